Source: an optimization exercise on an open RTL-to-GDS flow (aim: small area, a short achievable clock period and few clock cycles). Production flows keep margins and buffers that such runs may drop. Where RTL was checked, it was by simulation tests only, not by an equivalence proof against the original. The runs stand in the order in which they began. Some may have run side by side, so a run need not build on the results above it, and the first need not be the original design. Some runs may be left out. An edit can pass the tests and still lose a function that they never use. Only the layout flow was run in runs 10, 11, 17 and 18; the RTL was not checked for function there.

[flow/run.sh]
#!/bin/bash
# synth_recipe.tcl (not shown) runs the flow's synth.tcl, then flattens the netlist and writes it again
# the make line also repeats each setting of config.mk as NAME=value (left out here)
make -C /OpenROAD-flow-scripts/flow DESIGN_CONFIG=/design/flow/config.mk WORK_HOME=/design/flow/orfs CLKGATE_MAP_FILE= SYNTH_SCRIPT=/design/flow/synth_recipe.tcl finish
[flow/config.mk]
export PLATFORM = sky130hd
export DESIGN_NAME = hrpt_sync
export DESIGN_NICKNAME = hrpt_sync
export VERILOG_FILES = /design/flow/design.v
export SDC_FILE = /design/flow/constraint.sdc
export NUM_CORES = 4
export LEC_CHECK = 0
export CAP_MARGIN = 20
export CORE_MARGIN = 2
export CORE_UTILIZATION = 40
export PLACE_DENSITY = 0.6
export SLEW_MARGIN = 20
[flow/constraint.sdc]
create_clock -name core_clock -period 10.0 [get_ports {clk}]
set_input_delay 2.0000 -clock core_clock [delete_from_list [all_inputs] [get_ports {clk}]]
set_output_delay 2.0000 -clock core_clock [all_outputs]
set_load 0.01 [all_outputs]
[flow/design.v]
module hrpt_sync #(
    parameter STRIDE_BITS   = 8192,
    parameter RESYNC_BUDGET = 8192
) (
    input  wire        clk,
    input  wire        rst,
    input  wire        in_valid,
    output wire        in_ready,
    input  wire [7:0]  in_data,
    input  wire        in_last,
    output reg         fs_valid,
    output reg  [31:0] fs_pos,
    output reg         done,
    output reg  [19:0] fs_count,
    output reg         empty
);
    localparam [31:0] MARKER = 32'h1ACFFC1D;
    localparam W = 32;
    localparam [5:0] T0 = 6'd1;    
    localparam [5:0] T1 = 6'd4;    
    localparam [5:0] T2 = 6'd2;    
    localparam [5:0] T3 = 6'd8;    
    localparam N_GOOD = 5;
    localparam N_BAD  = 5;
    localparam N_SLIP = 2;
    localparam [1:0] S_UNLOCKED = 2'd0;
    localparam [1:0] S_SOFT     = 2'd1;
    localparam [1:0] S_RESYNC   = 2'd2;
    localparam [1:0] S_HARD     = 2'd3;
    localparam BADW = $clog2(RESYNC_BUDGET + 1);
    reg [7:0]  byte_q;
    reg [3:0]  bits_left;
    reg        last_q;
    assign in_ready = (bits_left <= 4'd1);
    wire       bit_en  = (bits_left != 4'd0);
    wire       cur_bit = byte_q[7];
    wire       end_cap = bit_en && (bits_left == 4'd1) && last_q;
    reg [31:0]     window;      
    reg [31:0]     nbits;       
    reg [31:0]     pos;         
    reg [1:0]      st;
    reg [2:0]      good;
    reg [BADW-1:0] bad;
    reg            streak;
    reg            pend;        
    reg [31:0]     pend_pos;
    reg [19:0]     count;
    wire [31:0] window_n = {window[30:0], cur_bit};
    wire [31:0] nbits_n  = nbits + 32'd1;
    wire [31:0] diff = window_n ^ MARKER;
    reg  [5:0]  hdist;
    integer i;
    always @(*) begin
        hdist = 6'd0;
        for (i = 0; i < W; i = i + 1)
            hdist = hdist + {5'd0, diff[i]};
    end
    wire eval = (nbits_n == pos + W);
    wire confirm = pend && (nbits_n == pend_pos + STRIDE_BITS);
    reg [5:0]      thr;
    reg            accept;
    reg [1:0]      st_n;
    reg [2:0]      good_n;
    reg [BADW-1:0] bad_n;
    reg            streak_n;
    reg [31:0]     step_n;
    always @(*) begin
        case (st)
            S_UNLOCKED: thr = T0;
            S_SOFT:     thr = T1;
            S_RESYNC:   thr = T2;
            default:    thr = T3;
        endcase
        accept   = (hdist <= thr);
        st_n     = st;
        good_n   = 3'd0;
        bad_n    = {BADW{1'b0}};
        streak_n = 1'b0;
        case (st)
            S_UNLOCKED: begin
                if (accept)
                    st_n = S_SOFT;
                else
                    st_n = S_UNLOCKED;
            end
            S_SOFT: begin
                if (accept) begin
                    streak_n = 1'b1;
                    if (good + 3'd1 == N_GOOD) begin
                        st_n = S_HARD;
                    end else begin
                        st_n   = S_SOFT;
                        good_n = good + 3'd1;
                    end
                end else if (streak && (bad + 1 == N_SLIP)) begin
                    st_n = S_RESYNC;
                end else if (!streak && (bad + 1 == N_BAD)) begin
                    st_n = S_UNLOCKED;
                end else begin
                    st_n     = S_SOFT;
                    bad_n    = bad + 1'b1;
                    streak_n = streak;
                end
            end
            S_RESYNC: begin
                if (accept) begin
                    st_n = S_SOFT;
                end else if (bad + 1 == RESYNC_BUDGET) begin
                    st_n = S_UNLOCKED;
                end else begin
                    st_n  = S_RESYNC;
                    bad_n = bad + 1'b1;
                end
            end
            default: begin  
                streak_n = 1'b1;
                if (accept)
                    st_n = S_HARD;
                else
                    st_n = S_SOFT;
            end
        endcase
        if (st_n == S_SOFT || st_n == S_HARD)
            step_n = STRIDE_BITS;
        else
            step_n = 32'd1;
    end
    always @(posedge clk) begin
        if (rst) begin
            byte_q    <= 8'd0;
            bits_left <= 4'd0;
            last_q    <= 1'b0;
            window    <= 32'd0;
            nbits     <= 32'd0;
            pos       <= 32'd0;
            st        <= S_UNLOCKED;
            good      <= 3'd0;
            bad       <= {BADW{1'b0}};
            streak    <= 1'b0;
            pend      <= 1'b0;
            pend_pos  <= 32'd0;
            count     <= 20'd0;
            fs_valid  <= 1'b0;
            fs_pos    <= 32'd0;
            done      <= 1'b0;
            fs_count  <= 20'd0;
            empty     <= 1'b0;
        end else begin
            fs_valid <= 1'b0;
            done     <= 1'b0;
            if (bit_en) begin
                byte_q    <= {byte_q[6:0], 1'b0};
                bits_left <= bits_left - 4'd1;
                window    <= window_n;
                nbits     <= nbits_n;
                if (confirm) begin
                    fs_valid <= 1'b1;
                    fs_pos   <= pend_pos;
                    pend     <= 1'b0;
                end
                if (eval) begin
                    st     <= st_n;
                    good   <= good_n;
                    bad    <= bad_n;
                    streak <= streak_n;
                    pos    <= pos + step_n;
                    if (accept) begin
                        pend     <= 1'b1;
                        pend_pos <= pos;
                    end
                end
                if (confirm)
                    count <= count + 20'd1;
                if (end_cap) begin
                    done     <= 1'b1;
                    fs_count <= count + {19'd0, confirm};
                    empty    <= (count + {19'd0, confirm}) == 20'd0;
                    window   <= 32'd0;
                    nbits    <= 32'd0;
                    pos      <= 32'd0;
                    st       <= S_UNLOCKED;
                    good     <= 3'd0;
                    bad      <= {BADW{1'b0}};
                    streak   <= 1'b0;
                    pend     <= 1'b0;
                    count    <= 20'd0;
                end
            end
            if (in_valid && in_ready) begin
                byte_q    <= in_data;
                bits_left <= 4'd8;
                last_q    <= in_last;
            end
        end
    end
endmodule
==> results.ini, run 1 <==
[outcome]
status=no timing/DRC/antenna violations

[timing]
tightest_slew_ns=1.048
rsz0062_at_grt=no
fmaxAchievable_mhz=122.9
slew_headroom_pct=29.81
finalMaxSlewViolations=0
period_needed_ns=8.139
hold_violations=0
holdWs_ns=0.4615
finalCritPeriodShare_pct=81.39
fin_skew_ns=0.02187
setup_viol=0
fin_setup_tns_ns=0

[setup_path]
crit_start=window[9]
r2r_cells=32
regToRegStartpoint=window[9]
required_ns=10.51
cpPeakStageDelay_ns=0.53
worstSetupPathType=flop to flop
end_kind=flop
crit_path_frequent_cell=fa_1
crit_arrival_ns=8.65
worstPathMaxFanout=37
reg2reg_slack_ns=1.86
cp-start-kind=flop
r2r_end=pos[26]
cp-endpoint=pos[26]
crit_slowest_cell=fa_1

[yosys]
synth_cell_types=74
synth_edf_count=0
yosys.area_share.adder_pct=5.822
synth_top_area_share_pct=31.23
syn-instance-count=1903
syn-cell-area_um2=15130
synth_area_leaders=dfxtp_1, a21oi_1, nand2_1
ys_warn_count=1
seq_area_frac_synth_pct=31.23
ys_ff_latch=236
syn_avg_cell_area_um2=7.950
synth_compound_area_share_pct=16.98
ys.flop_type=dfxtp_1
synth_comb_area_leader=simple AND/OR/NAND/NOR gates
synth_xor_area_share_pct=8.493
synth_nets=1971
yosys.area_share.simple_pct=27.11
synthMuxAreaShare_pct=4.168
async_flop_share_pct=0
synth_area_leader_cell=dfxtp_1

[clocking]
cts_buffer_depth=3
cts_hold_buf=0
clk_latency_ns=0.57
clkTransAtPathRegs_ns=0.07
numCtsBuffers=28
ctsHtreeMaxLevel=1
cts_resized=0
postCtsSetupRepairBufs=0
clock-root-buffer=clkbuf_16
cts_tree=built
clock-sinks=236

[drt]
viasPerCell=5.867
drt-wirelength-per-cell_um=18.91
vias=13990
postRouteWirelength_um=45100
drc=0
drt_first_pass_iters=7
drt_iter0_drc=1367
ant_nets=0

[place]
placed_cells=2335
placed_cell_area_um2=15930
port-buffer-count=67
detailed_place_hpwl_um=31360
routabilityCongestion=0.9526

[finish]
final-instance-count-excl-fill=2385
finalInstanceArea_um2=16870
post_route_cells_drive_above_1_share_pct=4.803
diodes=0
syn2layout_area_growth_pct=11.54
nets=1922

[floorplan]
ioPinCount=68
rows=71
die_x_um=198.5
dieArea_um2=39400
start_util_pct=40.36
die_y_um=198.5
core_area_um2=37490

[min_path]
hp-class=flop to flop
holdCritStartpoint=fs_count[2]

[grt]
antenna_found_initial=0
grt_pass1_vias=12980
overflow=0
grt_max_degree=106
track_usage_pct=22.88
grt_pass1_wl_um=72330

[job]
drv_cap=0

## cell usage in the layout, fill, tap and decap left out, drive strengths merged, types with 10 or more instances in the layout
master,Yosys,layout
clkdlybuf4s50,0,66
nand2,186,186
dfxtp,236,236
and3,29,29
a2111o,14,14
buf,33,19
nor4,36,36
or3,46,46
a31oi,10,10
xnor2,74,74
o21a,11,11
inv,76,77
o2111ai,18,18
a211oi,32,32
a21oi,140,140
and4,23,23
o211ai,23,23
o21ai,88,88
nand4,46,46
nand2b,10,10
clkbuf,131,41
mux2i,63,63
nor3,49,49
fa,24,24
nand3,140,140
and2,16,16
or4,19,19
nor2,143,143
xnor3,17,17
xor2,29,29
ha,32,32
## synth_stat cells, types with 32 or more instances
cell type  instances
dfxtp_1          236
nand2_1          186
nor2_1           143
a21oi_1          140
nand3_1          139
clkbuf_1         131
o21ai_0           88
inv_1             76
xnor2_1           74
mux2i_1           63
nor3_1            49
or3_1             46
nand4_1           44
nor4_1            33
a211oi_1          32
ha_1              32
## flip-flops by register name, summed over array words and instances (netlist names), 2 cells and up
register,cells
fs_pos,32
nbits,32
pend_pos,32
pos,32
window,31
count,20
fs_count,20
bad,14
byte_q,8
bits_left,4
good,3
st,2
## worst min-delay path by stage
stage,slack (ns),to,cells past startpoint
finish,0.46,fs_count[2],2
global route,0.47,fs_count[2],2
CTS,0.46,fs_count[0],2
detailed placement,0.45,fs_count[2],2
global placement,0.45,fs_count[0],2
floorplan,0.45,window[10],2
## routing by layer
layer,GRT usage (%),vias up,routed length (um)
li1,-,6767,-
met1,32.85,6759,21190
met2,35.72,410,20100
met3,3.221,56,2883
met4,6.440,0,926
met5,0,-,0
## metrics by stage
| step | worst slack [ns] | util, % |
|---|---|---|
| 5_1_grt | 1.342 | 45.01 |
| 4_1_cts | 1.870 | 45.00 |
| 3_3_place_gp | 2.103 | 42.50 |
| 6_report | 1.861 | 45.01 |
| 2_1_floorplan | 2.714 | - |
| 3_5_place_dp | 1.886 | 42.50 |
## cells by family after synthesis
family	after synthesis
adder cells (fa/ha/maj)	56
flip-flops	236
AO/OA/AOI/OAI	400
XOR/XNOR	120
buffers and inverters	240
multiplexers	63
AND/OR/NAND/NOR	788
## layout make-up
cell class              instances  area (um2)
inverters                      76       285.3
repair buffers                 85       810.8
well taps                     511       639.4
flip-flops and latches        236        4725
fillers                      3769       20610
clock inverters                 9       98.84
multi-input cells            1427        9475
clock buffers                  41       840.8
## critical path, delay by kind of cell (launching register included)
family | cells | cell delay [ns]
buffers and inverters | 7 | 0.69
adders and majority gates | 11 | 4.31
xor gates and xnor gates | 1 | 0.19
and+or+nand+nor | 7 | 1.36
AOI/OAI and AO/OA | 6 | 1.16
DFF | 1 | 0.35
Testbench counts, summed over its fixed seeds: cycles 4,889,488.
Power of run 1 is not shown: the default activity estimate is doubtful for this run.
==> run 2, diff against run 1 <==
==> flow/design.v (replaced) <==
module hrpt_sync (
    input  wire        clk,
    input  wire        rst,
    input  wire        in_valid,
    output wire        in_ready,
    input  wire [7:0]  in_data,
    input  wire        in_last,
    output reg         fs_valid,
    output wire [31:0] fs_pos,
    output reg         done,
    output wire [19:0] fs_count,
    output wire        empty
);
    localparam [31:0] MARKER = 32'h1ACFFC1D;
    localparam [1:0] S_U = 2'd0;    
    localparam [1:0] S_S = 2'd1;    
    localparam [1:0] S_R = 2'd2;    
    localparam [1:0] S_H = 2'd3;    
    localparam [28:0] R_INIT = 29'h1FFFFBFA;    
    reg [7:0]  rawq;       
    reg [39:0] win;        
    reg        vld;        
    reg        lastq;      
    reg [2:0]  fill;       
    reg [2:0]  a;          
    reg [1:0]  st;
    reg        streak;
    reg [2:0]  v;          
    reg [10:0] tmr;        
    reg        pend;       
    reg        drain;      
    reg [28:0] R;
    reg [2:0]  fs_lo;
    reg [19:0] count;
    assign in_ready = ~((vld & lastq) | drain);
    assign fs_pos   = {R, fs_lo};
    assign fs_count = count;
    assign empty    = (count == 20'd0);
    wire [15:0] pair = {rawq, in_data} << a;
    wire [7:0]  zb   = pair[15:8];
    wire        take = in_valid & in_ready;
    always @(posedge clk) begin
        if (take) begin
            rawq <= in_data;
            win  <= {win[31:0], zb};
            lastq <= in_last;
        end
    end
    function [2:0] tcomb(input [2:0] x, input [2:0] y);
        tcomb = {x[2] | y[2] | (x[1] & y[0]) | (x[0] & y[1]),
                 x[1] | y[1] | (x[0] & y[0]),
                 x[0] | y[0]};
    endfunction
    function [2:0] th32(input [31:0] x);
        reg [2:0] t [1:63];
        integer j;
        begin
            for (j = 0; j < 32; j = j + 1) t[32+j] = {2'b00, x[j]};
            for (j = 31; j >= 1; j = j - 1) t[j] = tcomb(t[2*j], t[2*j+1]);
            th32 = t[1];
        end
    endfunction
    wire [31:0] x0 = win[39:8] ^ MARKER;
    wire [1:0] s1 [0:15];
    wire [2:0] s2 [0:7];
    wire [3:0] s3 [0:3];
    wire [4:0] s4 [0:1];
    genvar gi;
    generate
        for (gi = 0; gi < 16; gi = gi + 1) begin : g1 assign s1[gi] = x0[2*gi] + x0[2*gi+1]; end
        for (gi = 0; gi < 8; gi = gi + 1)  begin : g2 assign s2[gi] = s1[2*gi] + s1[2*gi+1]; end
        for (gi = 0; gi < 4; gi = gi + 1)  begin : g3 assign s3[gi] = s2[2*gi] + s2[2*gi+1]; end
        for (gi = 0; gi < 2; gi = gi + 1)  begin : g4 assign s4[gi] = s3[2*gi] + s3[2*gi+1]; end
    endgenerate
    wire [5:0] d0 = s4[0] + s4[1];
    function [5:0] pc32(input [31:0] x);
        integer j;
        begin
            pc32 = 6'd0;
            for (j = 0; j < 32; j = j + 1)
                pc32 = pc32 + {5'd0, x[j]};
        end
    endfunction
    reg  [7:0] le1, le2;
    integer k;
    always @(*) begin
        le1[0] = (d0 <= 6'd1);
        le2[0] = (d0 <= 6'd2);
        for (k = 1; k < 8; k = k + 1) begin
            le1[k] = pc32(win[39-k -: 32] ^ MARKER) <= 6'd1;
            le2[k] = pc32(win[39-k -: 32] ^ MARKER) <= 6'd2;
        end
    end
    wire le4 = (d0 <= 6'd4);
    wire le8 = (d0 <= 6'd8);
    wire L   = (tmr == 11'd0);
    wire ev  = vld & (fill == 3'd5);
    wire isU = (st == S_U);
    wire isS = (st == S_S);
    wire isR = (st == S_R);
    wire isH = (st == S_H);
    wire lockL  = (isS | isH) & L;
    wire lacc   = isH ? le8 : le4;
    wire rej_R  = isS & streak & (v == 3'd5);
    wire rej_U  = isS & ~streak & (v == 3'd4);
    wire       hit0    = isU ? le1[0] : (isR & le2[0]);
    wire       rest_en = isU | isR | (lockL & ~lacc & (rej_R | rej_U));
    wire       rest_t2 = (isR & ~L) | (L & rej_R);
    wire [7:1] hitr    = rest_en ? (rest_t2 ? le2[7:1] : le1[7:1]) : 7'd0;
    reg  [2:0] ksel;
    always @(*) begin
        casez ({hitr, hit0})
            8'b???????1: ksel = 3'd0;
            8'b??????10: ksel = 3'd1;
            8'b?????100: ksel = 3'd2;
            8'b????1000: ksel = 3'd3;
            8'b???10000: ksel = 3'd4;
            8'b??100000: ksel = 3'd5;
            8'b?1000000: ksel = 3'd6;
            default:     ksel = 3'd7;
        endcase
    end
    wire       scan_acc = hit0 | (|hitr);
    wire [3:0] asum     = {1'b0, a} + {1'b0, ksel};
    wire fin    = vld & lastq;
    wire report = (ev & lockL & pend) | (drain & L);
    wire late   = pend & ~L & (tmr[10:3] == 8'd0) &
                  (tmr[2:0] <= ((a == 3'd0) ? 3'd6 : 3'd5));
    always @(posedge clk) begin
        if (rst) begin
            vld      <= 1'b0;
            fill     <= 3'd0;
            a        <= 3'd0;
            st       <= S_U;
            pend     <= 1'b0;
            drain    <= 1'b0;
            R        <= R_INIT;
            count    <= 20'd0;
            fs_valid <= 1'b0;
            done     <= 1'b0;
        end else begin
            vld      <= take;
            fs_valid <= report;
            done     <= 1'b0;
            if (vld | drain)
                R <= R + 29'd1;
            if (vld && fill != 3'd5)
                fill <= fill + 3'd1;
            if (report)
                count <= count + 20'd1;
            if (ev | drain)
                tmr <= tmr - 11'd1;
            if (ev) begin
                if (lockL) begin
                    tmr  <= 11'd1023;
                    pend <= lacc;
                    if (lacc) begin
                        if (isH || (streak && v == 3'd4)) begin
                            st <= S_H;
                        end else begin
                            streak <= 1'b1;
                            v      <= (streak && v != 3'd5) ? v + 3'd1 : 3'd1;
                        end
                    end else if (isH) begin
                        st     <= S_S;
                        streak <= 1'b1;
                        v      <= 3'd0;
                    end else if (rej_R) begin
                        st <= S_R;
                    end else if (rej_U) begin
                        st <= S_U;
                    end else if (streak) begin
                        v <= 3'd5;
                    end else begin
                        v <= v + 3'd1;
                    end
                end else if (isR & L) begin
                    st <= S_U;
                end
                if (scan_acc) begin
                    st     <= S_S;
                    streak <= 1'b0;
                    v      <= 3'd0;
                    a      <= asum[2:0];
                    tmr    <= asum[3] ? 11'd1024 : 11'd1023;
                    pend   <= 1'b1;
                end
            end
            if (report)
                fs_lo <= a;
            if (fin) begin
                if (late)
                    drain <= 1'b1;
                else
                    done  <= 1'b1;
            end
            if (drain & L) begin
                drain <= 1'b0;
                done  <= 1'b1;
            end
            if (done) begin
                fill  <= 3'd0;
                a     <= 3'd0;
                st    <= S_U;
                pend  <= 1'b0;
                R     <= R_INIT;
                count <= 20'd0;
            end
        end
    end
endmodule
==> results.ini, run 2 <==
[yosys]
syn-cell-area_um2=11750  ; -22%
synth_area_leaders=fa_1, edfxtp_1, dfxtp_1
syn_avg_cell_area_um2=10.73  ; +35%
ys_warn_count=1  ; unchanged
synth_common_cells=inv_1, fa_1, nand2_1
synth_most_common_cell=inv_1
synth_top_area_share_pct=32.87  ; +1.6 points
synth_nets=1370  ; -30%
syn-instance-count=1095  ; -42%
synth_edf_count=67  ; +67
synth_cell_types=68  ; -8.1%
seq_area_frac_synth_pct=27.68  ; -3.6 points
ys.flop_type=edfxtp_1
ys_ff_latch=129  ; -45%
async_flop_share_pct=0  ; unchanged
synth_area_leader_cell=fa_1

[floorplan]
core_area_um2=28860  ; -23%
dieArea_um2=30770  ; -22%
start_util_pct=40.73  ; +0.37 points
die_y_um=175.4  ; -12%
die_x_um=175.4  ; -12%
rows=62  ; -13%
ioPinCount=68  ; unchanged

[setup_path]
cp_num_cells=23  ; -28%
worstPathMaxFanout=11  ; -70%
critPathBufInv=3  ; -4
worstSetupPathType=flop to flop
crit_slowest_cell=edfxtp_1
r2r_cells=23  ; -28%
end_kind=flop
cp-start-kind=flop
crit_arrival_ns=7.91  ; -0.74 ns
crit_chain=inv_1 > fa_1 > fa_1 > fa_1 > inv_1 > fa_1 > fa_1 > fa_1 > inv_1 > ha_1 > fa_1 > or2_2 > a221oi_1 > nor2_1 > nor2_1 > a221oi_1 > o31ai_1 > a21oi_1 > ha_1 > a21o_1 > a21oi_1 > a211oi_2 > a221oi_1
cp_top_family=adder cells
crit_path_frequent_cell=fa_1
required_ns=10.12  ; -0.39 ns
cpPeakStageDelay_ns=0.67  ; +0.14 ns

[grt]
track_usage_pct=18.96  ; -3.9 points
overflow=0  ; unchanged
grt_pass1_wl_um=44860  ; -38%
grt_max_degree=50  ; -53%
grt_pass1_vias=8349  ; -36%
antenna_found_initial=0  ; unchanged

[timing]
fin_setup_tns_ns=0  ; unchanged
fmaxAchievable_mhz=128.5  ; +4.6%
rsz0062_at_grt=no
hold_violations=0  ; unchanged
tightest_slew_ns=0.8742  ; -0.1740 ns
finalCritPeriodShare_pct=77.84  ; -3.5 points
setup_viol=0  ; unchanged
fin_skew_ns=0.01189  ; -0.009975 ns
slew_headroom_pct=41.64  ; +12 points
finalMaxSlewViolations=0  ; unchanged
period_needed_ns=7.784  ; -0.3550 ns

[drt]
drt-wirelength-per-cell_um=17.65  ; -6.7%
drt_iter0_drc=543  ; -60%
postRouteWirelength_um=27530  ; -39%
ant_nets=0  ; unchanged
drc=0  ; unchanged
viasPerCell=5.094  ; -13%
drt_first_pass_iters=7  ; unchanged
vias=7946  ; -43%

[outcome]
status=no timing/DRC/antenna violations

[clocking]
postCtsSetupRepairBufs=0  ; unchanged
cts_tree=built
clkTransAtPathRegs_ns=0.06  ; about the same
cts_resized=0  ; unchanged
ctsHtreeMaxLevel=4  ; +3
clock-root-buffer=clkbuf_16
numCtsBuffers=17  ; -39%
cts_hold_buf=0  ; unchanged
cts_buffer_depth=2  ; -1
clock-sinks=129  ; -45%
clk_latency_ns=0.42  ; -0.15 ns

[place]
detailed_place_hpwl_um=21530  ; -31%
port-buffer-count=67  ; unchanged
routabilityCongestion=0.8858  ; -7.0%

[finish]
fillers=2713  ; -28%
diodes=0  ; unchanged
largest_registers=win: 40 flops, R: 29 flops, count: 20 flops
post_route_cells_drive_above_1_share_pct=5.442  ; +0.64 points
final_common_cell=inv_1
layout_common_cells=inv_1, fa_1, nand2_1, ha_1
nets=1438  ; -25%
regMostFlops=win
syn2layout_area_growth_pct=14.04
largest_reg_flops=40

[min_path]
whs_path_depth=0  ; -2
hp-class=flop to flop

[job]
drv_cap=0  ; unchanged

[run 2: changes by cell type after synthesis, sizes merged, moves of 38 or more]
| cell | change |
|---|---|
| xnor2 | -59 |
| ha | +38 |
| o21ai | -56 |
| nand2 | -115 |
| fa | +169 |
| nor2 | -89 |
| inv | +155 |
| or3 | -41 |
| a21oi | -104 |
| clkbuf | -116 |
| mux2i | -48 |
| edfxtp | +67 |
| dfxtp | -174 |
| nand3 | -113 |
[run 2: kinds of logic (layout without fill, tap and decap cells)]
| logic type | after synthesis | after routing | share of synthesized area [%] |
|---|---|---|---|
| AOI/OAI and AO/OA | 117 | 117 | 6.664 |
| xor gates and xnor gates | 49 | 49 | 3.651 |
| adders and majority gates | 263 | 263 | 40.32 |
| buffers and inverters | 255 | 336 | 8.314 |
| DFF | 129 | 129 | 27.68 |
| muxes | 21 | 21 | 2.076 |
| and+or+nand+nor | 261 | 261 | 11.29 |
[run 2: stage by stage]
stage	setup WS (ns)	hold WS, ns	util (%)	instance area [um2]	instances
floorplan	3.108	0.4003	-	11750	1095
global placement	2.250	0.4019	44.49	12840	1528
detailed placement	2.199	0.4242	44.49	12840	1528
CTS	2.205	0.4477	46.45	13400	1560
global route	1.820	0.4509	46.45	13400	1560
finish	2.216	0.4378	46.45	13400	1560
[run 2: path summary, 6_finish.rpt]
check | startpoint | endpoint | slack [ns]
worst max-delay path | win[13] | tmr[1] | 2.22
worst max register to register | win[13] | tmr[1] | 2.22
worst min-delay path | win[0] | win[8] | 0.44
worst min register to register | win[0] | win[8] | 0.44
[run 2: layer usage]
layer / vias up / global-route usage [%] / share of wire [%]
li1: 3699 / - / -
met1: 3970 / 25.30 / 43
met2: 243 / 30.07 / 47
met3: 34 / 6.039 / 8.2
met4: 0 / 4.821 / 1.8
met5: - / 0 / 0
[run 2: layout make-up]
type,instances,area [um2],area share (%)
tap,384,480.5,3.584
multi-input combinational,711,7527,56.16
inverter,232,870.8,6.497
timing repair buffer,72,708.2,5.283
clock buffer,19,454.2,3.388
clock inverter,13,110.1,0.8214
sequential,129,3253,24.27
Testbench counts for the RTL of run 2, summed over its fixed seeds: cycles 611,233.
Power of run 2 is not shown: the default activity estimate is doubtful for this run.
==> run 3, diff against run 2 <==
==> flow/design.v (replaced) <==
module hrpt_sync (
    input  wire        clk,
    input  wire        rst,
    input  wire        in_valid,
    output reg         in_ready,
    input  wire [7:0]  in_data,
    input  wire        in_last,
    output reg         fs_valid,
    output wire [31:0] fs_pos,
    output reg         done,
    output wire [19:0] fs_count,
    output wire        empty
);
    localparam [31:0] MARKER = 32'h1ACFFC1D;
    localparam [1:0] S_U = 2'd0;    
    localparam [1:0] S_S = 2'd1;    
    localparam [1:0] S_R = 2'd2;    
    localparam [1:0] S_H = 2'd3;    
    localparam [28:0] R_INIT = 29'h1FFFFBFA;    
    reg [7:0]  rawq;       
    reg [2:0]  a;          
    reg [39:0] win;        
    reg        vld;        
    reg        tkd;        
    reg        lastq;      
    reg        bs;         
    reg [2:0]  fill;       
    reg [1:0]  st;
    reg        streak;
    reg [2:0]  v;          
    reg [10:0] eh;         
    reg [2:0]  el;         
    reg        pend;       
    reg        drain;      
    reg [28:0] R;
    reg [2:0]  fs_lo;
    reg [19:0] count;
    assign fs_pos   = {R, fs_lo};
    assign fs_count = count;
    assign empty    = (count == 20'd0);
    wire [31:0] x0 = win[39:8] ^ MARKER;
    wire [1:0] s1 [0:15];
    wire [2:0] s2 [0:7];
    wire [3:0] s3 [0:3];
    wire [4:0] s4 [0:1];
    genvar gi;
    generate
        for (gi = 0; gi < 16; gi = gi + 1) begin : g1 assign s1[gi] = x0[2*gi] + x0[2*gi+1]; end
        for (gi = 0; gi < 8; gi = gi + 1)  begin : g2 assign s2[gi] = s1[2*gi] + s1[2*gi+1]; end
        for (gi = 0; gi < 4; gi = gi + 1)  begin : g3 assign s3[gi] = s2[2*gi] + s2[2*gi+1]; end
        for (gi = 0; gi < 2; gi = gi + 1)  begin : g4 assign s4[gi] = s3[2*gi] + s3[2*gi+1]; end
    endgenerate
    wire [5:0] d0 = s4[0] + s4[1];
    wire le1 = (d0 <= 6'd1);
    wire le2 = (d0 <= 6'd2);
    wire le4 = (d0 <= 6'd4);
    wire le8 = (d0 <= 6'd8);
    reg  [7:1] flt;
    reg  [3:0] cm;
    integer k, c;
    always @(*) begin
        for (k = 1; k < 8; k = k + 1) begin
            for (c = 0; c < 4; c = c + 1)
                cm[c] = (win[39-k-8*c -: 8] == MARKER[31-8*c -: 8]);
            flt[k] = (cm[0] & cm[1]) | (cm[0] & cm[2]) | (cm[0] & cm[3]) |
                     (cm[1] & cm[2]) | (cm[1] & cm[3]) | (cm[2] & cm[3]);
        end
    end
    wire L   = (eh == 11'd0) & (el == 3'd0);
    wire ev  = vld & (fill == 3'd5);
    wire fin = vld & lastq;
    wire isU = (st == S_U);
    wire isS = (st == S_S);
    wire isR = (st == S_R);
    wire isH = (st == S_H);
    wire lockL  = (isS | isH) & L;
    wire lacc   = isH ? le8 : le4;
    wire rej_R  = isS & streak & (v == 3'd5);
    wire rej_U  = isS & ~streak & (v == 3'd4);
    wire       hit0    = isU ? le1 : (isR & le2);
    wire       rest_en = isU | isR | (lockL & ~lacc & (rej_R | rej_U));
    wire [7:1] fh      = rest_en ? flt : 7'd0;
    reg  [2:0] k1;
    always @(*) begin
        casez (fh)
            7'b??????1: k1 = 3'd1;
            7'b?????10: k1 = 3'd2;
            7'b????100: k1 = 3'd3;
            7'b???1000: k1 = 3'd4;
            7'b??10000: k1 = 3'd5;
            7'b?100000: k1 = 3'd6;
            default:    k1 = 3'd7;
        endcase
    end
    wire go_bs = ev & ~fin & ~hit0 & (|fh);           
    wire acc   = ev & (hit0 | (lockL & lacc));        
    wire load  = ev & (hit0 | lockL);                 
    wire bs_req = bs | go_bs;
    wire may_bs = |(flt) & (isU | isR | lockL);
    always @(*) begin
        if (drain | fin)
            in_ready = 1'b0;
        else if (bs)
            in_ready = (a == 3'd7);
        else if (ev)
            in_ready = ~may_bs | (a == 3'd7);
        else
            in_ready = 1'b1;
    end
    wire take  = in_valid & in_ready;
    wire bstep = bs_req & ((a != 3'd7) | in_valid);
    wire [15:0] pair = {rawq, in_data} << a;
    wire [7:0]  zb   = pair[15:8];
    wire        nb   = rawq[3'd7 - a];
    wire [10:0] eh_b = load ? 11'd1024 : eh;
    wire [2:0]  el_b = load ? 3'd0 : el;
    wire [3:0]  el_d = {1'b0, el_b} - {1'b0, k1};
    wire fin_late = pend & ~L & (eh[10:3] == 8'd0) &
                    (eh[2:0] <= ((a == 3'd0) ? 3'd6 : 3'd5));
    wire report = (ev & lockL & pend) | (drain & L);
    always @(posedge clk) begin
        if (take | bstep) begin
            if (bstep) begin
                win <= {win[38:0], nb};
            end else begin
                win <= {win[31:0], zb};
            end
        end
        if (take) begin
            rawq  <= in_data;
            lastq <= in_last;
        end
        if (report)
            fs_lo <= a;
        if (ev) begin
            if (go_bs) begin
                eh <= eh_b - {10'd0, el_d[3]};
                el <= el_d[2:0];
            end else begin
                eh <= eh_b - 11'd1;
                el <= el_b;
            end
            if (lockL) begin
                if (lacc) begin
                    if (isS && !(streak && v == 3'd4)) begin
                        streak <= 1'b1;
                        v      <= (streak && v != 3'd5) ? v + 3'd1 : 3'd1;
                    end
                end else if (isH) begin
                    streak <= 1'b1;
                    v      <= 3'd0;
                end else if (streak) begin
                    v <= 3'd5;
                end else begin
                    v <= v + 3'd1;
                end
            end
            if (hit0) begin
                streak <= 1'b0;
                v      <= 3'd0;
            end
        end
        if (drain)
            eh <= eh - 11'd1;
    end
    always @(posedge clk) begin
        if (rst) begin
            vld      <= 1'b0;
            tkd      <= 1'b0;
            bs       <= 1'b0;
            fill     <= 3'd0;
            st       <= S_U;
            pend     <= 1'b0;
            drain    <= 1'b0;
            R        <= R_INIT;
            count    <= 20'd0;
            fs_valid <= 1'b0;
            done     <= 1'b0;
        end else begin
            tkd      <= take;
            vld      <= (take & ~bs_req) | (bstep & (k1 == 3'd1));
            fs_valid <= report;
            done     <= 1'b0;
            if (go_bs)
                bs <= 1'b1;
            if (bstep & (k1 == 3'd1))
                bs <= 1'b0;
            if (tkd | drain)
                R <= R + 29'd1;
            if (tkd && fill != 3'd5)
                fill <= fill + 3'd1;
            if (report)
                count <= count + 20'd1;
            if (ev) begin
                if (lockL) begin
                    pend <= lacc;
                    if (lacc) begin
                        if (isH || (streak && v == 3'd4))
                            st <= S_H;
                    end else if (isH) begin
                        st <= S_S;
                    end else if (rej_R) begin
                        st <= S_R;
                    end else if (rej_U) begin
                        st <= S_U;
                    end
                end else if (isR && eh == 11'd0 && (!go_bs || k1 > el)) begin
                    st <= S_U;
                end
                if (hit0) begin
                    st   <= S_S;
                    pend <= 1'b1;
                end
            end
            if (fin) begin
                if (fin_late)
                    drain <= 1'b1;
                else
                    done  <= 1'b1;
            end
            if (drain & L) begin
                drain <= 1'b0;
                done  <= 1'b1;
            end
            if (done) begin
                fill  <= 3'd0;
                st    <= S_U;
                pend  <= 1'b0;
                R     <= R_INIT;
                count <= 20'd0;
            end
        end
    end
    always @(posedge clk) begin
        if (rst | done)
            a <= 3'd0;
        else if (bstep)
            a <= a + 3'd1;
    end
endmodule
==> results.ini, run 3 <==
[timing]
setup_viol=0  ; unchanged
slew_headroom_pct=28.78  ; -13 points
rsz0062_at_grt=no
fin_skew_ns=0.01108  ; -0.0008145 ns
finalCritPeriodShare_pct=82.25  ; +4.4 points
fin_setup_tns_ns=0  ; unchanged
worst_slack_ns=1.775  ; -0.4404 ns
hold_violations=0  ; unchanged
period_needed_ns=8.225  ; +0.4404 ns
tightest_slew_ns=1.059  ; +0.1843 ns
fmaxAchievable_mhz=121.6  ; -5.4%
finalMaxSlewViolations=0  ; unchanged

[clocking]
numCtsBuffers=17  ; unchanged
cts_tree=built
cts_hold_buf=0  ; unchanged
clk_latency_ns=0.43  ; about the same
ctsHtreeMaxLevel=4  ; unchanged
postCtsSetupRepairBufs=0  ; unchanged
clock-sinks=134  ; +3.9%
clkTransAtPathRegs_ns=0.06  ; about the same
cts_resized=0  ; unchanged
clock-root-buffer=clkbuf_16
cts_buffer_depth=2  ; unchanged

[yosys]
synth_common_cells=nand2_1, nor2_1, edfxtp_1, inv_1, dfxtp_1
syn_avg_cell_area_um2=9.426  ; -12%
ys.flop_type=edfxtp_1
synth_most_common_cell=nand2_1
synth_cell_types=73  ; +7.4%
syn-cell-area_um2=8662  ; -26%
synth_edf_count=70  ; +4.5%
seq_area_frac_synth_pct=39.06  ; +11 points
synth_area_leaders=edfxtp_1, dfxtp_1, fa_1
syn-instance-count=919  ; -16%
async_flop_share_pct=0  ; unchanged
ys_ff_latch=134  ; +3.9%
synth_nets=985  ; -28%
synth_area_leader_cell=edfxtp_1
ys_warn_count=1  ; unchanged
synth_top_area_share_pct=24.27  ; -8.6 points

[drt]
drt_first_pass_iters=7  ; unchanged
vias=6970  ; -12%
drt-wirelength-per-cell_um=16.75  ; -5.1%
viasPerCell=5.527  ; +8.5%
drt_iter0_drc=576  ; +6.1%
postRouteWirelength_um=21120  ; -23%
drc=0  ; unchanged
ant_nets=0  ; unchanged

[place]
routabilityCongestion=0.8575  ; -3.2%
detailed_place_hpwl_um=15070  ; -30%
pre_cts_ws_ns=1.810  ; -0.3885 ns
port-buffer-count=67  ; unchanged
placed_cell_area_um2=9550  ; -26%

[finish]
fillers=1969  ; -27%
final_common_cell=nand2_1
regMostFlops=win
largest_registers=win: 40 flops, R: 29 flops, count: 20 flops
largest_reg_flops=40  ; unchanged
nets=1039  ; -28%
layout_common_cells=nand2_1, inv_1, nor2_1, edfxtp_1, clkdlybuf4s50_1
diodes=0  ; unchanged
post_route_cells_drive_above_1_share_pct=8.012  ; +2.6 points
syn2layout_area_growth_pct=16.77
fin_util_pct=47.81  ; +1.4 points
finalInstanceArea_um2=10110  ; -25%

[job]
drv_cap=0  ; unchanged

[setup_path]
crit_slowest_cell=o41ai_1
worstPathMaxFanout=8  ; -3
worstSetupPathType=flop to flop
end_kind=flop
crit_arrival_ns=8.41  ; +0.50 ns
regToRegStartpoint=win[13]
crit_start=win[13]
required_ns=10.19  ; +0.07 ns
cpPeakStageDelay_ns=0.77  ; +0.10 ns
crit_path_frequent_cell=fa_1
cp-start-kind=flop

[floorplan]
rows=53  ; -15%
core_area_um2=21150  ; -27%
ioPinCount=68  ; unchanged
start_util_pct=40.95  ; +0.22 points
dieArea_um2=22850  ; -26%
die_x_um=151.2  ; -14%
die_y_um=151.2  ; -14%

[grt]
grt_max_degree=41  ; -18%
track_usage_pct=19.40  ; +0.44 points
grt_pass1_wl_um=34580  ; -23%
grt_pass1_vias=6631  ; -21%
antenna_found_initial=1  ; +1
overflow=0  ; unchanged

[min_path]
holdCritStartpoint=R[28]
hp-class=flop to flop

[outcome]
status=no timing/DRC/antenna violations

## run 3: changes by cell type after synthesis, sizes merged, moves of 9 or more
cell,previous run,this run
fa,193,25
o21ai,32,54
ha,70,29
o211ai,4,17
nor4bb,0,10
mux2,4,23
nor3,16,25
clkbuf,15,27
nand2,71,105
inv,231,70
nor2,54,73
nand4b,0,10
nand3,27,37
## run 3: cells by family after synthesis
group           share of synthesized area, %
xor+xnor                               4.449
compound gates                         12.28
buf+inv                                5.214
mux                                    6.211
fa+ha+maj                              10.20
simple gates                           22.59
flops                                  39.06
## run 3: layout make-up
| cell class | count | area [um2] | share of cell area (%) |
|---|---|---|---|
| multi-input combinational | 676 | 4841 | 47.86 |
| sequential | 134 | 3383 | 33.45 |
| timing repair buffer | 73 | 715.7 | 7.076 |
| clock buffer | 17 | 425.4 | 4.206 |
| tap | 275 | 344.1 | 3.402 |
| inverter | 71 | 266.5 | 2.635 |
| clock inverter | 15 | 138.9 | 1.373 |
## run 3: per-layer routing
metal	routed length (um)	vias to the layer above	share of wire, %	global-route usage [%]
li1	-	3432	-	-
met3	1324	24	6.3	4.639
met5	0	-	0	0
met1	9623	3322	46	26.09
met2	9840	192	47	31.14
met4	333	0	1.6	5.794
## run 3: per-stage QoR
step                      std cells  hold WS [ns]
after floorplan                 919        0.4323
after global placement         1229        0.4822
after detailed placement       1229        0.4771
after CTS                      1261        0.5009
after global routing           1261        0.5364
final                          1261        0.4989
## run 3: final timing paths
check             endpoint  depth (start not counted)  slack (ns)
hold reg to reg      R[28]                          2        0.50
setup / recovery     eh[7]                         28        1.78
setup reg to reg     eh[7]                         28        1.78
hold / removal       R[28]                          2        0.50
## run 3: worst max-delay path, delay by kind of cell (launching register included)
family | cells | cell delay, ns
fa+ha+maj | 10 | 4.20
buf+inv | 5 | 0.26
compound gates | 7 | 2.01
flops | 1 | 0.52
simple gates | 6 | 1.00
Testbench counts for the RTL of run 3, summed over its fixed seeds: cycles 611,731.
Power of run 3 is not shown: the default activity estimate is doubtful for this run.
==> run 4, diff against run 3 <==
--- a/flow/design.v
+++ b/flow/design.v
@@ -38,23 +38,38 @@
     assign fs_pos   = {R, fs_lo};
     assign fs_count = count;
     assign empty    = (count == 20'd0);
-    wire [31:0] x0 = win[39:8] ^ MARKER;
-    wire [1:0] s1 [0:15];
-    wire [2:0] s2 [0:7];
-    wire [3:0] s3 [0:3];
-    wire [4:0] s4 [0:1];
-    genvar gi;
-    generate
-        for (gi = 0; gi < 16; gi = gi + 1) begin : g1 assign s1[gi] = x0[2*gi] + x0[2*gi+1]; end
-        for (gi = 0; gi < 8; gi = gi + 1)  begin : g2 assign s2[gi] = s1[2*gi] + s1[2*gi+1]; end
-        for (gi = 0; gi < 4; gi = gi + 1)  begin : g3 assign s3[gi] = s2[2*gi] + s2[2*gi+1]; end
-        for (gi = 0; gi < 2; gi = gi + 1)  begin : g4 assign s4[gi] = s3[2*gi] + s3[2*gi+1]; end
-    endgenerate
-    wire [5:0] d0 = s4[0] + s4[1];
-    wire le1 = (d0 <= 6'd1);
-    wire le2 = (d0 <= 6'd2);
-    wire le4 = (d0 <= 6'd4);
-    wire le8 = (d0 <= 6'd8);
+    function [2:0] tcomb(input [2:0] x, input [2:0] y);
+        tcomb = {x[2] | y[2] | (x[1] & y[0]) | (x[0] & y[1]),
+                 x[1] | y[1] | (x[0] & y[0]),
+                 x[0] | y[0]};
+    endfunction
+    function [2:0] th32(input [31:0] x);
+        reg [2:0] t [1:63];
+        integer j;
+        begin
+            for (j = 0; j < 32; j = j + 1) t[32+j] = {2'b00, x[j]};
+            for (j = 31; j >= 1; j = j - 1) t[j] = tcomb(t[2*j], t[2*j+1]);
+            th32 = t[1];
+        end
+    endfunction
+    wire [2:0] t0  = th32(win[39:8] ^ MARKER);
+    wire       le1 = ~t0[1];
+    wire       le2 = ~t0[2];
+    reg  [7:0] mbyte;
+    always @(*) begin
+        case (eh[1:0])
+            2'd0:    mbyte = MARKER[31:24];
+            2'd3:    mbyte = MARKER[23:16];
+            2'd2:    mbyte = MARKER[15:8];
+            default: mbyte = MARKER[7:0];
+        endcase
+    end
+    wire [7:0] xb = win[7:0] ^ mbyte;
+    wire [3:0] p8 = ((xb[0] + xb[1]) + (xb[2] + xb[3])) + ((xb[4] + xb[5]) + (xb[6] + xb[7]));
+    reg  [3:0] lk;
+    wire [4:0] acc_s = ((eh[2:0] == 3'd4) ? 5'd0 : {1'b0, lk}) + {1'b0, p8};
+    wire le4 = (lk <= 4'd4);
+    wire le8 = (lk <= 4'd8);
     reg  [7:1] flt;
     reg  [3:0] cm;
     integer k, c;
@@ -112,9 +127,22 @@
     wire [15:0] pair = {rawq, in_data} << a;
     wire [7:0]  zb   = pair[15:8];
     wire        nb   = rawq[3'd7 - a];
-    wire [10:0] eh_b = load ? 11'd1024 : eh;
-    wire [2:0]  el_b = load ? 3'd0 : el;
-    wire [3:0]  el_d = {1'b0, el_b} - {1'b0, k1};
+    wire [10:0] eh_m1 = eh - 11'd1;
+    wire [3:0]  el_d  = {1'b0, el} - {1'b0, k1};
+    reg  [10:0] eh_n;
+    reg  [2:0]  el_n;
+    always @(*) begin
+        if (load) begin
+            eh_n = 11'd1023;
+            el_n = go_bs ? 3'd0 - k1 : 3'd0;
+        end else if (go_bs) begin
+            eh_n = el_d[3] ? eh_m1 : eh;
+            el_n = el_d[2:0];
+        end else begin
+            eh_n = eh_m1;
+            el_n = el;
+        end
+    end
     wire fin_late = pend & ~L & (eh[10:3] == 8'd0) &
                     (eh[2:0] <= ((a == 3'd0) ? 3'd6 : 3'd5));
     wire report = (ev & lockL & pend) | (drain & L);
@@ -133,13 +161,9 @@
         if (report)
             fs_lo <= a;
         if (ev) begin
-            if (go_bs) begin
-                eh <= eh_b - {10'd0, el_d[3]};
-                el <= el_d[2:0];
-            end else begin
-                eh <= eh_b - 11'd1;
-                el <= el_b;
-            end
+            eh  <= eh_n;
+            el  <= el_n;
+            lk  <= (acc_s > 5'd15) ? 4'd15 : acc_s[3:0];
             if (lockL) begin
                 if (lacc) begin
                     if (isS && !(streak && v == 3'd4)) begin
@@ -161,7 +185,7 @@
             end
         end
         if (drain)
-            eh <= eh - 11'd1;
+            eh <= eh_m1;
     end
     always @(posedge clk) begin
         if (rst) begin
==> results.ini, run 4 <==
[yosys]
synth_area_leaders=edfxtp_1, dfxtp_1, nand2_1
seq_area_frac_synth_pct=38.02  ; -1.0 points
syn-cell-area_um2=9214  ; +6.4%
synth_most_common_cell=nand2_1
synth_area_leader_cell=edfxtp_1
synth_common_cells=nand2_1, nor2_1, edfxtp_1
synth_top_area_share_pct=24.12  ; -0.15 points
synth_edf_count=74  ; +5.7%
syn_avg_cell_area_um2=9.186  ; -2.5%
async_flop_share_pct=0  ; unchanged
ys_warn_count=2  ; +1
synth_cell_types=87  ; +19%
ys_ff_latch=138  ; +3.0%
syn-instance-count=1003  ; +9.1%
synth_nets=1052  ; +6.8%
ys.flop_type=edfxtp_1

[setup_path]
crit_chain=or3b_1 > or4_1 > maj3_1 > a21oi_1 > nor3_1 > a21oi_1 > a21oi_1 > clkdlybuf4s50_1
crit_path_frequent_cell=a21oi_1
crit_arrival_ns=3.75  ; -4.66 ns
end_kind=primary output
required_ns=8.00  ; -2.19 ns
worstPathMaxFanout=13  ; +5
cp-start-kind=flop
worstSetupPathType=flop to primary output
cpPeakStageDelay_ns=0.64  ; -0.13 ns
crit_slowest_cell=or4_1

[grt]
grt_pass1_wl_um=38040  ; +10%
grt_max_degree=61  ; +49%
overflow=0  ; unchanged
antenna_found_initial=0  ; -1
grt_pass1_vias=7111  ; +7.2%
track_usage_pct=19.39  ; about the same

[timing]
tightest_slew_ns=0.8924  ; -0.1662 ns
period_needed_ns=5.746  ; -2.478 ns
rsz0062_at_grt=no
fin_setup_tns_ns=0  ; unchanged
setup_viol=0  ; unchanged
slew_headroom_pct=40.43  ; +12 points
fin_skew_ns=0.009174  ; -0.001904 ns
finalMaxSlewViolations=0  ; unchanged
hold_violations=0  ; unchanged
fmaxAchievable_mhz=174.0  ; +43%
finalCritPeriodShare_pct=57.46  ; -25 points

[job]
drv_cap=0  ; unchanged

[place]
port-buffer-count=67  ; unchanged
routabilityCongestion=0.9380  ; +9.4%
detailed_place_hpwl_um=16500  ; +9.5%

[clocking]
postCtsSetupRepairBufs=0  ; unchanged
clkTransAtPathRegs_ns=0.06  ; about the same
cts_buffer_depth=2  ; unchanged
ctsHtreeMaxLevel=4  ; unchanged
numCtsBuffers=17  ; unchanged
clock-root-buffer=clkbuf_16
cts_tree=built
cts_resized=0  ; unchanged
clock-sinks=138  ; +3.0%
clk_latency_ns=0.43  ; about the same
cts_hold_buf=0  ; unchanged

[finish]
syn2layout_area_growth_pct=15.93
final_common_cell=nand2_1
diodes=0  ; unchanged
largest_reg_flops=40  ; unchanged
nets=1088  ; +4.7%
post_route_cells_drive_above_1_share_pct=8.555  ; +0.54 points
regMostFlops=win
layout_common_cells=nand2_1, nor2_1, edfxtp_1, clkdlybuf4s50_1, dfxtp_1
largest_registers=win: 40 flops, R: 29 flops, count: 20 flops

[floorplan]
rows=55  ; +3.8%
die_x_um=155.8  ; +3.1%
dieArea_um2=24260  ; +6.2%
core_area_um2=22640  ; +7.0%
ioPinCount=68  ; unchanged
die_y_um=155.8  ; +3.1%
start_util_pct=40.70  ; -0.25 points

[drt]
drt_first_pass_iters=4  ; -3
drc=0  ; unchanged
postRouteWirelength_um=22780  ; +7.9%
drt-wirelength-per-cell_um=17.04  ; +1.7%
ant_nets=0  ; unchanged
viasPerCell=5.693  ; +3.0%
vias=7612  ; +9.2%
drt_iter0_drc=482  ; -16%

[outcome]
status=no timing/DRC/antenna violations

[min_path]
hp-class=flop to flop

## run 4: per-stage QoR
step | util [%] | hold slack [ns] | instance area [um2] | std cells | setup slack, ns
after global routing | 47.18 | 0.5135 | 10680 | 1337 | 4.085
after detailed placement | 44.34 | 0.4852 | 10040 | 1305 | 4.723
after global placement | 44.34 | 0.4718 | 10040 | 1305 | 4.766
final | 47.18 | 0.4954 | 10680 | 1337 | 4.254
after floorplan | - | 0.4523 | 9214 | 1003 | 5.613
after CTS | 47.16 | 0.5006 | 10680 | 1337 | 4.254
## run 4: metal layers
| metal | up-vias | track usage, % | wire [um] |
|---|---|---|---|
| met3 | 27 | 3.528 | 983 |
| met1 | 3626 | 26.50 | 10800 |
| met4 | 0 | 6.335 | 447 |
| li1 | 3776 | - | - |
| met5 | - | 0 | 0 |
| met2 | 183 | 31.12 | 10540 |
## run 4: path summary, 6_finish.rpt
| kind | startpoint | endpoint | slack [ns] | cells after the start |
|---|---|---|---|---|
| worst max register to register | eh[1] | st[1] | 5.34 | 17 |
| worst min register to register | R[28] | R[28] | 0.50 | 2 |
| worst min-delay path | R[28] | R[28] | 0.50 | 2 |
| worst max-delay path | win[34] | in_ready | 4.25 | 8 |
## run 4: area by class of cell
type	instances	area [um2]
clock buffer	18	450.4
clock inverter	14	187.7
fill	2072	11960
inverter	34	127.6
multi-input combinational	778	5363
sequential	138	3503
tap	285	356.6
timing repair buffer	70	693.2
## run 4: cells by family after synthesis
group / Yosys count / synth area share [%]
muxes: 43 / 6.450
adders and majority gates: 50 / 7.048
and+or+nand+nor: 441 / 25.94
AOI/OAI and AO/OA: 197 / 14.15
DFF: 138 / 38.02
buffers and inverters: 87 / 3.924
xor gates and xnor gates: 47 / 4.468
## run 4: worst max-delay path: cells and delay by family, from the launching register on
family,cells,cell delay [ns]
AND/OR/NAND/NOR,3,1.14
adder cells (fa/ha/maj),1,0.40
flip-flops,1,0.59
AO/OA/AOI/OAI,3,0.67
buffers and inverters,1,0.53
Testbench counts for the RTL of run 4, summed over its fixed seeds: cycles 611,731.
Power of run 4 is not shown: the default activity estimate is doubtful for this run.
==> run 5, diff against run 4 <==
--- a/flow/design.v
+++ b/flow/design.v
@@ -30,71 +30,57 @@
     reg [2:0]  v;          
     reg [10:0] eh;         
     reg [2:0]  el;         
+    reg        Lr;         
     reg        pend;       
     reg        drain;      
     reg [28:0] R;
-    reg [2:0]  fs_lo;
     reg [19:0] count;
-    assign fs_pos   = {R, fs_lo};
+    reg [2:0]  xc;         
+    reg [3:0]  p8r;        
+    reg [3:0]  xacc;       
+    assign fs_pos   = {R, a};
     assign fs_count = count;
     assign empty    = (count == 20'd0);
-    function [2:0] tcomb(input [2:0] x, input [2:0] y);
-        tcomb = {x[2] | y[2] | (x[1] & y[0]) | (x[0] & y[1]),
-                 x[1] | y[1] | (x[0] & y[0]),
-                 x[0] | y[0]};
-    endfunction
-    function [2:0] th32(input [31:0] x);
-        reg [2:0] t [1:63];
-        integer j;
-        begin
-            for (j = 0; j < 32; j = j + 1) t[32+j] = {2'b00, x[j]};
-            for (j = 31; j >= 1; j = j - 1) t[j] = tcomb(t[2*j], t[2*j+1]);
-            th32 = t[1];
-        end
-    endfunction
-    wire [2:0] t0  = th32(win[39:8] ^ MARKER);
-    wire       le1 = ~t0[1];
-    wire       le2 = ~t0[2];
-    reg  [7:0] mbyte;
-    always @(*) begin
-        case (eh[1:0])
-            2'd0:    mbyte = MARKER[31:24];
-            2'd3:    mbyte = MARKER[23:16];
-            2'd2:    mbyte = MARKER[15:8];
-            default: mbyte = MARKER[7:0];
-        endcase
-    end
-    wire [7:0] xb = win[7:0] ^ mbyte;
-    wire [3:0] p8 = ((xb[0] + xb[1]) + (xb[2] + xb[3])) + ((xb[4] + xb[5]) + (xb[6] + xb[7]));
-    reg  [3:0] lk;
-    wire [4:0] acc_s = ((eh[2:0] == 3'd4) ? 5'd0 : {1'b0, lk}) + {1'b0, p8};
-    wire le4 = (lk <= 4'd4);
-    wire le8 = (lk <= 4'd8);
-    reg  [7:1] flt;
+    reg  [7:0] flt;
     reg  [3:0] cm;
     integer k, c;
     always @(*) begin
-        for (k = 1; k < 8; k = k + 1) begin
+        for (k = 0; k < 8; k = k + 1) begin
             for (c = 0; c < 4; c = c + 1)
                 cm[c] = (win[39-k-8*c -: 8] == MARKER[31-8*c -: 8]);
             flt[k] = (cm[0] & cm[1]) | (cm[0] & cm[2]) | (cm[0] & cm[3]) |
                      (cm[1] & cm[2]) | (cm[1] & cm[3]) | (cm[2] & cm[3]);
         end
     end
-    wire L   = (eh == 11'd0) & (el == 3'd0);
-    wire ev  = vld & (fill == 3'd5);
-    wire fin = vld & lastq;
+    reg  [7:0] xb;
+    always @(*) begin
+        case (xc[1:0])
+            2'd0:    xb = win[39:32] ^ MARKER[31:24];
+            2'd1:    xb = win[31:24] ^ MARKER[23:16];
+            2'd2:    xb = win[23:16] ^ MARKER[15:8];
+            default: xb = win[15:8]  ^ MARKER[7:0];
+        endcase
+    end
+    wire [3:0] p8  = ((xb[0] + xb[1]) + (xb[2] + xb[3])) + ((xb[4] + xb[5]) + (xb[6] + xb[7]));
+    wire [4:0] xs  = ((xc == 3'd1) ? 5'd0 : {1'b0, xacc}) + {1'b0, p8r};
+    wire L   = Lr;
     wire isU = (st == S_U);
     wire isS = (st == S_S);
     wire isR = (st == S_R);
     wire isH = (st == S_H);
-    wire lockL  = (isS | isH) & L;
-    wire lacc   = isH ? le8 : le4;
+    wire lck = isS | isH;
+    wire ev     = vld & (fill == 3'd5);
+    wire need_x = (lck & L) | ((isU | isR) & flt[0]);
+    wire xstall = ev & need_x & (xc != 3'd5);         
+    wire evx    = ev & ~xstall;
+    wire fin    = vld & lastq & ~xstall;
+    wire lockL  = lck & L;
+    wire lacc   = isH ? (xacc <= 4'd8) : (xacc <= 4'd4);
     wire rej_R  = isS & streak & (v == 3'd5);
     wire rej_U  = isS & ~streak & (v == 3'd4);
-    wire       hit0    = isU ? le1 : (isR & le2);
+    wire       hit0    = flt[0] & (isU ? (xacc <= 4'd1) : (isR & (xacc <= 4'd2)));
     wire       rest_en = isU | isR | (lockL & ~lacc & (rej_R | rej_U));
-    wire [7:1] fh      = rest_en ? flt : 7'd0;
+    wire [7:1] fh      = rest_en ? flt[7:1] : 7'd0;
     reg  [2:0] k1;
     always @(*) begin
         casez (fh)
@@ -107,63 +93,84 @@
             default:    k1 = 3'd7;
         endcase
     end
-    wire go_bs = ev & ~fin & ~hit0 & (|fh);           
-    wire acc   = ev & (hit0 | (lockL & lacc));        
-    wire load  = ev & (hit0 | lockL);                 
+    wire go_bs = evx & ~fin & (|fh);
+    wire load  = evx & (hit0 | lockL);                
     wire bs_req = bs | go_bs;
-    wire may_bs = |(flt) & (isU | isR | lockL);
+    wire may_bs = (|flt[7:1]) & (isU | isR | lockL);
     always @(*) begin
         if (drain | fin)
             in_ready = 1'b0;
         else if (bs)
             in_ready = (a == 3'd7);
         else if (ev)
-            in_ready = ~may_bs | (a == 3'd7);
+            in_ready = ~xstall & (~may_bs | (a == 3'd7));
         else
             in_ready = 1'b1;
     end
     wire take  = in_valid & in_ready;
-    wire bstep = bs_req & ((a != 3'd7) | in_valid);
+    wire bstep = bs_req & ((a != 3'd7) | in_valid) & ~(evx & lockL);
+    wire blast = bs ? (lck ? (el == 3'd1) : (k1 == 3'd1))
+                    : (~hit0 & (k1 == 3'd1));         
     wire [15:0] pair = {rawq, in_data} << a;
     wire [7:0]  zb   = pair[15:8];
     wire        nb   = rawq[3'd7 - a];
     wire [10:0] eh_m1 = eh - 11'd1;
-    wire [3:0]  el_d  = {1'b0, el} - {1'b0, k1};
     reg  [10:0] eh_n;
     reg  [2:0]  el_n;
     always @(*) begin
         if (load) begin
-            eh_n = 11'd1023;
-            el_n = go_bs ? 3'd0 - k1 : 3'd0;
+            eh_n = bstep ? 11'd1023 : go_bs ? 11'd1024 : 11'd1023;
+            el_n = bstep ? 3'd7 : 3'd0;
+        end else if (bstep) begin
+            eh_n = (el == 3'd0) ? eh_m1 : eh;
+            el_n = el - 3'd1;
         end else if (go_bs) begin
-            eh_n = el_d[3] ? eh_m1 : eh;
-            el_n = el_d[2:0];
+            eh_n = eh;
+            el_n = el;
         end else begin
             eh_n = eh_m1;
             el_n = el;
         end
     end
+    wire eh0 = (eh == 11'd0);
+    wire eh1 = (eh == 11'd1);
+    reg  Lr_n;
+    always @(*) begin
+        if (load)
+            Lr_n = 1'b0;
+        else if (bstep)
+            Lr_n = eh0 & (el == 3'd1);
+        else if (go_bs)
+            Lr_n = Lr;
+        else
+            Lr_n = eh1 & (el == 3'd0);
+    end
     wire fin_late = pend & ~L & (eh[10:3] == 8'd0) &
                     (eh[2:0] <= ((a == 3'd0) ? 3'd6 : 3'd5));
-    wire report = (ev & lockL & pend) | (drain & L);
+    wire report = (evx & lockL & pend) | (drain & L);
     always @(posedge clk) begin
         if (take | bstep) begin
-            if (bstep) begin
+            if (bstep)
                 win <= {win[38:0], nb};
-            end else begin
+            else
                 win <= {win[31:0], zb};
-            end
         end
         if (take) begin
             rawq  <= in_data;
             lastq <= in_last;
         end
-        if (report)
-            fs_lo <= a;
-        if (ev) begin
-            eh  <= eh_n;
-            el  <= el_n;
-            lk  <= (acc_s > 5'd15) ? 4'd15 : acc_s[3:0];
+        if (evx | bstep) begin
+            eh <= eh_n;
+            el <= el_n;
+            Lr <= Lr_n;
+        end else if (drain) begin
+            eh <= eh_m1;
+            Lr <= eh1;
+        end
+        p8r <= p8;
+        if (xstall)
+            xacc <= (xs > 5'd15) ? 4'd15 : xs[3:0];
+        if (evx) begin
             if (lockL) begin
                 if (lacc) begin
                     if (isS && !(streak && v == 3'd4)) begin
@@ -184,14 +191,13 @@
                 v      <= 3'd0;
             end
         end
-        if (drain)
-            eh <= eh_m1;
     end
     always @(posedge clk) begin
         if (rst) begin
             vld      <= 1'b0;
             tkd      <= 1'b0;
             bs       <= 1'b0;
+            xc       <= 3'd0;
             fill     <= 3'd0;
             st       <= S_U;
             pend     <= 1'b0;
@@ -202,12 +208,13 @@
             done     <= 1'b0;
         end else begin
             tkd      <= take;
-            vld      <= (take & ~bs_req) | (bstep & (k1 == 3'd1));
+            vld      <= xstall | (take & ~bs_req) | (bstep & blast);
+            xc       <= xstall ? xc + 3'd1 : 3'd0;
             fs_valid <= report;
             done     <= 1'b0;
             if (go_bs)
                 bs <= 1'b1;
-            if (bstep & (k1 == 3'd1))
+            if (bstep & blast)
                 bs <= 1'b0;
             if (tkd | drain)
                 R <= R + 29'd1;
@@ -215,7 +222,7 @@
                 fill <= fill + 3'd1;
             if (report)
                 count <= count + 20'd1;
-            if (ev) begin
+            if (evx) begin
                 if (lockL) begin
                     pend <= lacc;
                     if (lacc) begin
==> results.ini, run 5 <==
[finish]
regMostFlops=win
largest_registers=win: 40 flops, R: 29 flops, count: 20 flops
fillers=2058  ; -0.68%
diodes=0  ; unchanged
seqCellArea_um2=3583  ; +2.3%
final_common_cell=nand2_1
multi_input_area_um2=4534  ; -15%
post_route_cells_drive_above_1_share_pct=5.988  ; -2.6 points
syn2layout_area_growth_pct=16.66
largest_reg_flops=40  ; unchanged
layout_common_cells=nand2_1, edfxtp_1, dfxtp_1, nor2_1, clkdlybuf4s50_1
nets=1038  ; -4.6%

[yosys]
synth_edf_count=72  ; -2.7%
synth_common_cells=nand2_1, edfxtp_1, dfxtp_1, nor2_1, xor2_1
synth_area_leader_cell=edfxtp_1
synth_top_area_share_pct=25.56  ; +1.4 points
synth_most_common_cell=nand2_1
synth_comb_area_leader=simple AND/OR/NAND/NOR gates
synth_compound_area_share_pct=11.05  ; -3.1 points
synth_xor_area_share_pct=5.385  ; +0.92 points
yosys.area_share.adder_pct=6.420  ; -0.63 points
seq_area_frac_synth_pct=42.37  ; +4.3 points
ys.flop_type=edfxtp_1
async_flop_share_pct=0  ; unchanged
syn_avg_cell_area_um2=9.008  ; -1.9%
synth_area_leaders=edfxtp_1, dfxtp_1, nand2_1
synthMuxAreaShare_pct=3.062  ; -3.4 points
synth_cell_types=76  ; -13%
ys_ff_latch=143  ; +3.6%
yosys.area_share.simple_pct=27.63  ; +1.7 points
syn-instance-count=939  ; -6.4%
synth_nets=988  ; -6.1%
syn-cell-area_um2=8458  ; -8.2%
ys_warn_count=1  ; -1

[grt]
grt_pass1_wl_um=34270  ; -9.9%
grt_max_degree=51  ; -16%
track_usage_pct=19.15  ; -0.24 points
grt_pass1_vias=6722  ; -5.5%
overflow=0  ; unchanged
antenna_found_initial=0  ; unchanged

[timing]
finalMaxSlewViolations=0  ; unchanged
finalCritPeriodShare_pct=57.17  ; -0.29 points
rsz0062_at_grt=no
period_needed_ns=5.717  ; -0.02931 ns
fin_skew_ns=0.007518  ; -0.001657 ns
slew_headroom_pct=39.08  ; -1.3 points
setup_viol=0  ; unchanged
fin_setup_tns_ns=0  ; unchanged
fmaxAchievable_mhz=174.9  ; +0.51%
tightest_slew_ns=0.9125  ; +0.02014 ns
hold_violations=0  ; unchanged

[clocking]
numCtsBuffers=17  ; unchanged
clock-root-buffer=clkbuf_16
cts_tree=built
clk_latency_ns=0.42  ; about the same
clkTransAtPathRegs_ns=0.07  ; about the same
cts_resized=0  ; unchanged
postCtsSetupRepairBufs=0  ; unchanged
clock-sinks=143  ; +3.6%
cts_buffer_depth=2  ; unchanged
cts_hold_buf=0  ; unchanged
ctsHtreeMaxLevel=4  ; unchanged

[floorplan]
rows=53  ; -3.6%
die_y_um=149.4  ; -4.1%
ioPinCount=68  ; unchanged
die_x_um=149.4  ; -4.1%
dieArea_um2=22320  ; -8.0%
core_area_um2=20890  ; -7.7%
start_util_pct=40.49  ; -0.21 points

[min_path]
holdCritStartpoint=xc[0]
hp-class=flop to flop
holdPathEnd=xc[0]
whs_path_depth=1  ; -1

[setup_path]
worstPathMaxFanout=9  ; -4
crit_arrival_ns=3.72  ; -0.03 ns
worstSetupPathType=flop to primary output
r2r_end=p8r[2]
cp-start-kind=flop
regToRegStartpoint=xc[0]
end_kind=primary output
required_ns=8.00  ; about the same
r2r_cells=11  ; -6
reg2reg_slack_ns=6.14  ; +0.80 ns

[drt]
drc=0  ; unchanged
drt-wirelength-per-cell_um=15.99  ; -6.2%
vias=6900  ; -9.4%
drt_iter0_drc=433  ; -10%
ant_nets=0  ; unchanged
drt_first_pass_iters=5  ; +1
viasPerCell=5.403  ; -5.1%
postRouteWirelength_um=20420  ; -10%

[place]
routabilityCongestion=0.9167  ; -2.3%
port-buffer-count=67  ; unchanged
detailed_place_hpwl_um=14370  ; -13%

[job]
drv_cap=0  ; unchanged

[outcome]
status=no timing/DRC/antenna violations

## run 5: layout make-up
type                            instances  area share (%)
Clock buffer                           17           4.311
Sequential cell                       143           36.32
Timing Repair Buffer                   74           7.329
Clock inverter                         15           1.306
Inverter                               34           1.293
Tap cell                              275           3.487
Multi-Input combinational cell        719           45.95
## run 5: critical path, stage by stage (launching register included)
cell and delay (ns):
edfxtp_1 0.52, or4b_2 0.68, nor4b_1 0.48, a211oi_1 0.15, o22ai_1 0.19, or4_1 0.36, a21oi_2 0.13, o31a_1 0.29
clkdlybuf4s50_1 0.48
## run 5: stage by stage
| stage | setup slack (ns) | cells | hold slack (ns) | util (%) | area (um2) |
|---|---|---|---|---|---|
| after global routing | 4.088 | 1277 | 0.5184 | 47.24 | 9867 |
| after CTS | 4.293 | 1276 | 0.4821 | 47.20 | 9859 |
| after global placement | 4.777 | 1244 | 0.4493 | 44.55 | 9305 |
| final | 4.283 | 1277 | 0.4754 | 47.24 | 9867 |
| after floorplan | 5.560 | 939 | 0.4332 | - | 8458 |
| after detailed placement | 4.755 | 1244 | 0.4666 | 44.55 | 9305 |
## run 5: logic make-up after synthesis
kind of cell	count (synthesis)
compound gates	141
flops	143
fa+ha+maj	41
mux	22
xor+xnor	52
buf+inv	77
simple gates	463
## run 5: metal layers
metal | global-route usage [%] | up-vias | routed length [um]
met1 | 26.69 | 3277 | 9917
met4 | 5.714 | 0 | 242
met2 | 29.86 | 157 | 9346
met3 | 4.146 | 20 | 910
met5 | 0 | - | 0
li1 | - | 3446 | -
## run 5: worst max-delay path by stage
stage	from	endpoint	slack (ns)	cells past startpoint
after global placement	win[33]	in_ready	4.78	9
after detailed placement	win[33]	in_ready	4.75	9
final	win[32]	in_ready	4.28	8
after global routing	win[32]	in_ready	4.09	8
after floorplan	win[32]	in_ready	5.56	9
after CTS	win[32]	in_ready	4.29	8
Testbench counts for the RTL of run 5, summed over its fixed seeds: cycles 614,858.
Power of run 5 is not shown: the default activity estimate is doubtful for this run.
==> run 6, diff against run 5 <==
--- a/flow/design.v
+++ b/flow/design.v
@@ -2,14 +2,14 @@
     input  wire        clk,
     input  wire        rst,
     input  wire        in_valid,
-    output reg         in_ready,
+    output wire        in_ready,
     input  wire [7:0]  in_data,
     input  wire        in_last,
     output reg         fs_valid,
     output wire [31:0] fs_pos,
     output reg         done,
     output wire [19:0] fs_count,
-    output wire        empty
+    output reg         empty
 );
     localparam [31:0] MARKER = 32'h1ACFFC1D;
     localparam [1:0] S_U = 2'd0;    
@@ -17,6 +17,9 @@
     localparam [1:0] S_R = 2'd2;    
     localparam [1:0] S_H = 2'd3;    
     localparam [28:0] R_INIT = 29'h1FFFFBFA;    
+    reg [7:0]  e0, e1;     
+    reg        e0l, e1l;
+    reg        e0v, e1v;
     reg [7:0]  rawq;       
     reg [2:0]  a;          
     reg [39:0] win;        
@@ -40,7 +43,7 @@
     reg [3:0]  xacc;       
     assign fs_pos   = {R, a};
     assign fs_count = count;
-    assign empty    = (count == 20'd0);
+    assign in_ready = ~e1v;
     reg  [7:0] flt;
     reg  [3:0] cm;
     integer k, c;
@@ -93,25 +96,33 @@
             default:    k1 = 3'd7;
         endcase
     end
+    reg  [7:1] lemask;
+    integer m;
+    always @(*)
+        for (m = 1; m < 8; m = m + 1)
+            lemask[m] = (m <= el);
+    wire hit_le = |(fh & lemask);
     wire go_bs = evx & ~fin & (|fh);
     wire load  = evx & (hit0 | lockL);                
     wire bs_req = bs | go_bs;
     wire may_bs = (|flt[7:1]) & (isU | isR | lockL);
+    reg  core_ready;
     always @(*) begin
         if (drain | fin)
-            in_ready = 1'b0;
+            core_ready = 1'b0;
         else if (bs)
-            in_ready = (a == 3'd7);
+            core_ready = (a == 3'd7);
         else if (ev)
-            in_ready = ~xstall & (~may_bs | (a == 3'd7));
+            core_ready = ~xstall & (~may_bs | (a == 3'd7));
         else
-            in_ready = 1'b1;
-    end
-    wire take  = in_valid & in_ready;
-    wire bstep = bs_req & ((a != 3'd7) | in_valid) & ~(evx & lockL);
+            core_ready = 1'b1;
+    end
+    wire take  = e0v & core_ready;
+    wire bstep = bs_req & ((a != 3'd7) | e0v) & ~(evx & lockL);
+    wire push  = in_valid & ~e1v;
     wire blast = bs ? (lck ? (el == 3'd1) : (k1 == 3'd1))
                     : (~hit0 & (k1 == 3'd1));         
-    wire [15:0] pair = {rawq, in_data} << a;
+    wire [15:0] pair = {rawq, e0} << a;
     wire [7:0]  zb   = pair[15:8];
     wire        nb   = rawq[3'd7 - a];
     wire [10:0] eh_m1 = eh - 11'd1;
@@ -156,8 +167,16 @@
                 win <= {win[31:0], zb};
         end
         if (take) begin
-            rawq  <= in_data;
-            lastq <= in_last;
+            rawq  <= e0;
+            lastq <= e0l;
+        end
+        if (take | ~e0v) begin
+            e0  <= e1v ? e1 : in_data;
+            e0l <= e1v ? e1l : in_last;
+        end
+        if (~e1v) begin
+            e1  <= in_data;
+            e1l <= in_last;
         end
         if (evx | bstep) begin
             eh <= eh_n;
@@ -194,6 +213,8 @@
     end
     always @(posedge clk) begin
         if (rst) begin
+            e0v      <= 1'b0;
+            e1v      <= 1'b0;
             vld      <= 1'b0;
             tkd      <= 1'b0;
             bs       <= 1'b0;
@@ -204,9 +225,12 @@
             drain    <= 1'b0;
             R        <= R_INIT;
             count    <= 20'd0;
+            empty    <= 1'b1;
             fs_valid <= 1'b0;
             done     <= 1'b0;
         end else begin
+            e0v      <= take ? (e1v | push) : (e0v | push);
+            e1v      <= ~take & (e1v | (push & e0v));
             tkd      <= take;
             vld      <= xstall | (take & ~bs_req) | (bstep & blast);
             xc       <= xstall ? xc + 3'd1 : 3'd0;
@@ -220,8 +244,10 @@
                 R <= R + 29'd1;
             if (tkd && fill != 3'd5)
                 fill <= fill + 3'd1;
-            if (report)
+            if (report) begin
                 count <= count + 20'd1;
+                empty <= 1'b0;
+            end
             if (evx) begin
                 if (lockL) begin
                     pend <= lacc;
@@ -235,7 +261,7 @@
                     end else if (rej_U) begin
                         st <= S_U;
                     end
-                end else if (isR && eh == 11'd0 && (!go_bs || k1 > el)) begin
+                end else if (isR && eh == 11'd0 && !(go_bs && hit_le)) begin
                     st <= S_U;
                 end
                 if (hit0) begin
@@ -259,6 +285,7 @@
                 pend  <= 1'b0;
                 R     <= R_INIT;
                 count <= 20'd0;
+                empty <= 1'b1;
             end
         end
     end
==> results.ini, run 6 <==
[outcome]
status=no timing/DRC/antenna violations

[floorplan]
die_y_um=155.5  ; +4.0%
start_util_pct=40.65  ; +0.16 points
die_x_um=155.5  ; +4.0%
rows=55  ; +3.8%
dieArea_um2=24170  ; +8.3%
ioPinCount=68  ; unchanged
core_area_um2=22570  ; +8.1%

[timing]
slew_headroom_pct=42.17  ; +3.1 points
hold_violations=0  ; unchanged
rsz0062_at_grt=no
finalCritPeriodShare_pct=39.37  ; -18 points
tightest_slew_ns=0.8653  ; -0.04718 ns
fmaxAchievable_mhz=254.0  ; +45%
finalMaxSlewViolations=0  ; unchanged
period_needed_ns=3.937  ; -1.780 ns
setup_viol=0  ; unchanged
fin_skew_ns=0.01029  ; +0.002770 ns
fin_setup_tns_ns=0  ; unchanged
worst_slack_ns=6.063  ; +1.780 ns

[grt]
top_usage_layer=met2
track_usage_pct=18.62  ; -0.52 points
use_met2_pct=28.45  ; -1.4 points
grt_pass1_wl_um=35830  ; +4.6%
gr-usage-met1_pct=25.93  ; -0.76 points
grt_pass1_vias=6757  ; +0.52%
met3_usage_pct=3.844  ; -0.30 points
overflow=0  ; unchanged
grt_max_degree=45  ; -12%
antenna_found_initial=0  ; unchanged

[yosys]
syn_avg_cell_area_um2=10.11  ; +12%
synth_area_leaders=edfxtp_1, dfxtp_1, mux2_2
synth_most_common_cell=nand2_1
ys_ff_latch=164  ; +15%
synth_cell_types=83  ; +9.2%
ys.flop_type=dfxtp_1
seq_area_frac_synth_pct=44.61  ; +2.2 points
syn-cell-area_um2=9176  ; +8.5%
syn-instance-count=908  ; -3.3%
synth_common_cells=nand2_1, dfxtp_1, edfxtp_1
synth_area_leader_cell=edfxtp_1
async_flop_share_pct=0  ; unchanged
ys_warn_count=1  ; unchanged
synth_edf_count=81  ; +13%
synth_top_area_share_pct=26.51  ; +0.94 points
synth_nets=955  ; -3.3%

[finish]
syn2layout_area_growth_pct=15.97
post_route_cells_drive_above_1_share_pct=11.23  ; +5.2 points
layout_common_cells=nand2_1, dfxtp_1, edfxtp_1, clkdlybuf4s50_1, nor2_1
final-instance-count-excl-fill=1256  ; -1.6%
fin_util_pct=47.15  ; -0.091 points
largest_reg_flops=40  ; unchanged
regMostFlops=win
diodes=0  ; unchanged
final_common_cell=nand2_1
largest_registers=win: 40 flops, R: 29 flops, count: 20 flops
nets=1005  ; -3.2%

[job]
drv_cap=0  ; unchanged

[setup_path]
cp_top_family=flip-flops
cpPeakStageDelay_ns=0.83  ; +0.15 ns
cp-start-kind=flop
crit_arrival_ns=1.94  ; -1.78 ns
crit_slowest_cell=dfxtp_1
crit_chain=clkdlybuf4s50_1
end_kind=primary output
worstPathMaxFanout=17  ; +8
required_ns=8.00  ; about the same
critPathBufInv=1  ; unchanged
worstSetupPathType=flop to primary output

[place]
routabilityCongestion=0.8910  ; -2.8%
placed_cells=1224  ; -1.6%
port-buffer-count=67  ; unchanged
pre_cts_ws_ns=6.142  ; +1.387 ns
detailed_place_hpwl_um=15340  ; +6.7%

[drt]
drt_iter0_drc=600  ; +39%
viasPerCell=5.609  ; +3.8%
postRouteWirelength_um=21320  ; +4.4%
vias=7045  ; +2.1%
ant_nets=0  ; unchanged
drc=0  ; unchanged
drt_first_pass_iters=5  ; unchanged
drt-wirelength-per-cell_um=16.97  ; +6.1%

[min_path]
hp-class=flop to flop

[clocking]
cts_resized=0  ; unchanged
cts_tree=built
cts_hold_buf=0  ; unchanged
postCtsSetupRepairBufs=0  ; unchanged
clk_latency_ns=0.43  ; about the same
cts_buffer_depth=2  ; unchanged
clock-root-buffer=clkbuf_16
clkTransAtPathRegs_ns=0.07  ; about the same
numCtsBuffers=17  ; unchanged
ctsHtreeMaxLevel=4  ; unchanged
clock-sinks=164  ; +15%

==> run 6: cell families after synthesis <==
| logic type | count (synthesis) | share of synthesized area [%] |
|---|---|---|
| AO/OA/AOI/OAI | 159 | 11.51 |
| flip-flops | 164 | 44.61 |
| multiplexers | 62 | 7.840 |
| AND/OR/NAND/NOR | 362 | 21.63 |
| adder cells (fa/ha/maj) | 44 | 6.177 |
| buffers and inverters | 65 | 3.272 |
| XOR/XNOR | 52 | 4.963 |
==> run 6: layout make-up <==
class                   instances  area, um2
multi-input cells             679       4797
clock buffers                  19      452.9
repair buffers                 72      708.2
clock inverters                13      140.1
flip-flops and latches        164       4094
well taps                     285      356.6
fillers                      2125      11930
inverters                      24      92.59
==> run 6: per-stage QoR <==
stage / area, um2 / hold slack, ns
2_1_floorplan: 9176 / 0.4003
3_3_place_gp: 10050 / 0.4098
3_5_place_dp: 10050 / 0.4160
4_1_cts: 10640 / 0.4336
5_1_grt: 10640 / 0.4380
6_report: 10640 / 0.4302
==> run 6: path summary, 6_finish.rpt <==
kind / cells after the start / from / end / slack (ns)
worst max-delay path: 1 / a[1] / fs_pos[1] / 6.06
worst max register to register: 11 / xc[0] / p8r[2] / 6.26
worst min-delay path: 0 / e0[0] / rawq[0] / 0.43
worst min register to register: 0 / e0[0] / rawq[0] / 0.43
==> run 6: per-layer routing <==
metal  vias to the layer above  wire (um)
li1                       3470          -
met1                      3350       9990
met2                       188       9711
met3                        37       1121
met4                         0        491
met5                         -          0
Testbench counts for the RTL of run 6, summed over its fixed seeds: cycles 614,866.
Power of run 6 is not shown: the default activity estimate is doubtful for this run.
==> run 7, diff against run 6 <==
==> flow/flow/run.sh (new file) <==
#!/bin/bash
# The standard layout (standard.sh), with the port buffers that
# global placement inserts made of sky130_fd_sc_hd__buf_1 cells instead of
# the delay cells buffer_ports picks by default.
set -e
cp standard.sh standard_sh.log
export BUFFER_PORTS_ARGS="-buffer_cell sky130_fd_sc_hd__buf_1"
bash standard.sh > standard.log 2>&1
==> flow/standard.sh (new file) <==
#!/bin/bash
# synth_recipe.tcl (not shown) runs the flow's synth.tcl, then flattens the netlist and writes it again
# the make line also repeats each setting of config.mk as NAME=value (left out here)
make -C /OpenROAD-flow-scripts/flow DESIGN_CONFIG=/design/flow/config.mk WORK_HOME=/design/flow/orfs CLKGATE_MAP_FILE= SYNTH_SCRIPT=/design/flow/synth_recipe.tcl "${@:-finish}"
removed: flow/run.sh
==> results.ini, run 7 <==
[timing]
tightest_slew_ns=0.8144  ; -0.05094 ns
slew_headroom_pct=45.71  ; +3.5 points
fin_skew_ns=0.009037  ; -0.001251 ns
rsz0062_at_grt=no
fmaxAchievable_mhz=270.5  ; +6.5%
hold_violations=0  ; unchanged
period_needed_ns=3.697  ; -0.2402 ns
fin_setup_tns_ns=0  ; unchanged
setup_viol=0  ; unchanged
finalMaxSlewViolations=0  ; unchanged
finalCritPeriodShare_pct=36.97  ; -2.4 points

[yosys]
synth_top_area_share_pct=26.51  ; unchanged
async_flop_share_pct=0  ; unchanged
synth_most_common_cell=nand2_1
synth_nets=955  ; unchanged
syn-instance-count=908  ; unchanged
synth_cell_types=83  ; unchanged
ys_ff_latch=164  ; unchanged
ys.flop_type=dfxtp_1
seq_area_frac_synth_pct=44.61  ; unchanged
syn-cell-area_um2=9176  ; unchanged
syn_avg_cell_area_um2=10.11  ; unchanged
ys_warn_count=1  ; unchanged
synth_edf_count=81  ; unchanged
synth_common_cells=nand2_1, dfxtp_1, edfxtp_1
synth_area_leader_cell=edfxtp_1
synth_area_leaders=edfxtp_1, dfxtp_1, mux2_2

[floorplan]
ioPinCount=68  ; unchanged
die_x_um=155.5  ; unchanged
dieArea_um2=24170  ; unchanged
rows=55  ; unchanged
core_area_um2=22570  ; unchanged
start_util_pct=40.65  ; unchanged
die_y_um=155.5  ; unchanged

[finish]
fillers=2159  ; +1.6%
largest_reg_flops=40  ; unchanged
syn2layout_area_growth_pct=11.22
final_common_cell=nand2_1
largest_registers=win: 40 flops, R: 29 flops, count: 20 flops
nets=1005  ; unchanged
post_route_cells_drive_above_1_share_pct=11.02  ; -0.21 points
diodes=0  ; unchanged
layout_common_cells=nand2_1, dfxtp_1, edfxtp_1, buf_1, nor2_1
regMostFlops=win

[clocking]
cts_tree=built
cts_resized=0  ; unchanged
ctsHtreeMaxLevel=4  ; unchanged
clk_latency_ns=0.43  ; about the same
clock-sinks=164  ; unchanged
cts_buffer_depth=2  ; unchanged
clock-root-buffer=clkbuf_16
postCtsSetupRepairBufs=0  ; unchanged
cts_hold_buf=0  ; unchanged
clkTransAtPathRegs_ns=0.07  ; about the same
numCtsBuffers=17  ; unchanged

[drt]
ant_nets=0  ; unchanged
drt_first_pass_iters=7  ; +2
drc=0  ; unchanged
drt_iter0_drc=562  ; -6.3%
vias=7032  ; -0.18%
viasPerCell=5.599  ; -0.18%
drt-wirelength-per-cell_um=16.90  ; -0.44%
postRouteWirelength_um=21220  ; -0.44%

[setup_path]
r2r_end=win[30]
crit_slowest_cell=edfxtp_1
cp-start-kind=flop
worstPathMaxFanout=50  ; +33
r2r_cells=10  ; -1
cpPeakStageDelay_ns=0.53  ; -0.30 ns
regToRegStartpoint=win[10]
crit_chain=nor4bb_2 > and4_4 > maj3_2 > o31ai_4 > inv_4 > nor2_8 > a31oi_4 > nor2_4 > buf_4 > mux2_2
required_ns=10.18  ; +2.18 ns
crit_arrival_ns=3.88  ; +1.94 ns
worstSetupPathType=flop to flop
end_kind=flop
reg2reg_slack_ns=6.30  ; +0.04 ns

[place]
port-buffer-count=67  ; unchanged
detailed_place_hpwl_um=14900  ; -2.9%
routabilityCongestion=0.8929  ; +0.21%

[outcome]
status=no timing/DRC/antenna violations

[grt]
antenna_found_initial=0  ; unchanged
track_usage_pct=17.99  ; -0.64 points
grt_max_degree=51  ; +13%
grt_pass1_wl_um=35030  ; -2.2%
overflow=0  ; unchanged
grt_pass1_vias=6772  ; +0.22%

[min_path]
holdCritStartpoint=e0l
whs_path_depth=0  ; unchanged
hp-class=flop to flop
holdPathEnd=lastq

[job]
drv_cap=0  ; unchanged

## run 7: cell counts after synthesis
No cell type changed its count.
## run 7: cells by family after synthesis
group           count (synthesis)  share of synthesized area [%]
compound gates                159                          11.51
xor+xnor                       52                          4.963
fa+ha+maj                      44                          6.177
buf+inv                        65                          3.272
flops                         164                          44.61
mux                            62                          7.840
simple gates                  362                          21.63
## run 7: cell type report
cell class                 count  area (um2)  area share, %
clock buffer                  22       496.7          4.867
tap                          285       356.6          3.494
timing repair buffer          72       289.0          2.832
inverter                      24       92.59         0.9072
clock inverter                10       81.33         0.7969
multi-input combinational    679        4796          46.99
sequential                   164        4094          40.11
## run 7: worst max-delay path by stage
| stage | startpoint | end | slack [ns] | depth (start not counted) |
|---|---|---|---|---|
| 6_report | win[10] | win[30] | 6.30 | 10 |
| 5_1_grt | xc[0] | p8r[2] | 6.09 | 11 |
| 4_1_cts | win[10] | win[30] | 6.33 | 10 |
| 3_5_place_dp | win[10] | win[28] | 6.34 | 10 |
| 3_3_place_gp | xc[0] | p8r[2] | 6.39 | 12 |
| 2_1_floorplan | win[11] | win[0] | 4.74 | 8 |
## run 7: worst max-delay path: cells and delay by family, from the launching register on
family / cells / cell delay [ns]
simple gates: 4 / 0.83
compound gates: 2 / 0.66
mux: 1 / 0.41
buf+inv: 2 / 0.65
fa+ha+maj: 1 / 0.31
flops: 1 / 0.53
## run 7: metrics by stage
step	utilization, %	area [um2]	cells	setup WS [ns]	hold slack, ns
after floorplan	-	9176	908	4.739	0.4003
after global placement	42.66	9628	1224	6.389	0.4080
after detailed placement	42.66	9628	1224	6.335	0.4080
after CTS	45.22	10210	1256	6.325	0.4242
after global routing	45.22	10210	1256	6.095	0.4452
final	45.22	10210	1256	6.303	0.4221
## run 7: routing by layer
metal  GRT usage (%)  up-vias  share of wire [%]
met1           24.97     3354                 47
li1                -     3455                  -
met4           6.859        0                2.4
met5               0        -                  0
met3           4.401       40                5.8
met2           27.14      183                 45
Power of run 7 is not shown: the default activity estimate is doubtful for this run.
==> run 8, diff against run 7 <==
--- a/flow/config.mk
+++ b/flow/config.mk
@@ -7,6 +7,6 @@
 export LEC_CHECK = 0
 export CAP_MARGIN = 20
 export CORE_MARGIN = 2
-export CORE_UTILIZATION = 40
-export PLACE_DENSITY = 0.6
+export CORE_UTILIZATION = 70
+export PLACE_DENSITY = 0.8
 export SLEW_MARGIN = 20
==> results.ini, run 8 <==
[timing]
rsz0062_at_grt=no
fmaxAchievable_mhz=264.4  ; -2.2%
fin_skew_ns=0.009973  ; +0.0009361 ns
hold_violations=0  ; unchanged
fin_setup_tns_ns=0  ; unchanged
tightest_slew_ns=0.8705  ; +0.05615 ns
slew_headroom_pct=41.89  ; -3.8 points
finalCritPeriodShare_pct=37.82  ; +0.85 points
period_needed_ns=3.782  ; +0.08453 ns
finalMaxSlewViolations=0  ; unchanged
setup_viol=0  ; unchanged

[grt]
antenna_found_initial=0  ; unchanged
track_usage_pct=31.56  ; +14 points
overflow=0  ; unchanged
grt_max_degree=45  ; -12%
grt_pass1_wl_um=35640  ; +1.7%
grt_pass1_vias=7162  ; +5.8%

[drt]
viasPerCell=6.448  ; +15%
ant_nets=0  ; unchanged
drc=0  ; unchanged
vias=7364  ; +4.7%
postRouteWirelength_um=21570  ; +1.7%
drt_iter0_drc=766  ; +36%
drt-wirelength-per-cell_um=18.89  ; +12%
drt_first_pass_iters=5  ; -2

[finish]
regMostFlops=win
syn2layout_area_growth_pct=9.845
post_route_cells_drive_above_1_share_pct=11.03  ; +0.011 points
fin_util_pct=79.23  ; +34 points
layout_common_cells=nand2_1, dfxtp_1, edfxtp_1, buf_1, nor2_1
diodes=0  ; unchanged
nets=1004  ; -0.10%
largest_registers=win: 40 flops, R: 29 flops, count: 20 flops
largest_reg_flops=40  ; unchanged
final_common_cell=nand2_1

[setup_path]
r2r_cells=10  ; unchanged
regToRegStartpoint=win[10]
end_kind=flop
required_ns=10.18  ; about the same
crit_arrival_ns=3.96  ; +0.08 ns
worstSetupPathType=flop to flop
cp-start-kind=flop
crit_start=win[10]
worstPathMaxFanout=44  ; -12%

[yosys]
async_flop_share_pct=0  ; unchanged
syn_avg_cell_area_um2=10.11  ; unchanged
synth_area_leader_cell=edfxtp_1
ys_ff_latch=164  ; unchanged
synth_common_cells=nand2_1, dfxtp_1, edfxtp_1
synth_edf_count=81  ; unchanged
ys.flop_type=dfxtp_1
synth_nets=955  ; unchanged
synth_most_common_cell=nand2_1
synth_area_leaders=edfxtp_1, dfxtp_1, mux2_2
seq_area_frac_synth_pct=44.61  ; unchanged
synth_top_area_share_pct=26.51  ; unchanged
syn-instance-count=908  ; unchanged
syn-cell-area_um2=9176  ; unchanged
ys_warn_count=1  ; unchanged
synth_cell_types=83  ; unchanged

[clocking]
numCtsBuffers=17  ; unchanged
clock-root-buffer=clkbuf_16
cts_hold_buf=0  ; unchanged
clock-sinks=164  ; unchanged
clkTransAtPathRegs_ns=0.07  ; about the same
ctsHtreeMaxLevel=4  ; unchanged
cts_resized=0  ; unchanged
clk_latency_ns=0.43  ; about the same
cts_buffer_depth=2  ; unchanged
cts_tree=built
postCtsSetupRepairBufs=0  ; unchanged

[outcome]
status=no timing/DRC/antenna violations

[min_path]
hp-class=flop to flop
holdCritStartpoint=e0[0]
whs_path_depth=0  ; unchanged

[floorplan]
dieArea_um2=14040  ; -42%
rows=41  ; -25%
die_y_um=118.5  ; -24%
start_util_pct=72.13  ; +31 points
core_area_um2=12720  ; -44%
die_x_um=118.5  ; -24%
ioPinCount=68  ; unchanged

[place]
port-buffer-count=67  ; unchanged
routabilityCongestion=0.9455  ; +5.9%
detailed_place_hpwl_um=15320  ; +2.8%

[job]
drv_cap=0  ; unchanged

run 8: cell counts after synthesis:
No cell type changed its count.
run 8: cell families (layout without fill, tap and decap cells):
group | count (synthesis) | count (layout) | synth area share (%)
and+or+nand+nor | 362 | 362 | 21.63
AOI/OAI and AO/OA | 159 | 159 | 11.51
muxes | 62 | 62 | 7.840
adders and majority gates | 44 | 44 | 6.177
buffers and inverters | 65 | 127 | 3.272
xor gates and xnor gates | 52 | 52 | 4.963
DFF | 164 | 164 | 44.61
run 8: path summary, 6_finish.rpt:
path / to / slack [ns]
max: win[34] / 6.22
min: rawq[0] / 0.42
min reg2reg: rawq[0] / 0.42
max reg2reg: win[34] / 6.22
run 8: worst max-delay path, cell delays in order, from the launching register on:
cell      delay, ns
edfxtp_1       0.51
nor4bb_2       0.24
and4_4         0.21
maj3_2         0.32
o31ai_4        0.47
inv_4          0.13
nor2_8         0.15
a31oi_4        0.16
nor2_4         0.40
buf_4          0.51
mux2_2         0.40
run 8: stage by stage:
| step | cells | cell area, um2 | setup slack [ns] | hold slack (ns) |
|---|---|---|---|---|
| floorplan | 908 | 9176 | 4.739 | 0.4003 |
| global placement | 1110 | 9479 | 6.285 | 0.4021 |
| detailed placement | 1110 | 9479 | 6.168 | 0.4089 |
| CTS | 1142 | 10070 | 6.226 | 0.4178 |
| global route | 1142 | 10080 | 6.014 | 0.4292 |
| finish | 1142 | 10080 | 6.218 | 0.4188 |
run 8: area by class of cell:
type                       instances  area, um2
timing repair buffer              71      281.5
clock inverter                    15      170.2
sequential                       164       4094
tap                              172      215.2
fill                             849       2643
multi-input combinational        679       4801
inverter                          24      92.59
clock buffer                      17      425.4
run 8: per-layer routing:
layer | track usage [%] | routed length [um] | share of wire (%)
met4 | 12.13 | 544 | 2.5
met3 | 7.239 | 1670 | 7.7
met5 | 0 | 0 | 0
met2 | 51.26 | 10350 | 48
met1 | 41.28 | 9008 | 42
Power of run 8 is not shown: the default activity estimate is doubtful for this run.
==> run 9, diff against run 8 <==
--- a/flow/design.v
+++ b/flow/design.v
@@ -113,7 +113,7 @@
         else if (bs)
             core_ready = (a == 3'd7);
         else if (ev)
-            core_ready = ~xstall & (~may_bs | (a == 3'd7));
+            core_ready = ~xstall & (~may_bs | ((a == 3'd7) & ~lockL));
         else
             core_ready = 1'b1;
     end
--- a/flow/config.mk
+++ b/flow/config.mk
@@ -7,6 +7,6 @@
 export LEC_CHECK = 0
 export CAP_MARGIN = 20
 export CORE_MARGIN = 2
-export CORE_UTILIZATION = 70
-export PLACE_DENSITY = 0.8
+export CORE_UTILIZATION = 40
+export PLACE_DENSITY = 0.6
 export SLEW_MARGIN = 20
==> results.ini, run 9 <==
[finish]
nets=1000  ; -0.40%
layout_common_cells=dfxtp_1, edfxtp_1, nand2_1, buf_1, o21ai_0
post_route_cells_drive_above_1_share_pct=6.936  ; -4.1 points
largest_reg_flops=40  ; unchanged
finalInstanceArea_um2=10070  ; about the same
regMostFlops=win
syn2layout_area_growth_pct=12.05
largest_registers=win: 40 flops, R: 29 flops, count: 20 flops
diodes=0  ; unchanged
fin_util_pct=45.87  ; -33 points
final-instance-count-excl-fill=1246  ; +9.1%
final_common_cell=dfxtp_1

[grt]
overflow=0  ; unchanged
grt_pass1_vias=6585  ; -8.1%
grt_pass1_wl_um=34750  ; -2.5%
antenna_found_initial=0  ; unchanged
track_usage_pct=18.15  ; -13 points
grt_max_degree=41  ; -8.9%

[timing]
rsz0062_at_grt=no
fmaxAchievable_mhz=211.7  ; -20%
fin_setup_tns_ns=0  ; unchanged
fin_skew_ns=0.01688  ; +0.006904 ns
hold_violations=0  ; unchanged
setup_viol=0  ; unchanged
tightest_slew_ns=1.080  ; +0.2091 ns
period_needed_ns=4.723  ; +0.9416 ns
finalCritPeriodShare_pct=47.23  ; +9.4 points
slew_headroom_pct=27.90  ; -14 points
finalMaxSlewViolations=0  ; unchanged

[floorplan]
start_util_pct=40.94  ; -31 points
core_area_um2=21960  ; +73%
ioPinCount=68  ; unchanged
die_x_um=153.9  ; +30%
dieArea_um2=23690  ; +69%
rows=54  ; +32%
die_y_um=153.9  ; +30%

[min_path]
whs_path_depth=0  ; unchanged
hp-class=flop to flop
holdCritStartpoint=e0[0]
holdPathEnd=rawq[0]

[yosys]
synth_common_cells=dfxtp_1, edfxtp_1, nand2_1
syn_avg_cell_area_um2=9.934  ; -1.7%
synth_top_area_share_pct=27.06  ; +0.55 points
synth_comb_area_leader=simple AND/OR/NAND/NOR gates
ys_warn_count=1  ; unchanged
seq_area_frac_synth_pct=45.54  ; +0.93 points
syn-instance-count=905  ; -0.33%
syn-cell-area_um2=8990  ; -2.0%
yosys.area_share.adder_pct=5.400  ; -0.78 points
synth_area_leaders=edfxtp_1, dfxtp_1, ha_1
synth_edf_count=81  ; unchanged
synthMuxAreaShare_pct=7.168  ; -0.67 points
async_flop_share_pct=0  ; unchanged
ys.flop_type=dfxtp_1
synth_cell_types=72  ; -13%
yosys.area_share.simple_pct=20.95  ; -0.68 points
synth_area_leader_cell=edfxtp_1
ys_ff_latch=164  ; unchanged
synth_nets=952  ; -0.31%
synth_most_common_cell=dfxtp_1
synth_xor_area_share_pct=4.871  ; -0.092 points
synth_compound_area_share_pct=12.64  ; +1.1 points

[setup_path]
critPathBufInv=0  ; -2
required_ns=10.05  ; -0.13 ns
worstSetupPathType=flop to flop
regToRegStartpoint=win[25]
r2r_end=win[38]
cp_top_family=simple AND/OR/NAND/NOR gates
cpPeakStageDelay_ns=0.92  ; +0.41 ns
worstPathMaxFanout=40  ; -9.1%
cp-start-kind=flop
r2r_cells=8  ; -2
crit_arrival_ns=4.77  ; +0.81 ns
end_kind=flop
crit_slowest_cell=a211oi_2
crit_chain=nand3_1 > nor4_1 > a211oi_1 > o31ai_1 > and3b_1 > o221ai_1 > a211oi_2 > or2_2
reg2reg_slack_ns=5.28  ; -0.94 ns

[clocking]
clk_latency_ns=0.44  ; about the same
cts_hold_buf=0  ; unchanged
cts_resized=0  ; unchanged
numCtsBuffers=17  ; unchanged
cts_buffer_depth=2  ; unchanged
postCtsSetupRepairBufs=0  ; unchanged
clock-sinks=164  ; unchanged
cts_tree=built
clkTransAtPathRegs_ns=0.08  ; about the same
clock-root-buffer=clkbuf_16
ctsHtreeMaxLevel=4  ; unchanged

[drt]
drc=0  ; unchanged
ant_nets=0  ; unchanged
drt_iter0_drc=555  ; -28%
drt-wirelength-per-cell_um=16.77  ; -11%
vias=6884  ; -6.5%
drt_first_pass_iters=6  ; +1
postRouteWirelength_um=20900  ; -3.1%
viasPerCell=5.525  ; -14%

[place]
placed_cell_area_um2=9435  ; -0.46%
detailed_place_hpwl_um=14650  ; -4.4%
port-buffer-count=67  ; unchanged
routabilityCongestion=0.9354  ; -1.1%
placed_cells=1214  ; +9.4%

[job]
drv_cap=0  ; unchanged

[outcome]
status=no timing/DRC/antenna violations

[run 9: cell count changes in the layout (fill, tap and decap cells not counted), sizes merged, moves of 7 or more]
| cell | previous run | this run |
|---|---|---|
| o21ai | 52 | 62 |
| nor3b | 7 | 0 |
| inv | 31 | 39 |
| mux2 | 49 | 39 |
| nand3 | 50 | 35 |
| maj3 | 9 | 1 |
| a211oi | 6 | 13 |
[run 9: area by class of cell]
cell class	instances	area (um2)
Clock buffer	17	425.4
Clock inverter	15	207.7
Fill cell	2075	11890
Inverter	34	127.6
Multi-Input combinational cell	666	4594
Sequential cell	164	4094
Tap cell	280	350.3
Timing Repair Buffer	70	274.0
[run 9: worst max path at each step]
stage,startpoint,end,cells after the start
after floorplan,win[13],win[0],9
after global placement,win[29],win[38],8
after detailed placement,win[25],win[37],8
after CTS,win[25],win[38],8
after global routing,win[25],win[37],8
final,win[25],win[38],8
[run 9: cells by family after synthesis]
kind of cell | after synthesis
muxes | 57
adders and majority gates | 36
DFF | 164
xor gates and xnor gates | 50
buffers and inverters | 75
and+or+nand+nor | 347
AOI/OAI and AO/OA | 176
[run 9: per-stage QoR]
step,setup slack [ns],hold WS (ns)
after CTS,5.271,0.4253
after floorplan,6.351,0.4003
after global placement,5.391,0.4068
final,5.277,0.4236
after global routing,4.992,0.4360
after detailed placement,5.290,0.4056
[run 9: routing by layer]
| metal | part of all wire [%] | global-route usage [%] | vias to the layer above | wire, um |
|---|---|---|---|---|
| li1 | - | - | 3442 | - |
| met3 | 4.1 | 3.495 | 28 | 854 |
| met2 | 47 | 29.75 | 154 | 9832 |
| met5 | 0 | 0 | - | 0 |
| met1 | 47 | 24.55 | 3260 | 9887 |
| met4 | 1.6 | 5.251 | 0 | 324 |
Testbench counts for the RTL of run 9, summed over its fixed seeds: cycles 614,866.
Power of run 9 is not shown: the default activity estimate is doubtful for this run.
==> run 10, diff against run 9 <==
==> flow/design.v (replaced) <==
module hrpt_sync (
    input  wire        clk,
    input  wire        rst,
    input  wire        in_valid,
    output wire        in_ready,
    input  wire [7:0]  in_data,
    input  wire        in_last,
    output reg         fs_valid,
    output wire [31:0] fs_pos,
    output reg         done,
    output wire [19:0] fs_count,
    output reg         empty
);
    localparam [31:0] MARKER = 32'h1ACFFC1D;
    localparam [1:0] S_U = 2'd0;    
    localparam [1:0] S_S = 2'd1;    
    localparam [1:0] S_R = 2'd2;    
    localparam [1:0] S_H = 2'd3;    
    localparam [28:0] R_INIT = 29'h1FFFFBFB;    
    reg [7:0]  e0, e1;     
    reg        e0l, e1l;
    reg        e0v, e1v;
    reg [39:0] win;        
    reg        vld;        
    reg        tkd;        
    reg        lastq;      
    reg [2:0]  fill;       
    reg [2:0]  sp;         
    reg [1:0]  st;
    reg        streak;
    reg [2:0]  v;          
    reg [2:0]  o;          
    reg [10:0] eh;         
    reg        Lr;         
    reg        pend;       
    reg        drain;      
    reg [28:0] R;
    reg [19:0] count;
    reg [2:0]  xc;         
    reg        xkv;        
    reg [2:0]  xk;
    reg [3:0]  p8r;        
    reg [3:0]  xacc;       
    assign fs_pos   = {R, o};
    assign fs_count = count;
    assign in_ready = ~e1v;
    reg  [7:0] flt;
    reg  [3:0] cm;
    integer k, c;
    always @(*) begin
        for (k = 0; k < 8; k = k + 1) begin
            for (c = 0; c < 4; c = c + 1)
                cm[c] = (win[39-k-8*c -: 8] == MARKER[31-8*c -: 8]);
            flt[k] = (cm[0] & cm[1]) | (cm[0] & cm[2]) | (cm[0] & cm[3]) |
                     (cm[1] & cm[2]) | (cm[1] & cm[3]) | (cm[2] & cm[3]);
        end
    end
    wire       isU = (st == S_U);
    wire       isS = (st == S_S);
    wire       isR = (st == S_R);
    wire       isH = (st == S_H);
    wire       lck = isS | isH;
    wire [2:0] xs  = xk;
    reg  [15:0] sl;
    reg  [7:0]  mb;
    always @(*) begin
        case (xc[1:0])
            2'd0:    begin sl = win[39:24]; mb = MARKER[31:24]; end
            2'd1:    begin sl = win[31:16]; mb = MARKER[23:16]; end
            2'd2:    begin sl = win[23:8];  mb = MARKER[15:8];  end
            default: begin sl = win[15:0];  mb = MARKER[7:0];   end
        endcase
    end
    wire [15:0] slx = sl << xs;
    wire [7:0]  xb  = slx[15:8] ^ mb;
    wire s1 = xb[0] ^ xb[1] ^ xb[2];
    wire c1 = (xb[0] & xb[1]) | (xb[0] & xb[2]) | (xb[1] & xb[2]);
    wire s2 = xb[3] ^ xb[4] ^ xb[5];
    wire c2 = (xb[3] & xb[4]) | (xb[3] & xb[5]) | (xb[4] & xb[5]);
    wire s3 = xb[6] ^ xb[7];
    wire c3 = xb[6] & xb[7];
    wire b0 = s1 ^ s2 ^ s3;
    wire c4 = (s1 & s2) | (s1 & s3) | (s2 & s3);
    wire s5 = c1 ^ c2 ^ c3;
    wire c5 = (c1 & c2) | (c1 & c3) | (c2 & c3);
    wire b1 = c4 ^ s5;
    wire c6 = c4 & s5;
    wire [3:0]  p8  = {c5 & c6, c5 ^ c6, b1, b0};
    wire [4:0]  xsum = ((xc == 3'd1) ? 5'd0 : {1'b0, xacc}) + {1'b0, p8r};
    wire L   = Lr;
    wire ev  = vld & (fill == 3'd4);
    wire fin = vld & lastq;
    reg  [7:0] gemask, lemask;
    integer m;
    always @(*)
        for (m = 0; m < 8; m = m + 1) begin
            gemask[m] = (m >= sp);
            lemask[m] = (m <= o);
        end
    wire [7:0] hits = flt & gemask;                   
    reg  [2:0] kf;                                    
    always @(*) begin
        casez (hits)
            8'b???????1: kf = 3'd0;
            8'b??????10: kf = 3'd1;
            8'b?????100: kf = 3'd2;
            8'b????1000: kf = 3'd3;
            8'b???10000: kf = 3'd4;
            8'b??100000: kf = 3'd5;
            8'b?1000000: kf = 3'd6;
            default:     kf = 3'd7;
        endcase
    end
    wire scan   = isU | isR;
    wire lockL  = lck & L;
    wire rs_end = isR & L & ~xkv & ~|(hits & lemask);   
    wire need_x = lockL | (scan & ~rs_end & (|hits));
    wire xrdy   = (xc == 3'd5);
    wire decide = ev & ~fin & need_x & xrdy;
    wire lacc   = isH ? (xacc <= 4'd8) : (xacc <= 4'd4);
    wire sacc   = isU ? (xacc <= 4'd1) : (xacc <= 4'd2);
    wire rej_R  = isS & streak & (v == 3'd5);
    wire rej_U  = isS & ~streak & (v == 3'd4);
    reg  bdone;
    always @(*) begin
        if (lck)
            bdone = ~L | (decide & (lacc | ~(rej_R | rej_U) | (o == 3'd7)));
        else if (rs_end)
            bdone = ~|hits;
        else if (|hits)
            bdone = decide & (sacc | (xk == 3'd7));
        else
            bdone = 1'b1;
    end
    wire core_ready = ~drain & ~fin & (~ev | bdone);
    wire take       = e0v & core_ready;
    wire push       = in_valid & ~e1v;
    wire report = (ev & lockL & pend & (xc == 3'd0)) | (drain & L);
    wire reload = decide & (lck | sacc);              
    wire fin_late = pend & ~L & (eh[10:3] == 8'd0) &
                    (eh[2:0] <= ((o == 3'd0) ? 3'd5 : 3'd4));
    always @(posedge clk) begin
        if (take) begin
            win   <= {win[31:0], e0};
            lastq <= e0l;
        end
        if (take | ~e0v) begin
            e0  <= e1v ? e1 : in_data;
            e0l <= e1v ? e1l : in_last;
        end
        if (~e1v) begin
            e1  <= in_data;
            e1l <= in_last;
        end
        if (reload) begin
            eh <= take ? 11'd1023 : 11'd1024;
            Lr <= 1'b0;
        end else if (take | drain | (fin & fin_late)) begin
            eh <= eh - 11'd1;
            Lr <= (eh == 11'd1);
        end
        p8r <= p8;
        if (ev & need_x & ~xrdy & xkv & (xc != 3'd0))
            xacc <= (xsum > 5'd15) ? 4'd15 : xsum[3:0];
        if (ev & ~xkv)
            xk <= lck ? o : kf;
        if (decide) begin
            if (lck) begin
                if (lacc) begin
                    if (isS && !(streak && v == 3'd4)) begin
                        streak <= 1'b1;
                        v      <= (streak && v != 3'd5) ? v + 3'd1 : 3'd1;
                    end
                end else if (isH) begin
                    streak <= 1'b1;
                    v      <= 3'd0;
                end else if (streak) begin
                    v <= 3'd5;
                end else begin
                    v <= v + 3'd1;
                end
            end else if (sacc) begin
                streak <= 1'b0;
                v      <= 3'd0;
            end
        end
    end
    always @(posedge clk) begin
        if (rst) begin
            e0v      <= 1'b0;
            e1v      <= 1'b0;
            vld      <= 1'b0;
            tkd      <= 1'b0;
            fill     <= 3'd0;
            st       <= S_U;
            o        <= 3'd0;
            pend     <= 1'b0;
            drain    <= 1'b0;
            R        <= R_INIT;
            count    <= 20'd0;
            empty    <= 1'b1;
            xc       <= 3'd0;
            xkv      <= 1'b0;
            fs_valid <= 1'b0;
            done     <= 1'b0;
        end else begin
            e0v      <= take ? (e1v | push) : (e0v | push);
            e1v      <= ~take & (e1v | (push & e0v));
            tkd      <= take;
            vld      <= take | (vld & ~bdone & ~fin);
            fs_valid <= report;
            done     <= 1'b0;
            if (tkd | drain)
                R <= R + 29'd1;
            if (tkd && fill != 3'd4)
                fill <= fill + 3'd1;
            if (report) begin
                count <= count + 20'd1;
                empty <= 1'b0;
                pend  <= 1'b0;
            end
            if (take | decide | fin) begin
                xc  <= 3'd0;
                xkv <= 1'b0;
            end else if (ev & need_x) begin
                if (xkv)
                    xc <= xc + 3'd1;
                else
                    xkv <= 1'b1;
            end
            if (take)
                sp <= 3'd0;
            if (ev & ~fin) begin
                if (rs_end)
                    st <= S_U;
                if (decide) begin
                    if (lck) begin
                        pend <= lacc;
                        if (lacc) begin
                            if (isH || (streak && v == 3'd4))
                                st <= S_H;
                        end else if (isH) begin
                            st <= S_S;
                        end else if (rej_R) begin
                            st <= S_R;
                        end else if (rej_U) begin
                            st <= S_U;
                        end
                        if (!take)
                            sp <= o + 3'd1;
                    end else if (sacc) begin
                        st   <= S_S;
                        pend <= 1'b1;
                        o    <= xk;
                    end else if (!take) begin
                        sp <= xk + 3'd1;
                    end
                end
            end
            if (fin) begin
                if (fin_late)
                    drain <= 1'b1;
                else
                    done  <= 1'b1;
            end
            if (drain & L) begin
                drain <= 1'b0;
                done  <= 1'b1;
            end
            if (done) begin
                fill  <= 3'd0;
                st    <= S_U;
                o     <= 3'd0;
                pend  <= 1'b0;
                R     <= R_INIT;
                count <= 20'd0;
                empty <= 1'b1;
            end
        end
    end
endmodule
==> flow/flow/run.sh (replaced) <==
#!/bin/bash
set -e
cp standard.sh standard_sh.log
export BUFFER_PORTS_ARGS="-buffer_cell sky130_fd_sc_hd__buf_1"
bash standard.sh SETUP_SLACK_MARGIN=6.8 finish > standard.log 2>&1
==> results.ini, run 10 <==
[outcome]
status=no timing/DRC/antenna violations

[setup_path]
crit_chain=inv_4 > ha_4 > a222oi_1 > mux2i_2 > mux2i_1 > mux4_2 > xnor2_2 > fa_1 > inv_2 > fa_2 > ha_4 > ha_4
crit_arrival_ns=3.78  ; -0.99 ns
cp_top_family=adder cells
worstPathMaxFanout=7  ; -83%
cpPeakStageDelay_ns=0.57  ; -0.35 ns
cp-start-kind=flop
end_kind=flop
worstSetupPathType=flop to flop
required_ns=10.33  ; +0.28 ns
crit_slowest_cell=fa_1
critPathBufInv=2  ; +2
crit_path_frequent_cell=ha_4

[yosys]
synth_common_cells=nor2_1, dfxtp_1, nand2_1
synth_cell_types=82  ; +14%
syn-cell-area_um2=8967  ; -0.25%
async_flop_share_pct=0  ; unchanged
synth_area_leader_cell=edfxtp_1
synth_top_area_share_pct=25.12  ; -1.9 points
syn_avg_cell_area_um2=9.591  ; -3.5%
synth_edf_count=75  ; -7.4%
synth_nets=981  ; +3.0%
synth_area_leaders=edfxtp_1, dfxtp_1, nor2_1
synth_most_common_cell=nor2_1
ys_warn_count=1  ; unchanged
syn-instance-count=935  ; +3.3%
ys_ff_latch=159  ; -3.0%
ys.flop_type=dfxtp_1
seq_area_frac_synth_pct=43.87  ; -1.7 points

[drt]
drt-wirelength-per-cell_um=18.50  ; +10%
drt_first_pass_iters=9  ; +3
vias=7942  ; +15%
viasPerCell=5.814  ; +5.2%
postRouteWirelength_um=25280  ; +21%
ant_nets=0  ; unchanged
drc=0  ; unchanged
drt_iter0_drc=948  ; +71%

[floorplan]
start_util_pct=40.96  ; about the same
ioPinCount=68  ; unchanged
die_x_um=153.7  ; -0.12%
dieArea_um2=23630  ; -0.25%
die_y_um=153.7  ; -0.12%
rows=54  ; unchanged
core_area_um2=21890  ; -0.31%

[grt]
overflow=0  ; unchanged
grt_pass1_wl_um=38840  ; +12%
antenna_found_initial=0  ; unchanged
grt_pass1_vias=7321  ; +11%
grt_max_degree=35  ; -15%
track_usage_pct=20.53  ; +2.4 points

[timing]
worst_slack_ns=6.552  ; +1.275 ns
rsz0062_at_grt=yes
fin_skew_ns=0.01094  ; -0.005938 ns
fmaxAchievable_mhz=290.0  ; +37%
finalMaxSlewViolations=0  ; unchanged
tightest_slew_ns=0.8123  ; -0.2673 ns
period_needed_ns=3.448  ; -1.275 ns
slew_headroom_pct=45.27  ; +17 points
setup_viol=0  ; unchanged
fin_setup_tns_ns=0  ; unchanged
finalCritPeriodShare_pct=34.48  ; -13 points
hold_violations=0  ; unchanged
holdWs_ns=0.4168  ; -0.006820 ns

[finish]
multi_input_area_um2=5284  ; +15%
diodes=0  ; unchanged
largest_reg_flops=40  ; unchanged
regMostFlops=win
layout_common_cells=nor2_1, dfxtp_1, nand2_1, edfxtp_1, buf_1
nets=1119  ; +12%
syn2layout_area_growth_pct=26.82
final_common_cell=nor2_1
seqCellArea_um2=3953  ; -3.5%
largest_registers=win: 40 flops, R: 29 flops, count: 20 flops
fin_util_pct=51.95  ; +6.1 points
post_route_cells_drive_above_1_share_pct=22.38  ; +15 points
fillers=1997  ; -3.8%

[clocking]
clock-root-buffer=clkbuf_16
cts_tree=built
clk_latency_ns=0.44  ; about the same
cts_buffer_depth=2  ; unchanged
clock-sinks=159  ; -3.0%
ctsHtreeMaxLevel=4  ; unchanged
cts_hold_buf=0  ; unchanged
numCtsBuffers=17  ; unchanged
clkTransAtPathRegs_ns=0.07  ; about the same

[place]
pre_cts_ws_ns=5.922  ; +0.6318 ns
routabilityCongestion=0.9211  ; -1.5%
detailed_place_hpwl_um=16270  ; +11%
port-buffer-count=67  ; unchanged

[min_path]
hp-class=flop to flop

[job]
drv_cap=0  ; unchanged

[run 10: cell count changes in the layout (fill, tap and decap cells not counted), sizes merged, moves of 12 or more]
| cell | change |
|---|---|
| nor2 | +37 |
| mux2 | -26 |
| o21ai | -16 |
| buf | +85 |
| a222oi | +14 |
| nor2b | -12 |
| nor4 | +12 |
[run 10: worst paths after layout]
kind	endpoint	cells after the start	startpoint	slack, ns
max	p8r[2]	12	xc[1]	6.55
min	win[1]	0	e0[1]	0.42
max reg2reg	p8r[2]	12	xc[1]	6.55
min reg2reg	win[1]	0	e0[1]	0.42
[run 10: worst register-to-register path: cells and delay by family (launching register included)]
family,cells,cell delay [ns]
AO/OA/AOI/OAI,1,0.45
XOR/XNOR,1,0.08
adder cells (fa/ha/maj),5,1.48
buffers and inverters,2,0.10
flip-flops,1,0.38
multiplexers,3,0.84
[run 10: repair_timing]
item / 4_1_cts / 5_1_grt
cloned: 3 / 0
pin swaps: 21 / 41
resized for setup: 73 / 67
setup buffers: 38 / 49
endpoints found under the setup margin: 105 / 100
[run 10: through the flow]
stage	instance area, um2	std cells
3_5_place_dp	9469	1244
2_1_floorplan	9054	935
3_3_place_gp	9469	1244
4_1_cts	10690	1317
5_1_grt	11370	1366
6_report	11370	1366
[run 10: layer usage]
layer / up-vias / share of wire [%] / GRT usage, %
li1: 3765 / - / -
met1: 3760 / 44 / 27.85
met2: 332 / 44 / 31.20
met3: 85 / 7.8 / 5.581
met4: 0 / 3.5 / 8.170
met5: - / 0 / 0
[run 10: area by class of cell]
| type | count | area share [%] |
|---|---|---|
| Timing Repair inverter | 2 | 0.2420 |
| Clock buffer | 18 | 3.785 |
| Clock inverter | 14 | 1.331 |
| Sequential cell | 159 | 34.76 |
| Inverter | 31 | 1.276 |
| Timing Repair Buffer | 155 | 9.066 |
| Tap cell | 280 | 3.081 |
| Multi-Input combinational cell | 707 | 46.46 |
[run 10: cells by family (layout without fill, tap and decap cells)]
kind of cell / count (synthesis) / in the layout / share of synthesized area (%)
DFF: 159 / 159 / 43.87
buffers and inverters: 70 / 220 / 2.972
xor gates and xnor gates: 51 / 51 / 4.981
adders and majority gates: 43 / 43 / 6.167
and+or+nand+nor: 394 / 395 / 23.40
AOI/OAI and AO/OA: 179 / 179 / 13.38
muxes: 39 / 39 / 5.232
Power of run 10 is not shown: the default activity estimate is doubtful for this run.
==> run 11, diff against run 10 <==
==> flow/flow/run.sh (replaced) <==
#!/bin/bash
# The standard layout (standard.sh), with the port buffers that
# global placement inserts made of sky130_fd_sc_hd__buf_1 cells instead of
# the delay cells buffer_ports picks by default.
set -e
cp standard.sh standard_sh.log
export BUFFER_PORTS_ARGS="-buffer_cell sky130_fd_sc_hd__buf_1"
bash standard.sh > standard.log 2>&1
==> results.ini, run 11 <==
[outcome]
status=no timing/DRC/antenna violations

[floorplan]
rows=54  ; unchanged
core_area_um2=21890  ; unchanged
ioPinCount=68  ; unchanged
dieArea_um2=23630  ; unchanged
start_util_pct=40.96  ; unchanged
die_y_um=153.7  ; unchanged
die_x_um=153.7  ; unchanged

[finish]
diodes=0  ; unchanged
final-instance-count-excl-fill=1276  ; -6.6%
largest_registers=win: 40 flops, R: 29 flops, count: 20 flops
nets=1029  ; -8.0%
fin_util_pct=45.82  ; -6.1 points
largest_reg_flops=40  ; unchanged
syn2layout_area_growth_pct=11.85
final_common_cell=nor2_1
post_route_cells_drive_above_1_share_pct=7.229  ; -15 points
regMostFlops=win
layout_common_cells=nor2_1, dfxtp_1, nand2_1, edfxtp_1, buf_1

[timing]
period_needed_ns=4.335  ; +0.8862 ns
rsz0062_at_grt=no
slew_headroom_pct=32.20  ; -13 points
fin_skew_ns=0.008667  ; -0.002272 ns
fin_setup_tns_ns=0  ; unchanged
fmaxAchievable_mhz=230.7  ; -20%
finalMaxSlewViolations=0  ; unchanged
worst_slack_ns=5.666  ; -0.8862 ns
finalCritPeriodShare_pct=43.35  ; +8.9 points
setup_viol=0  ; unchanged
hold_violations=0  ; unchanged
tightest_slew_ns=1.017  ; +0.2046 ns

[grt]
grt_pass1_vias=6898  ; -5.8%
grt_pass1_wl_um=36230  ; -6.7%
antenna_found_initial=0  ; unchanged
grt_max_degree=48  ; +37%
track_usage_pct=18.94  ; -1.6 points
overflow=0  ; unchanged

[drt]
drt-wirelength-per-cell_um=17.25  ; -6.8%
viasPerCell=5.660  ; -2.7%
vias=7222  ; -9.1%
drt_iter0_drc=898  ; -5.3%
postRouteWirelength_um=22010  ; -13%
drc=0  ; unchanged
drt_first_pass_iters=8  ; -1
ant_nets=0  ; unchanged

[yosys]
synth_edf_count=75  ; unchanged
async_flop_share_pct=0  ; unchanged
ys.flop_type=dfxtp_1
syn-instance-count=935  ; unchanged
synth_nets=981  ; unchanged
synth_common_cells=nor2_1, dfxtp_1, nand2_1
ys_warn_count=1  ; unchanged
syn-cell-area_um2=8967  ; unchanged
synth_most_common_cell=nor2_1
seq_area_frac_synth_pct=43.87  ; unchanged
synth_cell_types=82  ; unchanged
synth_area_leader_cell=edfxtp_1
synth_top_area_share_pct=25.12  ; unchanged
synth_area_leaders=edfxtp_1, dfxtp_1, nor2_1
ys_ff_latch=159  ; unchanged
syn_avg_cell_area_um2=9.591  ; unchanged

[min_path]
holdPathEnd=win[8]
hp-class=flop to flop
whs_path_depth=0  ; unchanged
holdCritStartpoint=win[0]

[clocking]
numCtsBuffers=17  ; unchanged
cts_tree=built
clock-sinks=159  ; unchanged
clock-root-buffer=clkbuf_16
cts_buffer_depth=2  ; unchanged
ctsHtreeMaxLevel=4  ; unchanged
cts_resized=0  ; -100%
postCtsSetupRepairBufs=0  ; -100%
clkTransAtPathRegs_ns=0.07  ; about the same
cts_hold_buf=0  ; unchanged
clk_latency_ns=0.43  ; about the same

[setup_path]
critPathBufInv=2  ; unchanged
worstSetupPathType=flop to flop
crit_slowest_cell=inv_2
required_ns=10.27  ; -0.06 ns
crit_arrival_ns=4.60  ; +0.82 ns
cp_top_family=simple AND/OR/NAND/NOR gates
r2r_cells=13  ; +1
end_kind=flop
r2r_end=eh[3]
cpPeakStageDelay_ns=0.77  ; +0.20 ns
crit_chain=inv_1 > ha_1 > nand2_1 > nor3_1 > o21ai_0 > or3_1 > o221a_2 > o211ai_1 > o21bai_1 > nand3_1 > inv_2 > nor2_2 > a31oi_1
regToRegStartpoint=xc[1]
cp-start-kind=flop
reg2reg_slack_ns=5.67  ; -0.89 ns
worstPathMaxFanout=47  ; +40
cp_num_cells=13  ; +1

[place]
detailed_place_hpwl_um=16240  ; -0.20%
placed_cells=1244  ; unchanged
port-buffer-count=67  ; unchanged
routabilityCongestion=0.9139  ; -0.78%
pre_cts_ws_ns=5.656  ; -0.2657 ns

[job]
drv_cap=0  ; unchanged

-- run 11: changes by cell type in the layout (fill, tap and decap cells not counted), sizes merged --
cell,before,now
clkinv,6,5
inv,40,39
buf,155,68
or2,7,6
-- run 11: logic make-up (layout without fill, tap and decap cells) --
group                      count (synthesis)  in the layout  share of synthesized area [%]
AOI/OAI and AO/OA                        179            179                          13.38
xor gates and xnor gates                  51             51                          4.981
adders and majority gates                 43             43                          6.167
buffers and inverters                     70            131                          2.972
DFF                                      159            159                          43.87
muxes                                     39             39                          5.232
and+or+nand+nor                          394            394                          23.40
-- run 11: worst max path at each step --
stage | start | to
2_1_floorplan | xc[0] | p8r[2]
3_3_place_gp | xc[1] | eh[3]
3_5_place_dp | xc[1] | eh[3]
4_1_cts | xc[1] | eh[3]
5_1_grt | xc[1] | eh[3]
6_report | xc[1] | eh[3]
-- run 11: through the flow --
stage / hold slack, ns / area, um2
floorplan: 0.4003 / 8967
global placement: 0.4011 / 9429
detailed placement: 0.4045 / 9429
CTS: 0.4139 / 10030
global route: 0.4280 / 10030
finish: 0.4151 / 10030
-- run 11: final cells by class --
class	count	area, um2
clock inverters	14	161.4
inverters	31	116.4
repair buffers	68	259.0
well taps	280	350.3
flip-flops and latches	159	3934
fillers	2133	11860
multi-input cells	706	4770
clock buffers	18	439.2
-- run 11: layer usage --
layer | wire length, um | global-route usage, % | vias to the layer above
met2 | 9581 | 28.85 | 212
met5 | 0 | 0 | -
met1 | 10460 | 26.22 | 3385
met4 | 436 | 5.854 | 0
li1 | - | - | 3591
met3 | 1537 | 5.299 | 34
-- run 11: worst reg2reg max path, stage by stage, from the launching register on --
cell and delay (ns):
dfxtp_1 0.35, inv_1 0.11, ha_1 0.64, nand2_1 0.14
nor3_1 0.40, o21ai_0 0.23, or3_1 0.39, o221a_2 0.28
o211ai_1 0.08, o21bai_1 0.18, nand3_1 0.19, inv_2 0.77
nor2_2 0.23, a31oi_1 0.21
Power of run 11 is not shown: the default activity estimate is doubtful for this run.
==> run 12, diff against run 11 <==
--- a/flow/design.v
+++ b/flow/design.v
@@ -37,6 +37,7 @@
     reg [28:0] R;
     reg [19:0] count;
     reg [2:0]  xc;         
+    reg        xr;         
     reg        xkv;        
     reg [2:0]  xk;
     reg [3:0]  p8r;        
@@ -44,15 +45,16 @@
     assign fs_pos   = {R, o};
     assign fs_count = count;
     assign in_ready = ~e1v;
-    reg  [7:0] flt;
+    wire [39:0] wn = {win[31:0], e0};
+    reg  [7:0] flt, flt_n;
     reg  [3:0] cm;
     integer k, c;
     always @(*) begin
         for (k = 0; k < 8; k = k + 1) begin
             for (c = 0; c < 4; c = c + 1)
-                cm[c] = (win[39-k-8*c -: 8] == MARKER[31-8*c -: 8]);
-            flt[k] = (cm[0] & cm[1]) | (cm[0] & cm[2]) | (cm[0] & cm[3]) |
-                     (cm[1] & cm[2]) | (cm[1] & cm[3]) | (cm[2] & cm[3]);
+                cm[c] = (wn[39-k-8*c -: 8] == MARKER[31-8*c -: 8]);
+            flt_n[k] = (cm[0] & cm[1]) | (cm[0] & cm[2]) | (cm[0] & cm[3]) |
+                       (cm[1] & cm[2]) | (cm[1] & cm[3]) | (cm[2] & cm[3]);
         end
     end
     wire       isU = (st == S_U);
@@ -115,7 +117,7 @@
     wire lockL  = lck & L;
     wire rs_end = isR & L & ~xkv & ~|(hits & lemask);   
     wire need_x = lockL | (scan & ~rs_end & (|hits));
-    wire xrdy   = (xc == 3'd5);
+    wire xrdy   = xr;
     wire decide = ev & ~fin & need_x & xrdy;
     wire lacc   = isH ? (xacc <= 4'd8) : (xacc <= 4'd4);
     wire sacc   = isU ? (xacc <= 4'd1) : (xacc <= 4'd2);
@@ -141,7 +143,8 @@
                     (eh[2:0] <= ((o == 3'd0) ? 3'd5 : 3'd4));
     always @(posedge clk) begin
         if (take) begin
-            win   <= {win[31:0], e0};
+            win   <= wn;
+            flt   <= flt_n;
             lastq <= e0l;
         end
         if (take | ~e0v) begin
@@ -200,6 +203,7 @@
             count    <= 20'd0;
             empty    <= 1'b1;
             xc       <= 3'd0;
+            xr       <= 1'b0;
             xkv      <= 1'b0;
             fs_valid <= 1'b0;
             done     <= 1'b0;
@@ -221,10 +225,13 @@
             end
             if (take | decide | fin) begin
                 xc  <= 3'd0;
+                xr  <= 1'b0;
                 xkv <= 1'b0;
             end else if (ev & need_x) begin
-                if (xkv)
+                if (xkv) begin
                     xc <= xc + 3'd1;
+                    xr <= (xc == 3'd4);
+                end
                 else
                     xkv <= 1'b1;
             end
==> flow/flow/run.sh (replaced) <==
#!/bin/bash
set -e
cp standard.sh standard_sh.log
export BUFFER_PORTS_ARGS="-buffer_cell sky130_fd_sc_hd__buf_1"
bash standard.sh SETUP_SLACK_MARGIN=6.8 finish > standard.log 2>&1
==> results.ini, run 12 <==
[finish]
largest_reg_flops=40  ; unchanged
post_route_cells_drive_above_1_share_pct=10.45  ; +3.2 points
diodes=0  ; unchanged
largest_registers=win: 40 flops, R: 29 flops, count: 20 flops
regMostFlops=win
syn2layout_area_growth_pct=15.85
nets=1019  ; -0.97%
final_common_cell=nand2_1
finalInstanceArea_um2=10330  ; +3.0%
layout_common_cells=nand2_1, edfxtp_1, dfxtp_1, nor2_1, buf_1

[yosys]
syn_avg_cell_area_um2=9.878  ; +3.0%
seq_area_frac_synth_pct=47.02  ; +3.2 points
synth_cell_types=68  ; -17%
async_flop_share_pct=0  ; unchanged
synth_most_common_cell=nand2_1
synth_top_area_share_pct=27.94  ; +2.8 points
syn-cell-area_um2=8920  ; -0.53%
synth_common_cells=nand2_1, dfxtp_1, edfxtp_1
ys_ff_latch=168  ; +5.7%
ys_warn_count=1  ; unchanged
ys.flop_type=dfxtp_1
synth_area_leaders=edfxtp_1, dfxtp_1, ha_1
synth_edf_count=83  ; +11%
syn-instance-count=903  ; -3.4%
synth_nets=949  ; -3.3%
synth_area_leader_cell=edfxtp_1

[timing]
fin_skew_ns=0.01748  ; +0.008813 ns
holdWs_ns=0.4470  ; +0.03192 ns
slew_headroom_pct=46.94  ; +15 points
period_needed_ns=3.457  ; -0.8774 ns
hold_violations=0  ; unchanged
tightest_slew_ns=0.7886  ; -0.2283 ns
fin_setup_tns_ns=0  ; unchanged
setup_viol=0  ; unchanged
fmaxAchievable_mhz=289.3  ; +25%
finalMaxSlewViolations=0  ; unchanged
finalCritPeriodShare_pct=34.57  ; -8.8 points
rsz0062_at_grt=yes

[min_path]
hp-class=flop to flop

[clocking]
clkTransAtPathRegs_ns=0.07  ; about the same
cts_hold_buf=0  ; unchanged
clock-sinks=168  ; +5.7%
clk_latency_ns=0.44  ; about the same
clock-root-buffer=clkbuf_16
cts_tree=built
cts_buffer_depth=2  ; unchanged
numCtsBuffers=17  ; unchanged
ctsHtreeMaxLevel=4  ; unchanged

[floorplan]
die_x_um=153.3  ; -0.26%
ioPinCount=68  ; unchanged
start_util_pct=40.87  ; -0.091 points
rows=54  ; unchanged
die_y_um=153.3  ; -0.26%
dieArea_um2=23510  ; -0.51%
core_area_um2=21820  ; -0.31%

[grt]
overflow=0  ; unchanged
grt_pass1_wl_um=35050  ; -3.2%
grt_pass1_vias=6698  ; -2.9%
track_usage_pct=18.20  ; -0.74 points
grt_max_degree=60  ; +25%
antenna_found_initial=0  ; unchanged

[drt]
postRouteWirelength_um=20880  ; -5.1%
viasPerCell=5.536  ; -2.2%
vias=7009  ; -2.9%
drt_iter0_drc=671  ; -25%
drt_first_pass_iters=10  ; +2
drc=0  ; unchanged
ant_nets=0  ; unchanged
drt-wirelength-per-cell_um=16.49  ; -4.4%

[setup_path]
crit_arrival_ns=3.78  ; -0.82 ns
end_kind=flop
worstSetupPathType=flop to flop
cp-start-kind=flop
required_ns=10.32  ; +0.05 ns
worstPathMaxFanout=8  ; -83%

[place]
placed_cell_area_um2=9484  ; +0.58%
port-buffer-count=67  ; unchanged
detailed_place_hpwl_um=14760  ; -9.1%
routabilityCongestion=0.9093  ; -0.50%

[job]
drv_cap=0  ; unchanged

[outcome]
status=no timing/DRC/antenna violations

[run 12: changes by cell type after synthesis, moves of 9 or more]
cell,change
mux2i_1,+12
clkbuf_1,-10
o211ai_1,-9
nor2b_1,+10
nor4_1,-9
inv_1,+14
o21ai_0,-10
nor2_1,-22
nand2_1,+16
[run 12: path summary, 6_finish.rpt]
path / slack [ns] / depth (start not counted) / from / to
worst max-delay path: 6.54 / 15 / xc[1] / p8r[2]
worst min-delay path: 0.45 / 0 / e0[0] / win[0]
worst max register to register: 6.54 / 15 / xc[1] / p8r[2]
worst min register to register: 0.45 / 0 / e0[0] / win[0]
[run 12: worst max-delay path: stages (launching register included)]
cell and delay, ns:
dfxtp_4 0.36, buf_6 0.12, ha_4 0.16, buf_12 0.13, a222oi_1 0.49, o21ai_1 0.10, mux2i_1 0.15, nand2_1 0.08
o211ai_1 0.16, o21ai_2 0.09, xor2_1 0.18, fa_2 0.58, inv_2 0.04, fa_2 0.34, ha_4 0.17, ha_4 0.20
[run 12: layer usage]
metal  vias to the layer above  wire (um)  part of all wire (%)  global-route usage (%)
met5                         -          0                     0                       0
met4                         0        430                   2.1                   6.247
met3                        32       1136                   5.4                   3.431
met2                       208       9488                    45                   28.27
met1                      3301       9826                    47                   25.56
li1                       3468          -                     -                       -
[run 12: layout make-up]
cell class	count	area, um2
multi-input combinational	658	4553
tap	280	350.3
inverter	43	168.9
clock buffer	18	439.2
sequential	168	4208
clock inverter	14	150.1
fill	2016	11490
timing repair buffer	85	464.2
[run 12: cells by family after synthesis]
logic type,Yosys count,synth area share (%)
mux,47,5.723
fa+ha+maj,41,5.976
buf+inv,77,3.366
simple gates,359,20.51
compound gates,153,11.71
xor+xnor,58,5.695
flops,168,47.02
[run 12: through the flow]
stage          utilization [%]  std cells  worst slack (ns)
2_1_floorplan                -        903             6.791
3_3_place_gp             43.41       1218             6.465
3_5_place_dp             43.46       1219             6.468
4_1_cts                  46.95       1261             6.582
5_1_grt                  47.35       1266             6.385
6_report                 47.35       1266             6.543
[run 12: what timing repair did]
action	4_1_cts	5_1_grt
pin swaps	5	1
gates resized for setup	18	9
setup buffers	10	5
setup endpoints to repair	70	75
Testbench counts for the RTL of run 12, summed over its fixed seeds: cycles 615,120.
Power of run 12 is not shown: the default activity estimate is doubtful for this run.
==> run 13, diff against run 12 <==
--- a/flow/config.mk
+++ b/flow/config.mk
@@ -8,5 +8,8 @@
 export CAP_MARGIN = 20
 export CORE_MARGIN = 2
 export CORE_UTILIZATION = 40
+export CTS_BUF_LIST = sky130_fd_sc_hd__clkbuf_8
+export CTS_CLUSTER_DIAMETER = 100
+export CTS_CLUSTER_SIZE = 40
 export PLACE_DENSITY = 0.6
 export SLEW_MARGIN = 20
==> results.ini, run 13 <==
[timing]
fin_skew_ns=0.01646  ; -0.001016 ns
fmaxAchievable_mhz=289.8  ; +0.18%
rsz0062_at_grt=yes
setup_viol=0  ; unchanged
period_needed_ns=3.451  ; -0.006190 ns
finalCritPeriodShare_pct=34.51  ; -0.062 points
hold_violations=0  ; unchanged
slew_headroom_pct=46.87  ; -0.073 points
tightest_slew_ns=0.7897  ; +0.001078 ns
fin_setup_tns_ns=0  ; unchanged
finalMaxSlewViolations=0  ; unchanged

[yosys]
synth_most_common_cell=nand2_1
syn-cell-area_um2=8920  ; unchanged
syn_avg_cell_area_um2=9.878  ; unchanged
synth_area_leaders=edfxtp_1, dfxtp_1, ha_1
ys.flop_type=dfxtp_1
async_flop_share_pct=0  ; unchanged
synth_top_area_share_pct=27.94  ; unchanged
syn-instance-count=903  ; unchanged
ys_ff_latch=168  ; unchanged
synth_nets=949  ; unchanged
synth_area_leader_cell=edfxtp_1
synth_edf_count=83  ; unchanged
seq_area_frac_synth_pct=47.02  ; unchanged
synth_cell_types=68  ; unchanged
ys_warn_count=1  ; unchanged
synth_common_cells=nand2_1, dfxtp_1, edfxtp_1

[finish]
layout_common_cells=nand2_1, edfxtp_1, dfxtp_1, nor2_1, buf_1
diodes=0  ; unchanged
regMostFlops=win
post_route_cells_drive_above_1_share_pct=11.57  ; +1.1 points
nets=1027  ; +0.79%
final_common_cell=nand2_1
largest_registers=win: 40 flops, R: 29 flops, count: 20 flops
largest_reg_flops=40  ; unchanged
syn2layout_area_growth_pct=14.56

[setup_path]
reg2reg_slack_ns=6.55  ; about the same
regToRegStartpoint=xc[1]
crit_start=xc[1]
worstPathMaxFanout=7  ; -1
required_ns=10.37  ; +0.05 ns
cp-start-kind=flop
worstSetupPathType=flop to flop
crit_arrival_ns=3.82  ; +0.04 ns
end_kind=flop

[outcome]
status=no timing/DRC/antenna violations

[clocking]
clock-sinks=168  ; unchanged
cts_tree=built
clock-root-buffer=clkbuf_8
cts_buffer_depth=2  ; unchanged
clk_latency_ns=0.46  ; +0.02 ns
clkTransAtPathRegs_ns=0.10  ; +0.03 ns
cts_hold_buf=0  ; unchanged
numCtsBuffers=17  ; unchanged
ctsHtreeMaxLevel=4  ; unchanged

[floorplan]
start_util_pct=40.87  ; unchanged
die_x_um=153.3  ; unchanged
core_area_um2=21820  ; unchanged
ioPinCount=68  ; unchanged
dieArea_um2=23510  ; unchanged
rows=54  ; unchanged
die_y_um=153.3  ; unchanged

[drt]
vias=7028  ; +0.27%
drc=0  ; unchanged
drt_first_pass_iters=7  ; -3
postRouteWirelength_um=20980  ; +0.47%
drt_iter0_drc=678  ; +1.0%
ant_nets=0  ; unchanged
drt-wirelength-per-cell_um=16.47  ; -0.16%
viasPerCell=5.516  ; -0.36%

[job]
drv_cap=0  ; unchanged

[place]
port-buffer-count=67  ; unchanged
detailed_place_hpwl_um=14760  ; unchanged
routabilityCongestion=0.9093  ; unchanged

[grt]
overflow=0  ; unchanged
antenna_found_initial=0  ; unchanged
grt_pass1_vias=6679  ; -0.28%
track_usage_pct=17.95  ; -0.24 points
grt_pass1_wl_um=34670  ; -1.1%
grt_max_degree=60  ; unchanged

[min_path]
holdCritStartpoint=e0[0]
hp-class=flop to flop

-- run 13: cell counts after synthesis --
Identical to the previous run, type by type.
-- run 13: per-stage QoR --
step	worst slack [ns]	cell area (um2)	cells	util (%)	hold WS, ns
2_1_floorplan	6.791	9041	903	-	0.4003
3_3_place_gp	6.465	9473	1218	43.41	0.4286
3_5_place_dp	6.468	9484	1219	43.46	0.4278
4_1_cts	6.594	10030	1262	45.98	0.4508
5_1_grt	6.419	10220	1274	46.82	0.4698
6_report	6.549	10220	1274	46.82	0.4498
-- run 13: cells by family after synthesis --
logic type	after synthesis	share of synthesized area, %
AOI/OAI and AO/OA	153	11.71
xor gates and xnor gates	58	5.695
and+or+nand+nor	359	20.51
DFF	168	47.02
buffers and inverters	77	3.366
adders and majority gates	41	5.976
muxes	47	5.723
-- run 13: what timing repair did --
item                                    CTS  global route
setup buffers                            11            11
pin swaps                                 3            18
endpoints found under the setup margin   76            66
gates resized for setup                  19            27
endpoints found under the hold margin     0             0
gates cloned                              0             1
-- run 13: layout make-up --
cell class / count / area [um2]
sequential: 168 / 4212
tap: 280 / 350.3
clock buffer: 18 / 247.7
fill: 2031 / 11600
multi-input combinational: 658 / 4557
inverter: 43 / 171.4
clock inverter: 14 / 150.1
timing repair buffer: 93 / 530.5
-- run 13: routing by layer --
metal | GRT usage (%) | routed length (um) | part of all wire (%)
met1 | 25.42 | 9796 | 47
met2 | 27.74 | 9706 | 46
met3 | 3.629 | 1136 | 5.4
met4 | 5.636 | 341 | 1.6
met5 | 0 | 0 | 0
-- run 13: critical path, stage by stage (launching register included) --
cell,delay [ns]
dfxtp_4,0.37
buf_6,0.12
ha_4,0.18
buf_6,0.14
a222oi_1,0.34
mux2i_1,0.15
mux2i_1,0.26
mux2_4,0.22
o21ai_2,0.05
xor2_1,0.20
fa_2,0.55
inv_2,0.04
fa_2,0.37
ha_4,0.17
ha_4,0.20
-- run 13: worst paths after layout --
kind	endpoint	cells after the start
max reg2reg	p8r[2]	14
min	win[0]	0
min reg2reg	win[0]	0
max	p8r[2]	14
Power of run 13 is not shown: the default activity estimate is doubtful for this run.
==> run 14, diff against run 13 <==
--- a/flow/design.v
+++ b/flow/design.v
@@ -74,7 +74,8 @@
         endcase
     end
     wire [15:0] slx = sl << xs;
-    wire [7:0]  xb  = slx[15:8] ^ mb;
+    reg  [7:0]  xbr;       
+    wire [7:0]  xb  = xbr;
     wire s1 = xb[0] ^ xb[1] ^ xb[2];
     wire c1 = (xb[0] & xb[1]) | (xb[0] & xb[2]) | (xb[1] & xb[2]);
     wire s2 = xb[3] ^ xb[4] ^ xb[5];
@@ -88,7 +89,7 @@
     wire b1 = c4 ^ s5;
     wire c6 = c4 & s5;
     wire [3:0]  p8  = {c5 & c6, c5 ^ c6, b1, b0};
-    wire [4:0]  xsum = ((xc == 3'd1) ? 5'd0 : {1'b0, xacc}) + {1'b0, p8r};
+    wire [4:0]  xsum = ((xc == 3'd2) ? 5'd0 : {1'b0, xacc}) + {1'b0, p8r};
     wire L   = Lr;
     wire ev  = vld & (fill == 3'd4);
     wire fin = vld & lastq;
@@ -162,8 +163,9 @@
             eh <= eh - 11'd1;
             Lr <= (eh == 11'd1);
         end
+        xbr <= slx[15:8] ^ mb;
         p8r <= p8;
-        if (ev & need_x & ~xrdy & xkv & (xc != 3'd0))
+        if (ev & need_x & ~xrdy & xkv & (xc[2:1] != 2'd0))
             xacc <= (xsum > 5'd15) ? 4'd15 : xsum[3:0];
         if (ev & ~xkv)
             xk <= lck ? o : kf;
@@ -230,7 +232,7 @@
             end else if (ev & need_x) begin
                 if (xkv) begin
                     xc <= xc + 3'd1;
-                    xr <= (xc == 3'd4);
+                    xr <= (xc == 3'd5);
                 end
                 else
                     xkv <= 1'b1;
==> results.ini, run 14 <==
[yosys]
synth_top_area_share_pct=27.39  ; -0.56 points
ys_ff_latch=176  ; +4.8%
syn_avg_cell_area_um2=10.03  ; +1.6%
syn-cell-area_um2=9101  ; +2.0%
synth_area_leader_cell=edfxtp_1
synth_common_cells=dfxtp_1, nand2_1, edfxtp_1
synth_cell_types=81  ; +19%
syn-instance-count=907  ; +0.44%
synth_most_common_cell=dfxtp_1
seq_area_frac_synth_pct=47.84  ; +0.82 points
ys.flop_type=dfxtp_1
synth_edf_count=83  ; unchanged
synth_area_leaders=edfxtp_1, dfxtp_1, ha_1
ys_warn_count=1  ; unchanged
async_flop_share_pct=0  ; unchanged
synth_nets=952  ; +0.32%

[drt]
drc=0  ; unchanged
drt-wirelength-per-cell_um=16.35  ; -0.69%
viasPerCell=5.559  ; +0.77%
postRouteWirelength_um=20610  ; -1.8%
ant_nets=0  ; unchanged
drt_first_pass_iters=6  ; -1
vias=7004  ; -0.34%
drt_iter0_drc=610  ; -10%

[timing]
tightest_slew_ns=0.7399  ; -0.04979 ns
setup_viol=0  ; unchanged
fin_setup_tns_ns=0  ; unchanged
period_needed_ns=3.148  ; -0.3028 ns
finalMaxSlewViolations=0  ; unchanged
finalCritPeriodShare_pct=31.48  ; -3.0 points
rsz0062_at_grt=yes
hold_violations=0  ; unchanged
fin_skew_ns=0.02397  ; +0.007510 ns
slew_headroom_pct=50.60  ; +3.7 points
fmaxAchievable_mhz=317.6  ; +9.6%

[finish]
nets=1007  ; -1.9%
final-instance-count-excl-fill=1260  ; -1.1%
post_route_cells_drive_above_1_share_pct=8.000  ; -3.6 points
fillers=2126  ; +4.7%
largest_reg_flops=40  ; unchanged
syn2layout_area_growth_pct=10.31
layout_common_cells=dfxtp_1, nand2_1, edfxtp_1, nor2_1, buf_1
diodes=0  ; unchanged
regMostFlops=win
largest_registers=win: 40 flops, R: 29 flops, count: 20 flops

[min_path]
hp-class=flop to flop

[setup_path]
required_ns=8.00  ; -2.37 ns
reg2reg_slack_ns=7.07  ; +0.52 ns
cp-start-kind=flop
worstSetupPathType=flop to primary output
r2r_end=win[11]
r2r_cells=7  ; -7
crit_arrival_ns=1.15  ; -2.67 ns
cp-endpoint=fs_pos[1]
critPathBufInv=1  ; -2
crit_start=o[1]
worstPathMaxFanout=7  ; unchanged
crit_slowest_cell=dfxtp_1
cp_top_family=flip-flops
end_kind=primary output
regToRegStartpoint=sp[1]
cp_num_cells=1  ; -13
crit_chain=buf_1
cpPeakStageDelay_ns=0.46  ; -0.09 ns

[floorplan]
dieArea_um2=23980  ; +2.0%
die_y_um=154.8  ; +0.98%
die_x_um=154.8  ; +0.98%
start_util_pct=40.44  ; -0.43 points
core_area_um2=22500  ; +3.1%
rows=55  ; +1.9%
ioPinCount=68  ; unchanged

[clocking]
cts_tree=built
clkTransAtPathRegs_ns=0.11  ; about the same
ctsHtreeMaxLevel=4  ; unchanged
clk_latency_ns=0.47  ; about the same
cts_buffer_depth=2  ; unchanged
clock-sinks=176  ; +4.8%
cts_hold_buf=0  ; unchanged
clock-root-buffer=clkbuf_8
numCtsBuffers=17  ; unchanged

[place]
port-buffer-count=67  ; unchanged
routabilityCongestion=0.8630  ; -5.1%
placed_cells=1226  ; +0.57%
detailed_place_hpwl_um=14610  ; -1.0%

[grt]
overflow=0  ; unchanged
track_usage_pct=17.60  ; -0.35 points
antenna_found_initial=0  ; unchanged
grt_pass1_wl_um=34020  ; -1.9%
grt_max_degree=54  ; -10%
grt_pass1_vias=6540  ; -2.1%

[job]
drv_cap=0  ; unchanged

[outcome]
status=no timing/DRC/antenna violations

-- run 14: how the worst min path moves through the flow --
stage / to / startpoint / slack (ns) / cells past startpoint
2_1_floorplan: lastq / e0l / 0.40 / 0
3_3_place_gp: lastq / e0l / 0.40 / 0
3_5_place_dp: win[0] / e0[0] / 0.41 / 0
4_1_cts: win[0] / e0[0] / 0.43 / 0
5_1_grt: win[0] / e0[0] / 0.45 / 0
6_report: win[0] / e0[0] / 0.43 / 0
-- run 14: what timing repair did --
action	CTS	global route
endpoints found under the setup margin	13	85
pin swaps	1	0
setup buffers	1	1
gates resized for setup	3	9
-- run 14: cells by family after synthesis --
family / count (synthesis) / synth area share (%)
xor gates and xnor gates: 51 / 4.908
AOI/OAI and AO/OA: 158 / 11.82
muxes: 43 / 5.045
buffers and inverters: 74 / 3.258
DFF: 176 / 47.84
and+or+nand+nor: 365 / 21.41
adders and majority gates: 40 / 5.719
-- run 14: layout make-up --
cell class / count / area, um2 / share of cell area [%]
Inverter: 40 / 150.1 / 1.496
Tap cell: 285 / 356.6 / 3.552
Sequential cell: 176 / 4362 / 43.44
Multi-Input combinational cell: 657 / 4478 / 44.60
Clock inverter: 14 / 163.9 / 1.633
Timing Repair Buffer: 70 / 281.5 / 2.804
Clock buffer: 18 / 247.7 / 2.468
-- run 14: metrics by stage --
| stage | area, um2 | util [%] | worst slack [ns] | hold WS [ns] |
|---|---|---|---|---|
| 6_report | 10040 | 44.62 | 6.852 | 0.4307 |
| 5_1_grt | 10040 | 44.62 | 6.764 | 0.4487 |
| 4_1_cts | 10000 | 44.46 | 6.770 | 0.4342 |
| 3_5_place_dp | 9580 | 42.57 | 6.490 | 0.4056 |
| 3_3_place_gp | 9580 | 42.57 | 6.543 | 0.4036 |
| 2_1_floorplan | 9101 | - | 6.884 | 0.4003 |
-- run 14: layer usage --
metal	up-vias	GRT usage, %	routed length [um]
met1	3348	23.98	9783
met4	0	5.952	350
met5	-	0	0
li1	3449	-	-
met3	28	3.054	842
met2	179	28.44	9630
Testbench counts for the RTL of run 14, summed over its fixed seeds: cycles 615,745.
Power of run 14 is not shown: the default activity estimate is doubtful for this run.
==> run 15, diff against run 14 <==
==> flow/flow/run.sh (replaced) <==
#!/bin/bash
set -e
cp standard.sh standard_sh.log
export BUFFER_PORTS_ARGS="-buffer_cell sky130_fd_sc_hd__buf_1"
bash standard.sh SETUP_SLACK_MARGIN=7.3 finish > standard.log 2>&1
==> results.ini, run 15 <==
[yosys]
seq_area_frac_synth_pct=47.84  ; unchanged
syn-instance-count=907  ; unchanged
syn_avg_cell_area_um2=10.03  ; unchanged
ys_warn_count=1  ; unchanged
synth_area_leader_cell=edfxtp_1
synth_area_leaders=edfxtp_1, dfxtp_1, ha_1
synth_edf_count=83  ; unchanged
synth_common_cells=dfxtp_1, nand2_1, edfxtp_1
synth_top_area_share_pct=27.39  ; unchanged
synth_most_common_cell=dfxtp_1
syn-cell-area_um2=9101  ; unchanged
synth_nets=952  ; unchanged
ys.flop_type=dfxtp_1
synth_cell_types=81  ; unchanged
ys_ff_latch=176  ; unchanged
async_flop_share_pct=0  ; unchanged

[drt]
postRouteWirelength_um=23470  ; +14%
vias=7470  ; +6.7%
drt_first_pass_iters=5  ; -1
viasPerCell=5.529  ; -0.53%
drt_iter0_drc=562  ; -7.9%
drt-wirelength-per-cell_um=17.37  ; +6.2%
drc=0  ; unchanged
ant_nets=0  ; unchanged

[finish]
regMostFlops=win
nets=1098  ; +9.0%
layout_common_cells=nand2_1, edfxtp_1, buf_4, nor2_1, buf_6
final_common_cell=nand2_1
diodes=0  ; unchanged
post_route_cells_drive_above_1_share_pct=30.11  ; +22 points
largest_registers=win: 40 flops, R: 29 flops, count: 20 flops
final-instance-count-excl-fill=1351  ; +7.2%
syn2layout_area_growth_pct=28.55
largest_reg_flops=40  ; unchanged

[setup_path]
worstPathMaxFanout=2  ; -5
crit_arrival_ns=1.00  ; -0.15 ns
worstSetupPathType=flop to primary output
end_kind=primary output
cp-start-kind=flop
required_ns=8.00  ; about the same

[place]
routabilityCongestion=0.8975  ; +4.0%
placed_cells=1226  ; unchanged
detailed_place_hpwl_um=14640  ; +0.26%
port-buffer-count=67  ; unchanged

[grt]
grt_max_degree=31  ; -43%
antenna_found_initial=0  ; unchanged
grt_pass1_wl_um=36850  ; +8.3%
track_usage_pct=19.25  ; +1.6 points
grt_pass1_vias=7133  ; +9.1%
overflow=0  ; unchanged

[clocking]
numCtsBuffers=17  ; unchanged
clkTransAtPathRegs_ns=0.12  ; about the same
cts_tree=built
clock-sinks=176  ; unchanged
clk_latency_ns=0.48  ; about the same
ctsHtreeMaxLevel=4  ; unchanged
cts_hold_buf=0  ; unchanged
clock-root-buffer=clkbuf_8
cts_buffer_depth=2  ; unchanged

[timing]
hold_violations=0  ; unchanged
setup_viol=0  ; unchanged
slew_headroom_pct=55.80  ; +5.2 points
fin_skew_ns=0.02383  ; -0.0001441 ns
finalMaxSlewViolations=0  ; unchanged
rsz0062_at_grt=yes
tightest_slew_ns=0.6622  ; -0.07769 ns
fmaxAchievable_mhz=333.9  ; +5.1%
period_needed_ns=2.995  ; -0.1528 ns
finalCritPeriodShare_pct=29.95  ; -1.5 points
holdWs_ns=0.4113  ; -0.01944 ns
fin_setup_tns_ns=0  ; unchanged

[floorplan]
dieArea_um2=23980  ; unchanged
die_x_um=154.8  ; unchanged
start_util_pct=40.44  ; unchanged
core_area_um2=22500  ; unchanged
rows=55  ; unchanged
die_y_um=154.8  ; unchanged
ioPinCount=68  ; unchanged

[job]
drv_cap=0  ; unchanged

[min_path]
hp-class=flop to flop

[outcome]
status=no timing/DRC/antenna violations

run 15: cell counts after synthesis:
No cell type changed its count.
run 15: repair_timing:
item                                    CTS  global route
pin swaps                                 5            21
resized for setup                       214            58
gates cloned                              2             3
endpoints found under the setup margin  163           178
setup buffers                            58            30
run 15: final timing paths:
check	from	to	slack (ns)	depth (start not counted)
min	e0l	lastq	0.41	0
min reg2reg	e0l	lastq	0.41	0
max	e1v	in_ready	7.00	2
max reg2reg	o[0]	eh[7]	7.25	13
run 15: cell type report:
type / instances / area, um2
clock buffer: 17 / 234.0
clock inverter: 15 / 171.4
fill: 1956 / 10800
inverter: 40 / 155.1
multi-input combinational: 659 / 4803
sequential: 176 / 4483
tap: 285 / 356.6
timing repair buffer: 159 / 1496
run 15: critical path, stage by stage, from the launching register on:
cell     delay (ns)
dfxtp_4        0.38
inv_4          0.04
buf_6          0.11
run 15: logic make-up after synthesis:
kind of cell | count (synthesis) | synth area share [%]
xor gates and xnor gates | 51 | 4.908
buffers and inverters | 74 | 3.258
adders and majority gates | 40 | 5.719
DFF | 176 | 47.84
AOI/OAI and AO/OA | 158 | 11.82
and+or+nand+nor | 365 | 21.41
muxes | 43 | 5.045
run 15: routing by layer:
layer | vias up | share of wire, % | global-route usage (%) | wire length (um)
met1 | 3605 | 44 | 25.44 | 10410
met4 | 0 | 2.9 | 8.422 | 687
met5 | - | 0 | 0 | 0
met2 | 183 | 49 | 31.55 | 11430
li1 | 3634 | - | - | -
met3 | 48 | 4.0 | 2.802 | 942
run 15: stage by stage:
stage | utilization (%) | setup WS (ns) | cell area (um2)
3_5_place_dp | 42.64 | 6.796 | 9595
4_1_cts | 49.46 | 6.988 | 11130
5_1_grt | 51.99 | 6.978 | 11700
2_1_floorplan | - | 7.239 | 9188
3_3_place_gp | 42.64 | 6.829 | 9595
6_report | 51.99 | 7.005 | 11700
Power of run 15 is not shown: the default activity estimate is doubtful for this run.
==> run 16, diff against run 15 <==
==> flow/flow/run.sh (replaced) <==
#!/bin/bash
set -e
cp standard.sh standard_sh.log
export BUFFER_PORTS_ARGS="-buffer_cell sky130_fd_sc_hd__buf_1"
bash standard.sh SETUP_SLACK_MARGIN=6.4 finish > standard.log 2>&1
==> results.ini, run 16 <==
[yosys]
yosys.area_share.adder_pct=5.719  ; unchanged
synth_area_leader_cell=edfxtp_1
seq_area_frac_synth_pct=47.84  ; unchanged
async_flop_share_pct=0  ; unchanged
syn-instance-count=907  ; unchanged
synth_compound_area_share_pct=11.82  ; unchanged
synth_common_cells=dfxtp_1, nand2_1, edfxtp_1
synth_edf_count=83  ; unchanged
synth_comb_area_leader=simple AND/OR/NAND/NOR gates
yosys.area_share.simple_pct=21.41  ; unchanged
ys_warn_count=1  ; unchanged
synth_area_leaders=edfxtp_1, dfxtp_1, ha_1
synth_cell_types=81  ; unchanged
synthMuxAreaShare_pct=5.045  ; unchanged
synth_xor_area_share_pct=4.908  ; unchanged
synth_top_area_share_pct=27.39  ; unchanged
syn_avg_cell_area_um2=10.03  ; unchanged
ys_ff_latch=176  ; unchanged
synth_most_common_cell=dfxtp_1
synth_nets=952  ; unchanged
syn-cell-area_um2=9101  ; unchanged
ys.flop_type=dfxtp_1

[grt]
grt_pass1_vias=6527  ; -8.5%
grt_pass1_wl_um=33910  ; -8.0%
grt_max_degree=54  ; +74%
overflow=0  ; unchanged
antenna_found_initial=0  ; unchanged
track_usage_pct=17.53  ; -1.7 points

[drt]
ant_nets=0  ; unchanged
drc=0  ; unchanged
drt_iter0_drc=649  ; +15%
drt-wirelength-per-cell_um=16.38  ; -5.7%
postRouteWirelength_um=20610  ; -12%
drt_first_pass_iters=7  ; +2
viasPerCell=5.560  ; +0.56%
vias=6995  ; -6.4%

[min_path]
hp-class=flop to flop
holdPathEnd=win[0]
holdCritStartpoint=e0[0]
whs_path_depth=0  ; unchanged

[clocking]
numCtsBuffers=17  ; unchanged
clk_latency_ns=0.47  ; about the same
clock-sinks=176  ; unchanged
ctsHtreeMaxLevel=4  ; unchanged
cts_tree=built
clock-root-buffer=clkbuf_8
clkTransAtPathRegs_ns=0.11  ; about the same
cts_buffer_depth=2  ; unchanged

[place]
detailed_place_hpwl_um=14610  ; -0.26%
routabilityCongestion=0.8630  ; -3.8%
port-buffer-count=67  ; unchanged

[finish]
nets=1005  ; -8.5%
regMostFlops=win
final_common_cell=dfxtp_1
diodes=0  ; unchanged
syn2layout_area_growth_pct=9.843
layout_common_cells=dfxtp_1, nand2_1, edfxtp_1, nor2_1, buf_1
post_route_cells_drive_above_1_share_pct=6.886  ; -23 points
largest_registers=win: 40 flops, R: 29 flops, count: 20 flops
largest_reg_flops=40  ; unchanged

[setup_path]
required_ns=8.00  ; about the same
regToRegStartpoint=o[0]
r2r_cells=9  ; -4
worstPathMaxFanout=12  ; +10
cp-start-kind=flop
end_kind=primary output
r2r_end=eh[4]
worstSetupPathType=flop to primary output
crit_arrival_ns=1.48  ; +0.48 ns
reg2reg_slack_ns=6.71  ; -0.54 ns

[timing]
holdWs_ns=0.4309  ; +0.01961 ns
tightest_slew_ns=0.7345  ; +0.07230 ns
setup_viol=0  ; unchanged
finalMaxSlewViolations=0  ; unchanged
fin_setup_tns_ns=0  ; unchanged
fmaxAchievable_mhz=287.5  ; -14%
slew_headroom_pct=50.96  ; -4.8 points
finalCritPeriodShare_pct=34.78  ; +4.8 points
hold_violations=0  ; unchanged
fin_skew_ns=0.02171  ; -0.002121 ns
period_needed_ns=3.478  ; +0.4827 ns
rsz0062_at_grt=no

[floorplan]
start_util_pct=40.44  ; unchanged
ioPinCount=68  ; unchanged
die_x_um=154.8  ; unchanged
die_y_um=154.8  ; unchanged
dieArea_um2=23980  ; unchanged
rows=55  ; unchanged
core_area_um2=22500  ; unchanged

[job]
drv_cap=0  ; unchanged

[outcome]
status=no timing/DRC/antenna violations

==> run 16: cells by family (layout without fill, tap and decap cells) <==
kind of cell             after synthesis  count (layout)
buffers and inverters                 74             140
XOR/XNOR                              51              51
adder cells (fa/ha/maj)               40              40
AND/OR/NAND/NOR                      365             365
flip-flops                           176             176
multiplexers                          43              43
AO/OA/AOI/OAI                        158             158
==> run 16: layer usage <==
metal	routed length, um	GRT usage, %	vias to the layer above
met2	9592	28.32	188
met3	883	3.054	26
met4	373	5.952	0
met5	0	0	-
met1	9760	23.90	3332
li1	-	-	3449
==> run 16: how the worst max path moves through the flow <==
stage                     start  slack, ns  endpoint  cells after the start
final                       e1v       6.52  in_ready                      2
after global routing       o[0]       6.41     eh[2]                      9
after CTS                   e1v       6.47  in_ready                      2
after detailed placement    rst       6.49     R[22]                      3
after global placement      rst       6.54      pend                      4
after floorplan            o[0]       6.88     eh[0]                     10
==> run 16: cell type report <==
type	count	area (um2)
Multi-Input combinational cell	657	4466
Inverter	40	150.1
Timing Repair Buffer	68	259.0
Clock buffer	18	247.7
Tap cell	285	356.6
Clock inverter	14	163.9
Sequential cell	176	4354
Fill cell	2124	12510
==> run 16: stage by stage <==
step	setup WS, ns	utilization [%]	cell area, um2	instances
after floorplan	6.884	-	9101	907
after global placement	6.543	42.57	9580	1226
after detailed placement	6.490	42.57	9580	1226
after CTS	6.473	44.40	9992	1258
after global routing	6.406	44.43	9997	1258
final	6.522	44.43	9997	1258
==> run 16: critical path: stages (launching register included) <==
cell,delay [ns]
dfxtp_1,0.66
inv_1,0.17
buf_1,0.18
==> run 16: repair_timing <==
action | 4_1_cts | 5_1_grt
hold buffers | 0 | 0
gates resized for setup | 0 | 0
endpoints found under the setup margin | 0 | 11
setup buffers | 0 | 0
Power of run 16 is not shown: the default activity estimate is doubtful for this run.
==> run 17, diff against run 16 <==
--- a/flow/design.v
+++ b/flow/design.v
@@ -30,6 +30,7 @@
     reg        streak;
     reg [2:0]  v;          
     reg [2:0]  o;          
+    reg [2:0]  fs_lo;      
     reg [10:0] eh;         
     reg        Lr;         
     reg        pend;       
@@ -42,7 +43,7 @@
     reg [2:0]  xk;
     reg [3:0]  p8r;        
     reg [3:0]  xacc;       
-    assign fs_pos   = {R, o};
+    assign fs_pos   = {R, fs_lo};
     assign fs_count = count;
     assign in_ready = ~e1v;
     wire [39:0] wn = {win[31:0], e0};
@@ -199,6 +200,7 @@
             fill     <= 3'd0;
             st       <= S_U;
             o        <= 3'd0;
+            fs_lo    <= 3'd0;
             pend     <= 1'b0;
             drain    <= 1'b0;
             R        <= R_INIT;
@@ -261,6 +263,7 @@
                         st   <= S_S;
                         pend <= 1'b1;
                         o    <= xk;
+                        fs_lo <= xk;
                     end else if (!take) begin
                         sp <= xk + 3'd1;
                     end
@@ -280,6 +283,7 @@
                 fill  <= 3'd0;
                 st    <= S_U;
                 o     <= 3'd0;
+                fs_lo <= 3'd0;
                 pend  <= 1'b0;
                 R     <= R_INIT;
                 count <= 20'd0;
==> flow/flow/run.sh (replaced) <==
#!/bin/bash
set -e
cp standard.sh standard_sh.log
export BUFFER_PORTS_ARGS="-buffer_cell sky130_fd_sc_hd__buf_1"
bash standard.sh SETUP_SLACK_MARGIN=7.0 finish > standard.log 2>&1
==> results.ini, run 17 <==
[setup_path]
worstPathMaxFanout=2  ; -10
worstSetupPathType=flop to primary output
regToRegStartpoint=fs_lo[0]
r2r_end=xr
crit_arrival_ns=0.98  ; -0.50 ns
r2r_cells=10  ; +1
crit_start=e1v
cp-endpoint=in_ready
end_kind=primary output
required_ns=8.00  ; about the same
cp-start-kind=flop
reg2reg_slack_ns=7.15  ; +0.44 ns

[yosys]
seq_area_frac_synth_pct=47.52  ; -0.33 points
syn_avg_cell_area_um2=10.14  ; +1.0%
ys_warn_count=1  ; unchanged
async_flop_share_pct=0  ; unchanged
synth_most_common_cell=dfxtp_1
ys.flop_type=dfxtp_1
synth_area_leader_cell=edfxtp_1
syn-instance-count=904  ; -0.33%
synth_cell_types=87  ; +7.4%
synth_area_leaders=edfxtp_1, dfxtp_1, ha_1
synth_common_cells=dfxtp_1, edfxtp_1, nand2_1
synth_nets=949  ; -0.32%
ys_ff_latch=176  ; unchanged
syn-cell-area_um2=9164  ; +0.69%
synth_edf_count=83  ; unchanged
synth_top_area_share_pct=27.20  ; -0.19 points

[drt]
postRouteWirelength_um=21380  ; +3.7%
drt-wirelength-per-cell_um=16.29  ; -0.54%
vias=7270  ; +3.9%
drc=0  ; unchanged
ant_nets=0  ; unchanged
drt_iter0_drc=566  ; -13%
viasPerCell=5.541  ; -0.35%
drt_first_pass_iters=6  ; -1

[timing]
fin_skew_ns=0.02139  ; -0.0003153 ns
tightest_slew_ns=0.7147  ; -0.01979 ns
setup_viol=0  ; unchanged
rsz0062_at_grt=yes
fmaxAchievable_mhz=335.1  ; +17%
worst_slack_ns=7.016  ; +0.4942 ns
hold_violations=0  ; unchanged
finalMaxSlewViolations=0  ; unchanged
fin_setup_tns_ns=0  ; unchanged
slew_headroom_pct=51.85  ; +0.88 points
period_needed_ns=2.984  ; -0.4942 ns
finalCritPeriodShare_pct=29.84  ; -4.9 points

[grt]
grt_pass1_vias=6790  ; +4.0%
antenna_found_initial=0  ; unchanged
grt_pass1_wl_um=34280  ; +1.1%
track_usage_pct=17.69  ; +0.16 points
overflow=0  ; unchanged
grt_max_degree=55  ; +1.9%

[clocking]
cts_tree=built
clock-root-buffer=clkbuf_8
numCtsBuffers=17  ; unchanged
clk_latency_ns=0.47  ; about the same
cts_buffer_depth=2  ; unchanged
clkTransAtPathRegs_ns=0.10  ; about the same
clock-sinks=176  ; unchanged
ctsHtreeMaxLevel=4  ; unchanged

[finish]
largest_reg_flops=40  ; unchanged
final_common_cell=edfxtp_1
largest_registers=win: 40 flops, R: 29 flops, count: 20 flops
multi_input_area_um2=4571  ; +2.4%
layout_common_cells=edfxtp_1, nand2_1, nor2_1, a21oi_1, buf_4
diodes=0  ; unchanged
post_route_cells_drive_above_1_share_pct=23.76  ; +17 points
nets=1059  ; +5.4%
regMostFlops=win
syn2layout_area_growth_pct=17.41
seqCellArea_um2=4476  ; +2.8%
fillers=2095  ; -1.4%

[place]
port-buffer-count=67  ; unchanged
detailed_place_hpwl_um=14650  ; +0.31%
pre_cts_ws_ns=6.362  ; -0.1282 ns
routabilityCongestion=0.8859  ; +2.7%

[floorplan]
start_util_pct=40.60  ; +0.15 points
die_y_um=155.4  ; +0.34%
die_x_um=155.4  ; +0.34%
ioPinCount=68  ; unchanged
dieArea_um2=24140  ; +0.67%
core_area_um2=22570  ; +0.31%
rows=55  ; unchanged

[outcome]
status=no timing/DRC/antenna violations

[min_path]
hp-class=flop to flop
holdCritStartpoint=e0[0]

[job]
drv_cap=0  ; unchanged

==> run 17: changes by cell type in the layout (fill, tap and decap cells not counted), sizes merged, moves of 6 or more <==
cell   change
a21oi     +10
buf       +52
or3       -10
mux2i      -6
nand2     -10
==> run 17: stage by stage <==
stage	cells	hold WS [ns]	instance area (um2)	utilization (%)
after floorplan	904	0.4003	9164	-
after CTS	1296	0.4311	10540	46.69
final	1312	0.4293	10760	47.67
after global placement	1226	0.4017	9646	42.73
after global routing	1312	0.4513	10760	47.67
after detailed placement	1226	0.4061	9646	42.73
==> run 17: worst max-delay path, cell delays in order, from the launching register on <==
cell,delay (ns)
dfxtp_4,0.36
inv_2,0.06
buf_6,0.09
==> run 17: timing repair <==
item / CTS / global route
endpoints found under the setup margin: 153 / 60
setup buffers: 38 / 15
hold buffers: 0 / 0
pin swaps: 0 / 2
cloned: 0 / 1
resized for setup: 142 / 21
==> run 17: cells by family (layout without fill, tap and decap cells) <==
family	count (synthesis)	in the layout	share of synthesized area (%)
AOI/OAI and AO/OA	169	169	12.96
xor gates and xnor gates	53	53	5.066
adders and majority gates	40	40	5.680
buffers and inverters	70	193	3.072
DFF	176	176	47.52
muxes	38	38	4.601
and+or+nand+nor	358	358	21.11
==> run 17: worst min path at each step <==
stage | to | slack [ns] | cells past startpoint
4_1_cts | win[0] | 0.43 | 0
5_1_grt | lastq | 0.45 | 0
6_report | win[0] | 0.43 | 0
2_1_floorplan | lastq | 0.40 | 0
3_3_place_gp | win[0] | 0.40 | 0
3_5_place_dp | win[0] | 0.41 | 0
==> run 17: layout make-up <==
| class | count | area share (%) |
|---|---|---|
| multi-input cells | 658 | 42.48 |
| flip-flops and latches | 176 | 41.60 |
| repair buffers | 120 | 7.582 |
| well taps | 285 | 3.314 |
| clock buffers | 17 | 2.175 |
| inverters | 40 | 1.512 |
| clock inverters | 15 | 1.256 |
| repair inverters | 1 | 0.08140 |
==> run 17: routing by layer <==
layer | track usage, % | up-vias | share of wire (%)
li1 | - | 3551 | -
met1 | 23.92 | 3479 | 47
met2 | 27.94 | 205 | 46
met3 | 3.733 | 35 | 4.7
met4 | 6.772 | 0 | 2.1
met5 | 0 | - | 0
Power of run 17 is not shown: the default activity estimate is doubtful for this run.
==> run 18, diff against run 17 <==
==> flow/flow/run.sh (replaced) <==
#!/bin/bash
set -e
cp standard.sh standard_sh.log
export BUFFER_PORTS_ARGS="-buffer_cell sky130_fd_sc_hd__buf_1"
bash standard.sh SETUP_SLACK_MARGIN=6.8 finish > standard.log 2>&1
==> results.ini, run 18 <==
[outcome]
status=no timing/DRC/antenna violations

[clocking]
ctsHtreeMaxLevel=4  ; unchanged
numCtsBuffers=17  ; unchanged
cts_tree=built
clock-root-buffer=clkbuf_8
clk_latency_ns=0.47  ; about the same
clkTransAtPathRegs_ns=0.10  ; about the same
clock-sinks=176  ; unchanged
cts_buffer_depth=2  ; unchanged

[grt]
track_usage_pct=17.24  ; -0.45 points
grt_pass1_wl_um=33420  ; -2.5%
overflow=0  ; unchanged
grt_pass1_vias=6543  ; -3.6%
antenna_found_initial=0  ; unchanged
grt_max_degree=55  ; unchanged

[floorplan]
ioPinCount=68  ; unchanged
core_area_um2=22570  ; unchanged
die_y_um=155.4  ; unchanged
die_x_um=155.4  ; unchanged
start_util_pct=40.60  ; unchanged
dieArea_um2=24140  ; unchanged
rows=55  ; unchanged

[timing]
fin_skew_ns=0.01989  ; -0.001502 ns
setup_viol=0  ; unchanged
worst_slack_ns=6.853  ; -0.1633 ns
slew_headroom_pct=52.09  ; +0.25 points
finalCritPeriodShare_pct=31.47  ; +1.6 points
fin_setup_tns_ns=0  ; unchanged
tightest_slew_ns=0.7111  ; -0.003672 ns
fmaxAchievable_mhz=317.8  ; -5.2%
hold_violations=0  ; unchanged
period_needed_ns=3.147  ; +0.1633 ns
finalMaxSlewViolations=0  ; unchanged
rsz0062_at_grt=no

[finish]
diodes=0  ; unchanged
regMostFlops=win
largest_registers=win: 40 flops, R: 29 flops, count: 20 flops
largest_reg_flops=40  ; unchanged
final_common_cell=dfxtp_1
layout_common_cells=dfxtp_1, edfxtp_1, nand2_1, nor2_1, buf_1
syn2layout_area_growth_pct=10.17
multi_input_area_um2=4557  ; -0.30%
fillers=2165  ; +3.3%
seqCellArea_um2=4368  ; -2.4%
nets=1009  ; -4.7%
post_route_cells_drive_above_1_share_pct=9.007  ; -15 points

[drt]
highest_layer=met4
drc=0  ; unchanged
vias=6987  ; -3.9%
drt_iter0_drc=535  ; -5.5%
drt-wirelength-per-cell_um=16.22  ; -0.48%
viasPerCell=5.536  ; about the same
drt_first_pass_iters=6  ; unchanged
met3_length_um=1098  ; +8.9%
ant_nets=0  ; unchanged
postRouteWirelength_um=20460  ; -4.3%
dr_wl_met2_um=9106  ; -7.6%
wl_met1_um=9813  ; -2.4%

[yosys]
yosys.area_share.simple_pct=21.11  ; unchanged
synth_compound_area_share_pct=12.96  ; unchanged
syn-instance-count=904  ; unchanged
synth_xor_area_share_pct=5.066  ; unchanged
ys_warn_count=1  ; unchanged
syn-cell-area_um2=9164  ; unchanged
synth_common_cells=dfxtp_1, edfxtp_1, nand2_1
synth_nets=949  ; unchanged
synth_comb_area_leader=simple AND/OR/NAND/NOR gates
synth_most_common_cell=dfxtp_1
ys.flop_type=dfxtp_1
synth_cell_types=87  ; unchanged
syn_avg_cell_area_um2=10.14  ; unchanged
ys_ff_latch=176  ; unchanged
yosys.area_share.adder_pct=5.680  ; unchanged
seq_area_frac_synth_pct=47.52  ; unchanged
synth_area_leaders=edfxtp_1, dfxtp_1, ha_1
async_flop_share_pct=0  ; unchanged
synth_area_leader_cell=edfxtp_1
synthMuxAreaShare_pct=4.601  ; unchanged
synth_edf_count=83  ; unchanged
synth_top_area_share_pct=27.20  ; unchanged

[setup_path]
worstSetupPathType=flop to primary output
cp-start-kind=flop
cpPeakStageDelay_ns=0.47  ; +0.11 ns
cp_num_cells=1  ; -1
cp_top_family=flip-flops
r2r_cells=10  ; unchanged
required_ns=8.00  ; about the same
end_kind=primary output
critPathBufInv=1  ; -1
worstPathMaxFanout=11  ; +9
crit_arrival_ns=1.15  ; +0.17 ns
crit_slowest_cell=dfxtp_2
crit_chain=buf_1

[place]
port-buffer-count=67  ; unchanged
pre_cts_ws_ns=6.362  ; unchanged
routabilityCongestion=0.8859  ; unchanged
detailed_place_hpwl_um=14650  ; unchanged

[job]
drv_cap=0  ; unchanged

[min_path]
whs_path_depth=0  ; unchanged
hp-class=flop to flop

==> run 18: cell counts after synthesis <==
Identical to the previous run, type by type.
==> run 18: routing by layer <==
metal / vias up / track usage, %
met5: - / 0
met4: 0 / 6.597
met3: 34 / 3.677
met2: 194 / 26.70
met1: 3309 / 23.73
li1: 3450 / -
==> run 18: logic make-up after synthesis <==
family                     count (synthesis)
DFF                                      176
muxes                                     38
and+or+nand+nor                          358
xor gates and xnor gates                  53
buffers and inverters                     70
adders and majority gates                 40
AOI/OAI and AO/OA                        169
==> run 18: what timing repair did <==
action	in CTS	in global routing
setup buffers	0	4
endpoints found under the setup margin	80	81
hold buffers	0	0
gates resized for setup	8	8
cloned	0	0
==> run 18: final timing paths <==
path                 start        end  slack, ns
setup / recovery  fs_lo[2]  fs_pos[2]       6.85
hold / removal       e0[0]     win[0]       0.43
setup reg to reg   fill[0]      xc[1]       6.99
hold reg to reg      e0[0]     win[0]       0.43
==> run 18: through the flow <==
step                      utilization (%)  std cells  instance area [um2]  hold WS (ns)
after floorplan                         -        904                 9164        0.4003
after global placement              42.73       1226                 9646        0.4017
after detailed placement            42.73       1226                 9646        0.4061
after CTS                           44.46       1258                10030        0.4311
after global routing                44.73       1262                10100        0.4514
final                               44.73       1262                10100        0.4288
==> run 18: final cells by class <==
class / instances / share of cell area [%]
flip-flops and latches: 176 / 43.26
repair buffers: 71 / 2.788
well taps: 285 / 3.532
multi-input cells: 658 / 45.14
clock inverters: 15 / 1.338
inverters: 40 / 1.624
clock buffers: 17 / 2.318
Power of run 18 is not shown: the default activity estimate is doubtful for this run.
==> run 19, diff against run 18 <==
--- a/flow/design.v
+++ b/flow/design.v
@@ -30,7 +30,6 @@
     reg        streak;
     reg [2:0]  v;          
     reg [2:0]  o;          
-    reg [2:0]  fs_lo;      
     reg [10:0] eh;         
     reg        Lr;         
     reg        pend;       
@@ -43,7 +42,7 @@
     reg [2:0]  xk;
     reg [3:0]  p8r;        
     reg [3:0]  xacc;       
-    assign fs_pos   = {R, fs_lo};
+    assign fs_pos   = {R, o};
     assign fs_count = count;
     assign in_ready = ~e1v;
     wire [39:0] wn = {win[31:0], e0};
@@ -200,7 +199,6 @@
             fill     <= 3'd0;
             st       <= S_U;
             o        <= 3'd0;
-            fs_lo    <= 3'd0;
             pend     <= 1'b0;
             drain    <= 1'b0;
             R        <= R_INIT;
@@ -263,7 +261,6 @@
                         st   <= S_S;
                         pend <= 1'b1;
                         o    <= xk;
-                        fs_lo <= xk;
                     end else if (!take) begin
                         sp <= xk + 3'd1;
                     end
@@ -283,7 +280,6 @@
                 fill  <= 3'd0;
                 st    <= S_U;
                 o     <= 3'd0;
-                fs_lo <= 3'd0;
                 pend  <= 1'b0;
                 R     <= R_INIT;
                 count <= 20'd0;
--- a/flow/config.mk
+++ b/flow/config.mk
@@ -9,7 +9,7 @@
 export CORE_MARGIN = 2
 export CORE_UTILIZATION = 40
 export CTS_BUF_LIST = sky130_fd_sc_hd__clkbuf_8
-export CTS_CLUSTER_DIAMETER = 100
-export CTS_CLUSTER_SIZE = 40
+export CTS_CLUSTER_DIAMETER = 300
+export CTS_CLUSTER_SIZE = 80
 export PLACE_DENSITY = 0.6
 export SLEW_MARGIN = 20
==> results.ini, run 19 <==
[place]
detailed_place_hpwl_um=14610  ; -0.31%
port-buffer-count=67  ; unchanged
routabilityCongestion=0.8630  ; -2.6%

[yosys]
async_flop_share_pct=0  ; unchanged
synth_area_leaders=edfxtp_1, dfxtp_1, ha_1
synth_most_common_cell=dfxtp_1
synth_edf_count=83  ; unchanged
syn_avg_cell_area_um2=10.03  ; -1.0%
seq_area_frac_synth_pct=47.84  ; +0.33 points
ys_ff_latch=176  ; unchanged
synth_cell_types=81  ; -6.9%
synth_common_cells=dfxtp_1, nand2_1, edfxtp_1
synth_nets=952  ; +0.32%
ys_warn_count=1  ; unchanged
synth_area_leader_cell=edfxtp_1
syn-cell-area_um2=9101  ; -0.68%
syn-instance-count=907  ; +0.33%
ys.flop_type=dfxtp_1
synth_top_area_share_pct=27.39  ; +0.19 points

[finish]
diodes=0  ; unchanged
regMostFlops=win
largest_reg_flops=40  ; unchanged
nets=1007  ; -0.20%
largest_registers=win: 40 flops, R: 29 flops, count: 20 flops
syn2layout_area_growth_pct=10.31
layout_common_cells=dfxtp_1, nand2_1, edfxtp_1, nor2_1, buf_1
post_route_cells_drive_above_1_share_pct=8.000  ; -1.0 points
fin_util_pct=44.62  ; -0.11 points

[drt]
drt-wirelength-per-cell_um=16.35  ; +0.86%
drt_first_pass_iters=6  ; unchanged
ant_nets=0  ; unchanged
postRouteWirelength_um=20610  ; +0.70%
drt_iter0_drc=610  ; +14%
viasPerCell=5.559  ; +0.40%
vias=7004  ; +0.24%
drc=0  ; unchanged

[floorplan]
die_x_um=154.8  ; -0.33%
ioPinCount=68  ; unchanged
core_area_um2=22500  ; -0.30%
die_y_um=154.8  ; -0.33%
start_util_pct=40.44  ; -0.15 points
rows=55  ; unchanged
dieArea_um2=23980  ; -0.67%

[setup_path]
crit_chain=buf_1
worstSetupPathType=flop to primary output
required_ns=8.00  ; about the same
cp_top_family=flip-flops
crit_arrival_ns=1.15  ; about the same
critPathBufInv=1  ; unchanged
worstPathMaxFanout=7  ; -4
crit_slowest_cell=dfxtp_1
end_kind=primary output
r2r_cells=7  ; -3
cp-start-kind=flop
cp_num_cells=1  ; unchanged
cpPeakStageDelay_ns=0.46  ; about the same

[grt]
track_usage_pct=17.60  ; +0.36 points
antenna_found_initial=0  ; unchanged
overflow=0  ; unchanged
grt_pass1_wl_um=34020  ; +1.8%
grt_max_degree=54  ; -1.8%
grt_pass1_vias=6540  ; -0.046%

[clocking]
ctsHtreeMaxLevel=4  ; unchanged
cts_buffer_depth=2  ; unchanged
cts_hold_buf=0  ; unchanged
numCtsBuffers=17  ; unchanged
clock-sinks=176  ; unchanged
clk_latency_ns=0.47  ; about the same
clkTransAtPathRegs_ns=0.11  ; about the same
clock-root-buffer=clkbuf_8
cts_tree=built

[outcome]
status=no timing/DRC/antenna violations

[timing]
slew_headroom_pct=50.60  ; -1.5 points
setup_viol=0  ; unchanged
rsz0062_at_grt=yes
holdWs_ns=0.4307  ; +0.001948 ns
fin_skew_ns=0.02397  ; +0.004083 ns
finalMaxSlewViolations=0  ; unchanged
tightest_slew_ns=0.7399  ; +0.02886 ns
fmaxAchievable_mhz=317.6  ; about the same
hold_violations=0  ; unchanged
finalCritPeriodShare_pct=31.48  ; about the same
period_needed_ns=3.148  ; +0.001030 ns
fin_setup_tns_ns=0  ; unchanged

[job]
drv_cap=0  ; unchanged

[min_path]
whs_path_depth=0  ; unchanged
hp-class=flop to flop

==> run 19: cell count changes after synthesis, moves of 5 or more <==
cell     before  now
a21oi_1      56   46
nor2_1       73   68
mux2i_1      23   29
nand2_1      79   90
or3_1         7   18
nor3_1       14   20
nor3b_1       8    3
==> run 19: final timing paths <==
path	start	endpoint	slack, ns
max	o[1]	fs_pos[1]	6.85
min	e0[0]	win[0]	0.43
max reg2reg	sp[1]	win[11]	7.07
min reg2reg	e0[0]	win[0]	0.43
==> run 19: metrics by stage <==
| stage | worst slack (ns) | instances | area (um2) |
|---|---|---|---|
| 4_1_cts | 6.770 | 1259 | 10000 |
| 5_1_grt | 6.764 | 1260 | 10040 |
| 2_1_floorplan | 6.884 | 907 | 9101 |
| 3_5_place_dp | 6.490 | 1226 | 9580 |
| 6_report | 6.852 | 1260 | 10040 |
| 3_3_place_gp | 6.543 | 1226 | 9580 |
==> run 19: cell families (layout without fill, tap and decap cells) <==
group,after synthesis,count (layout),synth area share [%]
AO/OA/AOI/OAI,158,158,11.82
XOR/XNOR,51,51,4.908
adder cells (fa/ha/maj),40,40,5.719
buffers and inverters,74,142,3.258
flip-flops,176,176,47.84
multiplexers,43,43,5.045
AND/OR/NAND/NOR,365,365,21.41
==> run 19: metal layers <==
metal,routed length (um),track usage [%],vias to the layer above
met5,0,0,-
met4,350,5.952,0
met3,842,3.054,28
met2,9630,28.44,179
met1,9783,23.98,3348
li1,-,-,3449
==> run 19: timing repair <==
item	4_1_cts	5_1_grt
setup endpoints to repair	13	85
cloned	0	0
resized for setup	3	9
pin swaps	1	0
setup buffers	1	1
==> run 19: final cells by class <==
class | instances | area [um2]
Fill cell | 2126 | 12460
Multi-Input combinational cell | 657 | 4478
Sequential cell | 176 | 4362
Tap cell | 285 | 356.6
Timing Repair Buffer | 70 | 281.5
Clock buffer | 18 | 247.7
Clock inverter | 14 | 163.9
Inverter | 40 | 150.1
Testbench counts for the RTL of run 19, summed over its fixed seeds: cycles 615,745.
Power of run 19 is not shown: the default activity estimate is doubtful for this run.
==> run 20, diff against run 19 <==
--- a/flow/config.mk
+++ b/flow/config.mk
@@ -5,11 +5,12 @@
 export SDC_FILE = /design/flow/constraint.sdc
 export NUM_CORES = 4
 export LEC_CHECK = 0
+export ABC_AREA = 1
 export CAP_MARGIN = 20
 export CORE_MARGIN = 2
 export CORE_UTILIZATION = 40
 export CTS_BUF_LIST = sky130_fd_sc_hd__clkbuf_8
-export CTS_CLUSTER_DIAMETER = 300
-export CTS_CLUSTER_SIZE = 80
+export CTS_CLUSTER_DIAMETER = 100
+export CTS_CLUSTER_SIZE = 40
 export PLACE_DENSITY = 0.6
 export SLEW_MARGIN = 20
==> results.ini, run 20 <==
[floorplan]
ioPinCount=68  ; unchanged
core_area_um2=22780  ; +1.2%
rows=55  ; unchanged
start_util_pct=40.99  ; +0.55 points
die_y_um=156.8  ; +1.3%
dieArea_um2=24580  ; +2.5%
die_x_um=156.8  ; +1.3%

[setup_path]
worstSetupPathType=flop to primary output
required_ns=8.00  ; about the same
worstPathMaxFanout=10  ; +3
r2r_cells=9  ; +2
regToRegStartpoint=xc[0]
end_kind=primary output
cp-start-kind=flop
reg2reg_slack_ns=7.12  ; +0.05 ns
r2r_end=xacc[2]
crit_start=e1v
crit_arrival_ns=1.23  ; +0.08 ns

[timing]
fin_setup_tns_ns=0  ; unchanged
fin_skew_ns=0.02774  ; +0.003769 ns
hold_violations=0  ; unchanged
setup_viol=0  ; unchanged
slew_headroom_pct=44.24  ; -6.4 points
finalCritPeriodShare_pct=32.26  ; +0.78 points
period_needed_ns=3.226  ; +0.07818 ns
finalMaxSlewViolations=0  ; unchanged
rsz0062_at_grt=yes
tightest_slew_ns=0.8365  ; +0.09655 ns
fmaxAchievable_mhz=310.0  ; -2.4%
worst_slack_ns=6.774  ; -0.07818 ns

[min_path]
holdCritStartpoint=e0l
hp-class=flop to flop
whs_path_depth=0  ; unchanged
holdPathEnd=lastq

[finish]
syn2layout_area_growth_pct=11.09
seqCellArea_um2=4369  ; +0.17%
post_route_cells_drive_above_1_share_pct=8.567  ; +0.57 points
regMostFlops=win
layout_common_cells=nand2_1, inv_1, nor2_1, o21ai_0
final_common_cell=nand2_1
fillers=2284  ; +7.4%
nets=1246  ; +24%
largest_reg_flops=40  ; unchanged
final-instance-count-excl-fill=1527  ; +21%
multi_input_area_um2=4302  ; -3.9%
largest_registers=win: 40 flops, R: 29 flops, count: 20 flops
diodes=0  ; unchanged
fin_util_pct=45.54  ; +0.93 points

[clocking]
cts_buffer_depth=2  ; unchanged
clock-sinks=176  ; unchanged
cts_tree=built
clock-root-buffer=clkbuf_8
clkTransAtPathRegs_ns=0.10  ; about the same
numCtsBuffers=17  ; unchanged
ctsHtreeMaxLevel=4  ; unchanged
clk_latency_ns=0.50  ; +0.03 ns

[yosys]
synth_most_common_cell=nand2_1
ys_ff_latch=176  ; unchanged
synth_area_leader_cell=edfxtp_1
seq_area_frac_synth_pct=46.63  ; -1.2 points
ys_warn_count=1  ; unchanged
syn-cell-area_um2=9338  ; +2.6%
async_flop_share_pct=0  ; unchanged
ys.flop_type=dfxtp_1
syn-instance-count=1137  ; +25%
synth_nets=1182  ; +24%
synth_cell_types=51  ; -37%
synth_top_area_share_pct=26.69  ; -0.69 points
syn_avg_cell_area_um2=8.213  ; -18%
synth_edf_count=83  ; unchanged
synth_common_cells=nand2_1, inv_1, nor2_1
synth_area_leaders=edfxtp_1, dfxtp_1, nand2_1

[drt]
postRouteWirelength_um=21830  ; +5.9%
drt_iter0_drc=652  ; +6.9%
drt-wirelength-per-cell_um=14.30  ; -13%
vias=7741  ; +11%
ant_nets=0  ; unchanged
drt_first_pass_iters=5  ; -1
drc=0  ; unchanged
viasPerCell=5.069  ; -8.8%

[place]
placed_cells=1490  ; +22%
detailed_place_hpwl_um=15910  ; +8.9%
port-buffer-count=67  ; unchanged
pre_cts_ws_ns=5.897  ; -0.5932 ns
routabilityCongestion=0.9401  ; +8.9%

[grt]
antenna_found_initial=1  ; +1
overflow=0  ; unchanged
grt_pass1_vias=7205  ; +10%
grt_max_degree=52  ; -3.7%
track_usage_pct=18.41  ; +0.81 points
grt_pass1_wl_um=36090  ; +6.1%

[job]
drv_cap=0  ; unchanged

[outcome]
status=no timing/DRC/antenna violations

run 20: timing repair:
action                     4_1_cts  5_1_grt
setup endpoints to repair      100       47
hold buffers                     0        0
setup buffers                    0        5
gates resized for setup          7       13
run 20: logic make-up (layout without fill, tap and decap cells):
group                      after synthesis  after routing  share of synthesized area, %
adders and majority gates               37             37                         5.253
and+or+nand+nor                        508            508                         25.24
buffers and inverters                  178            255                         7.437
xor gates and xnor gates                24             24                         2.251
muxes                                    4              4                        0.4288
DFF                                    176            176                         46.63
AOI/OAI and AO/OA                      210            210                         12.76
run 20: final cells by class:
cell class | count | area share, %
Tap cell | 313 | 3.775
Clock buffer | 17 | 2.255
Clock inverter | 15 | 1.978
Timing Repair Buffer | 73 | 2.871
Inverter | 150 | 5.536
Multi-Input combinational cell | 783 | 41.47
Sequential cell | 176 | 42.12
run 20: layer usage:
metal | GRT usage (%) | vias to the layer above | wire (um)
met4 | 6.378 | 2 | 432
li1 | - | 3995 | -
met5 | 0 | - | 11
met3 | 3.074 | 34 | 768
met1 | 25.43 | 3553 | 10510
met2 | 29.24 | 157 | 10110
run 20: critical path: stages (launching register included):
cell        delay, ns
dfxtp_4          0.44
clkinvlp_4       0.16
buf_1            0.15
run 20: how the worst max path moves through the flow:
stage | endpoint | depth (start not counted)
after floorplan | R[22] | 6
after global placement | R[27] | 6
after detailed placement | R[18] | 6
after CTS | in_ready | 2
after global routing | in_ready | 2
final | in_ready | 2
run 20: per-stage QoR:
stage	area (um2)	hold WS [ns]
floorplan	9338	0.4003
global placement	9859	0.4018
detailed placement	9859	0.4155
CTS	10310	0.4406
global route	10370	0.4539
finish	10370	0.4358
Power of run 20 is not shown: the default activity estimate is doubtful for this run.

## what the ideal ports hide
The results above use ideal ports. As a check the final layouts listed here were re-extracted and re-timed, cells and wires unchanged.
Step 1 sets driving cells, clkbuf_16 on the clock port and buf_2 on the other inputs (assumed; they add their load-dependent delay and slew).
Step 2, shift: input delay + t, output delay - t, t = (earliest + latest rising clock arrival at the registers) / 2. This alone moves slack from input paths to output paths.
Slacks: no drivers / after step 1 / after step 2; pairs: no drivers / after step 1.
run	t, ns	setup WS [ns]	worst setup path after step 2
run 1	0.608	1.861 / 1.861 / 1.861	register to register
run 2	0.465	2.216 / 2.216 / 2.216	register to register
run 3	0.472	1.775 / 1.775 / 1.775	register to register
run 4	0.473	4.254 / 4.206 / 4.679	register to output
run 5	0.467	4.283 / 4.235 / 4.702	register to output
run 6	0.472	6.063 / 6.015 / 6.260	register to register
run 7	0.470	6.303 / 6.303 / 6.303	register to register
run 8	0.465	6.218 / 6.218 / 6.218	register to register
run 9	0.472	5.277 / 5.277 / 5.277	register to register
run 10	0.481	6.552 / 6.552 / 6.552	register to register
run 11	0.471	5.666 / 5.666 / 5.666	register to register
run 12	0.480	6.543 / 6.543 / 6.543	register to register
run 13	0.496	6.549 / 6.549 / 6.549	register to register
run 14	0.500	6.852 / 6.810 / 6.775	input to register
run 15	0.510	7.005 / 6.959 / 6.922	input to register
run 16	0.500	6.522 / 6.480 / 6.715	register to register
run 17	0.506	7.016 / 6.972 / 6.627	input to register
run 18	0.504	6.853 / 6.810 / 6.627	input to register
run 19	0.500	6.852 / 6.810 / 6.775	input to register
run 20	0.518	6.774 / 6.737 / 6.686	input to register
After both steps every run listed still meets setup and hold. The setup slack of run 17, which loses most, moves by -0.044 ns with the drivers and by -0.389 ns with both steps.
